Source: an optimization exercise on an open RTL-to-GDS flow (aim: small area, a short achievable clock period and few clock cycles). Production flows keep margins and buffers that such runs may drop.
RTL that was checked went through simulation tests only; none was proved equivalent to the original.
Runs are listed by start time; runs that overlapped did not see each other's results, and the first one shown may already differ from the original design.
Some runs may be left out. An edit can pass the tests and still lose a function that they never use.
No functional check of the RTL was part of runs 5, 8 to 16 and 22 to 24.
Power is estimated from default activity; no workload was simulated.

[config.mk]
export PLATFORM = sky130hd
export DESIGN_NAME = cvfp
export DESIGN_NICKNAME = cvfp
export VERILOG_FILES = /design/flow/design.v
export SDC_FILE = /design/flow/constraint.sdc
export NUM_CORES = 4
export LEC_CHECK = 0
export CAP_MARGIN = 20
export CORE_MARGIN = 2
export CORE_UTILIZATION = 40
export PLACE_DENSITY = 0.6
export SLEW_MARGIN = 20
[constraint.sdc]
create_clock -name core_clock -period 10.0 [get_ports {clk}]
set_input_delay 2.0000 -clock core_clock [delete_from_list [all_inputs] [get_ports {clk}]]
set_output_delay 2.0000 -clock core_clock [all_outputs]
set_load 0.01 [all_outputs]
[design.v]
module cvfp (
    input  wire        clk,
    input  wire        rst,
    input  wire        cmd_valid,
    output wire        cmd_ready,
    input  wire [3:0]  cmd_op,
    input  wire [15:0] cmd_a,
    input  wire [7:0]  cmd_b,
    input  wire        pv_valid,
    output wire        pv_ready,
    input  wire [7:0]  pv_data,
    output reg         rsp_valid,
    output reg  [2:0]  rsp_code,
    output reg  [15:0] rsp_data
);
    localparam BUFSZ = 258;
    localparam OP_CLR   = 4'h0;
    localparam OP_PUSH  = 4'h1;
    localparam OP_RDB   = 4'h2;
    localparam OP_ENC   = 4'h3;
    localparam OP_SUM   = 4'h4;
    localparam OP_VAL   = 4'h5;
    localparam OP_WFQ   = 4'h6;
    localparam OP_FSZ   = 4'h7;
    localparam OP_GETF  = 4'h8;
    localparam OP_GETB  = 4'h9;
    localparam OP_GETSB = 4'hA;
    localparam OP_GETH  = 4'hB;
    localparam OP_RDST  = 4'hC;
    localparam R_OK         = 3'd0;
    localparam R_ERR        = 3'd1;
    localparam R_UNDERRUN   = 3'd2;
    localparam R_OVERFLOW   = 3'd3;
    localparam R_PARAMLEN   = 3'd4;
    localparam R_NOTVALID   = 3'd5;
    localparam R_PARAMRANGE = 3'd6;
    localparam R_BADOP      = 3'd7;
    localparam S_IDLE = 2'd0;
    localparam S_ENC  = 2'd1;    
    localparam S_WALK = 2'd2;    
    localparam W_SUM = 2'd0;
    localparam W_VAL = 2'd1;
    localparam W_WFQ = 2'd2;
    reg [7:0] buf_q [0:BUFSZ-1];
    reg [8:0] cnt;
    reg [3:0] status;            
    reg [1:0] state;
    reg [7:0] enc_p;             
    reg [7:0] enc_k;             
    reg [7:0] enc_sum;           
    reg [1:0] walk_kind;
    reg [8:0] walk_idx;          
    reg [8:0] walk_last;         
    reg [8:0] walk_chk;          
    reg [7:0] walk_sum;
    reg       walk_elen;         
    reg       walk_ecmd;         
    reg       walk_hdr;          
    assign cmd_ready = (state == S_IDLE);
    assign pv_ready  = (state == S_ENC) && (enc_k != enc_p);
    wire accept = cmd_valid && cmd_ready;
    wire [7:0]  len_b    = buf_q[3];
    wire [7:0]  cmd_byte = buf_q[4];
    wire [9:0]  len_p2   = {2'b00, len_b} + 10'd2;    
    wire [9:0]  len_p3   = {2'b00, len_b} + 10'd3;    
    wire [7:0]  npar     = (len_b > 8'd3) ? (len_b - 8'd3) : 8'd0;
    wire [16:0] a_ext    = {1'b0, cmd_a};
    wire [16:0] cnt_ext  = {8'b0, cnt};
    wire [8:0]  par_lo_idx = cmd_a[8:0] + 9'd5;
    wire [8:0]  par_hi_idx = cmd_a[8:0] + 9'd6;
    reg  [8:0]  rd_idx;
    always @(*) begin
        if (state == S_WALK)
            rd_idx = (walk_idx <= walk_last) ? walk_idx : walk_chk;
        else begin
            case (cmd_op)
            OP_RDB:  rd_idx = cmd_a[8:0];
            OP_GETF: rd_idx = (cmd_b[2:0] == 3'd5) ? len_p2[8:0] : {6'd0, cmd_b[2:0]};
            default: rd_idx = par_lo_idx;
            endcase
        end
    end
    wire [7:0]  rd_byte     = buf_q[rd_idx];
    wire [7:0]  par_hi_byte = buf_q[par_hi_idx];
    wire [7:0]  walk_res    = ~walk_sum;
    reg       wr_en;
    reg [8:0] wr_idx;
    reg [7:0] wr_data;
    reg       hdr_we;
    always @(*) begin
        wr_en   = 1'b0;
        wr_idx  = cnt;
        wr_data = cmd_b;
        hdr_we  = 1'b0;
        if (state == S_IDLE) begin
            if (accept && cmd_op == OP_PUSH && cnt != BUFSZ) begin
                wr_en   = 1'b1;
                wr_idx  = cnt;
                wr_data = cmd_b;
            end
            if (accept && cmd_op == OP_ENC && cmd_a[15:8] <= 8'd252)
                hdr_we = 1'b1;
        end else if (state == S_ENC) begin
            if (enc_k != enc_p) begin
                if (pv_valid) begin
                    wr_en   = 1'b1;
                    wr_idx  = {1'b0, enc_k} + 9'd5;
                    wr_data = pv_data;
                end
            end else begin
                wr_en   = 1'b1;
                wr_idx  = {1'b0, enc_p} + 9'd5;
                wr_data = ~enc_sum;
            end
        end
    end
    always @(posedge clk) begin
        if (wr_en)
            buf_q[wr_idx] <= wr_data;
        if (hdr_we) begin
            buf_q[0] <= 8'h55;
            buf_q[1] <= 8'h55;
            buf_q[2] <= cmd_a[7:0];
            buf_q[3] <= cmd_a[15:8] + 8'd3;
            buf_q[4] <= cmd_b;
        end
    end
    always @(posedge clk) begin
        if (rst) begin
            state     <= S_IDLE;
            cnt       <= 9'd0;
            status    <= 4'd0;
            rsp_valid <= 1'b0;
        end else begin
            rsp_valid <= 1'b0;
            case (state)
            S_IDLE: begin
                if (accept) begin
                    rsp_valid <= 1'b1;
                    rsp_code  <= R_OK;
                    rsp_data  <= 16'd0;
                    case (cmd_op)
                    OP_CLR: begin
                        cnt    <= 9'd0;
                        status <= 4'd0;
                    end
                    OP_PUSH: begin
                        if (cnt == BUFSZ) begin
                            rsp_code <= R_OVERFLOW;
                        end else begin
                            cnt    <= cnt + 9'd1;
                            status <= 4'd0;
                        end
                    end
                    OP_RDB: begin
                        if (a_ext >= cnt_ext)
                            rsp_code <= R_UNDERRUN;
                        else
                            rsp_data <= {8'd0, rd_byte};
                    end
                    OP_ENC: begin
                        if (cmd_a[15:8] > 8'd252) begin
                            rsp_code <= R_PARAMLEN;
                        end else begin
                            rsp_valid <= 1'b0;
                            status    <= 4'd0;
                            enc_p     <= cmd_a[15:8];
                            enc_k     <= 8'd0;
                            enc_sum   <= cmd_a[7:0] + (cmd_a[15:8] + 8'd3) + cmd_b;
                            state     <= S_ENC;
                        end
                    end
                    OP_SUM: begin
                        if (cnt < 9'd4 || {1'b0, cnt} < len_p2) begin
                            rsp_code <= R_UNDERRUN;
                        end else begin
                            rsp_valid <= 1'b0;
                            walk_kind <= W_SUM;
                            walk_idx  <= 9'd2;
                            walk_last <= {1'b0, len_b} + 9'd1;
                            walk_sum  <= 8'd0;
                            state     <= S_WALK;
                        end
                    end
                    OP_VAL: begin
                        if (cnt < 9'd5 || {1'b0, cnt} < len_p3) begin
                            rsp_code <= R_UNDERRUN;
                        end else begin
                            rsp_valid <= 1'b0;
                            walk_kind <= W_VAL;
                            walk_idx  <= 9'd2;
                            walk_last <= {1'b0, len_b} + 9'd1;
                            walk_chk  <= len_p2[8:0];
                            walk_sum  <= 8'd0;
                            walk_elen <= (len_b != cmd_a[7:0]);
                            walk_ecmd <= (cmd_byte != cmd_b);
                            state     <= S_WALK;
                        end
                    end
                    OP_WFQ: begin
                        if (cnt < 9'd6) begin
                            rsp_data <= 16'd0;
                        end else begin
                            rsp_valid <= 1'b0;
                            walk_kind <= W_WFQ;
                            walk_idx  <= 9'd2;
                            walk_last <= cnt - 9'd2;
                            walk_chk  <= cnt - 9'd1;
                            walk_sum  <= 8'd0;
                            walk_hdr  <= (buf_q[0] == 8'h55) && (buf_q[1] == 8'h55) &&
                                         ({1'b0, len_b} == cnt - 9'd3);
                            state     <= S_WALK;
                        end
                    end
                    OP_FSZ: begin
                        if (cnt < 9'd4)
                            rsp_code <= R_UNDERRUN;
                        else
                            rsp_data <= {6'd0, len_p3};
                    end
                    OP_GETF: begin
                        if (cmd_b > 8'd5)
                            rsp_code <= R_BADOP;
                        else if (cmd_b <= 8'd4) begin
                            if ({1'b0, cmd_b} >= cnt)
                                rsp_code <= R_UNDERRUN;
                            else
                                rsp_data <= {8'd0, rd_byte};
                        end else begin
                            if (cnt < 9'd4 || len_p2 >= {1'b0, cnt})
                                rsp_code <= R_UNDERRUN;
                            else
                                rsp_data <= {8'd0, rd_byte};
                        end
                    end
                    OP_GETB, OP_GETSB: begin
                        if (!status[0])
                            rsp_code <= R_NOTVALID;
                        else if (a_ext >= {9'd0, npar})
                            rsp_code <= R_PARAMRANGE;
                        else if (cmd_op == OP_GETB)
                            rsp_data <= {8'd0, rd_byte};
                        else
                            rsp_data <= {{8{rd_byte[7]}}, rd_byte};
                    end
                    OP_GETH: begin
                        if (!status[0])
                            rsp_code <= R_NOTVALID;
                        else if (a_ext + 17'd1 >= {9'd0, npar})
                            rsp_code <= R_PARAMRANGE;
                        else
                            rsp_data <= {par_hi_byte, rd_byte};
                    end
                    OP_RDST: begin
                        rsp_data <= {3'd0, cnt, status};
                    end
                    default: begin
                        rsp_code <= R_BADOP;
                    end
                    endcase
                end
            end
            S_ENC: begin
                if (enc_k != enc_p) begin
                    if (pv_valid) begin
                        enc_k   <= enc_k + 8'd1;
                        enc_sum <= enc_sum + pv_data;
                    end
                end else begin
                    cnt       <= {1'b0, enc_p} + 9'd6;
                    rsp_valid <= 1'b1;
                    rsp_code  <= R_OK;
                    rsp_data  <= 16'd0;
                    state     <= S_IDLE;
                end
            end
            S_WALK: begin
                if (walk_idx <= walk_last) begin
                    walk_sum <= walk_sum + rd_byte;
                    walk_idx <= walk_idx + 9'd1;
                end else begin
                    rsp_valid <= 1'b1;
                    state     <= S_IDLE;
                    case (walk_kind)
                    W_SUM: begin
                        rsp_code <= R_OK;
                        rsp_data <= {8'd0, walk_res};
                    end
                    W_VAL: begin
                        status   <= {(rd_byte != walk_res), walk_ecmd, walk_elen,
                                     !((rd_byte != walk_res) || walk_ecmd || walk_elen)};
                        rsp_code <= ((rd_byte != walk_res) || walk_ecmd || walk_elen) ? R_ERR : R_OK;
                        rsp_data <= {12'd0, (rd_byte != walk_res), walk_ecmd, walk_elen,
                                     !((rd_byte != walk_res) || walk_ecmd || walk_elen)};
                    end
                    default: begin
                        rsp_code <= R_OK;
                        rsp_data <= {15'd0, walk_hdr && (rd_byte == walk_res)};
                    end
                    endcase
                end
            end
            default: state <= S_IDLE;
            endcase
        end
    end
endmodule
[run.sh]
#!/bin/bash
# synth_recipe.tcl (not shown) runs the flow's synth.tcl, then flattens the netlist and writes it again
# the make line also repeats each setting of config.mk as NAME=value (left out here)
make -C /OpenROAD-flow-scripts/flow DESIGN_CONFIG=/design/flow/config.mk WORK_HOME=/design/flow/orfs CLKGATE_MAP_FILE= SYNTH_SCRIPT=/design/flow/synth_recipe.tcl finish
==> results of run 1 <==
## metrics by stage
step,utilization,instance area (sq um),setup WS (ns)
6_report,0.4500,125800,1.041
5_1_grt,0.4499,125800,0.8905
4_1_cts,0.4496,125700,1.410
3_5_place_dp,0.4222,118100,0.4212
3_3_place_gp,0.4221,118000,0.09962
2_1_floorplan,-,112600,-1.076
## sequential cells by signal, indices dropped and copies added (netlist names)
signal     cells
enc_sum        8
walk_last      9
cnt            9
enc_k          8
rsp_valid      1
rsp_data      16
walk_chk       9
rsp_code       3
walk_sum       8
walk_idx       9
walk_hdr       1
status         4
buf_q       2112
walk_elen      1
state          2
walk_kind      2
enc_p          8
walk_ecmd      1
## worst max-delay path by stage
stage	start	end	slack (ns)	cells past startpoint
4_1_cts	cmd_op[0]	walk_sum[7]$_SDFFCE_PN0P_	1.41	25
2_1_floorplan	cmd_b[1]	buf_q[100][1]$_DFFE_PP_	-1.08	2
3_5_place_dp	cmd_op[0]	walk_sum[7]$_SDFFCE_PN0P_	0.42	25
5_1_grt	cmd_op[0]	walk_sum[7]$_SDFFCE_PN0P_	0.89	25
3_3_place_gp	cmd_op[0]	walk_sum[7]$_SDFFCE_PN0P_	0.1	25
6_report	cmd_op[0]	walk_sum[7]$_SDFFCE_PN0P_	1.04	25
## logic make-up (layout without fill, tap and decap cells)
| group | count (synthesis) | count (layout) | share of synthesized area |
|---|---|---|---|
| AND/OR/NAND/NOR | 3607 | 3607 | 0.1384 |
| other | 0 | 12 | 0 |
| flip-flops | 2211 | 2211 | 0.5872 |
| multiplexers | 833 | 833 | 0.1516 |
| adder cells (fa/ha/maj) | 120 | 120 | 0.01401 |
| AO/OA/AOI/OAI | 992 | 992 | 0.06628 |
| XOR/XNOR | 136 | 136 | 0.01059 |
| buffers and inverters | 782 | 912 | 0.03193 |
## where the power goes
group,internal [W],switching (W)
clock network,0.00501,0.00384
logic,0.00147,0.00336
registers,0.0103,0.0000499
## worst register-to-register path, delay by kind of cell (launching register included)
family | cells | cell delay [ns]
AO/OA/AOI/OAI | 10 | 2.94
AND/OR/NAND/NOR | 9 | 2.33
buffers and inverters | 4 | 1.18
adder cells (fa/ha/maj) | 2 | 0.65
flip-flops | 1 | 0.50
## routing by layer
layer	wire, um	part of all wire
met1	158300	0.37
met2	186500	0.44
met3	55160	0.13
met4	23170	0.055
met5	98	0.00023
## cell usage in the layout, fill, tap and decap left out, types with 27 or more instances in the layout
cell,Yosys,layout
mux2i_1,126,126
a311oi_1,270,270
dfxtp_1,32,32
a31oi_1,27,27
edfxtp_1,2179,2179
nor3_1,36,34
a32oi_1,30,29
nand3_1,766,765
o311ai_0,41,39
bufinv_16,0,27
clkinv_2,0,45
nor2_1,428,407
xnor2_1,72,68
ha_1,110,109
o21ai_0,82,79
and3_1,151,149
inv_1,81,81
clkbuf_1,327,46
buf_12,0,54
xor2_1,64,63
a21oi_1,180,177
mux4_2,696,696
o21a_1,28,28
buf_4,78,276
a22oi_1,78,77
nand2_1,2026,2018
nand4_1,71,71
a311o_1,47,47
clkbuf_16,0,234
clkinv_1,5,54
clkdlybuf4s50_1,0,59
o22ai_1,34,28
## area by class of cell
type | instances | area (sq um)
Antenna cell | 12 | 30.03
Clock buffer | 283 | 6070
Clock inverter | 146 | 1595
Fill cell | 24790 | 153800
Inverter | 88 | 330.3
Multi-Input combinational cell | 5688 | 43250
Sequential cell | 2211 | 66070
Tap cell | 3724 | 4659
Timing Repair Buffer | 395 | 3835
==> summary.txt, run 1 <==
DRT Pass-1 Iters 6; Rel. slew slack 0.1398; TritonCTS clock tree done; critical path launch point type input port; Largest stage delay, worst path 1.11 ns; cells on worst reg2reg path 25; clock root cell clkbuf_16; Overflow after GRT 0; Fmax achieved 111.6 MHz; Slew @ Worst Pin approximately 1.3 ns; depth of the worst hold-timing path 2; overall die width 534.4 um; first-pass GRT wire length about 590 mm; Ys Warns 1; post-CTS setup buffer count 0; Worst setup EP type flip-flop; wirelength, routed roughly 420 mm; Starting Density 0.4024; port buffer count 61; most frequent CP cell buf_4; Syn Inst Count between 8k and 9k; Distinct cells, synth 97; Arr. time, crit path around 9.7 ns; Clock Latency Late Sink 0.95 ns; Clock Pin Slew Worst Setup and Hold Paths ~0.060 ns; CTS HTree Levels 4; top_reg_cell synth edfxtp_1; Lkg Pwr around 42 nW; Synth top cells by count edfxtp_1 (2179), nand2_1 (2026), nand3_1 (766), mux4_2 (696), nor2_1 (428); GRT Max-Usage Layer met2; register area share after synthesis 0.5872; max-cap violation count 0; M2 GR Usage 0.4339; vias in the first global route around 77k; Core Box Area approximately 280000 sq um; crit path max-delay cell type a2111oi_1; DPL Wire Length 282.8 mm; post-synth top area cell edfxtp_1; Core Rows approximately 190; Worst R2R End walk_sum[7]$_SDFFCE_PN0P_; All-Layer GR Usage 0.2902; Crit Path Class input port to flip-flop; final cell count without fillers approximately 13k; Async SR Flop Fraction 0; hold buffers post-CTS 0; Post-synth EDFFs about 2.2k; Hold EP buf_q[0][3]$_SDFFE_PP0P_; CTS Sinks approximately 2.2k; grt met1 use 0.3867; unrepaired setup endpoints after global routing false; endpoints failing hold 0; Die Y about 530 um; Final Cycle Share 0.8959; DR DRC count 0; routing usage on met3 0.08675; Power, Total approximately 0.024 W; largest net degree at the start of global routing roughly 210; Area contributors post-synth edfxtp_1 (58%), mux4_2 (14%), nand2_1 (6.8%); worst reg-to-reg setup slack about 2.2 ns; peak supply drop roughly 180 uV; Starting DRT DRC Count 12.49k; Post-Route Skew 0.07748 ns; min cycle time layout roughly 9 ns; CTS Buffer Depth 3; num ports 62; WL/cell between 30 and 40 um; Hold WS 0.4960 ns; #FFs+latches synth roughly 2.2k; CP bufs+invs 5; status timing/DRC/antenna clean; GPL Wtd Cong a little over 1; HP Class flip-flop to flip-flop; initial antenna violation count 21; total number of vias about 81k; Synth top area share 0.5815; DP Cell Count approximately 12k; CTS Buf Count 233; r2r startpoint walk_idx[7]$_SDFFCE_PN0P_; Avg Cell Area, Syn ~13 sq um; cts repair resizes 0; most frequent cell after synthesis edfxtp_1; final net count around 9k; power per standard cell area 190.9 nW/um^2; Net Count, Synth around 8.8k; die area 285600 sq um; final setup violation count 0; hold path start buf_q[0][3]$_SDFFE_PP0P_; vias per inst around 6.5; share of cells above drive strength 1 0.1670; Antenna Nets Post-Route 0; setup TNS 0 ns; CP Max Fanout just over 40; Required @ worst endpoint 10.70 ns; CP top delay family compound AO/OA/AOI/OAI gates; Final Max Slew Viols 0; Mapped Area between 100000 and 150000 sq um; Area Growth Syn to Fin 11.83%
Testbench counts, summed over its fixed seeds: cycles 72,011.
==> inputs of run 2 (changes only) <==
==> design.v (replaced) <==
module cvfp (
    input  wire        clk,
    input  wire        rst,
    input  wire        cmd_valid,
    output wire        cmd_ready,
    input  wire [3:0]  cmd_op,
    input  wire [15:0] cmd_a,
    input  wire [7:0]  cmd_b,
    input  wire        pv_valid,
    output wire        pv_ready,
    input  wire [7:0]  pv_data,
    output reg         rsp_valid,
    output reg  [2:0]  rsp_code,
    output reg  [15:0] rsp_data
);
    localparam BUFSZ = 258;
    localparam F     = 10;           
    localparam M     = BUFSZ - F;    
    localparam QN    = 4;            
    localparam QW    = 2;
    localparam OP_CLR   = 4'h0;
    localparam OP_PUSH  = 4'h1;
    localparam OP_RDB   = 4'h2;
    localparam OP_ENC   = 4'h3;
    localparam OP_SUM   = 4'h4;
    localparam OP_VAL   = 4'h5;
    localparam OP_WFQ   = 4'h6;
    localparam OP_FSZ   = 4'h7;
    localparam OP_GETF  = 4'h8;
    localparam OP_GETB  = 4'h9;
    localparam OP_GETSB = 4'hA;
    localparam OP_GETH  = 4'hB;
    localparam OP_RDST  = 4'hC;
    localparam R_OK         = 3'd0;
    localparam R_ERR        = 3'd1;
    localparam R_UNDERRUN   = 3'd2;
    localparam R_OVERFLOW   = 3'd3;
    localparam R_PARAMLEN   = 3'd4;
    localparam R_NOTVALID   = 3'd5;
    localparam R_PARAMRANGE = 3'd6;
    localparam R_BADOP      = 3'd7;
    localparam K_ZX = 2'd0;      
    localparam K_SX = 2'd1;      
    localparam K_HW = 2'd2;      
    reg [7:0] lo_c [0:F-1];      
    reg [7:0] rg   [0:M-1];      
    reg [7:0] ph;                
    wire [7:0] b0 = lo_c[0];
    wire [7:0] b1 = lo_c[1];
    wire [7:0] b3 = lo_c[3];     
    wire [7:0] b4 = lo_c[4];     
    wire [7:0] ph_n = (ph == M - 1) ? 8'd0 : ph + 8'd1;
    reg [8:0] cnt;
    reg [3:0] status;            
    reg [8:0] wp;                
    reg [7:0] wpe;               
    reg       w_al;              
    reg       enc_busy;          
    reg [7:0] s_w, s_a, s_v;
    reg        r_v, s_full;
    reg [3:0]  r_op, s_op;
    reg [15:0] r_a, s_a_q;
    reg [7:0]  r_b, s_b;
    reg        p_v;
    reg [7:0]  p_d;
    reg        pv_rdy;
    reg [7:0]  tk_left;          
    reg        q_v;
    reg [2:0]  q_code;
    reg [15:0] q_data;
    reg        q_rd;
    reg [1:0]  q_kind;
    reg        q_enc;
    reg        q_ring;           
    reg [7:0]  q_er;
    reg        q_go;             
    reg        q_lor, q_hir;     
    reg [7:0]  q_lo, q_hi;       
    reg [2:0]    f_code [0:QN-1];
    reg [15:0]   f_data [0:QN-1];
    reg          f_enc  [0:QN-1];
    reg [QW-1:0] f_rd, f_wr;
    reg [QW:0]   f_cnt;
    assign cmd_ready = !s_full;
    assign pv_ready  = pv_rdy;
    wire acc  = cmd_valid && !s_full;
    wire take = pv_valid && pv_rdy;
    wire wp_low   = (wp < F);
    wire w_ok     = wp_low || w_al;          
    wire a_hi     = |r_a[15:9];
    wire a_ge_cnt = a_hi || (r_a[8:0] >= cnt);
    wire a_lt_wp  = !a_hi && (r_a[8:0] < wp);
    wire q_out  = q_v && (!q_ring || q_go);
    wire q_adv  = !q_v || q_out;
    wire q_room = (f_cnt + q_v) < QN;
    reg r_can;
    always @(*) begin
        case (r_op)
        OP_RDB:  r_can = a_lt_wp || a_ge_cnt;
        OP_PUSH: r_can = !enc_busy && (w_ok || cnt == BUFSZ);
        default: r_can = !enc_busy;
        endcase
    end
    wire ex = r_v && r_can && q_adv && q_room;
    wire [9:0] len_p2 = {2'b00, b3} + 10'd2;
    wire [9:0] len_p3 = {2'b00, b3} + 10'd3;
    wire [7:0] npar   = (b3 > 8'd3) ? (b3 - 8'd3) : 8'd0;
    wire [7:0] enc_p  = r_a[15:8];
    wire [8:0] gidx = r_a[8:0] + 9'd5;
    reg  [8:0] ridx;
    always @(*) begin
        case (r_op)
        OP_RDB:  ridx = r_a[8:0];
        OP_GETF: ridx = (r_b[2:0] == 3'd5) ? len_p2[8:0] : {6'd0, r_b[2:0]};
        default: ridx = gidx;
        endcase
    end
    wire [8:0] ridx_p1 = ridx + 9'd1;
    wire       lo_ring = (ridx >= F);
    wire       hi_ring = (ridx_p1 >= F);
    wire [8:0] ridx_e  = ridx - F;
    wire [7:0] x_er    = lo_ring ? ridx_e[7:0] : 8'd0;
    wire [7:0] x_lo    = (ridx < F) ? lo_c[ridx[3:0]] : 8'd0;
    wire [7:0] x_hi    = (ridx_p1 < F) ? lo_c[ridx_p1[3:0]] : 8'd0;
    reg        x_rd;
    reg [1:0]  x_kind;
    reg [2:0]  x_code;
    reg [15:0] x_data;
    wire       v_elen = (b3 != r_a[7:0]);
    wire       v_ecmd = (b4 != r_b);
    wire       v_esum = (s_v != 8'hFF);
    wire       v_err  = v_elen || v_ecmd || v_esum;
    always @(*) begin
        x_rd   = 1'b0;
        x_kind = K_ZX;
        x_code = R_OK;
        x_data = 16'd0;
        case (r_op)
        OP_CLR: ;
        OP_PUSH:
            if (cnt == BUFSZ) x_code = R_OVERFLOW;
        OP_RDB:
            if (a_ge_cnt) x_code = R_UNDERRUN;
            else          x_rd   = 1'b1;
        OP_ENC:
            if (enc_p > 8'd252) x_code = R_PARAMLEN;
        OP_SUM:
            if (cnt < 9'd4 || {1'b0, cnt} < len_p2) x_code = R_UNDERRUN;
            else x_data = {8'd0, ~s_a};
        OP_VAL:
            if (cnt < 9'd5 || {1'b0, cnt} < len_p3) x_code = R_UNDERRUN;
            else begin
                x_code = v_err ? R_ERR : R_OK;
                x_data = {12'd0, v_esum, v_ecmd, v_elen, !v_err};
            end
        OP_WFQ:
            x_data = {15'd0, (cnt >= 9'd6) && (b0 == 8'h55) && (b1 == 8'h55) &&
                             ({1'b0, b3} == cnt - 9'd3) && (s_w == 8'hFF)};
        OP_FSZ:
            if (cnt < 9'd4) x_code = R_UNDERRUN;
            else x_data = {6'd0, len_p3};
        OP_GETF:
            if (r_b > 8'd5) x_code = R_BADOP;
            else if (r_b[2:0] == 3'd5) begin
                if (cnt < 9'd4 || len_p2 >= {1'b0, cnt}) x_code = R_UNDERRUN;
                else x_rd = 1'b1;
            end else begin
                if ({1'b0, r_b} >= cnt) x_code = R_UNDERRUN;
                else x_rd = 1'b1;
            end
        OP_GETB, OP_GETSB:
            if (!status[0]) x_code = R_NOTVALID;
            else if (r_a >= {8'd0, npar}) x_code = R_PARAMRANGE;
            else begin
                x_rd   = 1'b1;
                x_kind = (r_op == OP_GETSB) ? K_SX : K_ZX;
            end
        OP_GETH:
            if (!status[0]) x_code = R_NOTVALID;
            else if ({1'b0, r_a} + 17'd1 >= {9'd0, npar}) x_code = R_PARAMRANGE;
            else begin
                x_rd   = 1'b1;
                x_kind = K_HW;
            end
        OP_RDST:
            x_data = {3'd0, cnt, status};
        default:
            x_code = R_BADOP;
        endcase
    end
    wire x_hir  = (x_kind == K_HW) && hi_ring;
    wire x_ring = x_rd && (lo_ring || x_hir);
    wire do_push  = ex && (r_op == OP_PUSH) && (cnt != BUFSZ);
    wire do_clr   = ex && (r_op == OP_CLR);
    wire do_enc   = ex && (r_op == OP_ENC) && (enc_p <= 8'd252);
    wire do_byte  = enc_busy && p_v && w_ok;
    wire do_chk   = enc_busy && !p_v && (tk_left == 8'd0) && w_ok;
    wire       wr_en   = do_push || do_byte || do_chk;
    wire [7:0] wr_data = do_push ? r_b : (do_byte ? p_d : ~s_a);
    genvar gi;
    generate
        for (gi = 0; gi < F; gi = gi + 1) begin : g_lo
            always @(posedge clk) begin
                if (do_enc && gi <= 4) begin
                    case (gi)
                    0, 1:    lo_c[gi] <= 8'h55;
                    2:       lo_c[gi] <= r_a[7:0];
                    3:       lo_c[gi] <= enc_p + 8'd3;
                    default: lo_c[gi] <= r_b;
                    endcase
                end else if (wr_en && wp == gi)
                    lo_c[gi] <= wr_data;
            end
        end
        for (gi = 0; gi < M - 1; gi = gi + 1) begin : g_ring
            always @(posedge clk)
                rg[gi] <= rg[gi + 1];
        end
    endgenerate
    always @(posedge clk)
        rg[M - 1] <= (wr_en && !wp_low) ? wr_data : rg[0];
    always @(posedge clk) begin
        if (rst) begin
            cnt      <= 9'd0;
            wp       <= 9'd0;
            wpe      <= M - F;
            w_al     <= 1'b0;
            ph       <= 8'd0;
            status   <= 4'd0;
            enc_busy <= 1'b0;
        end else begin
            ph <= ph_n;
            if (ex) begin
                case (r_op)
                OP_CLR: begin
                    cnt    <= 9'd0;
                    status <= 4'd0;
                end
                OP_PUSH:
                    if (cnt != BUFSZ) begin
                        cnt    <= cnt + 9'd1;
                        status <= 4'd0;
                    end
                OP_ENC:
                    if (enc_p <= 8'd252) begin
                        cnt      <= {1'b0, enc_p} + 9'd6;
                        status   <= 4'd0;
                        enc_busy <= 1'b1;
                    end
                OP_VAL:
                    if (!(cnt < 9'd5 || {1'b0, cnt} < len_p3))
                        status <= {v_esum, v_ecmd, v_elen, !v_err};
                default: ;
                endcase
            end
            if (do_clr) begin
                wp   <= 9'd0;
                wpe  <= M - F;
                w_al <= (ph_n == M - F);
            end else if (do_enc) begin
                wp   <= 9'd5;
                wpe  <= M - F + 5;
                w_al <= (ph_n == M - F + 5);
            end else if (wr_en) begin
                wp   <= wp + 9'd1;
                wpe  <= (wpe == M - 1) ? 8'd0 : wpe + 8'd1;
            end else
                w_al <= (ph_n == wpe);
            if (do_chk)
                enc_busy <= 1'b0;
        end
    end
    always @(posedge clk) begin
        if (do_push) begin
            if (cnt == 9'd2)
                s_w <= r_b;
            else
                s_w <= s_w + r_b;
            if (cnt == 9'd3) begin
                s_a <= ((r_b >= 8'd1) ? s_w : 8'd0) + ((r_b >= 8'd2) ? r_b : 8'd0);
                s_v <= s_w + ((r_b >= 8'd1) ? r_b : 8'd0);
            end else begin
                if (cnt <= {1'b0, b3} + 9'd1) s_a <= s_a + r_b;
                if (cnt <= {1'b0, b3} + 9'd2) s_v <= s_v + r_b;
            end
        end else if (do_enc) begin
            s_a <= r_a[7:0] + (enc_p + 8'd3) + r_b;
            s_v <= 8'hFF;
            s_w <= 8'hFF;
        end else if (do_byte) begin
            s_a <= s_a + p_d;
        end
    end
    wire p_keep   = p_v && !do_byte;
    wire p_v_n    = take || p_keep;
    wire wp_n_low = wr_en ? (wp < F - 1) : wp_low;
    wire w_al_n   = wr_en ? w_al : (ph_n == wpe);
    always @(posedge clk) begin
        if (rst) begin
            r_v     <= 1'b0;
            s_full  <= 1'b0;
            p_v     <= 1'b0;
            pv_rdy  <= 1'b0;
            tk_left <= 8'd0;
        end else begin
            p_v <= p_v_n;
            if (do_enc) begin
                pv_rdy  <= (enc_p != 8'd0);
                tk_left <= enc_p;
            end else begin
                pv_rdy  <= ((tk_left > 8'd1) || (tk_left == 8'd1 && !take)) &&
                           (!p_v_n || wp_n_low || w_al_n);
                if (take)
                    tk_left <= tk_left - 8'd1;
            end
            if (ex || !r_v) begin
                r_v    <= s_full || acc;
                s_full <= 1'b0;
            end else if (acc)
                s_full <= 1'b1;
        end
    end
    always @(posedge clk) begin
        if (!p_keep)
            p_d <= pv_data;
        if (ex || !r_v) begin
            if (s_full) begin
                r_op <= s_op;
                r_a  <= s_a_q;
                r_b  <= s_b;
            end else begin
                r_op <= cmd_op;
                r_a  <= cmd_a;
                r_b  <= cmd_b;
            end
        end else if (!s_full) begin
            s_op  <= cmd_op;
            s_a_q <= cmd_a;
            s_b   <= cmd_b;
        end
    end
    always @(posedge clk) begin
        if (rst)
            q_v <= 1'b0;
        else if (q_adv)
            q_v <= ex;
        if (ex) begin
            q_code <= x_code;
            q_data <= x_data;
            q_rd   <= x_rd;
            q_kind <= x_kind;
            q_enc  <= (r_op == OP_ENC) && (enc_p != 8'd0) && (enc_p <= 8'd252);
            q_ring <= x_ring;
            q_er   <= x_er;
            q_go   <= (ph_n == x_er);
            q_lor  <= lo_ring;
            q_hir  <= x_hir;
            q_lo   <= x_lo;
            q_hi   <= x_hi;
        end else
            q_go   <= (ph_n == q_er);
    end
    wire [7:0] rd_lo = q_lor ? rg[0] : q_lo;
    wire [7:0] rd_hi = q_hir ? (q_lor ? rg[1] : rg[0]) : q_hi;
    reg [15:0] q_res;
    always @(*) begin
        if (!q_rd)
            q_res = q_data;
        else case (q_kind)
            K_SX:    q_res = {{8{rd_lo[7]}}, rd_lo};
            K_HW:    q_res = {rd_hi, rd_lo};
            default: q_res = {8'd0, rd_lo};
        endcase
    end
    wire bytes_in = (tk_left == 8'd0);
    wire f_empty  = (f_cnt == 0);
    wire head_ok  = f_empty ? (q_out && (!q_enc || bytes_in)) : (!f_enc[f_rd] || bytes_in);
    wire f_pop    = !f_empty && head_ok;
    wire f_push   = q_out && !(f_empty && head_ok);
    always @(posedge clk) begin
        if (rst) begin
            rsp_valid <= 1'b0;
            f_rd      <= 0;
            f_wr      <= 0;
            f_cnt     <= 0;
        end else begin
            rsp_valid <= head_ok;
            if (f_pop)
                f_rd <= (f_rd == QN - 1) ? 0 : f_rd + 1'b1;
            if (f_push)
                f_wr <= (f_wr == QN - 1) ? 0 : f_wr + 1'b1;
            f_cnt <= f_cnt + f_push - f_pop;
        end
        if (f_empty) begin
            rsp_code <= q_code;
            rsp_data <= q_res;
        end else begin
            rsp_code <= f_code[f_rd];
            rsp_data <= f_data[f_rd];
        end
        if (f_push) begin
            f_code[f_wr] <= q_code;
            f_data[f_wr] <= q_res;
            f_enc[f_wr]  <= q_enc;
        end
    end
endmodule
==> run 2 against run 1 <==
Effect of this change: still clean; final cell count down 47%; sequential power about the same; clock skew up 0.011 ns; utilization up 2.0 points; first-iteration DRC count down 80%; worst setup slack better by 4.1 ns; register-to-register slack better by 3.0 ns; final area down 42%; via count down 62%; maximum frequency up 84%; critical path type is now flip-flop to flip-flop; largest cell class unchanged; highest routed layer is now met4.
==> summary.txt, run 2 <==
largest family of logic cells by synthesized area compound AO/OA/AOI/OAI gates; CP Launch Point r_op[1]$_DFFE_PP_; final cell count without fillers 6672; top_reg_cell synth dfxtp_1; endpoints failing hold 0; die area around 160000 sq um; compound-cell area share of the yosys netlist 0.05657; Core Box Area ~160000 sq um; Avg Cell Area, Syn roughly 15 sq um; Synth top area share 0.6595; largest net degree at the start of global routing 60; Synth top cells by count dfxtp_1 (2083), edfxtp_1 (279), ha_1 (165), nand2_1 (157), nor2_1 (153); GPL Wtd Cong a little over 0.9; peak supply drop approximately 230 uV; overall die width approximately 400 um; Fillers 13.54k; initial antenna violation count 2; Clock Pin Slew Worst Setup and Hold Paths around 0.06 ns; Core Rows ~150; WL/cell between 15 and 20 um; CP bufs+invs 1; Starting Density 0.4039; TritonCTS clock tree done; Lkg Pwr between 20 and 30 nW; Async SR Flop Fraction 0; worst reg-to-reg setup slack between 5 and 6 ns; Final Core Density 0.4700; Die Y roughly 400 um; Sw Share 0.2312; Area contributors post-synth dfxtp_1 (66%), edfxtp_1 (13%), ha_1 (3.3%); multiplexer area fraction after synthesis 0.02560; r2r startpoint r_op[1]$_DFFE_PP_; Distinct cells, synth between 90 and 100; Worst Setup EP lo_c[5][0]$_DFFE_PP_; Overflow after GRT 0; DRT Pass-1 Iters 6; most frequent cell after synthesis dfxtp_1; Clock Latency Late Sink 0.83 ns; area share of and/or/nand/nor cells after synthesis 0.05091; #FFs+latches synth about 2.4k; Antenna Nets Post-Route 0; cts repair resizes 0; num ports 62; register area share after synthesis 0.7920; DR DRC count 0; post-CTS setup buffer count 0; CP top delay family simple AND/OR/NAND/NOR gates; final setup violation count 0; Crit Path Class flip-flop to flip-flop; vias in the first global route ~30k; first-pass GRT wire length between 150 and 200 mm; share of cells above drive strength 1 0.1051; largest registers rg x1984, lo_c x80, f_data x64; Fmax achieved about 200 MHz; Largest stage delay, worst path about 0.82 ns; Post-synth EDFFs 279; CTS HTree Levels 4; post-synthesis adder-cell area fraction 0.03756; All-Layer GR Usage 0.1433; DP Cell Count 6284; part of the power in the clock network 0.414; Worst R2R End lo_c[5][0]$_DFFE_PP_; Psw roughly 0.0046 W; most frequent cells in the layout dfxtp_1 (2083), edfxtp_1 (279), clkbuf_16 (216), ha_1 (165), nand2_1 (156); total number of vias about 30k; post-synthesis xor/xnor area fraction 0.02113; Multi-input gate area roughly 12000 sq um; clock root cell clkbuf_16; max-cap violation count 0; Area Growth Syn to Fin 16.36%; wirelength, routed 115.1 mm; Net Count, Synth between 4k and 5k; final net count around 4.7k; Stages on worst setup path 10; vias per inst ~4.6; critical path launch point type flip-flop; Rel. slew slack 0.2673; unrepaired setup endpoints after global routing false; Slew @ Worst Pin ~1.1 ns; Syn Inst Count between 4k and 5k; cell-internal power 0.01526 W; Ys Warns 3; crit path max-delay cell type edfxtp_1; Largest Register rg; Required @ worst endpoint 10.36 ns; DPL Wire Length around 74 mm; Worst setup EP type flip-flop; status timing/DRC/antenna clean; port buffer count 61; CTS Buffer Depth 3; critical path cell sequence or4b_1 > nor3_1 > nand3_1 > o211ai_1 > o21ai_1 > buf_4 > o21ai_2 > nand2b_1 > or3_1 > nor2_1; Post-Route Skew about 0.088 ns; Largest register FFs 1984; most common cell after layout, fill and taps aside dfxtp_1; Arr. time, crit path ~5.2 ns; Mapped Area about 63000 sq um; Seq pwr share 0.505; combinational share of power 0.081; setup TNS 0 ns; post-synth top area cell dfxtp_1; cells on worst reg2reg path 10; Starting DRT DRC Count around 2.5k; HP Class flip-flop to flip-flop; min cycle time layout ~4.9 ns; CTS Buf Count 211; power per standard cell area 269.7 nW/um^2; CP Max Fanout 23; Final Cycle Share 0.4878; Final Max Slew Viols 0; Storage cell area around 50000 sq um; hold buffers post-CTS 0; CTS Sinks between 2k and 2.5k
-- run 2: kinds of logic (layout without fill, tap and decap cells) --
family / after synthesis / count (layout)
other: 0 / 1
adder cells (fa/ha/maj): 181 / 181
flip-flops: 2362 / 2362
multiplexers: 129 / 129
AO/OA/AOI/OAI: 534 / 534
AND/OR/NAND/NOR: 645 / 645
buffers and inverters: 261 / 612
XOR/XNOR: 150 / 150
-- run 2: cell type report --
| class | instances | share of cell area |
|---|---|---|
| Clock inverter | 81 | 0.01687 |
| Sequential cell | 2362 | 0.6806 |
| Multi-Input combinational cell | 1639 | 0.1652 |
| Inverter | 134 | 0.006870 |
| Timing Repair Buffer | 91 | 0.01156 |
| Clock buffer | 306 | 0.08390 |
| Tap cell | 2058 | 0.03500 |
| Antenna cell | 1 | 0.00003401 |
-- run 2: worst min path at each step --
stage	start	to	depth (start not counted)
final	rg[48][6]$_DFF_P_	rg[47][6]$_DFF_P_	0
after CTS	rg[48][6]$_DFF_P_	rg[47][6]$_DFF_P_	0
after global routing	rg[194][6]$_DFF_P_	rg[193][6]$_DFF_P_	0
after detailed placement	rg[106][0]$_DFF_P_	rg[105][0]$_DFF_P_	0
after global placement	rg[237][2]$_DFF_P_	rg[236][2]$_DFF_P_	0
after floorplan	rg[101][0]$_DFF_P_	rg[100][0]$_DFF_P_	0
-- run 2: per-layer routing --
layer | global-route usage | part of all wire
met5 | 0 | 0
met4 | 0.05316 | 0.028
met3 | 0.03892 | 0.069
met2 | 0.1988 | 0.40
met1 | 0.2119 | 0.50
-- run 2: power by group through the flow --
stage / clock network, W / logic, W / registers, W
after floorplan: 0 / 0.00112 / 0.0101
after global placement: 0 / 0.00159 / 0.0102
after detailed placement: 0 / 0.00160 / 0.0102
after CTS: 0.00845 / 0.00161 / 0.0100
after global routing: 0.00883 / 0.00178 / 0.0100
final: 0.00821 / 0.00161 / 0.0100
-- run 2: stage by stage --
stage | area (sq um) | worst slack [ns] | power [W] | hold WS [ns]
floorplan | 63230 | 5.937 | 0.01124 | 0.3096
global placement | 66120 | 5.151 | 0.01182 | 0.3097
detailed placement | 66150 | 5.215 | 0.01184 | 0.3121
CTS | 73570 | 5.166 | 0.02009 | 0.2616
global route | 73580 | 4.617 | 0.02065 | 0.2686
finish | 73580 | 5.122 | 0.01984 | 0.2572
Testbench counts for the RTL of run 2, summed over its fixed seeds: cycles 52,111.
==> inputs of run 3 (changes only) <==
--- a/config.mk
+++ b/config.mk
@@ -7,2 +7,3 @@
 export LEC_CHECK = 0
+export ABC_CLOCK_PERIOD_IN_PS = 3000
 export CAP_MARGIN = 20
@@ -11,2 +12,4 @@
 export PLACE_DENSITY = 0.6
+export SETUP_SLACK_MARGIN = 5
 export SLEW_MARGIN = 20
+export TNS_END_PERCENT = 100
==> run 3 against run 2 <==
Effect of this change: clock power is essentially flat; still clean on timing, DRC and antenna; highest routed layer unchanged; power is essentially flat; via count hardly changed; clock-buffer cell count is the same; combinational power hardly changed; final area hardly changed; critical path depth grew 1; first-iteration DRC count decreased by 0.73%.
==> summary.txt, run 3 <==
CTS Buf Count 211; Clock Latency Late Sink ~0.83 ns; Ys Warns 3; All-Layer GR Usage 0.1433; CTS Buffer Depth 3; DPL Wire Length 73.93 mm; Async SR Flop Fraction 0; CP Max Fanout 59; Rel. slew slack 0.2674; Clock Pin Slew Worst Setup and Hold Paths roughly 0.060 ns; WL/cell about 17 um; Overflow after GRT 0; register area share after synthesis 0.7920; DP Worst Slack around 5.2 ns; Post-Route Skew 0.08823 ns; final cell count without fillers about 6.7k; overall die width between 400 and 500 um; most frequent cell after synthesis dfxtp_1; Synth top area share 0.6595; Starting Density 0.4039; status timing/DRC/antenna clean; Post-synth EDFFs roughly 280; peak supply drop approximately 230 uV; Final Max Slew Viols 0; Fmax achieved 215.3 MHz; Largest stage delay, worst path around 0.9 ns; Final WS setup 5.356 ns; crit path max-delay cell type or4b_1; Synth top cells by count dfxtp_1 (2083), edfxtp_1 (279), ha_1 (165), nand2_1 (157), nor2_1 (153); unrepaired setup endpoints after global routing false; Worst setup EP type flip-flop; Power, Total 0.01985 W; Area Growth Syn to Fin 16.45%; Avg Cell Area, Syn ~15 sq um; vias per inst ~4.6; largest registers rg x1984, lo_c x80, f_data x64; Crit Path Class flip-flop to flip-flop; Area contributors post-synth dfxtp_1 (66%), edfxtp_1 (13%), ha_1 (3.3%); TritonCTS clock tree done; max-cap violation count 0; post-synth top area cell dfxtp_1; Largest Register rg; Largest register FFs just under 2k; #FFs+latches synth 2362; most common cell after layout, fill and taps aside dfxtp_1; Starting DRT DRC Count between 2k and 2.5k; Antenna Nets Post-Route 0; power per standard cell area approximately 270 nW/um^2; endpoints failing hold 0; port buffer count 61; min cycle time layout 4.644 ns; DR DRC count 0; HP Class flip-flop to flip-flop; total number of vias between 30k and 40k; most frequent cells in the layout dfxtp_1 (2083), edfxtp_1 (279), clkbuf_16 (216), ha_1 (165), nand2_1 (156); Distinct cells, synth 96; wirelength, routed about 120 mm; GPL Wtd Cong 0.9289; Slew @ Worst Pin 1.099 ns; Final Cycle Share 0.4644; DRT Pass-1 Iters 6; num ports just over 60; final net count about 4.7k; DP Cell Count 6284; Die Y 401.6 um; CTS HTree Levels 4; Mapped Area between 60000 and 70000 sq um; top_reg_cell synth dfxtp_1; Lkg Pwr roughly 29 nW; clock root cell clkbuf_16; Required @ worst endpoint 10.51 ns; Arr. time, crit path ~5.2 ns; initial antenna violation count 2; Core Rows 145; critical path launch point type flip-flop; Net Count, Synth approximately 4.5k; setup TNS 0 ns; first-pass GRT wire length 181.3 mm; vias in the first global route 30.75k; Core Box Area ~160000 sq um; die area ~160000 sq um; hold buffers post-CTS 0; largest net degree at the start of global routing 60; critical path cell sequence or4b_1 > a41o_1 > o31ai_1 > o211ai_1 > o21ai_1 > buf_4 > or2_2 > buf_6 > nor2_1 > a211oi_1 > a21oi_1; CTS Sinks approximately 2.4k; Syn Inst Count roughly 4.3k; final setup violation count 0; share of cells above drive strength 1 0.1073
[run 3: timing repair]
item                       in CTS  in global routing
setup buffers                   0                  1
resized for setup               0                 13
setup endpoints to repair       0                 73
[run 3: cell families (layout without fill, tap and decap cells)]
logic type               count (synthesis)  count (layout)  share of synthesized area
other                                    0               1                          0
multiplexers                           129             129                    0.02560
flip-flops                            2362            2362                     0.7920
buffers and inverters                  261             613                    0.01626
AO/OA/AOI/OAI                          534             534                    0.05657
AND/OR/NAND/NOR                        645             645                    0.05091
XOR/XNOR                               150             150                    0.02113
adder cells (fa/ha/maj)                181             181                    0.03756
[run 3: final timing paths]
kind | startpoint | end | slack, ns | cells after the start
hold reg to reg | rg[48][6]$_DFF_P_ | rg[47][6]$_DFF_P_ | 0.26 | 0
hold / removal | rg[48][6]$_DFF_P_ | rg[47][6]$_DFF_P_ | 0.26 | 0
setup / recovery | r_op[1]$_DFFE_PP_ | s_a[5]$_DFFE_PP_ | 5.36 | 11
setup reg to reg | r_op[1]$_DFFE_PP_ | s_a[5]$_DFFE_PP_ | 5.36 | 11
[run 3: cell type report]
cell class | count | area (sq um)
diodes | 1 | 2.502
flip-flops and latches | 2362 | 50080
inverters | 134 | 505.5
clock buffers | 306 | 6173
well taps | 2058 | 2575
fillers | 13530 | 82930
multi-input cells | 1639 | 12200
repair buffers | 92 | 862.1
clock inverters | 81 | 1241
[run 3: stage by stage]
step | hold slack, ns | utilization | cell area, sq um
floorplan | 0.3096 | - | 63230
global placement | 0.3097 | 0.4223 | 66120
detailed placement | 0.3121 | 0.4225 | 66150
CTS | 0.2616 | 0.4699 | 73570
global route | 0.2686 | 0.4703 | 73630
finish | 0.2585 | 0.4703 | 73640
[run 3: power breakdown]
part | internal (W) | switching, W | leakage [nW]
Combinational | 0.000682 | 0.000934 | 5.67
Clock | 0.00477 | 0.00344 | 3.60
Sequential | 0.00980 | 0.000222 | 19.4
Total | 0.0153 | 0.00459 | 28.7
[run 3: layer usage]
metal / GRT usage / vias to the layer above / routed length, um
li1: - / 14900 / -
met3: 0.03892 / 212 / 8098
met2: 0.1988 / 824 / 46180
met1: 0.2119 / 14780 / 57640
met5: 0 / - / 0
met4: 0.05316 / 0 / 3244
[run 3: critical path: cells and delay by family, from the launching register on]
family,cells,cell delay (ns)
AO/OA/AOI/OAI,6,1.70
buffers and inverters,2,0.66
flip-flops,1,0.70
AND/OR/NAND/NOR,3,1.26
==> inputs of run 4 (changes only) <==
==> flow/run.sh (new file) <==
#!/bin/bash
set -euo pipefail
bash standard.sh SETUP_SLACK_MARGIN=${MARGIN:-6.5} finish > standard.log 2>&1
==> standard.sh (new file) <==
#!/bin/bash
# synth_recipe.tcl (not shown) runs the flow's synth.tcl, then flattens the netlist and writes it again
# the make line also repeats each setting of config.mk as NAME=value (left out here)
make -C /OpenROAD-flow-scripts/flow DESIGN_CONFIG=/design/flow/config.mk WORK_HOME=/design/flow/orfs CLKGATE_MAP_FILE= SYNTH_SCRIPT=/design/flow/synth_recipe.tcl "${@:-finish}"
--- a/config.mk
+++ b/config.mk
@@ -12,3 +12,2 @@
 export PLACE_DENSITY = 0.6
-export SETUP_SLACK_MARGIN = 5
 export SLEW_MARGIN = 20
removed: run.sh
==> run 4 against run 3 <==
Effect of this change: sequential power is essentially flat; clock-buffer cell count shrank 6; synthesized area is the same; final area grew 5.0%; global-route usage grew 0.62 points; non-clock buffer count grew 221; power grew 3.4%; largest power group unchanged.
==> summary.txt, run 4 <==
Net Count, Synth between 4k and 5k; Syn Inst Count roughly 4.3k; Lkg Pwr a little over 30 nW; compound-cell area share of the yosys netlist 0.05657; Largest stage delay, worst path between 0.6 and 0.7 ns; Slew @ Worst Pin about 1.1 ns; Post-synth EDFFs ~280; Starting DRT DRC Count 3011; #FFs+latches synth between 2k and 2.5k; unrepaired setup endpoints after global routing true; TritonCTS clock tree done; Antenna Nets Post-Route 0; Die Y about 400 um; total number of vias approximately 32k; CP Max Fanout 5; Largest register FFs a little under 2k; WL/cell 17.72 um; most common cell after layout, fill and taps aside dfxtp_1; Mapped Area 63230 sq um; port buffer count a little over 60; num ports between 60 and 70; overall die width 401.6 um; Worst setup EP type flip-flop; share of cells above drive strength 1 0.1914; DRT Pass-1 Iters 6; Final Core Density 0.4938; Area Growth Syn to Fin 22.28%; multiplexer area fraction after synthesis 0.02560; largest family of logic cells by synthesized area compound AO/OA/AOI/OAI gates; status timing/DRC/antenna clean; initial antenna violation count 3; die area roughly 160000 sq um; Distinct cells, synth 96; endpoints failing hold 0; Arr. time, crit path roughly 4.4 ns; Post-Route Skew around 0.09 ns; Rel. slew slack 0.2299; All-Layer GR Usage 0.1495; post-synthesis xor/xnor area fraction 0.02113; final setup violation count 0; vias per inst 4.662; min cycle time layout between 3 and 4 ns; largest registers rg x1984, lo_c x80, f_data x64; setup TNS 0 ns; Overflow after GRT 0; CTS Buf Count 210; Clock Pin Slew Worst Setup and Hold Paths roughly 0.07 ns; hold buffers post-CTS 0; most frequent cell after synthesis dfxtp_1; post-synth top area cell dfxtp_1; peak supply drop around 210 uV; HP Class flip-flop to flip-flop; vias in the first global route ~32k; wirelength, routed between 100 and 150 mm; CTS HTree Levels 4; Area contributors post-synth dfxtp_1 (66%), edfxtp_1 (13%), ha_1 (3.3%); most frequent CP cell o211ai_1; Core Box Area approximately 160000 sq um; critical path cell sequence or4b_4 > a21o_1 > a221o_2 > buf_6 > inv_6 > ha_4 > o211ai_1 > or3_4 > nor2_4 > inv_2 > a31oi_1 > o211ai_1 > a221oi_2; Core Rows 145; final net count between 4k and 5k; top_reg_cell synth dfxtp_1; most frequent cells in the layout dfxtp_1 (2071), edfxtp_1 (279), clkbuf_16 (220), buf_4 (203), ha_1 (149); Clock Latency Late Sink 0.83 ns; Synth top area share 0.6595; Required @ worst endpoint 10.67 ns; first-pass GRT wire length ~190 mm; crit path max-delay cell type or4b_4; Starting Density 0.4039; Fmax achieved between 200 and 300 MHz; CP bufs+invs 3; Crit Path Class flip-flop to flip-flop; post-synthesis adder-cell area fraction 0.03756; CP top delay family compound AO/OA/AOI/OAI gates; Avg Cell Area, Syn about 15 sq um; CTS Buffer Depth 3; max-cap violation count 0; Synth top cells by count dfxtp_1 (2083), edfxtp_1 (279), ha_1 (165), nand2_1 (157), nor2_1 (153); GPL Wtd Cong about 0.95; DPL Wire Length between 70 and 80 mm; Final Max Slew Viols 0; Final Cycle Share 0.3693; area share of and/or/nand/nor cells after synthesis 0.05091; Ys Warns 3; clock root cell clkbuf_16; critical path launch point type flip-flop; Largest Register rg; DR DRC count 0; power per standard cell area around 270 nW/um^2; Async SR Flop Fraction 0; largest net degree at the start of global routing between 40 and 50; CTS Sinks about 2.4k; register area share after synthesis 0.7920
run 4: what timing repair did:
| item | 4_1_cts | 5_1_grt |
|---|---|---|
| resized for setup | 212 | 170 |
| setup endpoints to repair | 403 | 267 |
| gates cloned | 8 | 1 |
| pin swaps | 27 | 89 |
| setup buffers | 126 | 94 |
run 4: layout make-up:
cell class,count,area (sq um)
timing repair inverter,4,30.03
tap,2058,2575
clock inverter,90,1448
multi-input combinational,1640,13470
inverter,134,538.0
timing repair buffer,313,2929
clock buffer,300,6217
antenna,3,7.507
sequential,2362,50110
fill,13140,79250
run 4: logic make-up after synthesis:
family / after synthesis
fa+ha+maj: 181
xor+xnor: 150
buf+inv: 261
mux: 129
flops: 2362
simple gates: 645
compound gates: 534
run 4: final timing paths:
kind,slack [ns],startpoint,cells past startpoint,to
worst max register to register,6.31,r_op[2]$_DFFE_PP_,13,q_go$_DFF_P_
worst min-delay path,0.26,rg[191][3]$_DFF_P_,0,rg[190][3]$_DFF_P_
worst min register to register,0.26,rg[191][3]$_DFF_P_,0,rg[190][3]$_DFF_P_
worst max-delay path,6.31,r_op[2]$_DFFE_PP_,13,q_go$_DFF_P_
run 4: layer usage:
layer / vias up / wire length (um) / GRT usage
li1: 15380 / - / -
met1: 15530 / 59850 / 0.2212
met2: 1032 / 49740 / 0.2086
met3: 253 / 8930 / 0.03685
met4: 0 / 3839 / 0.05879
met5: - / 0 / 0
run 4: power by group:
group	total, W	leakage [nW]	internal, W	switching (W)
Clock	0.00847	3.73	0.00498	0.00349
Sequential	0.00998	19.4	0.00980	0.000176
Combinational	0.00207	7.14	0.000924	0.00115
Total	0.0205	30.3	0.0157	0.00481
run 4: per-stage QoR:
stage	cells	power, W	area [sq um]	setup WS (ns)	hold slack [ns]
floorplan	4262	0.01125	63310	6.488	0.3096
global placement	6281	0.01184	66150	5.045	0.3100
detailed placement	6281	0.01185	66180	4.830	0.3121
CTS	6805	0.02053	75790	6.387	0.2497
global route	6901	0.02133	77310	6.229	0.2555
finish	6904	0.02052	77320	6.307	0.2615
==> inputs of run 5 (changes only) <==
--- a/design.v
+++ b/design.v
@@ -75,5 +75,6 @@
     reg [7:0]  q_er;
+    reg        q_new;            
     reg        q_go;             
     reg        q_lor, q_hir;     
-    reg [7:0]  q_lo, q_hi;       
+    reg [3:0]  q_li, q_hi_i;     
     reg [2:0]    f_code [0:QN-1];
@@ -87,3 +88,5 @@
     wire take = pv_valid && pv_rdy;
-    wire wp_low   = (wp < F);
+    reg  wp_low;                             
+    reg  cnt_full;                           
+    reg  bytes_in;                           
     wire w_ok     = wp_low || w_al;          
@@ -92,3 +95,3 @@
     wire a_lt_wp  = !a_hi && (r_a[8:0] < wp);
-    wire q_out  = q_v && (!q_ring || q_go);
+    wire q_out  = q_v && (!q_ring || (q_go && !q_new));
     wire q_adv  = !q_v || q_out;
@@ -99,3 +102,3 @@
         OP_RDB:  r_can = a_lt_wp || a_ge_cnt;
-        OP_PUSH: r_can = !enc_busy && (w_ok || cnt == BUFSZ);
+        OP_PUSH: r_can = !enc_busy && (w_ok || cnt_full);
         default: r_can = !enc_busy;
@@ -117,9 +120,17 @@
     end
-    wire [8:0] ridx_p1 = ridx + 9'd1;
+    wire [8:0] a_e  = r_a[8:0] - F;
+    wire [8:0] g_e  = r_a[8:0] - (F - 5);
+    wire [8:0] f_e  = {1'b0, b3} - (F - 2);
+    reg  [8:0] ridx_e;
+    always @(*) begin
+        case (r_op)
+        OP_RDB:  ridx_e = a_e;
+        OP_GETF: ridx_e = f_e;
+        default: ridx_e = g_e;
+        endcase
+    end
     wire       lo_ring = (ridx >= F);
-    wire       hi_ring = (ridx_p1 >= F);
-    wire [8:0] ridx_e  = ridx - F;
+    wire       hi_ring = (ridx >= F - 1);
     wire [7:0] x_er    = lo_ring ? ridx_e[7:0] : 8'd0;
-    wire [7:0] x_lo    = (ridx < F) ? lo_c[ridx[3:0]] : 8'd0;
-    wire [7:0] x_hi    = (ridx_p1 < F) ? lo_c[ridx_p1[3:0]] : 8'd0;
+    wire [3:0] x_hi_i  = ridx[3:0] + 4'd1;
     reg        x_rd;
@@ -228,2 +239,4 @@
             ph       <= 8'd0;
+            wp_low   <= 1'b1;
+            cnt_full <= 1'b0;
             status   <= 4'd0;
@@ -255,2 +268,10 @@
             end
+            if (do_clr || do_enc)
+                wp_low <= 1'b1;
+            else if (wr_en && wp == F - 1)
+                wp_low <= 1'b0;
+            if (do_clr || do_enc)
+                cnt_full <= 1'b0;
+            else if (do_push && cnt == BUFSZ - 1)
+                cnt_full <= 1'b1;
             if (do_clr) begin
@@ -296,2 +317,3 @@
     wire wp_n_low = wr_en ? (wp < F - 1) : wp_low;
+    wire tk_one   = (tk_left == 8'd1);
     wire w_al_n   = wr_en ? w_al : (ph_n == wpe);
@@ -304,2 +326,3 @@
             tk_left <= 8'd0;
+            bytes_in <= 1'b1;
         end else begin
@@ -307,9 +330,11 @@
             if (do_enc) begin
-                pv_rdy  <= (enc_p != 8'd0);
-                tk_left <= enc_p;
+                pv_rdy   <= (enc_p != 8'd0);
+                tk_left  <= enc_p;
+                bytes_in <= (enc_p == 8'd0);
             end else begin
-                pv_rdy  <= ((tk_left > 8'd1) || (tk_left == 8'd1 && !take)) &&
-                           (!p_v_n || wp_n_low || w_al_n);
-                if (take)
-                    tk_left <= tk_left - 8'd1;
+                pv_rdy   <= !bytes_in && !(tk_one && take) && (!p_v_n || wp_n_low || w_al_n);
+                if (take) begin
+                    tk_left  <= tk_left - 8'd1;
+                    bytes_in <= tk_one;
+                end
             end
@@ -346,3 +371,5 @@
             q_v <= ex;
-        if (ex) begin
+        q_go  <= (ph_n == q_er);
+        q_new <= q_adv;
+        if (q_adv) begin
             q_code <= x_code;
@@ -354,10 +381,10 @@
             q_er   <= x_er;
-            q_go   <= (ph_n == x_er);
             q_lor  <= lo_ring;
             q_hir  <= x_hir;
-            q_lo   <= x_lo;
-            q_hi   <= x_hi;
-        end else
-            q_go   <= (ph_n == q_er);
+            q_li   <= ridx[3:0];
+            q_hi_i <= x_hi_i;
+        end
     end
+    wire [7:0] q_lo  = (q_li < F) ? lo_c[q_li] : 8'd0;
+    wire [7:0] q_hi  = (q_hi_i < F) ? lo_c[q_hi_i] : 8'd0;
     wire [7:0] rd_lo = q_lor ? rg[0] : q_lo;
@@ -374,3 +401,2 @@
     end
-    wire bytes_in = (tk_left == 8'd0);
     wire f_empty  = (f_cnt == 0);
==> flow/run.sh (replaced) <==
#!/bin/bash
set -euo pipefail
bash standard.sh SETUP_SLACK_MARGIN=${MARGIN:-6.6} \
  "CTS_ARGS=-sink_clustering_enable -repair_clock_nets -dont_use_dummy_load -sink_clustering_size 24 -sink_clustering_max_diameter 60" \
  finish > standard.log 2>&1
--- a/config.mk
+++ b/config.mk
@@ -10,4 +10,4 @@
 export CORE_MARGIN = 2
-export CORE_UTILIZATION = 40
-export PLACE_DENSITY = 0.6
+export CORE_UTILIZATION = 60
+export PLACE_DENSITY = 0.7
 export SLEW_MARGIN = 20
==> run 5 against run 4 <==
Effect of this change: power down 18%; global-route usage up 9.8 points; synthesized area up 0.41%; utilization up 18 points; non-clock buffer count down 102; final area down 8.5%; hold slack worse by 0.012 ns; clock skew up 0.011 ns; wire length up 8.6%; highest routed layer is now met5.
==> summary.txt, run 5 <==
Ys Warns 3; min cycle time layout roughly 3.7 ns; worst reg-to-reg setup slack around 6.3 ns; vias in the first global route approximately 32k; Avg Cell Area, Syn approximately 14 sq um; area share of and/or/nand/nor cells after synthesis 0.05711; total number of vias 32.25k; register area share after synthesis 0.7862; Core Rows ~120; Clock Pin Slew Worst Setup and Hold Paths 0.09 ns; critical path launch point type flip-flop; final setup violation count 0; Rel. slew slack 0.3848; largest family of logic cells by synthesized area compound AO/OA/AOI/OAI gates; DR DRC count 0; Async SR Flop Fraction 0; initial antenna violation count 6; Worst setup EP type flip-flop; wirelength, routed about 130 mm; CTS Sinks 2358; Synth top area share 0.6580; Mapped Area approximately 63000 sq um; TritonCTS clock tree done; All-Layer GR Usage 0.2480; hold buffers post-CTS 0; Antenna Nets Post-Route 0; GPL Wtd Cong 0.9993; Synth top cells by count dfxtp_1 (2087), edfxtp_1 (271), nand2_1 (247), ha_1 (170), nor2_1 (169); clock root cell clkbuf_16; Starting Density 0.6040; Post-Route Skew about 0.10 ns; Largest register FFs about 2k; post-synth top area cell dfxtp_1; Largest Register rg; setup TNS 0 ns; Arr. time, crit path approximately 4.3 ns; num ports 62; Final Cycle Share 0.3696; Die Y roughly 330 um; Worst R2R End q_ring$_DFFE_PN_; vias per inst 5.361; CTS Buffer Depth 3; cells on worst reg2reg path 16; status timing/DRC/antenna clean; Post-synth EDFFs between 200 and 300; largest registers rg x1984, lo_c x80, f_data x64; endpoints failing hold 0; die area roughly 110000 sq um; final net count around 4.8k; post-synthesis xor/xnor area fraction 0.01973; compound-cell area share of the yosys netlist 0.06091; CTS Buf Count 134; unrepaired setup endpoints after global routing true; Core Box Area approximately 110000 sq um; most frequent cells in the layout dfxtp_1 (2076), edfxtp_1 (271), nand2_1 (243), nor2_1 (163), ha_1 (159); post-synthesis adder-cell area fraction 0.03839; placed cell areas approximately 66000 sq um; cell area after layout around 71000 sq um; largest net degree at the start of global routing 52; hold path start rg[237][3]$_DFF_P_; Area contributors post-synth dfxtp_1 (66%), edfxtp_1 (13%), ha_1 (3.4%); DPL Wire Length ~83 mm; Clock Latency Late Sink around 0.75 ns; Slew @ Worst Pin slightly above 0.9 ns; peak supply drop ~210 uV; Overflow after GRT 0; Starting DRT DRC Count around 2.8k; Fmax achieved roughly 270 MHz; Final Core Density 0.6728; DRT Pass-1 Iters 6; CP Max Fanout 6; first-pass GRT wire length 201.2 mm; #FFs+latches synth 2358; CTS HTree Levels 4; power per standard cell area ~240 nW/um^2; depth of the worst hold-timing path 0; overall die width roughly 330 um; Area Growth Syn to Fin 11.38%; Lkg Pwr approximately 27 nW; Fillers roughly 7.3k; multiplexer area fraction after synthesis 0.02140; top_reg_cell synth dfxtp_1; Syn Inst Count between 4k and 5k; max-cap violation count 0; most frequent cell after synthesis dfxtp_1; WL/cell around 22 um; Required @ worst endpoint roughly 11 ns; Net Count, Synth roughly 4.6k; Hold EP rg[236][3]$_DFF_P_; share of cells above drive strength 1 0.1115; Final Max Slew Viols 0; Crit Path Class flip-flop to flip-flop; port buffer count 61; CP Launch Point lo_c[3][2]$_DFFE_PP_; Distinct cells, synth between 80 and 90; HP Class flip-flop to flip-flop; r2r startpoint lo_c[3][2]$_DFFE_PP_; most common cell after layout, fill and taps aside dfxtp_1
## run 5: changes by cell type in the layout (fill, tap and decap cells not counted), moves of 17 or more
cell | previous run | this run
a21oi_1 | 109 | 143
a22oi_1 | 47 | 11
buf_4 | 203 | 132
bufinv_16 | 23 | 0
clkbuf_1 | 38 | 0
clkbuf_16 | 220 | 134
clkbuf_8 | 41 | 0
clkinv_2 | 35 | 0
mux2i_1 | 43 | 26
nand2_1 | 143 | 243
nor2_1 | 140 | 163
o21ai_0 | 89 | 151
## run 5: cells by family after synthesis
logic type / count (synthesis)
AOI/OAI and AO/OA: 602
xor gates and xnor gates: 143
adders and majority gates: 186
buffers and inverters: 268
DFF: 2358
muxes: 103
and+or+nand+nor: 754
## run 5: what timing repair did
item                                    in CTS  in global routing
gates cloned                                 3                  1
endpoints found under the setup margin     327                205
resized for setup                          140                 71
pin swaps                                   21                 41
setup buffers                               67                 42
endpoints found under the hold margin        0                  0
## run 5: final cells by class
class,instances,area (sq um),share of cell area
repair buffers,211,1871,0.02645
well taps,1391,1740,0.02461
flip-flops and latches,2358,49940,0.7062
diodes,4,10.01,0.0001415
repair inverters,1,7.507,0.0001062
clock buffers,134,3353,0.04742
inverters,127,500.5,0.007077
multi-input cells,1789,13300,0.1880
## run 5: through the flow
step	power (W)	hold slack [ns]	cells	setup slack [ns]
after floorplan	0.01115	0.3096	4414	6.600
after global placement	0.01178	0.3098	5763	5.676
after detailed placement	0.01178	0.3121	5764	5.744
after CTS	0.01688	0.2487	5968	6.301
after global routing	0.01746	0.2603	6011	6.216
final	0.01684	0.2496	6015	6.304
## run 5: how the worst max path moves through the flow
stage | to | cells past startpoint
floorplan | s_a[6]$_DFFE_PP_ | 15
global placement | lo_c[3][3]$_DFFE_PP_ | 7
detailed placement | lo_c[6][0]$_DFFE_PP_ | 10
CTS | q_ring$_DFFE_PN_ | 13
global route | q_ring$_DFFE_PN_ | 16
finish | q_ring$_DFFE_PN_ | 16
## run 5: routing by layer
layer	wire length, um	GRT usage	vias to the layer above
met5	35	0	-
met4	7541	0.1305	6
met3	8176	0.04462	325
met2	58040	0.3739	1097
met1	59120	0.3450	15500
li1	-	-	15320
## run 5: worst max-delay path: stages (launching register included)
cell and delay (ns):
edfxtp_1 0.48, inv_1 0.29, ha_1 0.22, a21oi_2 0.07, nand2b_1 0.17, nand3_1 0.15
nor3b_2 0.07, a21oi_2 0.26, ha_1 0.32, nand4_1 0.12, nor2_2 0.07, nor4_2 0.13
and3_1 0.20, o211ai_1 0.17, nor4b_4 0.18, o41ai_2 0.42, a21boi_1 0.23
## run 5: power breakdown
part           total (W)  switching (W)  internal, W  leakage (nW)
clock            0.00512        0.00274      0.00238          1.65
combinational    0.00181        0.00108     0.000730          6.30
sequential       0.00991       0.000179      0.00974          19.4
==> inputs of run 6 (changes only) <==
--- a/design.v
+++ b/design.v
@@ -59,2 +59,6 @@
     reg [7:0] s_w, s_a, s_v;
+    reg [9:0] dl;                
+    reg [7:0] np;                
+    reg [7:0] np_m1;             
+    reg       np_z;              
     reg        r_v, s_full;
@@ -95,3 +99,3 @@
     wire a_lt_wp  = !a_hi && (r_a[8:0] < wp);
-    wire q_out  = q_v && (!q_ring || (q_go && !q_new));
+    wire q_out  = q_v && (!(q_ring && q_rd) || (q_go && !q_new));
     wire q_adv  = !q_v || q_out;
@@ -109,3 +113,13 @@
     wire [9:0] len_p3 = {2'b00, b3} + 10'd3;
-    wire [7:0] npar   = (b3 > 8'd3) ? (b3 - 8'd3) : 8'd0;
+    wire       c4     = |cnt[8:2];                           
+    wire       c5     = c4 && (cnt[8:3] != 0 || cnt[1:0] != 0);
+    wire       c6     = c4 && (cnt[8:3] != 0 || cnt[1]);
+    wire       d_ge2  = !dl[9] && (dl[8:1] != 0);            
+    wire       d_ge3  = !dl[9] && (dl[8:2] != 0 || dl[1:0] == 2'd3);    
+    wire       d_eq3  = (dl == 10'd3);                       
+    wire       a_hi8  = |r_a[15:8];
+    wire       gb_rng = a_hi8 || (r_a[7:0] >= np);           
+    wire       gh_rng = np_z || a_hi8 || (r_a[7:0] >= np_m1);  
+    wire       is_rd_op = (r_op == OP_RDB) || (r_op == OP_GETF) || (r_op == OP_GETB) ||
+                          (r_op == OP_GETSB) || (r_op == OP_GETH);
     wire [7:0] enc_p  = r_a[15:8];
@@ -131,4 +145,19 @@
     end
-    wire       lo_ring = (ridx >= F);
-    wire       hi_ring = (ridx >= F - 1);
+    reg        lo_ring, hi_ring;
+    always @(*) begin
+        case (r_op)
+        OP_RDB: begin
+            lo_ring = (r_a[8:0] >= F);
+            hi_ring = 1'b0;
+        end
+        OP_GETF: begin
+            lo_ring = (r_b[2:0] == 3'd5) && (b3 >= F - 2);
+            hi_ring = 1'b0;
+        end
+        default: begin
+            lo_ring = (r_a[8:0] >= F - 5);
+            hi_ring = (r_a[8:0] >= F - 6);
+        end
+        endcase
+    end
     wire [7:0] x_er    = lo_ring ? ridx_e[7:0] : 8'd0;
@@ -158,6 +187,6 @@
         OP_SUM:
-            if (cnt < 9'd4 || {1'b0, cnt} < len_p2) x_code = R_UNDERRUN;
+            if (!c4 || !d_ge2) x_code = R_UNDERRUN;
             else x_data = {8'd0, ~s_a};
         OP_VAL:
-            if (cnt < 9'd5 || {1'b0, cnt} < len_p3) x_code = R_UNDERRUN;
+            if (!c5 || !d_ge3) x_code = R_UNDERRUN;
             else begin
@@ -167,6 +196,5 @@
         OP_WFQ:
-            x_data = {15'd0, (cnt >= 9'd6) && (b0 == 8'h55) && (b1 == 8'h55) &&
-                             ({1'b0, b3} == cnt - 9'd3) && (s_w == 8'hFF)};
+            x_data = {15'd0, c6 && (b0 == 8'h55) && (b1 == 8'h55) && d_eq3 && (s_w == 8'hFF)};
         OP_FSZ:
-            if (cnt < 9'd4) x_code = R_UNDERRUN;
+            if (!c4) x_code = R_UNDERRUN;
             else x_data = {6'd0, len_p3};
@@ -175,3 +203,3 @@
             else if (r_b[2:0] == 3'd5) begin
-                if (cnt < 9'd4 || len_p2 >= {1'b0, cnt}) x_code = R_UNDERRUN;
+                if (!c4 || !d_ge3) x_code = R_UNDERRUN;
                 else x_rd = 1'b1;
@@ -183,3 +211,3 @@
             if (!status[0]) x_code = R_NOTVALID;
-            else if (r_a >= {8'd0, npar}) x_code = R_PARAMRANGE;
+            else if (gb_rng) x_code = R_PARAMRANGE;
             else begin
@@ -190,3 +218,3 @@
             if (!status[0]) x_code = R_NOTVALID;
-            else if ({1'b0, r_a} + 17'd1 >= {9'd0, npar}) x_code = R_PARAMRANGE;
+            else if (gh_rng) x_code = R_PARAMRANGE;
             else begin
@@ -201,4 +229,4 @@
     end
-    wire x_hir  = (x_kind == K_HW) && hi_ring;
-    wire x_ring = x_rd && (lo_ring || x_hir);
+    wire x_hir  = (r_op == OP_GETH) && hi_ring;
+    wire x_ring = is_rd_op && (lo_ring || x_hir);
     wire do_push  = ex && (r_op == OP_PUSH) && (cnt != BUFSZ);
@@ -263,3 +291,3 @@
                 OP_VAL:
-                    if (!(cnt < 9'd5 || {1'b0, cnt} < len_p3))
+                    if (c5 && d_ge3)
                         status <= {v_esum, v_ecmd, v_elen, !v_err};
@@ -300,2 +328,6 @@
             if (cnt == 9'd3) begin
+                dl    <= 10'd4 - {2'b00, r_b};
+                np    <= (r_b > 8'd3) ? r_b - 8'd3 : 8'd0;
+                np_m1 <= r_b - 8'd4;
+                np_z  <= (r_b <= 8'd3);
                 s_a <= ((r_b >= 8'd1) ? s_w : 8'd0) + ((r_b >= 8'd2) ? r_b : 8'd0);
@@ -303,4 +335,5 @@
             end else begin
-                if (cnt <= {1'b0, b3} + 9'd1) s_a <= s_a + r_b;
-                if (cnt <= {1'b0, b3} + 9'd2) s_v <= s_v + r_b;
+                dl <= dl + 10'd1;
+                if (!d_ge2) s_a <= s_a + r_b;
+                if (!d_ge3) s_v <= s_v + r_b;
             end
@@ -308,2 +341,6 @@
             s_a <= r_a[7:0] + (enc_p + 8'd3) + r_b;
+            dl    <= 10'd3;
+            np    <= enc_p;
+            np_m1 <= enc_p - 8'd1;
+            np_z  <= (enc_p == 8'd0);
             s_v <= 8'hFF;
==> flow/run.sh (replaced) <==
#!/bin/bash
set -euo pipefail
bash standard.sh SETUP_SLACK_MARGIN=${MARGIN:-6.6} \
  "CTS_ARGS=-sink_clustering_enable -repair_clock_nets -dont_use_dummy_load -sink_clustering_size 24 -sink_clustering_max_diameter 60 -buf_list {sky130_fd_sc_hd__clkbuf_8 sky130_fd_sc_hd__clkbuf_16}" \
  finish > standard.log 2>&1
--- a/config.mk
+++ b/config.mk
@@ -10,4 +10,4 @@
 export CORE_MARGIN = 2
-export CORE_UTILIZATION = 60
-export PLACE_DENSITY = 0.7
+export CORE_UTILIZATION = 70
+export PLACE_DENSITY = 0.78
 export SLEW_MARGIN = 20
==> run 6 against run 5 <==
Effect of this change: register-to-register slack better by 0.25 ns; sequential cell count is 27 higher; still clean on timing, DRC and antenna; via count up 2.1%; worst setup slack better by 0.25 ns; power rose by 1.4%; wire length is 6.2% higher; die area fell by 14%; clock power is 3% higher; non-clock buffer count shrank 53; sequential share of layout area is 1.8 points higher; final cell count down 5.7%.
==> summary.txt, run 6 <==
status timing/DRC/antenna clean; Slew @ Worst Pin around 1.3 ns; final setup violation count 0; GPL Wtd Cong roughly 0.94; register area share after synthesis 0.7938; Distinct cells, synth 97; r2r startpoint r_b[4]$_DFFE_PP_; Crit Path Class flip-flop to flip-flop; Antenna Nets Post-Route 0; CP Launch Point r_b[4]$_DFFE_PP_; CP Max Fanout 5; Core Rows 110; DRT Pass-1 Iters 8; Syn Inst Count about 4.3k; critical path cell sequence buf_12 > nor4_4 > and2_4 > nand3b_1 > buf_4 > and2_1 > ha_1 > o21a_1 > a2111oi_1 > nor3_1 > xnor2_1 > mux2i_1 > a211oi_1; overall die width around 310 um; max-cap violation count 0; DPL Wire Length ~83 mm; first-pass GRT wire length 211.7 mm; CTS Buffer Depth 3; Largest register FFs 1984; hold buffers post-CTS 0; Worst Setup EP s_a[7]$_DFFE_PP_; Synth top cells by count dfxtp_1 (2087), edfxtp_1 (298), nand2_1 (203), nor2_1 (174), ha_1 (140); Overflow after GRT 0; CTS HTree Levels 4; All-Layer GR Usage 0.3042; Worst setup EP type flip-flop; Arr. time, crit path 3.91 ns; most frequent cell after synthesis dfxtp_1; Die Y ~300 um; die area ~94000 sq um; #FFs+latches synth ~2.4k; Clock Pin Slew Worst Setup and Hold Paths about 0.090 ns; min cycle time layout about 3.4 ns; wirelength, routed ~140 mm; initial antenna violation count 12; crit path max-delay cell type edfxtp_1; Final Max Slew Viols 0; TritonCTS clock tree done; largest net degree at the start of global routing slightly below 60; power per standard cell area 244.0 nW/um^2; most frequent cells in the layout dfxtp_1 (2084), edfxtp_1 (298), nand2_1 (201), nor2_1 (171); cells on worst reg2reg path 13; Required @ worst endpoint roughly 10 ns; Area Growth Syn to Fin 9.602%; critical path launch point type flip-flop; worst reg-to-reg setup slack 6.56 ns; top_reg_cell synth dfxtp_1; peak supply drop 182.8 uV; largest registers rg x1984, lo_c x80, f_data x64; HP Class flip-flop to flip-flop; Clock Latency Late Sink between 0.7 and 0.8 ns; Post-synth EDFFs 298; hold path start rg[239][3]$_DFF_P_; Net Count, Synth 4528; setup TNS 0 ns; Starting Density 0.7078; vias per inst about 5.8; Worst R2R End s_a[7]$_DFFE_PP_; Core Box Area about 90000 sq um; final net count roughly 4.7k; Avg Cell Area, Syn ~15 sq um; vias in the first global route between 30k and 40k; CTS Sinks 2385; Lkg Pwr between 20 and 30 nW; unrepaired setup endpoints after global routing true; Synth top area share 0.6538; clock root cell clkbuf_16; most common cell after layout, fill and taps aside dfxtp_1; num ports 62; CTS Buf Count between 100 and 150; endpoints failing hold 0; Post-Route Skew between 0.1 and 0.15 ns; Power, Total ~0.017 W; Fmax achieved 290.4 MHz; Final Cycle Share 0.3443; Async SR Flop Fraction 0; Mapped Area 63900 sq um; Area contributors post-synth dfxtp_1 (65%), edfxtp_1 (14%), ha_1 (2.7%); total number of vias ~33k; DR DRC count 0; share of cells above drive strength 1 0.09368; WL/cell about 25 um; port buffer count 61; Largest stage delay, worst path around 0.42 ns; Ys Warns 3; post-synth top area cell dfxtp_1; Starting DRT DRC Count 3657; Rel. slew slack 0.1451; Largest Register rg; Hold WS ~0.25 ns
## run 6: area by class of cell
type	instances	area, sq um
sequential	2385	50730
timing repair inverter	2	15.01
multi-input combinational	1686	12500
antenna	5	12.51
timing repair buffer	158	1451
fill	4914	20250
clock buffer	134	3353
tap	1176	1471
inverter	129	505.5
## run 6: worst min path at each step
stage               depth (start not counted)            endpoint
CTS                                         0  rg[238][3]$_DFF_P_
global placement                            0  rg[222][6]$_DFF_P_
floorplan                                   0  rg[100][0]$_DFF_P_
detailed placement                          0   rg[35][1]$_DFF_P_
global route                                0  rg[238][3]$_DFF_P_
finish                                      0  rg[238][3]$_DFF_P_
## run 6: cell families after synthesis
logic type,Yosys count,synth area share
muxes,129,0.02559
xor gates and xnor gates,144,0.01974
DFF,2385,0.7938
and+or+nand+nor,711,0.05539
adders and majority gates,155,0.03211
AOI/OAI and AO/OA,544,0.05723
buffers and inverters,265,0.01611
## run 6: where the power goes
part	total, W	switching, W	internal [W]
combinational	0.00176	0.00106	0.000699
clock	0.00527	0.00289	0.00239
sequential	0.0101	0.000189	0.00987
## run 6: worst max-delay path: cells and delay by family, from the launching register on
kind | cells | cell delay, ns
and+or+nand+nor | 5 | 0.97
AOI/OAI and AO/OA | 3 | 0.72
DFF | 1 | 0.42
buffers and inverters | 2 | 0.36
adders and majority gates | 1 | 0.33
muxes | 1 | 0.20
xor gates and xnor gates | 1 | 0.15
## run 6: per-stage QoR
stage / worst slack (ns) / instance area, sq um / util / std cells
after floorplan: 6.602 / 63950 / - / 4333
after global placement: 5.799 / 65740 / 0.7281 / 5466
after detailed placement: 5.818 / 65740 / 0.7281 / 5466
after CTS: 6.404 / 69450 / 0.7692 / 5621
after global routing: 6.393 / 70030 / 0.7756 / 5670
final: 6.557 / 70040 / 0.7757 / 5675
## run 6: per-layer routing
layer / global-route usage / vias to the layer above / part of all wire
met5: 0 / - / 0.00050
met4: 0.1083 / 10 / 0.036
met3: 0.05364 / 384 / 0.078
met2: 0.5033 / 1569 / 0.48
met1: 0.4080 / 15990 / 0.40
li1: - / 14960 / -
## run 6: what timing repair did
item                                    CTS  global route
resized for setup                        98            45
pin swaps                                 6            12
cloned                                    6             1
setup buffers                            15            48
endpoints found under the setup margin  289           140
Testbench counts for the RTL of run 6, summed over its fixed seeds: cycles 52,111.
==> inputs of run 7 (changes only) <==
==> flow/run.sh (replaced) <==
#!/bin/bash
set -euo pipefail
bash standard.sh SETUP_SLACK_MARGIN=${MARGIN:-6.6} \
  "CTS_ARGS=-sink_clustering_enable -repair_clock_nets -dont_use_dummy_load -sink_clustering_size 24 -sink_clustering_max_diameter 60" \
  finish > standard.log 2>&1
--- a/config.mk
+++ b/config.mk
@@ -10,4 +10,4 @@
 export CORE_MARGIN = 2
-export CORE_UTILIZATION = 70
-export PLACE_DENSITY = 0.78
+export CORE_UTILIZATION = 60
+export PLACE_DENSITY = 0.7
 export SLEW_MARGIN = 20
==> run 7 against run 6 <==
Effect of this change: sequential share of layout area fell by 0.32 points; worst setup slack improved by 0.095 ns; hold slack improved by 0.019 ns; sequential power barely moved; synthesized area did not move; synthesized cell count did not move; clock skew fell by 0.013 ns; global-route usage fell by 7.4 points; clock power fell by 2%; final area rose by 0.43%; highest routed layer unchanged.
==> summary.txt, run 7 <==
DR DRC count 0; critical path launch point type flip-flop; register area share after synthesis 0.7938; r2r startpoint r_op[0]$_DFFE_PP_; CP Max Fanout 12; Post-synth EDFFs approximately 300; Starting Density 0.6062; Avg Cell Area, Syn 14.75 sq um; initial antenna violation count 5; Post-Route Skew 0.09378 ns; WL/cell between 20 and 25 um; Mapped Area around 64000 sq um; Final Cycle Share 0.3348; post-synth top area cell dfxtp_1; DRT Pass-1 Iters 17; Hold WS 0.2666 ns; overall die width between 300 and 400 um; Core Box Area between 100000 and 150000 sq um; vias per inst 5.333; min cycle time layout roughly 3.3 ns; Arr. time, crit path roughly 3.7 ns; Final WS setup between 6 and 7 ns; clock root cell clkbuf_16; Slew @ Worst Pin approximately 1.1 ns; DP Worst Slack about 5.8 ns; max-cap violation count 0; Antenna Nets Post-Route 0; CTS Buffer Depth 3; Lkg Pwr between 20 and 30 nW; port buffer count between 60 and 70; largest net degree at the start of global routing 59; wirelength, routed around 120 mm; Final Max Slew Viols 0; vias in the first global route ~31k; Net Count, Synth about 4.5k; CP Launch Point r_op[0]$_DFFE_PP_; TritonCTS clock tree done; Rel. slew slack 0.2745; Overflow after GRT 0; hold buffers post-CTS 0; power per standard cell area between 200 and 250 nW/um^2; Fillers 7324; crit path max-delay cell type or4b_4; CTS Buf Count roughly 140; Distinct cells, synth 97; largest registers rg x1984, lo_c x80, f_data x64; Area contributors post-synth dfxtp_1 (65%), edfxtp_1 (14%), ha_1 (2.7%); status timing/DRC/antenna clean; most frequent cells in the layout dfxtp_1 (2084), edfxtp_1 (298), nand2_1 (202), nor2_1 (169), ha_1 (138); critical path cell sequence or4b_4 > a21boi_2 > nand4_2 > o21ai_4 > nand2_1 > nor3_1 > a21o_1; Required @ worst endpoint just over 10 ns; DPL Wire Length ~76 mm; Syn Inst Count between 4k and 5k; Largest Register rg; Largest register FFs ~2.0k; Starting DRT DRC Count approximately 2.4k; GPL Wtd Cong roughly 0.9; final net count approximately 4.7k; die area roughly 110000 sq um; Largest stage delay, worst path approximately 0.7 ns; setup TNS 0 ns; HP Class flip-flop to flip-flop; Core Rows 119; top_reg_cell synth dfxtp_1; total number of vias 31.49k; Area Growth Syn to Fin 10.08%; Clock Pin Slew Worst Setup and Hold Paths 0.09 ns; most frequent cell after synthesis dfxtp_1; Crit Path Class flip-flop to flip-flop; endpoints failing hold 0; Worst setup EP type flip-flop; Synth top cells by count dfxtp_1 (2087), edfxtp_1 (298), nand2_1 (203), nor2_1 (174), ha_1 (140); final cell count without fillers roughly 6k; All-Layer GR Usage 0.2303; num ports 62; #FFs+latches synth 2385; final setup violation count 0; hold path start rg[212][6]$_DFF_P_; first-pass GRT wire length between 150 and 200 mm; DP Cell Count approximately 5.7k; share of cells above drive strength 1 0.09528; most common cell after layout, fill and taps aside dfxtp_1; unrepaired setup endpoints after global routing true; Final Core Density 0.6673; Synth top area share 0.6538; peak supply drop 167.8 uV; Fmax achieved 298.7 MHz; Clock Latency Late Sink ~0.77 ns; CTS HTree Levels 4; CTS Sinks around 2.4k; Ys Warns 3; Die Y 330.4 um; Async SR Flop Fraction 0
==> run 7: cell counts after synthesis <==
Identical to the previous run, type by type.
==> run 7: worst paths after layout <==
kind | endpoint | slack, ns | cells past startpoint
worst max register to register | lo_c[4][4]$_DFFE_PP_ | 6.65 | 7
worst min-delay path | rg[211][6]$_DFF_P_ | 0.27 | 0
worst min register to register | rg[211][6]$_DFF_P_ | 0.27 | 0
worst max-delay path | lo_c[4][4]$_DFFE_PP_ | 6.65 | 7
==> run 7: cells by family after synthesis <==
| family | after synthesis | synth area share |
|---|---|---|
| flops | 2385 | 0.7938 |
| simple gates | 711 | 0.05539 |
| compound gates | 544 | 0.05723 |
| buf+inv | 265 | 0.01611 |
| fa+ha+maj | 155 | 0.03211 |
| xor+xnor | 144 | 0.01974 |
| mux | 129 | 0.02559 |
==> run 7: layout make-up <==
type / instances / area, sq um / area share
Tap cell: 1391 / 1740 / 0.02474
Sequential cell: 2385 / 50730 / 0.7212
Timing Repair Buffer: 176 / 1548 / 0.02200
Antenna cell: 1 / 2.502 / 0.00003557
Inverter: 129 / 514.2 / 0.007310
Multi-Input combinational cell: 1685 / 12390 / 0.1761
Timing Repair inverter: 2 / 15.01 / 0.0002134
Clock buffer: 136 / 3403 / 0.04838
==> run 7: what timing repair did <==
| item | CTS | global route |
|---|---|---|
| pin swaps | 5 | 8 |
| hold endpoints to repair | 0 | 0 |
| gates cloned | 4 | 0 |
| setup endpoints to repair | 257 | 169 |
| setup buffers | 44 | 40 |
| gates resized for setup | 83 | 41 |
==> run 7: stage by stage <==
step                power (W)  cell area, sq um
floorplan             0.01127             63950
global placement      0.01185             66000
detailed placement    0.01186             66000
CTS                   0.01702             69930
global route          0.01756             70340
finish                0.01695             70340
==> run 7: power breakdown <==
group	total (W)	switching, W	internal, W
clock	0.00519	0.00277	0.00242
sequential	0.0101	0.000199	0.00987
combinational	0.00170	0.000996	0.000699
==> run 7: critical path: cells and delay by family, from the launching register on <==
family	cells	cell delay [ns]
AND/OR/NAND/NOR	4	1.47
AO/OA/AOI/OAI	3	0.96
flip-flops	1	0.55
==> run 7: metal layers <==
metal,vias up,wire length [um],global-route usage
met5,-,13,0
met4,2,3632,0.07633
met3,258,8942,0.04587
met2,1065,53750,0.3436
met1,15160,58520,0.3391
li1,15000,-,-
==> inputs of run 8 (changes only) <==
--- a/design.v
+++ b/design.v
@@ -41,5 +41,2 @@
     localparam R_BADOP      = 3'd7;
-    localparam K_ZX = 2'd0;      
-    localparam K_SX = 2'd1;      
-    localparam K_HW = 2'd2;      
     reg [7:0] lo_c [0:F-1];      
@@ -57,8 +54,8 @@
     reg       w_al;              
+    reg       wp_low;            
+    reg       cnt_full;          
     reg       enc_busy;          
     reg [7:0] s_w, s_a, s_v;
-    reg [9:0] dl;                
-    reg [7:0] np;                
-    reg [7:0] np_m1;             
-    reg       np_z;              
+    reg [9:0] dl;
+    reg [7:0] np;
     reg        r_v, s_full;
@@ -67,2 +64,4 @@
     reg [7:0]  r_b, s_b;
+    reg        r_new;            
+    reg        r_go;             
     reg        p_v;
@@ -71,14 +70,3 @@
     reg [7:0]  tk_left;          
-    reg        q_v;
-    reg [2:0]  q_code;
-    reg [15:0] q_data;
-    reg        q_rd;
-    reg [1:0]  q_kind;
-    reg        q_enc;
-    reg        q_ring;           
-    reg [7:0]  q_er;
-    reg        q_new;            
-    reg        q_go;             
-    reg        q_lor, q_hir;     
-    reg [3:0]  q_li, q_hi_i;     
+    reg        bytes_in;         
     reg [2:0]    f_code [0:QN-1];
@@ -92,5 +80,2 @@
     wire take = pv_valid && pv_rdy;
-    reg  wp_low;                             
-    reg  cnt_full;                           
-    reg  bytes_in;                           
     wire w_ok     = wp_low || w_al;          
@@ -99,5 +84,12 @@
     wire a_lt_wp  = !a_hi && (r_a[8:0] < wp);
-    wire q_out  = q_v && (!(q_ring && q_rd) || (q_go && !q_new));
-    wire q_adv  = !q_v || q_out;
-    wire q_room = (f_cnt + q_v) < QN;
+    wire is_rdb   = (r_op == OP_RDB);
+    wire is_getf  = (r_op == OP_GETF);
+    wire is_geth  = (r_op == OP_GETH);
+    wire is_get   = (r_op == OP_GETB) || (r_op == OP_GETSB) || is_geth;
+    wire getf5    = (r_b[2:0] == 3'd5);
+    wire lo_ring  = is_rdb  ? (a_hi || r_a[8:0] >= F) :
+                    is_getf ? (getf5 && b3 >= F - 2) :
+                    (|r_a[15:9] || r_a[8:0] >= F - 5);
+    wire hi_ring  = (|r_a[15:9] || r_a[8:0] >= F - 6);
+    wire x_ringf  = (is_rdb || is_getf || is_get) && (lo_ring || (is_geth && hi_ring));
     reg r_can;
@@ -110,4 +102,4 @@
     end
-    wire ex = r_v && r_can && q_adv && q_room;
-    wire [9:0] len_p2 = {2'b00, b3} + 10'd2;
+    wire f_room = (f_cnt != QN);
+    wire ex = r_v && r_can && f_room && (!x_ringf || (r_go && !r_new));
     wire [9:0] len_p3 = {2'b00, b3} + 10'd3;
@@ -120,16 +112,5 @@
     wire       a_hi8  = |r_a[15:8];
-    wire       gb_rng = a_hi8 || (r_a[7:0] >= np);           
-    wire       gh_rng = np_z || a_hi8 || (r_a[7:0] >= np_m1);  
-    wire       is_rd_op = (r_op == OP_RDB) || (r_op == OP_GETF) || (r_op == OP_GETB) ||
-                          (r_op == OP_GETSB) || (r_op == OP_GETH);
+    wire       gb_rng = a_hi8 || (r_a[7:0] >= np);                          
+    wire       gh_rng = a_hi8 || ({1'b0, r_a[7:0]} + 9'd1 >= {1'b0, np});   
     wire [7:0] enc_p  = r_a[15:8];
-    wire [8:0] gidx = r_a[8:0] + 9'd5;
-    reg  [8:0] ridx;
-    always @(*) begin
-        case (r_op)
-        OP_RDB:  ridx = r_a[8:0];
-        OP_GETF: ridx = (r_b[2:0] == 3'd5) ? len_p2[8:0] : {6'd0, r_b[2:0]};
-        default: ridx = gidx;
-        endcase
-    end
     wire [8:0] a_e  = r_a[8:0] - F;
@@ -137,31 +118,17 @@
     wire [8:0] f_e  = {1'b0, b3} - (F - 2);
-    reg  [8:0] ridx_e;
+    wire [7:0] x_er = is_rdb ? a_e[7:0] : is_getf ? f_e[7:0] :
+                      (r_a[8:0] >= F - 5) ? g_e[7:0] : 8'd0;
+    reg [3:0] li;
     always @(*) begin
         case (r_op)
-        OP_RDB:  ridx_e = a_e;
-        OP_GETF: ridx_e = f_e;
-        default: ridx_e = g_e;
+        OP_RDB:  li = r_a[3:0];
+        OP_GETF: li = getf5 ? b3[3:0] + 4'd2 : {1'b0, r_b[2:0]};
+        default: li = r_a[3:0] + 4'd5;
         endcase
     end
-    reg        lo_ring, hi_ring;
-    always @(*) begin
-        case (r_op)
-        OP_RDB: begin
-            lo_ring = (r_a[8:0] >= F);
-            hi_ring = 1'b0;
-        end
-        OP_GETF: begin
-            lo_ring = (r_b[2:0] == 3'd5) && (b3 >= F - 2);
-            hi_ring = 1'b0;
-        end
-        default: begin
-            lo_ring = (r_a[8:0] >= F - 5);
-            hi_ring = (r_a[8:0] >= F - 6);
-        end
-        endcase
-    end
-    wire [7:0] x_er    = lo_ring ? ridx_e[7:0] : 8'd0;
-    wire [3:0] x_hi_i  = ridx[3:0] + 4'd1;
-    reg        x_rd;
-    reg [1:0]  x_kind;
+    wire [3:0] hi_i  = r_a[3:0] + 4'd6;
+    wire [7:0] c_lo  = (li < F) ? lo_c[li] : 8'd0;
+    wire [7:0] c_hi  = (hi_i < F) ? lo_c[hi_i] : 8'd0;
+    wire [7:0] rd_lo = lo_ring ? rg[0] : c_lo;
+    wire [7:0] rd_hi = hi_ring ? (lo_ring ? rg[1] : rg[0]) : c_hi;
     reg [2:0]  x_code;
@@ -173,4 +140,2 @@
     always @(*) begin
-        x_rd   = 1'b0;
-        x_kind = K_ZX;
         x_code = R_OK;
@@ -180,6 +145,6 @@
         OP_PUSH:
-            if (cnt == BUFSZ) x_code = R_OVERFLOW;
+            if (cnt_full) x_code = R_OVERFLOW;
         OP_RDB:
             if (a_ge_cnt) x_code = R_UNDERRUN;
-            else          x_rd   = 1'b1;
+            else          x_data = {8'd0, rd_lo};
         OP_ENC:
@@ -202,16 +167,17 @@
             if (r_b > 8'd5) x_code = R_BADOP;
-            else if (r_b[2:0] == 3'd5) begin
+            else if (getf5) begin
                 if (!c4 || !d_ge3) x_code = R_UNDERRUN;
-                else x_rd = 1'b1;
+                else x_data = {8'd0, rd_lo};
             end else begin
                 if ({1'b0, r_b} >= cnt) x_code = R_UNDERRUN;
-                else x_rd = 1'b1;
+                else x_data = {8'd0, rd_lo};
             end
-        OP_GETB, OP_GETSB:
+        OP_GETB:
             if (!status[0]) x_code = R_NOTVALID;
             else if (gb_rng) x_code = R_PARAMRANGE;
-            else begin
-                x_rd   = 1'b1;
-                x_kind = (r_op == OP_GETSB) ? K_SX : K_ZX;
-            end
+            else x_data = {8'd0, rd_lo};
+        OP_GETSB:
+            if (!status[0]) x_code = R_NOTVALID;
+            else if (gb_rng) x_code = R_PARAMRANGE;
+            else x_data = {{8{rd_lo[7]}}, rd_lo};
         OP_GETH:
@@ -219,6 +185,3 @@
             else if (gh_rng) x_code = R_PARAMRANGE;
-            else begin
-                x_rd   = 1'b1;
-                x_kind = K_HW;
-            end
+            else x_data = {rd_hi, rd_lo};
         OP_RDST:
@@ -229,5 +192,5 @@
     end
-    wire x_hir  = (r_op == OP_GETH) && hi_ring;
-    wire x_ring = is_rd_op && (lo_ring || x_hir);
-    wire do_push  = ex && (r_op == OP_PUSH) && (cnt != BUFSZ);
+    wire x_rdv = (is_rdb || is_getf || is_get) && (x_code == R_OK);
+    wire x_encw = (r_op == OP_ENC) && (enc_p != 8'd0) && (enc_p <= 8'd252);
+    wire do_push  = ex && (r_op == OP_PUSH) && !cnt_full;
     wire do_clr   = ex && (r_op == OP_CLR);
@@ -235,3 +198,3 @@
     wire do_byte  = enc_busy && p_v && w_ok;
-    wire do_chk   = enc_busy && !p_v && (tk_left == 8'd0) && w_ok;
+    wire do_chk   = enc_busy && !p_v && bytes_in && w_ok;
     wire       wr_en   = do_push || do_byte || do_chk;
@@ -280,3 +243,3 @@
                 OP_PUSH:
-                    if (cnt != BUFSZ) begin
+                    if (!cnt_full) begin
                         cnt    <= cnt + 9'd1;
@@ -328,6 +291,4 @@
             if (cnt == 9'd3) begin
-                dl    <= 10'd4 - {2'b00, r_b};
-                np    <= (r_b > 8'd3) ? r_b - 8'd3 : 8'd0;
-                np_m1 <= r_b - 8'd4;
-                np_z  <= (r_b <= 8'd3);
+                dl  <= 10'd4 - {2'b00, r_b};
+                np  <= (r_b > 8'd3) ? r_b - 8'd3 : 8'd0;
                 s_a <= ((r_b >= 8'd1) ? s_w : 8'd0) + ((r_b >= 8'd2) ? r_b : 8'd0);
@@ -341,8 +302,6 @@
             s_a <= r_a[7:0] + (enc_p + 8'd3) + r_b;
-            dl    <= 10'd3;
-            np    <= enc_p;
-            np_m1 <= enc_p - 8'd1;
-            np_z  <= (enc_p == 8'd0);
             s_v <= 8'hFF;
             s_w <= 8'hFF;
+            dl  <= 10'd3;
+            np  <= enc_p;
         end else if (do_byte) begin
@@ -354,11 +313,12 @@
     wire wp_n_low = wr_en ? (wp < F - 1) : wp_low;
-    wire tk_one   = (tk_left == 8'd1);
     wire w_al_n   = wr_en ? w_al : (ph_n == wpe);
+    wire tk_one   = (tk_left == 8'd1);
+    wire r_load   = ex || !r_v;
     always @(posedge clk) begin
         if (rst) begin
-            r_v     <= 1'b0;
-            s_full  <= 1'b0;
-            p_v     <= 1'b0;
-            pv_rdy  <= 1'b0;
-            tk_left <= 8'd0;
+            r_v      <= 1'b0;
+            s_full   <= 1'b0;
+            p_v      <= 1'b0;
+            pv_rdy   <= 1'b0;
+            tk_left  <= 8'd0;
             bytes_in <= 1'b1;
@@ -377,3 +337,3 @@
             end
-            if (ex || !r_v) begin
+            if (r_load) begin
                 r_v    <= s_full || acc;
@@ -387,3 +347,5 @@
             p_d <= pv_data;
-        if (ex || !r_v) begin
+        r_new <= r_load;
+        r_go  <= (ph_n == x_er) || !x_rdv;
+        if (r_load) begin
             if (s_full) begin
@@ -403,41 +365,6 @@
     end
-    always @(posedge clk) begin
-        if (rst)
-            q_v <= 1'b0;
-        else if (q_adv)
-            q_v <= ex;
-        q_go  <= (ph_n == q_er);
-        q_new <= q_adv;
-        if (q_adv) begin
-            q_code <= x_code;
-            q_data <= x_data;
-            q_rd   <= x_rd;
-            q_kind <= x_kind;
-            q_enc  <= (r_op == OP_ENC) && (enc_p != 8'd0) && (enc_p <= 8'd252);
-            q_ring <= x_ring;
-            q_er   <= x_er;
-            q_lor  <= lo_ring;
-            q_hir  <= x_hir;
-            q_li   <= ridx[3:0];
-            q_hi_i <= x_hi_i;
-        end
-    end
-    wire [7:0] q_lo  = (q_li < F) ? lo_c[q_li] : 8'd0;
-    wire [7:0] q_hi  = (q_hi_i < F) ? lo_c[q_hi_i] : 8'd0;
-    wire [7:0] rd_lo = q_lor ? rg[0] : q_lo;
-    wire [7:0] rd_hi = q_hir ? (q_lor ? rg[1] : rg[0]) : q_hi;
-    reg [15:0] q_res;
-    always @(*) begin
-        if (!q_rd)
-            q_res = q_data;
-        else case (q_kind)
-            K_SX:    q_res = {{8{rd_lo[7]}}, rd_lo};
-            K_HW:    q_res = {rd_hi, rd_lo};
-            default: q_res = {8'd0, rd_lo};
-        endcase
-    end
     wire f_empty  = (f_cnt == 0);
-    wire head_ok  = f_empty ? (q_out && (!q_enc || bytes_in)) : (!f_enc[f_rd] || bytes_in);
+    wire head_ok  = f_empty ? (ex && !x_encw) : (!f_enc[f_rd] || bytes_in);
     wire f_pop    = !f_empty && head_ok;
-    wire f_push   = q_out && !(f_empty && head_ok);
+    wire f_push   = ex && !(f_empty && !x_encw);
     always @(posedge clk) begin
@@ -457,4 +384,4 @@
         if (f_empty) begin
-            rsp_code <= q_code;
-            rsp_data <= q_res;
+            rsp_code <= x_code;
+            rsp_data <= x_data;
         end else begin
@@ -464,5 +391,5 @@
         if (f_push) begin
-            f_code[f_wr] <= q_code;
-            f_data[f_wr] <= q_res;
-            f_enc[f_wr]  <= q_enc;
+            f_code[f_wr] <= x_code;
+            f_data[f_wr] <= x_data;
+            f_enc[f_wr]  <= x_encw;
         end
==> run 8 against run 7 <==
Effect of this change: largest cell class unchanged; final cell count shrank 1.0%; sequential cell count is 49 lower; largest power group unchanged; clock-buffer cell count down 6; highest routed layer is now met4; critical path depth up 8; via count shrank 0.96%.
==> summary.txt, run 8 <==
Die Y approximately 320 um; r2r startpoint r_a[1]$_DFFE_PP_; Clock Pin Slew Worst Setup and Hold Paths roughly 0.09 ns; Fmax achieved about 250 MHz; top_reg_cell synth dfxtp_1; CTS Buffer Depth 3; Avg Cell Area, Syn 14.76 sq um; Syn Inst Count approximately 4.2k; vias in the first global route between 30k and 40k; Power, Total ~0.017 W; CTS Sinks about 2.3k; first-pass GRT wire length approximately 190 mm; hold path start rg[167][4]$_DFF_P_; power per standard cell area between 200 and 250 nW/um^2; Post-synth EDFFs 250; Hold WS 0.2731 ns; Area contributors post-synth dfxtp_1 (68%), edfxtp_1 (12%), ha_1 (2.7%); placed cell areas ~64000 sq um; Core Rows approximately 120; CTS Buf Count between 100 and 150; wirelength, routed 127.3 mm; unrepaired setup endpoints after global routing true; setup TNS 0 ns; Slew @ Worst Pin around 1.1 ns; GPL Wtd Cong 0.9689; max-cap violation count 0; CP Max Fanout 6; Worst R2R End status[2]$_SDFFE_PP0P_; Rel. slew slack 0.2931; DR DRC count 0; Starting Density 0.6050; status timing/DRC/antenna clean; vias per inst between 5 and 6; Async SR Flop Fraction 0; min cycle time layout 3.976 ns; Ys Warns 3; Overflow after GRT 0; register area share after synthesis 0.8004; #FFs+latches synth 2336; critical path launch point type flip-flop; WL/cell 21.78 um; largest net degree at the start of global routing 61; TritonCTS clock tree done; depth of the worst hold-timing path 0; ANT cells 0; Core Box Area between 100000 and 150000 sq um; final net count approximately 4.7k; peak supply drop ~230 uV; Lkg Pwr between 20 and 30 nW; initial antenna violation count 2; final setup violation count 0; worst reg-to-reg setup slack 6.02 ns; most frequent cell after synthesis dfxtp_1; endpoints failing hold 0; Worst setup EP type flip-flop; Largest Register rg; largest registers rg x1984, lo_c x80, f_data x64; Required @ worst endpoint between 10 and 15 ns; Clock Latency Late Sink 0.76 ns; Final Max Slew Viols 0; HP Class flip-flop to flip-flop; Post-Route Skew 0.1070 ns; Hold EP rg[166][4]$_DFF_P_; share of cells above drive strength 1 0.1495; cell area after layout 70460 sq um; CTS HTree Levels 4; most common cell after layout, fill and taps aside dfxtp_1; die area between 100000 and 150000 sq um; Antenna Nets Post-Route 0; cells on worst reg2reg path 15; Distinct cells, synth slightly above 80; Net Count, Synth between 4k and 5k; Crit Path Class flip-flop to flip-flop; most frequent cells in the layout dfxtp_1 (2077), edfxtp_1 (250), nand2_1 (165), nor2_1 (157), buf_4 (157); Area Growth Syn to Fin 14.47%; num ports 62; overall die width ~320 um; Mapped Area between 60000 and 70000 sq um; Synth top cells by count dfxtp_1 (2086), edfxtp_1 (250), nand2_1 (177), nor2_1 (171), ha_1 (135); Arr. time, crit path about 4.6 ns; clock root cell clkbuf_16; Largest register FFs roughly 2.0k; DPL Wire Length between 70 and 80 mm; Starting DRT DRC Count 2680; Final Cycle Share 0.3976; port buffer count 61; DRT Pass-1 Iters 6; total number of vias just over 30k; post-synth top area cell dfxtp_1; Synth top area share 0.6784; All-Layer GR Usage 0.2396
## run 8: layout make-up
cell class | count | area, sq um
clock buffer | 130 | 3253
multi-input combinational | 1592 | 12750
fill | 6708 | 31280
tap | 1368 | 1712
timing repair inverter | 1 | 7.507
timing repair buffer | 299 | 2970
inverter | 118 | 485.5
sequential | 2336 | 49280
## run 8: worst max-delay path, stage by stage (launching register included)
cell and delay [ns]:
edfxtp_1 0.38, buf_6 0.13, buf_6 0.12, clkinv_8 0.05, ha_4 0.16, a2111oi_4 0.34
nand3_1 0.15, or4_4 0.55, and2_4 0.20, a211o_4 0.35, buf_4 0.15, buf_6 0.10
buf_6 0.12, or4b_4 0.56, or3_1 0.39, a21oi_1 0.12
## run 8: cell families (layout without fill, tap and decap cells)
group / count (synthesis) / count (layout) / synth area share
AO/OA/AOI/OAI: 537 / 537 / 0.05722
XOR/XNOR: 142 / 142 / 0.02020
adder cells (fa/ha/maj): 151 / 151 / 0.03248
buffers and inverters: 247 / 548 / 0.01524
flip-flops: 2336 / 2336 / 0.8004
multiplexers: 120 / 120 / 0.02470
AND/OR/NAND/NOR: 637 / 642 / 0.04978
## run 8: per-stage QoR
stage	setup slack, ns	utilization	std cells
after floorplan	6.187	-	4170
after global placement	5.128	0.6285	5504
after detailed placement	5.090	0.6285	5504
after CTS	6.040	0.6788	5753
after global routing	5.927	0.6925	5844
final	6.024	0.6925	5844
## run 8: report_power, final
part	total (W)	switching [W]	internal [W]	leakage, nW
sequential	0.00981	0.000193	0.00962	19.1
clock	0.00500	0.00269	0.00231	1.60
combinational	0.00187	0.00103	0.000841	6.67
## run 8: how the worst max path moves through the flow
stage                     cells after the start                      to        startpoint
after floorplan                              17     f_cnt[2]$_SDFF_PP0_  r_a[1]$_DFFE_PP_
after global placement                       17     f_cnt[2]$_SDFF_PP0_  r_a[1]$_DFFE_PP_
after detailed placement                     10      s_a_q[5]$_DFFE_PN_  r_a[1]$_DFFE_PP_
after CTS                                    18     f_cnt[2]$_SDFF_PP0_  r_a[1]$_DFFE_PP_
after global routing                         19     f_cnt[2]$_SDFF_PP0_  r_a[1]$_DFFE_PP_
final                                        15  status[2]$_SDFFE_PP0P_  r_a[1]$_DFFE_PP_
## run 8: repair_timing
item / CTS / global route
pin swaps: 71 / 59
gates cloned: 9 / 5
hold buffers: 0 / 0
setup buffers: 110 / 86
setup endpoints to repair: 509 / 393
gates resized for setup: 256 / 125
## run 8: routing by layer
metal	track usage	vias to the layer above	part of all wire
li1	-	14700	-
met1	0.3453	15130	0.45
met2	0.3641	1090	0.44
met3	0.04311	269	0.069
met4	0.09019	0	0.038
met5	0	-	0
==> inputs of run 9 (changes only) <==
--- a/design.v
+++ b/design.v
@@ -41,5 +41,8 @@
     localparam R_BADOP      = 3'd7;
+    localparam K_ZX = 2'd0;      
+    localparam K_SX = 2'd1;      
+    localparam K_HW = 2'd2;      
     reg [7:0] lo_c [0:F-1];      
     reg [7:0] rg   [0:M-1];      
-    reg [7:0] ph;                
+    reg [8:0] php;               
     wire [7:0] b0 = lo_c[0];
@@ -48,3 +51,3 @@
     wire [7:0] b4 = lo_c[4];     
-    wire [7:0] ph_n = (ph == M - 1) ? 8'd0 : ph + 8'd1;
+    wire [8:0] php_n = (php == BUFSZ - 1) ? F : php + 9'd1;
     reg [8:0] cnt;
@@ -52,10 +55,7 @@
     reg [8:0] wp;                
-    reg [7:0] wpe;               
     reg       w_al;              
-    reg       wp_low;            
-    reg       cnt_full;          
     reg       enc_busy;          
     reg [7:0] s_w, s_a, s_v;
-    reg [9:0] dl;
-    reg [7:0] np;
+    reg [9:0] dl;                
+    reg [7:0] np;                
     reg        r_v, s_full;
@@ -64,4 +64,2 @@
     reg [7:0]  r_b, s_b;
-    reg        r_new;            
-    reg        r_go;             
     reg        p_v;
@@ -69,4 +67,16 @@
     reg        pv_rdy;
+    reg        r_early;          
     reg [7:0]  tk_left;          
-    reg        bytes_in;         
+    reg        q_v;
+    reg [2:0]  q_code;
+    reg [15:0] q_data;
+    reg        q_rd;
+    reg [1:0]  q_kind;
+    reg        q_enc;
+    reg        q_ring;           
+    reg [8:0]  q_ri;
+    reg        q_new;            
+    reg        q_go;             
+    reg        q_lor, q_hir;     
+    reg [3:0]  q_li, q_hi_i;     
     reg [2:0]    f_code [0:QN-1];
@@ -80,2 +90,5 @@
     wire take = pv_valid && pv_rdy;
+    reg  wp_low;                             
+    reg  cnt_full;                           
+    reg  bytes_in;                           
     wire w_ok     = wp_low || w_al;          
@@ -84,12 +97,5 @@
     wire a_lt_wp  = !a_hi && (r_a[8:0] < wp);
-    wire is_rdb   = (r_op == OP_RDB);
-    wire is_getf  = (r_op == OP_GETF);
-    wire is_geth  = (r_op == OP_GETH);
-    wire is_get   = (r_op == OP_GETB) || (r_op == OP_GETSB) || is_geth;
-    wire getf5    = (r_b[2:0] == 3'd5);
-    wire lo_ring  = is_rdb  ? (a_hi || r_a[8:0] >= F) :
-                    is_getf ? (getf5 && b3 >= F - 2) :
-                    (|r_a[15:9] || r_a[8:0] >= F - 5);
-    wire hi_ring  = (|r_a[15:9] || r_a[8:0] >= F - 6);
-    wire x_ringf  = (is_rdb || is_getf || is_get) && (lo_ring || (is_geth && hi_ring));
+    wire q_out  = q_v && (!(q_ring && q_rd) || (q_go && !q_new));
+    wire q_adv  = !q_v || q_out;
+    wire q_room = (f_cnt + q_v) < QN;
     reg r_can;
@@ -99,2 +105,3 @@
         OP_PUSH: r_can = !enc_busy && (w_ok || cnt_full);
+        OP_SUM:  r_can = !enc_busy || (bytes_in && !p_v);
         default: r_can = !enc_busy;
@@ -102,4 +109,4 @@
     end
-    wire f_room = (f_cnt != QN);
-    wire ex = r_v && r_can && f_room && (!x_ringf || (r_go && !r_new));
+    wire ex = r_v && r_can && q_adv && q_room;
+    wire [9:0] len_p2 = {2'b00, b3} + 10'd2;
     wire [9:0] len_p3 = {2'b00, b3} + 10'd3;
@@ -112,23 +119,37 @@
     wire       a_hi8  = |r_a[15:8];
-    wire       gb_rng = a_hi8 || (r_a[7:0] >= np);                          
-    wire       gh_rng = a_hi8 || ({1'b0, r_a[7:0]} + 9'd1 >= {1'b0, np});   
+    wire       gb_rng = a_hi8 || (r_a[7:0] >= np);           
+    wire       gh_rng = a_hi8 || ({1'b0, r_a[7:0]} + 9'd1 >= {1'b0, np});  
+    wire       is_rd_op = (r_op == OP_RDB) || (r_op == OP_GETF) || (r_op == OP_GETB) ||
+                          (r_op == OP_GETSB) || (r_op == OP_GETH);
     wire [7:0] enc_p  = r_a[15:8];
-    wire [8:0] a_e  = r_a[8:0] - F;
-    wire [8:0] g_e  = r_a[8:0] - (F - 5);
-    wire [8:0] f_e  = {1'b0, b3} - (F - 2);
-    wire [7:0] x_er = is_rdb ? a_e[7:0] : is_getf ? f_e[7:0] :
-                      (r_a[8:0] >= F - 5) ? g_e[7:0] : 8'd0;
-    reg [3:0] li;
+    wire [8:0] gidx = r_a[8:0] + 9'd5;
+    reg  [8:0] ridx;
     always @(*) begin
         case (r_op)
-        OP_RDB:  li = r_a[3:0];
-        OP_GETF: li = getf5 ? b3[3:0] + 4'd2 : {1'b0, r_b[2:0]};
-        default: li = r_a[3:0] + 4'd5;
+        OP_RDB:  ridx = r_a[8:0];
+        OP_GETF: ridx = (r_b[2:0] == 3'd5) ? len_p2[8:0] : {6'd0, r_b[2:0]};
+        default: ridx = gidx;
         endcase
     end
-    wire [3:0] hi_i  = r_a[3:0] + 4'd6;
-    wire [7:0] c_lo  = (li < F) ? lo_c[li] : 8'd0;
-    wire [7:0] c_hi  = (hi_i < F) ? lo_c[hi_i] : 8'd0;
-    wire [7:0] rd_lo = lo_ring ? rg[0] : c_lo;
-    wire [7:0] rd_hi = hi_ring ? (lo_ring ? rg[1] : rg[0]) : c_hi;
+    reg        lo_ring, hi_ring;
+    always @(*) begin
+        case (r_op)
+        OP_RDB: begin
+            lo_ring = (r_a[8:0] >= F);
+            hi_ring = 1'b0;
+        end
+        OP_GETF: begin
+            lo_ring = (r_b[2:0] == 3'd5) && (b3 >= F - 2);
+            hi_ring = 1'b0;
+        end
+        default: begin
+            lo_ring = (r_a[8:0] >= F - 5);
+            hi_ring = (r_a[8:0] >= F - 6);
+        end
+        endcase
+    end
+    wire [8:0] x_ri    = lo_ring ? ridx : F;       
+    wire [3:0] x_hi_i  = ridx[3:0] + 4'd1;
+    reg        x_rd;
+    reg [1:0]  x_kind;
     reg [2:0]  x_code;
@@ -140,2 +161,4 @@
     always @(*) begin
+        x_rd   = 1'b0;
+        x_kind = K_ZX;
         x_code = R_OK;
@@ -145,6 +168,6 @@
         OP_PUSH:
-            if (cnt_full) x_code = R_OVERFLOW;
+            if (cnt == BUFSZ) x_code = R_OVERFLOW;
         OP_RDB:
             if (a_ge_cnt) x_code = R_UNDERRUN;
-            else          x_data = {8'd0, rd_lo};
+            else          x_rd   = 1'b1;
         OP_ENC:
@@ -167,17 +190,16 @@
             if (r_b > 8'd5) x_code = R_BADOP;
-            else if (getf5) begin
+            else if (r_b[2:0] == 3'd5) begin
                 if (!c4 || !d_ge3) x_code = R_UNDERRUN;
-                else x_data = {8'd0, rd_lo};
+                else x_rd = 1'b1;
             end else begin
                 if ({1'b0, r_b} >= cnt) x_code = R_UNDERRUN;
-                else x_data = {8'd0, rd_lo};
+                else x_rd = 1'b1;
             end
-        OP_GETB:
+        OP_GETB, OP_GETSB:
             if (!status[0]) x_code = R_NOTVALID;
             else if (gb_rng) x_code = R_PARAMRANGE;
-            else x_data = {8'd0, rd_lo};
-        OP_GETSB:
-            if (!status[0]) x_code = R_NOTVALID;
-            else if (gb_rng) x_code = R_PARAMRANGE;
-            else x_data = {{8{rd_lo[7]}}, rd_lo};
+            else begin
+                x_rd   = 1'b1;
+                x_kind = (r_op == OP_GETSB) ? K_SX : K_ZX;
+            end
         OP_GETH:
@@ -185,3 +207,6 @@
             else if (gh_rng) x_code = R_PARAMRANGE;
-            else x_data = {rd_hi, rd_lo};
+            else begin
+                x_rd   = 1'b1;
+                x_kind = K_HW;
+            end
         OP_RDST:
@@ -192,5 +217,5 @@
     end
-    wire x_rdv = (is_rdb || is_getf || is_get) && (x_code == R_OK);
-    wire x_encw = (r_op == OP_ENC) && (enc_p != 8'd0) && (enc_p <= 8'd252);
-    wire do_push  = ex && (r_op == OP_PUSH) && !cnt_full;
+    wire x_hir  = (r_op == OP_GETH) && hi_ring;
+    wire x_ring = is_rd_op && (lo_ring || x_hir);
+    wire do_push  = ex && (r_op == OP_PUSH) && (cnt != BUFSZ);
     wire do_clr   = ex && (r_op == OP_CLR);
@@ -198,3 +223,3 @@
     wire do_byte  = enc_busy && p_v && w_ok;
-    wire do_chk   = enc_busy && !p_v && bytes_in && w_ok;
+    wire do_chk   = enc_busy && !p_v && (tk_left == 8'd0) && w_ok;
     wire       wr_en   = do_push || do_byte || do_chk;
@@ -227,5 +252,4 @@
             wp       <= 9'd0;
-            wpe      <= M - F;
             w_al     <= 1'b0;
-            ph       <= 8'd0;
+            php      <= F;
             wp_low   <= 1'b1;
@@ -235,3 +259,3 @@
         end else begin
-            ph <= ph_n;
+            php <= php_n;
             if (ex) begin
@@ -243,3 +267,3 @@
                 OP_PUSH:
-                    if (!cnt_full) begin
+                    if (cnt != BUFSZ) begin
                         cnt    <= cnt + 9'd1;
@@ -267,15 +291,9 @@
                 cnt_full <= 1'b1;
-            if (do_clr) begin
-                wp   <= 9'd0;
-                wpe  <= M - F;
-                w_al <= (ph_n == M - F);
-            end else if (do_enc) begin
-                wp   <= 9'd5;
-                wpe  <= M - F + 5;
-                w_al <= (ph_n == M - F + 5);
-            end else if (wr_en) begin
-                wp   <= wp + 9'd1;
-                wpe  <= (wpe == M - 1) ? 8'd0 : wpe + 8'd1;
-            end else
-                w_al <= (ph_n == wpe);
+            w_al <= w_al_n;
+            if (do_clr)
+                wp <= 9'd0;
+            else if (do_enc)
+                wp <= 9'd5;
+            else if (wr_en)
+                wp <= wp + 9'd1;
             if (do_chk)
@@ -291,4 +309,4 @@
             if (cnt == 9'd3) begin
-                dl  <= 10'd4 - {2'b00, r_b};
-                np  <= (r_b > 8'd3) ? r_b - 8'd3 : 8'd0;
+                dl    <= 10'd4 - {2'b00, r_b};
+                np    <= (r_b > 8'd3) ? r_b - 8'd3 : 8'd0;
                 s_a <= ((r_b >= 8'd1) ? s_w : 8'd0) + ((r_b >= 8'd2) ? r_b : 8'd0);
@@ -302,6 +320,6 @@
             s_a <= r_a[7:0] + (enc_p + 8'd3) + r_b;
+            dl    <= 10'd3;
+            np    <= enc_p;
             s_v <= 8'hFF;
             s_w <= 8'hFF;
-            dl  <= 10'd3;
-            np  <= enc_p;
         end else if (do_byte) begin
@@ -313,12 +331,16 @@
     wire wp_n_low = wr_en ? (wp < F - 1) : wp_low;
-    wire w_al_n   = wr_en ? w_al : (ph_n == wpe);
     wire tk_one   = (tk_left == 8'd1);
+    wire cons_n   = do_enc || (enc_busy && (wp_n_low || w_al_n));    
     wire r_load   = ex || !r_v;
+    wire c_p_ok   = (|cmd_a[15:8]) && !((&cmd_a[15:10]) && (|cmd_a[9:8]));     
+    wire early    = acc && !s_full && r_load && (cmd_op == OP_ENC) && c_p_ok &&
+                    bytes_in && !p_keep && !enc_busy && !(do_enc && enc_p != 8'd0);
+    wire w_al_n   = wr_en ? (wp_low ? (php_n == F) : w_al) : (php_n == wp);
     always @(posedge clk) begin
         if (rst) begin
-            r_v      <= 1'b0;
-            s_full   <= 1'b0;
-            p_v      <= 1'b0;
-            pv_rdy   <= 1'b0;
-            tk_left  <= 8'd0;
+            r_v     <= 1'b0;
+            s_full  <= 1'b0;
+            p_v     <= 1'b0;
+            pv_rdy  <= 1'b0;
+            tk_left <= 8'd0;
             bytes_in <= 1'b1;
@@ -326,3 +348,7 @@
             p_v <= p_v_n;
-            if (do_enc) begin
+            if (early) begin
+                pv_rdy   <= 1'b1;
+                tk_left  <= cmd_a[15:8];
+                bytes_in <= 1'b0;
+            end else if (do_enc && !r_early) begin
                 pv_rdy   <= (enc_p != 8'd0);
@@ -331,3 +357,3 @@
             end else begin
-                pv_rdy   <= !bytes_in && !(tk_one && take) && (!p_v_n || wp_n_low || w_al_n);
+                pv_rdy   <= !bytes_in && !(tk_one && take) && (!p_v_n || cons_n);
                 if (take) begin
@@ -347,4 +373,4 @@
             p_d <= pv_data;
-        r_new <= r_load;
-        r_go  <= (ph_n == x_er) || !x_rdv;
+        if (r_load)
+            r_early <= early;
         if (r_load) begin
@@ -365,6 +391,41 @@
     end
+    always @(posedge clk) begin
+        if (rst)
+            q_v <= 1'b0;
+        else if (q_adv)
+            q_v <= ex;
+        q_go  <= (php_n == q_ri);
+        q_new <= q_adv;
+        if (q_adv) begin
+            q_code <= x_code;
+            q_data <= x_data;
+            q_rd   <= x_rd;
+            q_kind <= x_kind;
+            q_enc  <= (r_op == OP_ENC) && (enc_p != 8'd0) && (enc_p <= 8'd252);
+            q_ring <= x_ring;
+            q_ri   <= x_ri;
+            q_lor  <= lo_ring;
+            q_hir  <= x_hir;
+            q_li   <= ridx[3:0];
+            q_hi_i <= x_hi_i;
+        end
+    end
+    wire [7:0] q_lo  = (q_li < F) ? lo_c[q_li] : 8'd0;
+    wire [7:0] q_hi  = (q_hi_i < F) ? lo_c[q_hi_i] : 8'd0;
+    wire [7:0] rd_lo = q_lor ? rg[0] : q_lo;
+    wire [7:0] rd_hi = q_hir ? (q_lor ? rg[1] : rg[0]) : q_hi;
+    reg [15:0] q_res;
+    always @(*) begin
+        if (!q_rd)
+            q_res = q_data;
+        else case (q_kind)
+            K_SX:    q_res = {{8{rd_lo[7]}}, rd_lo};
+            K_HW:    q_res = {rd_hi, rd_lo};
+            default: q_res = {8'd0, rd_lo};
+        endcase
+    end
     wire f_empty  = (f_cnt == 0);
-    wire head_ok  = f_empty ? (ex && !x_encw) : (!f_enc[f_rd] || bytes_in);
+    wire head_ok  = f_empty ? (q_out && (!q_enc || bytes_in)) : (!f_enc[f_rd] || bytes_in);
     wire f_pop    = !f_empty && head_ok;
-    wire f_push   = ex && !(f_empty && !x_encw);
+    wire f_push   = q_out && !(f_empty && head_ok);
     always @(posedge clk) begin
@@ -384,4 +445,4 @@
         if (f_empty) begin
-            rsp_code <= x_code;
-            rsp_data <= x_data;
+            rsp_code <= q_code;
+            rsp_data <= q_res;
         end else begin
@@ -391,5 +452,5 @@
         if (f_push) begin
-            f_code[f_wr] <= x_code;
-            f_data[f_wr] <= x_data;
-            f_enc[f_wr]  <= x_encw;
+            f_code[f_wr] <= q_code;
+            f_data[f_wr] <= q_res;
+            f_enc[f_wr]  <= q_enc;
         end
==> run 9 against run 8 <==
Effect of this change: utilization down 2.4 points; sequential cell count up 35; critical path depth down 2; worst setup slack better by 0.62 ns.
==> summary.txt, run 9 <==
Synth top area share 0.6606; port buffer count 61; Rel. slew slack 0.2599; Largest Register rg; DRT Pass-1 Iters 6; Clock Latency Late Sink approximately 0.76 ns; final net count ~4.6k; initial antenna violation count 3; DP Cell Count between 5k and 6k; share of cells above drive strength 1 0.09460; clock root cell clkbuf_16; All-Layer GR Usage 0.2250; vias per inst between 5 and 6; Core Box Area a little over 100000 sq um; endpoints failing hold 0; overall die width around 330 um; Fmax achieved around 300 MHz; Starting DRT DRC Count approximately 2.8k; HP Class flip-flop to flip-flop; Starting Density 0.6073; peak supply drop about 230 uV; Core Rows 118; Psw 0.003941 W; WL/cell ~21 um; DPL Wire Length a little over 70 mm; Largest register FFs 1984; max-cap violation count 0; CTS Buf Count ~140; Syn Inst Count between 4k and 5k; top_reg_cell synth dfxtp_1; status timing/DRC/antenna clean; final cell count without fillers a little under 6k; Lkg Pwr 26.82 nW; power per standard cell area about 240 nW/um^2; total number of vias about 30k; Die Y between 300 and 400 um; hold buffers post-CTS 0; most frequent cells in the layout dfxtp_1 (2075), edfxtp_1 (291), nand2_1 (193), nor2_1 (175), clkbuf_16 (135); Final Max Slew Viols 0; DP Worst Slack roughly 5.5 ns; wirelength, routed roughly 120 mm; Fillers 7017; setup TNS 0 ns; Overflow after GRT 0; Net Count, Synth 4442; Post-synth EDFFs around 290; register area share after synthesis 0.7992; Final Cycle Share 0.3354; cell area after layout 69420 sq um; most frequent cell after synthesis dfxtp_1; largest registers rg x1984, lo_c x80, f_data x64; CP Max Fanout 5; Async SR Flop Fraction 0; Clock Pin Slew Worst Setup and Hold Paths approximately 0.08 ns; min cycle time layout 3.354 ns; first-pass GRT wire length about 180 mm; vias in the first global route roughly 30k; Final Core Density 0.6688; Distinct cells, synth 95; TritonCTS clock tree done; Synth top cells by count dfxtp_1 (2080), edfxtp_1 (291), nand2_1 (197), nor2_1 (178), a21oi_1 (141); combinational share of power 0.098; Final WS setup around 6.6 ns; CTS Sinks approximately 2.4k; Area contributors post-synth dfxtp_1 (66%), edfxtp_1 (14%), ha_1 (2.6%); num ports 62; Post-Route Skew between 0.08 and 0.09 ns; Antenna Nets Post-Route 0; Ys Warns 3; unrepaired setup endpoints after global routing true; post-synth top area cell dfxtp_1; part of the power in the clock network 0.307; Arr. time, crit path 3.78 ns; most common cell after layout, fill and taps aside dfxtp_1; ANT cells 0; Slew @ Worst Pin between 1 and 1.5 ns; critical path launch point type flip-flop; GPL Wtd Cong between 0.9 and 1; Worst setup EP type flip-flop; Seq pwr share 0.595; placed cell areas about 65000 sq um; CTS Buffer Depth 3; DR DRC count 0; #FFs+latches synth around 2.4k; Sw Share 0.2343; CTS HTree Levels 4; cell-internal power approximately 0.013 W; Avg Cell Area, Syn roughly 15 sq um; Required @ worst endpoint between 10 and 15 ns; final setup violation count 0; Area Growth Syn to Fin 10.13%; die area 107700 sq um; Mapped Area 63030 sq um; Crit Path Class flip-flop to flip-flop; largest net degree at the start of global routing 48
run 9: cell types whose count changed after synthesis, moves of 12 or more:
| cell | previous run | this run |
|---|---|---|
| clkbuf_1 | 107 | 88 |
| xor2_1 | 37 | 69 |
| nor3_1 | 49 | 61 |
| buf_1 | 13 | 26 |
| a21oi_1 | 119 | 141 |
| o21ai_0 | 134 | 116 |
| a22oi_1 | 19 | 3 |
| nand2_1 | 177 | 197 |
| nand2b_1 | 17 | 29 |
| edfxtp_1 | 250 | 291 |
| xnor2_1 | 105 | 71 |
run 9: per-layer routing:
metal | share of wire | up-vias | track usage
met1 | 0.47 | 14700 | 0.3356
met4 | 0.028 | 0 | 0.07359
met5 | 0 | - | 0
met2 | 0.44 | 921 | 0.3370
met3 | 0.060 | 222 | 0.03714
li1 | - | 14590 | -
run 9: cell families (layout without fill, tap and decap cells):
logic type	count (synthesis)	after routing	synth area share
DFF	2371	2371	0.7992
and+or+nand+nor	680	680	0.05167
AOI/OAI and AO/OA	533	533	0.05647
buffers and inverters	257	407	0.01588
adders and majority gates	144	144	0.03037
xor gates and xnor gates	140	140	0.01945
muxes	133	133	0.02694
run 9: worst max-delay path, stage by stage (launching register included):
cell and delay [ns]:
edfxtp_1 0.44, nor4_4 0.42, nand2b_4 0.11, or3_4 0.43
and2_4 0.17, ha_4 0.16, a21o_1 0.18, a21oi_2 0.15
o21bai_1 0.11, a2111oi_2 0.40, nor3_2 0.10, xnor2_1 0.16
mux2i_1 0.17, mux2i_1 0.09
run 9: worst paths after layout:
kind	startpoint	endpoint	slack, ns	depth (start not counted)
setup / recovery	r_b[6]$_DFFE_PP_	s_a[7]$_DFFE_PP_	6.65	13
setup reg to reg	r_b[6]$_DFFE_PP_	s_a[7]$_DFFE_PP_	6.65	13
hold reg to reg	rg[2][4]$_DFF_P_	rg[1][4]$_DFF_P_	0.28	0
hold / removal	rg[2][4]$_DFF_P_	rg[1][4]$_DFF_P_	0.28	0
run 9: power groups by stage:
| stage | logic [W] | clock network, W | registers (W) |
|---|---|---|---|
| after floorplan | 0.00109 | 0 | 0.0101 |
| after global placement | 0.00153 | 0 | 0.0102 |
| after detailed placement | 0.00153 | 0 | 0.0103 |
| after CTS | 0.00158 | 0.00531 | 0.0100 |
| after global routing | 0.00179 | 0.00564 | 0.0100 |
| final | 0.00165 | 0.00516 | 0.0100 |
run 9: final cells by class:
class                      count  area (sq um)  area share
timing repair inverter         1         7.507   0.0001081
clock buffer                 135          3378     0.04867
sequential                  2371         50390      0.7259
timing repair buffer         148          1326     0.01911
tap                         1380          1727     0.02487
multi-input combinational   1630         12110      0.1745
inverter                     123         479.2    0.006903
run 9: repair_timing:
| action | 4_1_cts | 5_1_grt |
|---|---|---|
| setup endpoints to repair | 332 | 227 |
| setup buffers | 34 | 24 |
| gates cloned | 2 | 0 |
| gates resized for setup | 88 | 49 |
| pin swaps | 5 | 23 |
run 9: stage by stage:
step / power (W) / hold slack [ns]
final: 0.01682 / 0.2806
after global routing: 0.01746 / 0.2831
after CTS: 0.01690 / 0.2811
after detailed placement: 0.01178 / 0.3121
after global placement: 0.01178 / 0.3096
after floorplan: 0.01121 / 0.3096
==> inputs of run 10 (changes only) <==
==> flow/run.sh (replaced) <==
#!/bin/bash
set -euo pipefail
bash standard.sh SETUP_SLACK_MARGIN=${MARGIN:-6.6} \
  "CTS_ARGS=-sink_clustering_enable -repair_clock_nets -dont_use_dummy_load -sink_clustering_size 20 -sink_clustering_max_diameter 50 -sink_clustering_buffer sky130_fd_sc_hd__clkbuf_8" \
  finish > standard.log 2>&1
--- a/config.mk
+++ b/config.mk
@@ -10,4 +10,4 @@
 export CORE_MARGIN = 2
-export CORE_UTILIZATION = 60
-export PLACE_DENSITY = 0.7
+export CORE_UTILIZATION = 70
+export PLACE_DENSITY = 0.78
 export SLEW_MARGIN = 20
==> run 10 against run 9 <==
Effect of this change: global-route usage up 2.9 points; via count up 1.1%; wire length down 2.4%; non-clock buffer count up 11; sequential share of layout area up 1.3 points; worst setup slack worse by 0.016 ns; clock power down about 20%; synthesized area unchanged; combinational power up 7%.
==> summary.txt, run 10 <==
largest net degree at the start of global routing 48; Arr. time, crit path between 3 and 4 ns; hold path start rg[243][0]$_DFF_P_; most frequent cell after synthesis dfxtp_1; DR DRC count 0; total number of vias 30.78k; Async SR Flop Fraction 0; cell-internal power between 0.01 and 0.015 W; Post-synth EDFFs between 200 and 300; CP bufs+invs 1; wirelength, routed about 120 mm; die area around 90000 sq um; Starting Density 0.7035; part of the power in the clock network 0.260; Clock Pin Slew Worst Setup and Hold Paths ~0.10 ns; DRT Pass-1 Iters 7; #FFs+latches synth 2371; endpoints failing hold 0; Avg Cell Area, Syn 14.80 sq um; Distinct cells, synth 95; cells on worst reg2reg path 14; largest registers rg x1984, lo_c x80, f_data x64; Synth top cells by count dfxtp_1 (2080), edfxtp_1 (291), nand2_1 (197), nor2_1 (178), a21oi_1 (141); Worst setup EP type flip-flop; CTS Buffer Depth 3; Area Growth Syn to Fin 8.242%; r2r startpoint r_b[6]$_DFFE_PP_; Worst R2R End s_v[7]$_SDFFCE_PP1P_; HP Class flip-flop to flip-flop; Ys Warns 3; Starting DRT DRC Count between 3k and 4k; Fillers between 5k and 6k; Slew @ Worst Pin around 1.1 ns; combinational share of power 0.112; GPL Wtd Cong 1.027; depth of the worst hold-timing path 0; Crit Path Class flip-flop to flip-flop; Post-Route Skew 0.07992 ns; register area share after synthesis 0.7992; setup TNS 0 ns; top_reg_cell synth dfxtp_1; min cycle time layout roughly 3.4 ns; WL/cell between 20 and 25 um; CP top delay family compound AO/OA/AOI/OAI gates; All-Layer GR Usage 0.2543; CTS HTree Levels 4; Final Max Slew Viols 0; Clock Latency Late Sink 0.74 ns; Final Core Density 0.7615; Core Box Area ~90000 sq um; CTS Sinks 2371; Lkg Pwr roughly 26 nW; Hold EP rg[242][0]$_DFF_P_; post-synth top area cell dfxtp_1; Largest Register rg; TritonCTS clock tree done; critical path launch point type flip-flop; CTS Buf Count 152; crit path max-delay cell type edfxtp_1; status timing/DRC/antenna clean; Die Y 304.1 um; clock root cell clkbuf_16; Rel. slew slack 0.2859; Power, Total 0.01588 W; vias in the first global route just over 30k; power per standard cell area 232.7 nW/um^2; Final Cycle Share 0.3370; Required @ worst endpoint around 10 ns; Mapped Area approximately 63000 sq um; first-pass GRT wire length 179.6 mm; port buffer count 61; initial antenna violation count 6; Net Count, Synth roughly 4.4k; Area contributors post-synth dfxtp_1 (66%), edfxtp_1 (14%), ha_1 (2.6%); Synth top area share 0.6606; vias per inst between 5 and 6; num ports 62; DP Worst Slack approximately 5.6 ns; hold buffers post-CTS 0; Syn Inst Count ~4.3k; Fmax achieved between 200 and 300 MHz; Antenna Nets Post-Route 0; CP Max Fanout 5; overall die width 304.1 um; Largest stage delay, worst path just over 0.5 ns; unrepaired setup endpoints after global routing true; Final WS setup ~6.6 ns; share of cells above drive strength 1 0.1032; Overflow after GRT 0; Largest register FFs approximately 2.0k; worst reg-to-reg setup slack 6.63 ns; Sw Share 0.2415; max-cap violation count 0; Seq pwr share 0.628; most common cell after layout, fill and taps aside dfxtp_1; Core Rows between 100 and 150; peak supply drop about 170 uV; DP Cell Count 5392; final setup violation count 0; final cell count without fillers ~5.6k; final net count 4622; most frequent cells in the layout dfxtp_1 (2074), edfxtp_1 (291), nand2_1 (193), nor2_1 (174), clkbuf_8 (135); critical path cell sequence nor4_4 > nand2b_1 > or3_4 > nand2_4 > inv_1 > ha_1 > a21o_1 > a21oi_2 > nor2b_1 > o21a_1 > o41a_1 > a211o_1 > nand2_1 > o21ai_1; DPL Wire Length about 75 mm; Psw between 0.003 and 0.004 W
## run 10: cell count changes in the layout (fill, tap and decap cells not counted), moves of 6 or more
cell | previous run | this run
clkbuf_8 | 0 | 135
clkbuf_16 | 135 | 18
dlygate4sd2_1 | 16 | 5
buf_4 | 79 | 89
clkdlybuf4s15_1 | 1 | 7
clkdlybuf4s15_2 | 2 | 8
## run 10: how the worst max path moves through the flow
| stage | start | slack, ns | endpoint | cells past startpoint |
|---|---|---|---|---|
| CTS | r_b[1]$_DFFE_PP_ | 6.57 | s_a[7]$_DFFE_PP_ | 17 |
| global placement | cmd_op[1] | 5.68 | bytes_in$_SDFFE_PP1P_ | 9 |
| finish | r_b[6]$_DFFE_PP_ | 6.63 | s_v[7]$_SDFFCE_PP1P_ | 14 |
| global route | r_b[6]$_DFFE_PP_ | 6.48 | s_a[6]$_DFFE_PP_ | 15 |
| floorplan | r_b[1]$_DFFE_PP_ | 6.50 | s_v[7]$_SDFFCE_PP1P_ | 17 |
| detailed placement | cmd_op[1] | 5.61 | bytes_in$_SDFFE_PP1P_ | 9 |
## run 10: routing by layer
metal / track usage / vias to the layer above / part of all wire
li1: - / 14640 / -
met1: 0.3647 / 14580 / 0.44
met2: 0.3807 / 1252 / 0.44
met3: 0.06219 / 303 / 0.087
met4: 0.09302 / 6 / 0.036
met5: 0 / - / 0.00031
## run 10: layout make-up
type	count	area, sq um	share of cell area
Multi-Input combinational cell	1630	12170	0.1784
Clock buffer	152	2283	0.03347
Timing Repair Buffer	159	1430	0.02096
Timing Repair inverter	1	7.507	0.0001100
Sequential cell	2371	50390	0.7385
Tap cell	1176	1471	0.02157
Antenna cell	2	5.005	0.00007335
Inverter	123	474.2	0.006950
## run 10: stage by stage
| step | area (sq um) | hold slack [ns] |
|---|---|---|
| 2_1_floorplan | 63150 | 0.3096 |
| 3_3_place_gp | 64900 | 0.3105 |
| 3_5_place_dp | 64900 | 0.3121 |
| 4_1_cts | 67780 | 0.2862 |
| 5_1_grt | 68220 | 0.2825 |
| 6_report | 68230 | 0.2875 |
## run 10: power groups by stage
| stage | Combinational (W) | Clock, W | Sequential (W) |
|---|---|---|---|
| 3_3_place_gp | 0.00159 | 0 | 0.0102 |
| 5_1_grt | 0.00190 | 0.00455 | 0.0100 |
| 3_5_place_dp | 0.00160 | 0 | 0.0102 |
| 2_1_floorplan | 0.00109 | 0 | 0.0101 |
| 4_1_cts | 0.00167 | 0.00424 | 0.00997 |
| 6_report | 0.00177 | 0.00413 | 0.00998 |
## run 10: worst register-to-register path, stage by stage (launching register included)
cell and delay (ns):
edfxtp_1 0.51, nor4_4 0.37, nand2b_1 0.11, or3_4 0.44
nand2_4 0.08, inv_1 0.04, ha_1 0.26, a21o_1 0.16
a21oi_2 0.13, nor2b_1 0.06, o21a_1 0.19, o41a_1 0.39
a211o_1 0.23, nand2_1 0.07, o21ai_1 0.06
## run 10: timing repair
action	CTS	global route
pin swaps	12	31
endpoints found under the setup margin	331	143
setup buffers	46	20
endpoints found under the hold margin	0	0
resized for setup	98	58
gates cloned	1	1
## run 10: logic make-up after synthesis
group / synth area share
and+or+nand+nor: 0.05167
AOI/OAI and AO/OA: 0.05647
xor gates and xnor gates: 0.01945
muxes: 0.02694
DFF: 0.7992
buffers and inverters: 0.01588
adders and majority gates: 0.03037
==> inputs of run 11 (changes only) <==
==> flow/run.sh (replaced) <==
#!/bin/bash
set -euo pipefail
bash standard.sh SETUP_SLACK_MARGIN=${MARGIN:-6.8} \
  "BUFFER_PORTS_ARGS=-buffer_cell sky130_fd_sc_hd__buf_4" \
  "CTS_ARGS=-sink_clustering_enable -repair_clock_nets -dont_use_dummy_load -sink_clustering_size 24 -sink_clustering_max_diameter 60" \
  finish > standard.log 2>&1
--- a/config.mk
+++ b/config.mk
@@ -10,4 +10,4 @@
 export CORE_MARGIN = 2
-export CORE_UTILIZATION = 70
-export PLACE_DENSITY = 0.78
+export CORE_UTILIZATION = 60
+export PLACE_DENSITY = 0.7
 export SLEW_MARGIN = 20
==> run 11 against run 10 <==
Effect of this change: combinational power up 4%; critical path depth rose by 4; utilization down 8.4 points; clock power rose by 25%; sequential cell count is the same; synthesized area did not move; worst setup slack improved by 0.0080 ns; synthesized cell count did not move; first-iteration DRC count shrank 20%; maximum frequency rose by 0.24%; via count grew 0.35%; die area rose by 16%; critical path type unchanged; largest power group unchanged.
==> summary.txt, run 11 <==
post-synthesis adder-cell area fraction 0.03037; overall die width between 300 and 400 um; top_reg_cell synth dfxtp_1; vias per inst between 5 and 6; CP bufs+invs 8; peak supply drop 204.9 uV; Largest stage delay, worst path ~0.46 ns; combinational share of power 0.108; critical path launch point type flip-flop; DP Cell Count ~5.6k; multiplexer area fraction after synthesis 0.02694; HP Class flip-flop to flip-flop; largest family of logic cells by synthesized area compound AO/OA/AOI/OAI gates; port buffer count around 60; Fmax achieved roughly 300 MHz; WL/cell roughly 21 um; post-synthesis xor/xnor area fraction 0.01945; unrepaired setup endpoints after global routing true; DPL Wire Length just over 70 mm; DRT Pass-1 Iters 6; max-cap violation count 0; largest net degree at the start of global routing 48; status timing/DRC/antenna clean; All-Layer GR Usage 0.2303; Avg Cell Area, Syn ~15 sq um; min cycle time layout 3.362 ns; most frequent cells in the layout dfxtp_1 (2063), edfxtp_1 (291), nand2_1 (191), nor2_1 (173), buf_4 (160); #FFs+latches synth between 2k and 2.5k; Net Count, Synth around 4.4k; clock root cell clkbuf_16; CP top delay family adder cells; Synth top area share 0.6606; wirelength, routed roughly 120 mm; Fillers approximately 7k; register area share after synthesis 0.7992; ANT cells 0; Core Rows 118; hold buffers post-CTS 0; critical path cell sequence buf_12 > clkinvlp_4 > buf_6 > buf_4 > buf_4 > fa_1 > inv_1 > ha_2 > inv_2 > fa_2 > inv_1 > a21o_1 > a21oi_2 > o21bai_1 > a21oi_1 > xnor2_1 > mux2i_1 > mux2i_1; DR DRC count 0; area share of and/or/nand/nor cells after synthesis 0.05167; Sw Share 0.2363; Antenna Nets Post-Route 0; CTS HTree Levels 4; Lkg Pwr roughly 27 nW; Clock Pin Slew Worst Setup and Hold Paths 0.09 ns; num ports 62; crit path max-delay cell type fa_1; endpoints failing hold 0; Mapped Area roughly 63000 sq um; final setup violation count 0; final cell count without fillers 5844; Overflow after GRT 0; most frequent cell after synthesis dfxtp_1; Slew @ Worst Pin about 1.1 ns; TritonCTS clock tree done; cell-internal power approximately 0.013 W; power per standard cell area between 200 and 250 nW/um^2; Hold WS ~0.28 ns; initial antenna violation count 6; vias in the first global route approximately 31k; post-synth top area cell dfxtp_1; Post-synth EDFFs about 290; Final Max Slew Viols 0; Crit Path Class flip-flop to flip-flop; Area contributors post-synth dfxtp_1 (66%), edfxtp_1 (14%), ha_1 (2.6%); largest registers rg x1984, lo_c x80, f_data x64; share of cells above drive strength 1 0.1299; GPL Wtd Cong ~0.92; Area Growth Syn to Fin 11.54%; Core Box Area 103800 sq um; first-pass GRT wire length 188.8 mm; Async SR Flop Fraction 0; CP Max Fanout 4; Largest Register rg; Largest register FFs 1984; Seq pwr share 0.587; CTS Sinks ~2.4k; part of the power in the clock network 0.304; most common cell after layout, fill and taps aside dfxtp_1; Ys Warns 3; die area roughly 110000 sq um; CTS Buffer Depth 3; compound-cell area share of the yosys netlist 0.05647; Distinct cells, synth between 90 and 100; Rel. slew slack 0.2758; Arr. time, crit path ~3.8 ns; Syn Inst Count 4258; Post-Route Skew 0.08356 ns; Die Y around 330 um; Psw 0.004019 W; Starting Density 0.6073; Synth top cells by count dfxtp_1 (2080), edfxtp_1 (291), nand2_1 (197), nor2_1 (178), a21oi_1 (141); Starting DRT DRC Count between 2k and 2.5k; total number of vias between 30k and 40k; setup TNS 0 ns; Worst setup EP type flip-flop; Clock Latency Late Sink roughly 0.73 ns; final net count between 4k and 5k; Required @ worst endpoint 10.43 ns; CTS Buf Count approximately 140; Final Cycle Share 0.3362
run 11: cell types whose count changed in the layout (fill, tap and decap cells not counted), moves of 9 or more:
cell,change
buf_12,+9
buf_4,+71
buf_6,+21
clkbuf_16,+121
clkbuf_8,-135
clkdlybuf4s50_1,-38
dfxtp_1,-11
dfxtp_2,+9
run 11: final timing paths:
path                                        start                 to  cells after the start  slack [ns]
worst max-delay path             r_b[1]$_DFFE_PP_   s_a[7]$_DFFE_PP_                     18        6.64
worst min-delay path            rg[74][1]$_DFF_P_  rg[73][1]$_DFF_P_                      0        0.28
worst max register to register   r_b[1]$_DFFE_PP_   s_a[7]$_DFFE_PP_                     18        6.64
worst min register to register  rg[74][1]$_DFF_P_  rg[73][1]$_DFF_P_                      0        0.28
run 11: stage by stage:
stage	util	total power [W]	worst slack, ns	cell area [sq um]
finish	0.6774	0.01701	6.638	70310
global route	0.6774	0.01765	6.505	70310
CTS	0.6698	0.01701	6.575	69520
detailed placement	0.6265	0.01178	5.687	65030
global placement	0.6265	0.01178	5.742	65030
floorplan	-	0.01121	6.493	63200
run 11: cell families after synthesis:
family,count (synthesis)
AOI/OAI and AO/OA,533
xor gates and xnor gates,140
adders and majority gates,144
buffers and inverters,257
DFF,2371
muxes,133
and+or+nand+nor,680
run 11: repair_timing:
item	4_1_cts	5_1_grt
gates cloned	3	5
pin swaps	28	41
gates resized for setup	116	72
setup endpoints to repair	347	189
setup buffers	68	41
run 11: power by group through the flow:
| stage | Combinational (W) | Sequential [W] | Clock [W] |
|---|---|---|---|
| 6_report | 0.00184 | 0.00999 | 0.00518 |
| 2_1_floorplan | 0.00109 | 0.0101 | 0 |
| 5_1_grt | 0.00200 | 0.0100 | 0.00565 |
| 3_5_place_dp | 0.00155 | 0.0102 | 0 |
| 4_1_cts | 0.00172 | 0.00999 | 0.00531 |
| 3_3_place_gp | 0.00156 | 0.0102 | 0 |
run 11: metal layers:
metal  share of wire  up-vias  wire (um)  GRT usage
li1                -    14740          -          -
met1            0.47    14980      57640     0.3390
met2            0.44      948      54490     0.3434
met3           0.064      227       7913    0.04463
met4           0.028        0       3438    0.07888
met5               0        -          0          0
run 11: cell type report:
| type | instances | area (sq um) | share of cell area |
|---|---|---|---|
| flip-flops and latches | 2371 | 50400 | 0.7169 |
| multi-input cells | 1631 | 12400 | 0.1764 |
| clock buffers | 135 | 3378 | 0.04805 |
| inverters | 123 | 485.5 | 0.006905 |
| repair buffers | 203 | 1906 | 0.02710 |
| repair inverters | 1 | 7.507 | 0.0001068 |
| well taps | 1380 | 1727 | 0.02456 |
run 11: worst register-to-register path: stages (launching register included):
cell,delay [ns]
edfxtp_1,0.37
buf_12,0.12
clkinvlp_4,0.12
buf_6,0.14
buf_4,0.12
buf_4,0.16
fa_1,0.46
inv_1,0.07
ha_2,0.19
inv_2,0.05
fa_2,0.38
inv_1,0.06
a21o_1,0.13
a21oi_2,0.07
o21bai_1,0.12
a21oi_1,0.09
xnor2_1,0.13
mux2i_1,0.19
mux2i_1,0.10
==> inputs of run 12 (changes only) <==
--- a/design.v
+++ b/design.v
@@ -60,3 +60,3 @@
     reg [7:0] np;                
-    reg        r_v, s_full;
+    reg        r_v, s_empty;
     reg [3:0]  r_op, s_op;
@@ -75,2 +75,3 @@
     reg        q_enc;
+    reg        q_sum;            
     reg        q_ring;           
@@ -84,5 +85,7 @@
     reg          f_enc  [0:QN-1];
+    reg          f_sum  [0:QN-1];
     reg [QW-1:0] f_rd, f_wr;
     reg [QW:0]   f_cnt;
-    assign cmd_ready = !s_full;
+    wire   s_full    = !s_empty;
+    assign cmd_ready = s_empty;
     assign pv_ready  = pv_rdy;
@@ -93,2 +96,4 @@
     reg  bytes_in;                           
+    reg  bw;                                 
+    reg  sum_pend;                           
     wire w_ok     = wp_low || w_al;          
@@ -104,4 +109,5 @@
         OP_RDB:  r_can = a_lt_wp || a_ge_cnt;
-        OP_PUSH: r_can = !enc_busy && (w_ok || cnt_full);
-        OP_SUM:  r_can = !enc_busy || (bytes_in && !p_v);
+        OP_PUSH: r_can = !enc_busy && !sum_pend && (w_ok || cnt_full);
+        OP_ENC:  r_can = !enc_busy && !sum_pend;
+        OP_SUM:  r_can = !enc_busy || !sum_pend;
         default: r_can = !enc_busy;
@@ -176,3 +182,3 @@
             if (!c4 || !d_ge2) x_code = R_UNDERRUN;
-            else x_data = {8'd0, ~s_a};
+            else x_data = {8'd0, (b3 == 8'd0) ? 8'hFF : (b3 == 8'd1) ? ~lo_c[2] : ~s_a};
         OP_VAL:
@@ -219,7 +225,8 @@
     wire x_ring = is_rd_op && (lo_ring || x_hir);
-    wire do_push  = ex && (r_op == OP_PUSH) && (cnt != BUFSZ);
-    wire do_clr   = ex && (r_op == OP_CLR);
-    wire do_enc   = ex && (r_op == OP_ENC) && (enc_p <= 8'd252);
+    wire x_go     = r_v && q_adv && q_room && !enc_busy;
+    wire do_push  = x_go && (r_op == OP_PUSH) && !sum_pend && w_ok && !cnt_full;
+    wire do_clr   = x_go && (r_op == OP_CLR);
+    wire do_enc   = x_go && (r_op == OP_ENC) && !sum_pend && (enc_p <= 8'd252);
     wire do_byte  = enc_busy && p_v && w_ok;
-    wire do_chk   = enc_busy && !p_v && (tk_left == 8'd0) && w_ok;
+    wire do_chk   = enc_busy && !p_v && bytes_in && w_ok;
     wire       wr_en   = do_push || do_byte || do_chk;
@@ -311,4 +318,4 @@
                 np    <= (r_b > 8'd3) ? r_b - 8'd3 : 8'd0;
-                s_a <= ((r_b >= 8'd1) ? s_w : 8'd0) + ((r_b >= 8'd2) ? r_b : 8'd0);
-                s_v <= s_w + ((r_b >= 8'd1) ? r_b : 8'd0);
+                s_a <= s_w + r_b;
+                s_v <= s_w + r_b;
             end else begin
@@ -336,3 +343,5 @@
     wire early    = acc && !s_full && r_load && (cmd_op == OP_ENC) && c_p_ok &&
-                    bytes_in && !p_keep && !enc_busy && !(do_enc && enc_p != 8'd0);
+                    bytes_in && !p_keep && !enc_busy && !sum_pend && !(do_enc && enc_p != 8'd0);
+    wire last_tk  = take && tk_one;                              
+    wire x_sumw   = (r_op == OP_SUM) && enc_busy;                
     wire w_al_n   = wr_en ? (wp_low ? (php_n == F) : w_al) : (php_n == wp);
@@ -341,3 +350,3 @@
             r_v     <= 1'b0;
-            s_full  <= 1'b0;
+            s_empty <= 1'b1;
             p_v     <= 1'b0;
@@ -346,3 +355,13 @@
             bytes_in <= 1'b1;
+            bw       <= 1'b0;
+            sum_pend <= 1'b0;
         end else begin
+            if (do_enc && enc_p != 8'd0 && !(r_early && (bytes_in || last_tk)))
+                bw <= 1'b1;
+            else if (last_tk)
+                bw <= 1'b0;
+            if (ex && x_sumw)
+                sum_pend <= 1'b1;
+            else if (sum_out)
+                sum_pend <= 1'b0;
             p_v <= p_v_n;
@@ -364,6 +383,6 @@
             if (r_load) begin
-                r_v    <= s_full || acc;
-                s_full <= 1'b0;
+                r_v     <= s_full || acc;
+                s_empty <= 1'b1;
             end else if (acc)
-                s_full <= 1'b1;
+                s_empty <= 1'b0;
         end
@@ -404,2 +423,3 @@
             q_enc  <= (r_op == OP_ENC) && (enc_p != 8'd0) && (enc_p <= 8'd252);
+            q_sum  <= x_sumw;
             q_ring <= x_ring;
@@ -427,3 +447,8 @@
     wire f_empty  = (f_cnt == 0);
-    wire head_ok  = f_empty ? (q_out && (!q_enc || bytes_in)) : (!f_enc[f_rd] || bytes_in);
+    wire enc_ok   = !bw || last_tk;                  
+    wire sum_ok   = bytes_in && !p_v;                
+    wire head_ok  = f_empty ? (q_out && (!q_enc || enc_ok) && (!q_sum || sum_ok)) :
+                              ((!f_enc[f_rd] || enc_ok) && (!f_sum[f_rd] || sum_ok));
+    wire head_sum = f_empty ? q_sum : f_sum[f_rd];
+    wire sum_out  = head_ok && head_sum;
     wire f_pop    = !f_empty && head_ok;
@@ -444,3 +469,6 @@
         end
-        if (f_empty) begin
+        if (head_sum) begin
+            rsp_code <= R_OK;
+            rsp_data <= {8'd0, ~s_a};
+        end else if (f_empty) begin
             rsp_code <= q_code;
@@ -455,2 +483,3 @@
             f_enc[f_wr]  <= q_enc;
+            f_sum[f_wr]  <= q_sum;
         end
==> run 12 against run 11 <==
Effect of this change: final cell count down 0.96%; hold slack worse by 0.031 ns; combinational power is 3% lower; wire length decreased by 3.5%; critical endpoint is now f_cnt[1]$_SDFF_PP0_; worst setup slack got worse by 0.23 ns; still clean on timing, DRC and antenna; final area shrank 1.3%.
==> summary.txt, run 12 <==
cell area after layout approximately 70000 sq um; Post-synth EDFFs between 200 and 300; port buffer count between 60 and 70; #FFs+latches synth about 2.4k; Async SR Flop Fraction 0; CTS HTree Levels 4; DPL Wire Length between 70 and 80 mm; worst reg-to-reg setup slack 6.83 ns; most frequent cell after synthesis dfxtp_1; Synth top cells by count dfxtp_1 (2082), edfxtp_1 (296), nand2_1 (207), nor2_1 (147), o21ai_0 (147); Lkg Pwr between 20 and 30 nW; Core Box Area between 100000 and 150000 sq um; Required @ worst endpoint about 11 ns; num ports 62; most frequent cells in the layout dfxtp_1 (2060), edfxtp_1 (296), nand2_1 (202), nor2_1 (144), o21ai_0 (144); CTS Sinks 2378; Slew @ Worst Pin 1.126 ns; die area roughly 110000 sq um; largest registers rg x1984, lo_c x80, f_data x64; Final Max Slew Viols 0; status timing/DRC/antenna clean; Worst R2R End s_a[6]$_DFFE_PP_; Clock Latency Late Sink between 0.7 and 0.8 ns; final net count approximately 4.6k; Worst setup EP type flip-flop; Area Growth Syn to Fin 10.74%; largest net degree at the start of global routing between 50 and 60; clock root cell clkbuf_16; Final WS setup 6.413 ns; max-cap violation count 0; DR DRC count 0; total number of vias about 31k; share of cells above drive strength 1 0.1188; WL/cell 20.59 um; endpoints failing hold 0; most common cell after layout, fill and taps aside dfxtp_1; Area contributors post-synth dfxtp_1 (66%), edfxtp_1 (14%), ha_1 (2.3%); Storage cell area 50610 sq um; r2r startpoint r_b[5]$_DFFE_PP_; Rel. slew slack 0.2297; CTS Buf Count between 100 and 150; Arr. time, crit path 4.18 ns; Final Core Density 0.6697; CTS Buffer Depth 3; setup TNS 0 ns; Antenna Nets Post-Route 0; Final Cycle Share 0.3587; wirelength, routed 119.2 mm; Core Rows between 100 and 150; Synth top area share 0.6649; unrepaired setup endpoints after global routing true; Clock Pin Slew Worst Setup and Hold Paths 0.08 ns; register area share after synthesis 0.8067; Starting DRT DRC Count 2803; GPL Wtd Cong 0.9494; Die Y ~330 um; Overflow after GRT 0; Starting Density 0.6048; Post-Route Skew around 0.078 ns; final setup violation count 0; critical path launch point type input port; Ys Warns 3; Syn Inst Count 4211; Avg Cell Area, Syn 14.89 sq um; Fillers ~7.3k; depth of the worst hold-timing path 0; Hold EP rg[30][2]$_DFF_P_; Mapped Area ~63000 sq um; Largest Register rg; placed cell areas between 60000 and 70000 sq um; top_reg_cell synth dfxtp_1; Crit Path Class input port to flip-flop; overall die width 327.2 um; first-pass GRT wire length between 150 and 200 mm; min cycle time layout approximately 3.6 ns; Net Count, Synth between 4k and 5k; initial antenna violation count 3; HP Class flip-flop to flip-flop; DP Worst Slack about 5.3 ns; cells on worst reg2reg path 8; Largest register FFs 1984; Distinct cells, synth 93; DRT Pass-1 Iters 5; Multi-input gate area roughly 12000 sq um; peak supply drop approximately 200 uV; hold path start rg[31][2]$_DFF_P_; TritonCTS clock tree done; CP Max Fanout 3; vias per inst between 5 and 6; All-Layer GR Usage 0.2220; post-synth top area cell dfxtp_1; vias in the first global route between 20k and 30k; Fmax achieved approximately 280 MHz; power per standard cell area 243.6 nW/um^2
[run 12: changes by cell type in the layout (fill, tap and decap cells not counted), moves of 12 or more]
| cell | delta |
|---|---|
| o21ai_0 | +34 |
| buf_4 | -23 |
| nand3_1 | +23 |
| mux2_2 | -17 |
| nor2_1 | -29 |
| nor3_1 | -17 |
| a21oi_1 | -12 |
[run 12: final cells by class]
type | instances | share of cell area
inverters | 114 | 0.006471
diodes | 4 | 0.0001442
clock buffers | 134 | 0.04831
repair buffers | 171 | 0.02105
multi-input cells | 1607 | 0.1701
flip-flops and latches | 2378 | 0.7291
well taps | 1380 | 0.02488
[run 12: through the flow]
step	instances	hold WS [ns]	total power (W)
2_1_floorplan	4211	0.3096	0.01123
4_1_cts	5749	0.2432	0.01695
5_1_grt	5784	0.2501	0.01753
6_report	5788	0.2528	0.01691
3_5_place_dp	5558	0.3121	0.01181
3_3_place_gp	5558	0.3095	0.01180
[run 12: worst max-delay path by stage]
stage / startpoint / cells past startpoint / end / slack [ns]
4_1_cts: pv_valid / 14 / f_cnt[1]$_SDFF_PP0_ / 6.47
2_1_floorplan: pv_valid / 13 / f_cnt[1]$_SDFF_PP0_ / 5.78
5_1_grt: pv_valid / 15 / f_cnt[2]$_SDFF_PP0_ / 6.34
3_5_place_dp: pv_valid / 15 / f_cnt[2]$_SDFF_PP0_ / 5.27
6_report: pv_valid / 14 / f_cnt[1]$_SDFF_PP0_ / 6.41
3_3_place_gp: pv_valid / 14 / f_cnt[1]$_SDFF_PP0_ / 5.22
[run 12: worst max-delay path, cell delays in order]
cell	delay [ns]
buf_8	0.10
nand4bb_4	0.10
nor4_4	0.04
and3b_2	0.25
nor2b_4	0.30
a221oi_2	0.14
nor2_2	0.15
inv_1	0.06
ha_1	0.28
inv_2	0.07
ha_4	0.12
inv_2	0.03
fa_2	0.50
nor2_1	0.03
[run 12: timing repair]
item                       4_1_cts  5_1_grt
cloned                           1        8
hold buffers                     0        0
setup buffers                   56       25
pin swaps                       12       31
setup endpoints to repair      349      330
resized for setup              111       61
[run 12: cell families (layout without fill, tap and decap cells)]
group | after synthesis | after routing | share of synthesized area
other cells | 0 | 4 | 0
simple gates | 673 | 681 | 0.05276
xor+xnor | 134 | 134 | 0.01872
buf+inv | 234 | 419 | 0.01465
compound gates | 554 | 554 | 0.05683
mux | 111 | 111 | 0.02339
fa+ha+maj | 127 | 127 | 0.02691
flops | 2378 | 2378 | 0.8067
[run 12: where the power goes]
part           total, W  leakage, nW  switching, W  internal, W
logic           0.00179         5.60       0.00107     0.000724
registers        0.0100         19.6      0.000193      0.00984
clock network   0.00508         1.65       0.00270      0.00238
[run 12: per-layer routing]
layer	part of all wire	up-vias	wire length (um)	GRT usage
met4	0.039	6	4693	0.09015
li1	-	14600	-	-
met1	0.47	14770	55800	0.3315
met5	0.00034	-	40	0
met3	0.076	272	9097	0.04760
met2	0.42	1042	49560	0.3166
==> inputs of run 13 (changes only) <==
--- a/flow/run.sh
+++ b/flow/run.sh
@@ -2,3 +2,3 @@
 set -euo pipefail
-bash standard.sh SETUP_SLACK_MARGIN=${MARGIN:-6.8} \
+bash standard.sh SETUP_SLACK_MARGIN=${MARGIN:-7.0} \
   "BUFFER_PORTS_ARGS=-buffer_cell sky130_fd_sc_hd__buf_4" \
==> run 13 against run 12 <==
Effect of this change: maximum frequency down 2.1%; critical path type unchanged; sequential share of layout area shrank 0.72 points; still clean on timing, DRC and antenna; clock-buffer cell count fell by 3.
==> summary.txt, run 13 <==
Largest stage delay, worst path around 0.52 ns; Starting DRT DRC Count 2866; Ys Warns 3; TritonCTS clock tree done; Post-Route Skew a little over 0.09 ns; endpoints failing hold 0; setup TNS 0 ns; CTS Buffer Depth 3; Die Y around 330 um; vias in the first global route about 30k; Core Box Area slightly above 100000 sq um; port buffer count a little over 60; Largest register FFs 1984; final net count roughly 4.6k; Area contributors post-synth dfxtp_1 (66%), edfxtp_1 (14%), ha_1 (2.3%); DPL Wire Length between 70 and 80 mm; min cycle time layout around 3.7 ns; CP top delay family adder cells; DR DRC count 0; Syn Inst Count 4211; wirelength, routed ~120 mm; Max Used Layer met5; share of cells above drive strength 1 0.1376; most frequent cells in the layout dfxtp_1 (2053), edfxtp_1 (296), nand2_1 (198), buf_4 (169), o21ai_0 (141); final setup violation count 0; Net Count, Synth between 4k and 5k; status timing/DRC/antenna clean; largest net degree at the start of global routing 51; critical path cell sequence buf_8 > nand4bb_4 > nor4_4 > and3b_2 > nor2b_4 > a221oi_2 > nor2_2 > inv_1 > ha_1 > inv_1 > ha_1 > inv_1 > fa_2 > nor2_1; num ports between 60 and 70; CTS Buf Count roughly 130; first-pass GRT wire length between 150 and 200 mm; vias per inst around 5.3; Antenna Nets Post-Route 0; Arr. time, crit path about 4.2 ns; Slew @ Worst Pin a little under 1 ns; initial antenna violation count 5; Starting Density 0.6048; Post-synth EDFFs 296; Synth top area share 0.6649; Final Core Density 0.6764; cells on worst reg2reg path 12; register area share after synthesis 0.8067; total number of vias roughly 31k; depth of the worst hold-timing path 0; WL/cell between 20 and 25 um; clock root cell clkbuf_16; #FFs+latches synth 2378; Required @ worst endpoint 10.55 ns; Avg Cell Area, Syn 14.89 sq um; Final Max Slew Viols 0; crit path max-delay cell type fa_2; Mapped Area 62680 sq um; most common cell after layout, fill and taps aside dfxtp_1; Async SR Flop Fraction 0; most frequent cell after synthesis dfxtp_1; GPL Wtd Cong approximately 0.95; met2 WL post-DR 49.57 mm; CTS HTree Levels 4; Core Rows 118; Clock Pin Slew Worst Setup and Hold Paths 0.09 ns; Area Growth Syn to Fin 11.84%; unrepaired setup endpoints after global routing true; Crit Path Class input port to flip-flop; Synth top cells by count dfxtp_1 (2082), edfxtp_1 (296), nand2_1 (207), nor2_1 (147), o21ai_0 (147); most frequent CP cell inv_1; Largest Register rg; max-cap violation count 0; post-synth top area cell dfxtp_1; largest registers rg x1984, lo_c x80, f_data x64; Stages on worst setup path 14; power per standard cell area ~240 nW/um^2; Rel. slew slack 0.3368; placed cell areas around 65000 sq um; top_reg_cell synth dfxtp_1; CP bufs+invs 4; Final Cycle Share 0.3663; CTS Sinks about 2.4k; Fmax achieved between 200 and 300 MHz; HP Class flip-flop to flip-flop; cell area after layout about 70000 sq um; DRT Pass-1 Iters 6; Clock Latency Late Sink between 0.7 and 0.8 ns; peak supply drop 217.7 uV; overall die width between 300 and 400 um; routed wl met3 9.520 mm; Lkg Pwr approximately 27 nW; CP Max Fanout 3; met1 WL approximately 57 mm; Distinct cells, synth between 90 and 100; Overflow after GRT 0; Worst setup EP type flip-flop; die area about 110000 sq um; All-Layer GR Usage 0.2259; critical path launch point type input port; Fillers between 7k and 8k
==> run 13: power by group <==
part	leakage (nW)	switching (W)	total [W]	internal (W)
logic	5.86	0.00112	0.00192	0.000793
clock network	1.61	0.00270	0.00503	0.00233
registers	19.6	0.000187	0.0100	0.00984
==> run 13: cell families (layout without fill, tap and decap cells) <==
kind of cell	count (synthesis)	in the layout	synth area share
AO/OA/AOI/OAI	554	555	0.05683
XOR/XNOR	134	134	0.01872
adder cells (fa/ha/maj)	127	127	0.02691
buffers and inverters	234	457	0.01465
flip-flops	2378	2378	0.8067
multiplexers	111	111	0.02339
other	0	1	0
AND/OR/NAND/NOR	673	685	0.05276
==> run 13: timing repair <==
| action | CTS | global route |
|---|---|---|
| endpoints found under the setup margin | 459 | 350 |
| setup buffers | 70 | 51 |
| hold buffers | 0 | 0 |
| gates cloned | 13 | 2 |
| resized for setup | 156 | 91 |
| pin swaps | 28 | 49 |
==> run 13: worst paths after layout <==
| kind | slack (ns) | to | start |
|---|---|---|---|
| worst max-delay path | 6.34 | f_cnt[1]$_SDFF_PP0_ | pv_valid |
| worst max register to register | 6.80 | s_a[7]$_DFFE_PP_ | r_a[10]$_DFFE_PP_ |
| worst min-delay path | 0.28 | rg[9][2]$_DFF_P_ | rg[10][2]$_DFF_P_ |
| worst min register to register | 0.28 | rg[9][2]$_DFF_P_ | rg[10][2]$_DFF_P_ |
==> run 13: final cells by class <==
cell class,instances,area (sq um),area share
Sequential cell,2378,50610,0.7219
Multi-Input combinational cell,1612,12160,0.1735
Clock buffer,131,3278,0.04676
Timing Repair Buffer,212,1853,0.02643
Tap cell,1380,1727,0.02463
Inverter,114,471.7,0.006728
Antenna cell,1,2.502,0.00003569
==> run 13: metrics by stage <==
stage	hold slack (ns)	total power, W	setup WS, ns	cells
after global placement	0.3096	0.01182	5.235	5560
final	0.2813	0.01697	6.337	5828
after global routing	0.2746	0.01759	6.269	5827
after CTS	0.2720	0.01694	6.405	5774
after floorplan	0.3096	0.01124	5.778	4211
after detailed placement	0.3121	0.01182	5.224	5560
==> run 13: layer usage <==
layer | track usage | vias to the layer above
li1 | - | 14700
met1 | 0.3438 | 14820
met2 | 0.3188 | 1175
met3 | 0.04420 | 265
met4 | 0.09035 | 2
met5 | 0 | -
==> inputs of run 14 (changes only) <==
--- a/design.v
+++ b/design.v
@@ -61,2 +61,3 @@
     reg        r_v, s_empty;
+    reg        s_full;           
     reg [3:0]  r_op, s_op;
@@ -88,3 +89,2 @@
     reg [QW:0]   f_cnt;
-    wire   s_full    = !s_empty;
     assign cmd_ready = s_empty;
@@ -351,2 +351,3 @@
             s_empty <= 1'b1;
+            s_full  <= 1'b0;
             p_v     <= 1'b0;
@@ -385,4 +386,7 @@
                 s_empty <= 1'b1;
-            end else if (acc)
+                s_full  <= 1'b0;
+            end else if (acc) begin
                 s_empty <= 1'b0;
+                s_full  <= 1'b1;
+            end
         end
@@ -447,3 +451,3 @@
     wire f_empty  = (f_cnt == 0);
-    wire enc_ok   = !bw || last_tk;                  
+    wire enc_ok   = !bw;                             
     wire sum_ok   = bytes_in && !p_v;                
--- a/flow/run.sh
+++ b/flow/run.sh
@@ -2,3 +2,3 @@
 set -euo pipefail
-bash standard.sh SETUP_SLACK_MARGIN=${MARGIN:-7.0} \
+bash standard.sh SETUP_SLACK_MARGIN=${MARGIN:-6.8} \
   "BUFFER_PORTS_ARGS=-buffer_cell sky130_fd_sc_hd__buf_4" \
==> run 14 against run 13 <==
Effect of this change: global-route usage increased by 0.67 points; highest routed layer is now met4; utilization decreased by 0.35 points; sequential power about the same; synthesized cell count increased by 1.2%; wire length increased by 2.6%; sequential cell count increased by 1; via count increased by 1.2%; first-iteration DRC count increased by 1.5%; clock-buffer cell count increased by 8; clock skew increased by 0.020 ns; critical path type unchanged; hold slack got worse by 0.0027 ns; largest power group unchanged.
==> summary.txt, run 14 <==
status timing/DRC/antenna clean; Distinct cells, synth between 90 and 100; hold path start rg[124][1]$_DFF_P_; Largest Register rg; die area 107600 sq um; depth of the worst hold-timing path 0; setup TNS 0 ns; Synth top area share 0.6618; CP Max Fanout 5; Psw roughly 0.004 W; Post-Route Skew approximately 0.11 ns; Final Max Slew Viols 0; Rel. slew slack 0.3531; num ports 62; ANT cells 0; CTS Sinks approximately 2.4k; Crit Path Class input port to flip-flop; most frequent cells in the layout dfxtp_1 (2064), edfxtp_1 (296), nand2_1 (192), buf_4 (155), nor2_1 (151); Storage cell area 50610 sq um; Ys Warns 3; cell area after layout 69850 sq um; Mapped Area around 63000 sq um; largest net degree at the start of global routing a little under 50; Net Count, Synth 4430; HP Class flip-flop to flip-flop; Fmax achieved approximately 300 MHz; final net count ~4.6k; Core Rows between 100 and 150; post-synth top area cell dfxtp_1; CTS Buffer Depth 3; Area Growth Syn to Fin 10.85%; cell-internal power around 0.013 W; Async SR Flop Fraction 0; All-Layer GR Usage 0.2327; port buffer count between 60 and 70; Slew @ Worst Pin between 0.9 and 1 ns; Largest stage delay, worst path about 0.48 ns; vias per inst about 5.4; unrepaired setup endpoints after global routing true; #FFs+latches synth about 2.4k; DP Worst Slack ~5.7 ns; combinational share of power 0.107; Multi-input gate area between 10000 and 15000 sq um; Starting Density 0.6071; largest registers rg x1984, lo_c x80, f_data x64; overall die width between 300 and 400 um; Clock Pin Slew Worst Setup and Hold Paths 0.09 ns; Synth top cells by count dfxtp_1 (2083), edfxtp_1 (296), nand2_1 (199), nor2_1 (153), a21oi_1 (147); Seq pwr share 0.586; met1 WL a little under 60 mm; critical path cell sequence buf_6 > or4b_4 > nor4_4 > nand4_1 > buf_4 > a211oi_4 > buf_4 > a21oi_2 > o211ai_1 > a21oi_1; Starting DRT DRC Count 2908; Final WS setup roughly 6.7 ns; Post-synth EDFFs 296; Lkg Pwr 27.00 nW; total number of vias 31.34k; Final Cycle Share 0.3336; Worst R2R End s_a[7]$_DFFE_PP_; critical path launch point type input port; endpoints failing hold 0; WL/cell between 20 and 25 um; share of cells above drive strength 1 0.1197; most frequent cell after synthesis dfxtp_1; part of the power in the clock network 0.307; Avg Cell Area, Syn 14.78 sq um; Syn Inst Count 4262; CTS HTree Levels 4; top_reg_cell synth dfxtp_1; wirelength, routed around 120 mm; final setup violation count 0; Largest register FFs a little under 2k; register area share after synthesis 0.8029; Antenna Nets Post-Route 0; peak supply drop 222.9 uV; met2 WL post-DR ~53 mm; Fillers 7081; DPL Wire Length roughly 79 mm; placed cell areas 65020 sq um; GPL Wtd Cong 0.9544; Required @ worst endpoint around 11 ns; Arr. time, crit path 3.94 ns; Sw Share 0.2354; vias in the first global route approximately 30k; first-pass GRT wire length around 190 mm; clock root cell clkbuf_16; Area contributors post-synth dfxtp_1 (66%), edfxtp_1 (14%), ha_1 (2.3%); Clock Latency Late Sink around 0.76 ns; Max Used Layer met4; Worst setup EP type flip-flop; Power, Total roughly 0.017 W; cells on worst reg2reg path 9; Hold WS roughly 0.28 ns; Die Y 328.1 um; DR DRC count 0; CTS Buf Count about 140; max-cap violation count 0; Hold EP rg[123][1]$_DFF_P_; DRT Pass-1 Iters 7; power per standard cell area 244.2 nW/um^2; Core Box Area 103800 sq um; worst reg-to-reg setup slack between 6 and 7 ns; r2r startpoint r_b[5]$_DFFE_PP_; crit path max-delay cell type or4b_4; routed wl met3 about 8.3 mm; Overflow after GRT 0; min cycle time layout between 3 and 4 ns; TritonCTS clock tree done; initial antenna violation count 4; most common cell after layout, fill and taps aside dfxtp_1; most frequent CP cell buf_4
run 14: layout make-up:
cell class / instances / area share
multi-input cells: 1644 / 0.1725
clock buffers: 139 / 0.04980
inverters: 120 / 0.006879
flip-flops and latches: 2379 / 0.7246
repair buffers: 183 / 0.02121
repair inverters: 3 / 0.0003224
well taps: 1380 / 0.02472
run 14: cells by family after synthesis:
logic type      count (synthesis)  synth area share
simple gates                  716           0.05669
compound gates                570           0.05880
buf+inv                       241           0.01479
xor+xnor                      122           0.01696
flops                        2379            0.8029
mux                           106           0.02292
fa+ha+maj                     128           0.02697
run 14: how the worst max path moves through the flow:
stage / depth (start not counted) / endpoint / slack, ns / from
final: 10 / tk_left[2]$_SDFFE_PP0P_ / 6.66 / cmd_op[2]
after global routing: 10 / pv_rdy$_SDFF_PP0_ / 6.64 / cmd_op[2]
after CTS: 8 / lo_c[0][0]$_SDFFE_PP1P_ / 6.73 / r_op[0]$_DFFE_PP_
after detailed placement: 9 / tk_left[7]$_SDFFE_PP0P_ / 5.72 / cmd_op[2]
after global placement: 9 / tk_left[4]$_SDFFE_PP0P_ / 5.74 / cmd_op[2]
after floorplan: 7 / pv_rdy$_SDFF_PP0_ / 6.25 / cmd_op[2]
run 14: repair_timing:
item | CTS | global route
resized for setup | 106 | 49
hold buffers | 0 | 0
pin swaps | 15 | 24
endpoints found under the setup margin | 328 | 254
cloned | 4 | 1
setup buffers | 54 | 34
run 14: power by group through the flow:
| stage | registers, W | logic, W | clock network, W |
|---|---|---|---|
| after floorplan | 0.0101 | 0.00107 | 0 |
| after global placement | 0.0102 | 0.00158 | 0 |
| after detailed placement | 0.0102 | 0.00157 | 0 |
| after CTS | 0.00999 | 0.00171 | 0.00537 |
| after global routing | 0.0100 | 0.00197 | 0.00569 |
| final | 0.00999 | 0.00183 | 0.00523 |
run 14: metal layers:
layer / global-route usage / vias to the layer above
met1: 0.3463 / 15140
li1: - / 14880
met5: 0 / -
met2: 0.3439 / 1045
met3: 0.03853 / 285
met4: 0.08815 / 0
run 14: metrics by stage:
| step | std cells | utilization |
|---|---|---|
| 2_1_floorplan | 4262 | - |
| 3_3_place_gp | 5616 | 0.6264 |
| 3_5_place_dp | 5616 | 0.6264 |
| 4_1_cts | 5813 | 0.6679 |
| 5_1_grt | 5848 | 0.6730 |
| 6_report | 5848 | 0.6730 |
run 14: critical path, delay by kind of cell:
family	cells	cell delay (ns)
AO/OA/AOI/OAI	4	0.53
AND/OR/NAND/NOR	3	0.89
buffers and inverters	3	0.49
==> inputs of run 15 (changes only) <==
==> flow/run.sh (replaced) <==
#!/bin/bash
set -euo pipefail
bash standard.sh SETUP_SLACK_MARGIN=${MARGIN:-6.8} \
  "BUFFER_PORTS_ARGS=-buffer_cell sky130_fd_sc_hd__buf_4" \
  "CTS_ARGS=-sink_clustering_enable -repair_clock_nets -dont_use_dummy_load -sink_clustering_size 16 -sink_clustering_max_diameter 50 -sink_clustering_buffer sky130_fd_sc_hd__clkbuf_8" \
  finish > standard.log 2>&1
==> run 15 against run 14 <==
Effect of this change: via count is 0.62% higher; first-iteration DRC count is 1.4% higher; final area is 0.98% lower; sequential power hardly changed; wire length is 2.7% lower; critical path type unchanged; largest cell class unchanged.
==> summary.txt, run 15 <==
Clock Latency Late Sink 0.73 ns; power per standard cell area 235.6 nW/um^2; part of the power in the clock network 0.275; Antenna Nets Post-Route 0; Area contributors post-synth dfxtp_1 (66%), edfxtp_1 (14%), ha_1 (2.3%); unrepaired setup endpoints after global routing true; CTS Buf Count ~190; top_reg_cell synth dfxtp_1; DR DRC count 0; most frequent cells in the layout dfxtp_1 (2062), edfxtp_1 (296), nand2_1 (193), clkbuf_8 (168), buf_4 (155); DPL Wire Length approximately 80 mm; most frequent cell after synthesis dfxtp_1; Fmax achieved 299.5 MHz; Area Growth Syn to Fin 9.766%; Crit Path Class input port to flip-flop; peak supply drop ~200 uV; first-pass GRT wire length about 190 mm; largest registers rg x1984, lo_c x80, f_data x64; Rel. slew slack 0.3236; Sw Share 0.2401; vias per inst around 5.3; cells on worst reg2reg path 10; vias in the first global route roughly 31k; worst reg-to-reg setup slack 6.81 ns; #FFs+latches synth 2379; Hold EP rg[123][1]$_DFF_P_; DRT Pass-1 Iters 6; hold path start rg[124][1]$_DFF_P_; largest net degree at the start of global routing 49; Arr. time, crit path 3.97 ns; Seq pwr share 0.613; endpoints failing hold 0; Psw slightly below 0.004 W; Synth top cells by count dfxtp_1 (2083), edfxtp_1 (296), nand2_1 (199), nor2_1 (153), a21oi_1 (147); Post-Route Skew roughly 0.080 ns; GPL Wtd Cong about 0.95; HP Class flip-flop to flip-flop; most common cell after layout, fill and taps aside dfxtp_1; TritonCTS clock tree done; Core Box Area ~100000 sq um; r2r startpoint cnt[8]$_SDFFE_PP0P_; All-Layer GR Usage 0.2270; Worst R2R End bytes_in$_SDFFE_PP1P_; multiplexer area fraction after synthesis 0.02292; WL/cell 20.48 um; overall die width about 330 um; Async SR Flop Fraction 0; CP Max Fanout 11; largest family of logic cells by synthesized area compound AO/OA/AOI/OAI gates; Required @ worst endpoint approximately 11 ns; post-synthesis adder-cell area fraction 0.02697; Net Count, Synth between 4k and 5k; post-synth top area cell dfxtp_1; die area 107600 sq um; critical path launch point type input port; max-cap violation count 0; post-synthesis xor/xnor area fraction 0.01696; Post-synth EDFFs a little under 300; CTS HTree Levels 4; Final Cycle Share 0.3339; Largest Register rg; Starting Density 0.6071; Final Max Slew Viols 0; num ports 62; share of cells above drive strength 1 0.1295; Power, Total ~0.016 W; Synth top area share 0.6618; Slew @ Worst Pin around 1.0 ns; CTS Sinks 2379; Die Y around 330 um; total number of vias 31.54k; Fillers 7148; status timing/DRC/antenna clean; hold buffers post-CTS 0; clock root cell clkbuf_16; register area share after synthesis 0.8029; depth of the worst hold-timing path 0; compound-cell area share of the yosys netlist 0.05880; CTS Buffer Depth 3; Worst setup EP type flip-flop; wirelength, routed 120.9 mm; Starting DRT DRC Count approximately 2.9k; port buffer count 61; area share of and/or/nand/nor cells after synthesis 0.05669; final setup violation count 0; Distinct cells, synth just over 90; initial antenna violation count 7; combinational share of power 0.112; Avg Cell Area, Syn around 15 sq um; Largest register FFs around 2.0k; Core Rows 118; Clock Pin Slew Worst Setup and Hold Paths ~0.09 ns; Lkg Pwr roughly 27 nW; cell-internal power between 0.01 and 0.015 W; Mapped Area 63010 sq um; Ys Warns 3; Overflow after GRT 0; min cycle time layout between 3 and 4 ns; setup TNS 0 ns; final net count approximately 4.7k; Syn Inst Count 4262
-- run 15: cell counts after synthesis --
Identical to the previous run, type by type.
-- run 15: kinds of logic after synthesis --
logic type,after synthesis
flops,2379
compound gates,570
buf+inv,241
xor+xnor,122
mux,106
simple gates,716
fa+ha+maj,128
-- run 15: cell type report --
type                    instances  area (sq um)  area share
repair buffers                187          1544     0.02232
flip-flops and latches       2379         50610      0.7318
multi-input cells            1643         12040      0.1741
inverters                     120         471.7    0.006820
clock buffers                 185          2738     0.03958
well taps                    1380          1727     0.02497
repair inverters                3         22.52   0.0003256
diodes                          3         7.507   0.0001085
-- run 15: worst max-delay path by stage --
stage	start	endpoint	slack (ns)	cells past startpoint
3_3_place_gp	cmd_op[2]	tk_left[4]$_SDFFE_PP0P_	5.74	9
4_1_cts	r_op[0]$_DFFE_PP_	s_b[2]$_DFFE_PN_	6.69	8
2_1_floorplan	cmd_op[2]	pv_rdy$_SDFF_PP0_	6.25	7
3_5_place_dp	cmd_op[2]	tk_left[7]$_SDFFE_PP0P_	5.72	9
5_1_grt	cmd_op[2]	tk_left[0]$_SDFFE_PP0P_	6.60	10
6_report	cmd_op[2]	tk_left[4]$_SDFFE_PP0P_	6.66	10
-- run 15: per-layer routing --
layer  global-route usage  wire (um)  vias to the layer above
li1                     -          -                    14960
met1               0.3383      56700                    15190
met2               0.3273      50870                     1106
met3              0.04758       9127                      275
met4              0.08636       4124                        6
met5                    0         37                        -
-- run 15: metrics by stage --
step           instance area [sq um]  instances  setup WS, ns  hold slack, ns    util
2_1_floorplan                  63060       4262         6.254          0.3096       -
3_3_place_gp                   65020       5616         5.741          0.3097  0.6264
3_5_place_dp                   65020       5616         5.719          0.3121  0.6264
4_1_cts                        68530       5850         6.690          0.2936  0.6602
5_1_grt                        69160       5897         6.596          0.2925  0.6663
6_report                       69160       5900         6.661          0.3030  0.6664
-- run 15: power by group through the flow --
stage | clock network [W] | logic, W | registers [W]
2_1_floorplan | 0 | 0.00107 | 0.0101
3_3_place_gp | 0 | 0.00158 | 0.0102
3_5_place_dp | 0 | 0.00157 | 0.0102
4_1_cts | 0.00465 | 0.00170 | 0.00999
5_1_grt | 0.00499 | 0.00197 | 0.0100
6_report | 0.00448 | 0.00183 | 0.00998
-- run 15: worst max-delay path, cell delays in order --
cell and delay (ns):
buf_6 0.09, or4b_4 0.48, nor4_4 0.30, nand4_1 0.18
buf_6 0.21, a211oi_4 0.26, a21oi_4 0.12, inv_2 0.14
nand2_1 0.07, a21oi_1 0.11
-- run 15: repair_timing --
item	CTS	global route
cloned	4	0
hold endpoints to repair	0	0
setup endpoints to repair	318	255
pin swaps	13	21
setup buffers	45	47
resized for setup	111	47
==> inputs of run 16 (changes only) <==
--- a/design.v
+++ b/design.v
@@ -451,10 +451,12 @@
     wire f_empty  = (f_cnt == 0);
-    wire enc_ok   = !bw;                             
     wire sum_ok   = bytes_in && !p_v;                
-    wire head_ok  = f_empty ? (q_out && (!q_enc || enc_ok) && (!q_sum || sum_ok)) :
-                              ((!f_enc[f_rd] || enc_ok) && (!f_sum[f_rd] || sum_ok));
+    wire q_ok     = q_out && (!q_enc || !bw) && (!q_sum || sum_ok);
+    wire f_ok     = (!f_enc[f_rd] || !bw || last_tk) && (!f_sum[f_rd] || sum_ok);
+    wire head_ok  = f_empty ? q_ok : f_ok;
     wire head_sum = f_empty ? q_sum : f_sum[f_rd];
     wire sum_out  = head_ok && head_sum;
-    wire f_pop    = !f_empty && head_ok;
-    wire f_push   = q_out && !(f_empty && head_ok);
+    wire f_pop    = !f_empty && f_ok;
+    wire f_push   = q_out && !(f_empty && q_ok);
+    wire [QW:0] f_cnt_up = f_cnt + 1'b1;
+    wire [QW:0] f_cnt_dn = f_cnt - 1'b1;
     always @(posedge clk) begin
@@ -471,3 +473,6 @@
                 f_wr <= (f_wr == QN - 1) ? 0 : f_wr + 1'b1;
-            f_cnt <= f_cnt + f_push - f_pop;
+            if (f_push && !f_pop)
+                f_cnt <= f_cnt_up;
+            else if (f_pop && !f_push)
+                f_cnt <= f_cnt_dn;
         end
==> flow/run.sh (replaced) <==
#!/bin/bash
set -euo pipefail
bash standard.sh SETUP_SLACK_MARGIN=${MARGIN:-6.8} \
  "BUFFER_PORTS_ARGS=-buffer_cell sky130_fd_sc_hd__buf_4" \
  "CTS_ARGS=-sink_clustering_enable -repair_clock_nets -dont_use_dummy_load -sink_clustering_size 24 -sink_clustering_max_diameter 60" \
  finish > standard.log 2>&1
==> run 16 against run 15 <==
Effect of this change: critical endpoint is now rsp_data[12]$_SDFF_PP0_; clock power increased by 17%; clock-buffer cell count decreased by 45; largest cell class unchanged; power rose by 4.8%; critical path type is now flip-flop to flip-flop; hold slack lost 0.034 ns; worst setup slack improved by 0.12 ns; wire length down 0.54%; synthesized area is 0.21% lower; sequential share of layout area down 0.061 points; maximum frequency rose by 3.8%; utilization is 0.059 points higher.
==> summary.txt, run 16 <==
first-pass GRT wire length 182.6 mm; register area share after synthesis 0.8046; clock root cell clkbuf_16; Mapped Area 62880 sq um; overall die width roughly 330 um; Antenna Nets Post-Route 0; port buffer count 61; most frequent cell after synthesis dfxtp_1; top_reg_cell synth dfxtp_1; peak supply drop 230.7 uV; largest net degree at the start of global routing 44; vias in the first global route 29.88k; most frequent cells in the layout dfxtp_1 (2064), edfxtp_1 (296), nand2_1 (188), nor2_1 (145), clkbuf_16 (140); Arr. time, crit path between 3 and 4 ns; power per standard cell area 246.7 nW/um^2; Synth top area share 0.6632; DPL Wire Length ~76 mm; crit path max-delay cell type or2_2; Ys Warns 3; Largest register FFs 1984; Clock Pin Slew Worst Setup and Hold Paths roughly 0.09 ns; cells on worst reg2reg path 9; Final Max Slew Viols 0; Avg Cell Area, Syn approximately 15 sq um; depth of the worst hold-timing path 0; CTS Sinks approximately 2.4k; Worst R2R End rsp_data[12]$_SDFF_PP0_; Synth top cells by count dfxtp_1 (2083), edfxtp_1 (296), nand2_1 (193), nor2_1 (147), a21oi_1 (137); All-Layer GR Usage 0.2253; most common cell after layout, fill and taps aside dfxtp_1; CP Max Fanout 28; Largest Register rg; CTS Buf Count 140; Starting DRT DRC Count approximately 2.8k; unrepaired setup endpoints after global routing true; Power, Total 0.01707 W; Slew @ Worst Pin 1.095 ns; DRT Pass-1 Iters 6; status timing/DRC/antenna clean; #FFs+latches synth 2379; Lkg Pwr 26.70 nW; WL/cell 20.93 um; Rel. slew slack 0.2700; Area Growth Syn to Fin 10.10%; Clock Latency Late Sink between 0.7 and 0.8 ns; setup TNS 0 ns; CTS Buffer Depth 3; initial antenna violation count 7; wirelength, routed 120.2 mm; Fillers 7240; Post-synth EDFFs between 200 and 300; Die Y 327.7 um; Worst setup EP type flip-flop; Syn Inst Count about 4.2k; Net Count, Synth between 4k and 5k; vias per inst between 5 and 6; GPL Wtd Cong 0.9597; HP Class flip-flop to flip-flop; Final Core Density 0.6669; Post-Route Skew a little over 0.08 ns; Core Box Area about 100000 sq um; die area 107400 sq um; worst reg-to-reg setup slack roughly 6.8 ns; Final Cycle Share 0.3216; Starting Density 0.6058; Fmax achieved between 300 and 400 MHz; Hold EP rg[5][4]$_DFF_P_; DR DRC count 0; Async SR Flop Fraction 0; Core Rows 118; hold path start rg[6][4]$_DFF_P_; Required @ worst endpoint 10.64 ns; Crit Path Class flip-flop to flip-flop; TritonCTS clock tree done; critical path cell sequence buf_4 > or2_2 > a21oi_2 > o21ai_0 > a311oi_1 > nor3_1 > o22ai_1 > nand2_1 > a21oi_1; share of cells above drive strength 1 0.1090; critical path launch point type flip-flop; max-cap violation count 0; r2r startpoint q_hi_i[1]$_DFFE_PN_; post-synth top area cell dfxtp_1; total number of vias just over 30k; num ports 62; final setup violation count 0; min cycle time layout 3.216 ns; Overflow after GRT 0; Area contributors post-synth dfxtp_1 (66%), edfxtp_1 (14%), ha_1 (2.2%); CTS HTree Levels 4; Distinct cells, synth slightly below 100; Largest stage delay, worst path around 0.46 ns; final net count approximately 4.5k; largest registers rg x1984, lo_c x80, f_data x64; endpoints failing hold 0
## run 16: changes by cell type after synthesis, moves of 13 or more
| cell | before | now |
|---|---|---|
| nor3_1 | 68 | 55 |
| a21o_1 | 19 | 40 |
| clkbuf_1 | 98 | 82 |
| mux2i_1 | 34 | 50 |
| buf_2 | 10 | 30 |
| nand3_1 | 79 | 65 |
## run 16: timing repair
| item | 4_1_cts | 5_1_grt |
|---|---|---|
| pin swaps | 3 | 18 |
| gates cloned | 2 | 2 |
| hold buffers | 0 | 0 |
| setup endpoints to repair | 296 | 209 |
| setup buffers | 32 | 22 |
| resized for setup | 76 | 48 |
## run 16: worst max path at each step
stage / start / endpoint / depth (start not counted)
floorplan: pv_valid / f_cnt[2]$_SDFFE_PP0P_ / 10
CTS: rsp_valid$_SDFF_PP0_ / rsp_valid / 1
global placement: pv_valid / f_cnt[2]$_SDFFE_PP0P_ / 11
finish: q_hi_i[1]$_DFFE_PN_ / rsp_data[12]$_SDFF_PP0_ / 9
detailed placement: pv_valid / f_cnt[2]$_SDFFE_PP0P_ / 11
global route: q_li[2]$_DFFE_PN_ / rsp_data[12]$_SDFF_PP0_ / 10
## run 16: area by class of cell
cell class	instances	area (sq um)	area share
flip-flops and latches	2379	50620	0.7312
repair buffers	142	1194	0.01724
multi-input cells	1588	11740	0.1696
diodes	3	7.507	0.0001084
inverters	108	422.9	0.006109
repair inverters	2	15.01	0.0002169
clock buffers	140	3503	0.05061
well taps	1380	1727	0.02494
## run 16: metrics by stage
step	hold slack [ns]	std cells	worst slack, ns	instance area (sq um)
final	0.2693	5742	6.784	69220
after global routing	0.2741	5739	6.648	69220
after CTS	0.2643	5715	6.719	68790
after detailed placement	0.3121	5541	5.759	64770
after global placement	0.3098	5541	5.782	64770
after floorplan	0.3096	4202	6.410	62940
## run 16: layer usage
layer / part of all wire / wire length (um) / vias up / GRT usage
li1: - / - / 14500 / -
met1: 0.47 / 56680 / 14700 / 0.3363
met2: 0.42 / 50980 / 1068 / 0.3286
met3: 0.068 / 8194 / 259 / 0.03998
met4: 0.036 / 4338 / 0 / 0.08925
met5: 0 / 0 / - / 0
## run 16: cells by family (layout without fill, tap and decap cells)
logic type / after synthesis / after routing / share of synthesized area
flops: 2379 / 2379 / 0.8046
simple gates: 661 / 663 / 0.05250
compound gates: 544 / 544 / 0.05671
buf+inv: 237 / 392 / 0.01558
xor+xnor: 137 / 137 / 0.01974
fa+ha+maj: 126 / 126 / 0.02663
mux: 118 / 118 / 0.02426
other cells: 0 / 3 / 0
## run 16: worst max-delay path, delay by kind of cell (launching register included)
kind            cells  cell delay (ns)
compound gates      5             1.73
flops               1             0.38
buf+inv             1             0.25
simple gates        3             0.73
## run 16: report_power, final
| part | internal [W] | switching, W | total, W |
|---|---|---|---|
| Clock | 0.00248 | 0.00275 | 0.00523 |
| Sequential | 0.00984 | 0.000163 | 0.0100 |
| Combinational | 0.000731 | 0.00111 | 0.00184 |
==> inputs of run 17 (changes only) <==
--- a/design.v
+++ b/design.v
@@ -69,2 +69,3 @@
     reg        r_early;          
+    reg        s_early;          
     reg [7:0]  tk_left;          
@@ -294,4 +295,6 @@
                 wp_low <= 1'b0;
-            if (do_clr || do_enc)
+            if (do_clr)
                 cnt_full <= 1'b0;
+            else if (do_enc)
+                cnt_full <= (enc_p == 8'd252);
             else if (do_push && cnt == BUFSZ - 1)
@@ -342,4 +345,4 @@
     wire c_p_ok   = (|cmd_a[15:8]) && !((&cmd_a[15:10]) && (|cmd_a[9:8]));     
-    wire early    = acc && !s_full && r_load && (cmd_op == OP_ENC) && c_p_ok &&
-                    bytes_in && !p_keep && !enc_busy && !sum_pend && !(do_enc && enc_p != 8'd0);
+    wire early    = acc && (cmd_op == OP_ENC) && c_p_ok &&
+                    bytes_in && !p_v && !enc_busy && !sum_pend && !(r_v && r_op == OP_ENC);
     wire last_tk  = take && tk_one;                              
@@ -397,3 +400,5 @@
         if (r_load)
-            r_early <= early;
+            r_early <= s_full ? s_early : early;
+        else if (!s_full)
+            s_early <= early;
         if (r_load) begin
==> run 17 against run 16 <==
Effect of this change: critical path depth shrank 2; power grew 0.18%; global-route usage up 0.40 points; sequential cell count grew 1; synthesized area up 0.62%; hold slack improved by 0.0084 ns; sequential share of layout area fell by 0.54 points; final area rose by 0.79%; via count up 2.5%; clock power up 1%; maximum frequency shrank 0.13%; worst setup slack worse by 0.0041 ns; critical path type unchanged; largest cell class unchanged.
==> summary.txt, run 17 <==
status timing/DRC/antenna clean; Slew @ Worst Pin approximately 0.97 ns; Final Cycle Share 0.3220; Overflow after GRT 0; Hold EP rg[245][5]$_DFF_P_; post-synth top area cell dfxtp_1; ANT cells 0; CTS Sinks around 2.4k; total number of vias approximately 31k; first-pass GRT wire length around 190 mm; Lkg Pwr approximately 27 nW; r2r startpoint cnt[5]$_SDFFE_PP0P_; Final Core Density 0.6647; Ys Warns 3; top_reg_cell synth dfxtp_1; die area roughly 110000 sq um; DP Worst Slack between 5 and 6 ns; Largest stage delay, worst path about 0.65 ns; largest registers rg x1984, lo_c x80, f_data x64; peak supply drop approximately 240 uV; most common cell after layout, fill and taps aside dfxtp_1; Avg Cell Area, Syn approximately 15 sq um; Required @ worst endpoint around 10 ns; Largest Register rg; max-cap violation count 0; setup TNS 0 ns; share of cells above drive strength 1 0.1088; TritonCTS clock tree done; Post-Route Skew between 0.08 and 0.09 ns; CTS HTree Levels 4; DRT Pass-1 Iters 6; Core Box Area roughly 100000 sq um; endpoints failing hold 0; HP Class flip-flop to flip-flop; depth of the worst hold-timing path 0; Clock Pin Slew Worst Setup and Hold Paths roughly 0.08 ns; final setup violation count 0; Clock Latency Late Sink around 0.76 ns; largest net degree at the start of global routing 45; Hold WS about 0.28 ns; Synth top cells by count dfxtp_1 (2083), edfxtp_1 (297), nand2_1 (201), nor2_1 (160), o21ai_0 (129); crit path max-delay cell type or4_1; Fillers 7315; Final Max Slew Viols 0; Area Growth Syn to Fin 10.28%; Starting Density 0.6027; Crit Path Class flip-flop to flip-flop; Worst R2R End s_a[7]$_DFFE_PP_; vias per inst 5.351; CTS Buffer Depth 3; DPL Wire Length ~77 mm; most frequent cell after synthesis dfxtp_1; Distinct cells, synth 99; Die Y 328.7 um; Area contributors post-synth dfxtp_1 (66%), edfxtp_1 (14%), ha_1 (2.2%); port buffer count 61; clock root cell clkbuf_16; All-Layer GR Usage 0.2294; Arr. time, crit path 3.63 ns; WL/cell roughly 21 um; CP Launch Point cnt[5]$_SDFFE_PP0P_; Stages on worst setup path 7; Mapped Area around 63000 sq um; critical path launch point type flip-flop; Net Count, Synth around 4.4k; Synth top area share 0.6591; CTS Buf Count around 140; Largest register FFs around 2.0k; most frequent cells in the layout dfxtp_1 (2069), edfxtp_1 (297), nand2_1 (200), nor2_1 (156), buf_4 (149); initial antenna violation count 2; power per standard cell area 245.2 nW/um^2; Fmax achieved a little over 300 MHz; register area share after synthesis 0.8001; Power, Total 0.01710 W; critical path cell sequence or4_1 > nor4_4 > and2_1 > buf_4 > nor4_1 > a2111oi_1 > a211oi_2; Async SR Flop Fraction 0; Worst setup EP type flip-flop; Starting DRT DRC Count around 2.6k; min cycle time layout 3.220 ns; Antenna Nets Post-Route 0; CP top delay family simple AND/OR/NAND/NOR gates; Post-synth EDFFs a little under 300; vias in the first global route around 31k; overall die width roughly 330 um; unrepaired setup endpoints after global routing true; Syn Inst Count 4278; num ports 62; worst reg-to-reg setup slack between 6 and 7 ns; final net count around 4.6k; CP bufs+invs 1; cells on worst reg2reg path 7; CP Max Fanout 26; DR DRC count 0; Rel. slew slack 0.3514; Core Rows 119; Final WS setup 6.780 ns; hold path start rg[246][5]$_DFF_P_; wirelength, routed 123.0 mm; #FFs+latches synth approximately 2.4k; GPL Wtd Cong approximately 0.99
run 17: cell types whose count changed after synthesis, moves of 9 or more:
| cell | change |
|---|---|
| a21oi_1 | -18 |
| a31oi_1 | +12 |
| a32oi_1 | +9 |
| inv_1 | +13 |
| nor2_1 | +13 |
| nor3_1 | +14 |
run 17: cells by family after synthesis:
logic type / count (synthesis) / share of synthesized area
mux: 120 / 0.02423
simple gates: 708 / 0.05636
fa+ha+maj: 126 / 0.02646
buf+inv: 255 / 0.01618
xor+xnor: 125 / 0.01730
flops: 2380 / 0.8001
compound gates: 564 / 0.05937
run 17: how the worst max path moves through the flow:
stage / endpoint / slack, ns
after detailed placement: f_cnt[2]$_SDFFE_PP0P_ / 5.79
after floorplan: f_cnt[2]$_SDFFE_PP0P_ / 6.15
after global routing: s_a[7]$_DFFE_PP_ / 6.68
after global placement: f_cnt[2]$_SDFFE_PP0P_ / 5.84
final: s_a[7]$_DFFE_PP_ / 6.78
after CTS: pv_ready / 6.75
run 17: repair_timing:
item	CTS	global route
setup endpoints to repair	197	208
hold buffers	0	0
setup buffers	37	35
gates resized for setup	60	35
pin swaps	6	16
gates cloned	2	0
run 17: layout make-up:
type | count | area, sq um | share of cell area
flip-flops and latches | 2380 | 50640 | 0.7258
multi-input cells | 1643 | 11980 | 0.1718
clock buffers | 141 | 3528 | 0.05057
well taps | 1391 | 1740 | 0.02495
repair buffers | 172 | 1394 | 0.01998
inverters | 120 | 466.7 | 0.006689
repair inverters | 2 | 15.01 | 0.0002152
run 17: where the power goes:
part / internal, W / switching [W]
registers: 0.00984 / 0.000151
logic: 0.000718 / 0.00111
clock network: 0.00250 / 0.00278
run 17: through the flow:
step           instances  instance area, sq um
3_3_place_gp        5633                 65320
3_5_place_dp        5634                 65330
5_1_grt             5849                 69770
6_report            5849                 69770
2_1_floorplan       4278                 63430
4_1_cts             5814                 69330
run 17: per-layer routing:
metal,GRT usage,wire length (um)
met1,0.3380,56590
met2,0.3395,53640
met3,0.04432,8928
met4,0.08348,3888
met5,0,0
Testbench counts for the RTL of run 17, summed over its fixed seeds: cycles 50,654.
==> inputs of run 18 (changes only) <==
==> flow/run.sh (replaced) <==
#!/bin/bash
set -euo pipefail
bash standard.sh SETUP_SLACK_MARGIN=${MARGIN:-6.8} \
  "BUFFER_PORTS_ARGS=-buffer_cell sky130_fd_sc_hd__buf_4" \
  "CTS_ARGS=-sink_clustering_enable -repair_clock_nets -dont_use_dummy_load -sink_clustering_size 16 -sink_clustering_max_diameter 50 -sink_clustering_buffer sky130_fd_sc_hd__clkbuf_8" \
  finish > standard.log 2>&1
==> run 18 against run 17 <==
Effect of this change: largest power group unchanged; hold slack got worse by 0.014 ns; register-to-register slack improved by 0.04 ns; critical path type is now input port to flip-flop; clock skew increased by 0.013 ns; final cell count increased by 0.91%.
==> summary.txt, run 18 <==
status timing/DRC/antenna clean; routing usage on met3 0.04999; part of the power in the clock network 0.278; final cell count without fillers approximately 5.9k; vias in the first global route 30.77k; CTS Buffer Depth 3; Final WS setup around 6.8 ns; HP Class flip-flop to flip-flop; most frequent cell after synthesis dfxtp_1; max-cap violation count 0; WL/cell just over 20 um; cells on worst reg2reg path 7; post-synth top area cell dfxtp_1; DR DRC count 0; overall die width 328.7 um; final net count ~4.7k; wirelength, routed 119.2 mm; Overflow after GRT 0; Antenna Nets Post-Route 0; Distinct cells, synth between 90 and 100; Lkg Pwr 26.79 nW; final setup violation count 0; Hold WS about 0.26 ns; DP Worst Slack 5.795 ns; Core Box Area about 100000 sq um; port buffer count between 60 and 70; GPL Wtd Cong slightly below 1; Fmax achieved approximately 310 MHz; initial antenna violation count 3; Final Cycle Share 0.3219; Final Max Slew Viols 0; register area share after synthesis 0.8001; Arr. time, crit path 3.87 ns; depth of the worst hold-timing path 0; endpoints failing hold 0; CTS Buf Count ~190; critical path launch point type input port; ANT cells 0; top_reg_cell synth dfxtp_1; Clock Latency Late Sink 0.75 ns; Area Growth Syn to Fin 9.145%; Post-synth EDFFs around 300; Worst R2R End s_a[7]$_DFFE_PP_; Slew @ Worst Pin ~0.98 ns; Clock Pin Slew Worst Setup and Hold Paths 0.09 ns; power per standard cell area about 240 nW/um^2; Final Core Density 0.6578; hold path start rg[142][6]$_DFF_P_; total number of vias around 31k; Net Count, Synth approximately 4.4k; Largest Register rg; Synth top cells by count dfxtp_1 (2083), edfxtp_1 (297), nand2_1 (201), nor2_1 (160), o21ai_0 (129); Starting DRT DRC Count around 2.7k; unrepaired setup endpoints after global routing true; TritonCTS clock tree done; largest net degree at the start of global routing 45; Hold EP rg[141][6]$_DFF_P_; grt met1 use 0.3321; vias per inst 5.308; Worst setup EP type flip-flop; Fillers ~7.4k; All-Layer GR Usage 0.2225; Core Rows between 100 and 150; peak supply drop ~190 uV; Mapped Area approximately 63000 sq um; Post-Route Skew slightly below 0.1 ns; Sw Share 0.2414; worst reg-to-reg setup slack 6.82 ns; cell-internal power between 0.01 and 0.015 W; #FFs+latches synth 2380; most common cell after layout, fill and taps aside dfxtp_1; setup TNS 0 ns; r2r startpoint cnt[4]$_SDFFE_PP0P_; DPL Wire Length ~77 mm; hold buffers post-CTS 0; Rel. slew slack 0.3390; Die Y roughly 330 um; CTS Sinks 2380; most frequent cells in the layout dfxtp_1 (2066), edfxtp_1 (297), nand2_1 (198), clkbuf_8 (174), nor2_1 (157); num ports slightly above 60; Async SR Flop Fraction 0; Synth top area share 0.6591; CP Max Fanout 3; share of cells above drive strength 1 0.1193; clock root cell clkbuf_16; Psw approximately 0.0039 W; largest registers rg x1984, lo_c x80, f_data x64; CTS HTree Levels 4; die area between 100000 and 150000 sq um; DRT Pass-1 Iters 6; Starting Density 0.6027; Syn Inst Count ~4.3k; Required @ worst endpoint approximately 11 ns; Area contributors post-synth dfxtp_1 (66%), edfxtp_1 (14%), ha_1 (2.2%); min cycle time layout 3.219 ns; Largest register FFs 1984; first-pass GRT wire length about 180 mm; GRT Max-Usage Layer met1; combinational share of power 0.111; Seq pwr share 0.611; M2 GR Usage 0.3179; Crit Path Class input port to flip-flop; DP Cell Count between 5k and 6k; Avg Cell Area, Syn 14.79 sq um; Ys Warns 3
-- run 18: cell count changes in the layout (fill, tap and decap cells not counted), sizes merged --
| cell | delta |
|---|---|
| buf | +3 |
| clkbuf | +50 |
-- run 18: area by class of cell --
type                            count  area [sq um]  share of cell area
Timing Repair Buffer              175          1404             0.02033
Tap cell                         1391          1740             0.02520
Timing Repair inverter              2         15.01           0.0002174
Multi-Input combinational cell   1643         11960              0.1732
Inverter                          120         466.7            0.006759
Clock buffer                      191          2820             0.04084
Sequential cell                  2380         50640              0.7334
-- run 18: how the worst max path moves through the flow --
stage,cells after the start,slack (ns),to,from
6_report,11,6.78,f_cnt[2]$_SDFFE_PP0P_,pv_valid
5_1_grt,7,6.64,s_a[7]$_DFFE_PP_,cnt[5]$_SDFFE_PP0P_
4_1_cts,1,6.74,rsp_valid,rsp_valid$_SDFF_PP0_
3_5_place_dp,11,5.79,f_cnt[2]$_SDFFE_PP0P_,pv_valid
3_3_place_gp,11,5.84,f_cnt[2]$_SDFFE_PP0P_,pv_valid
2_1_floorplan,10,6.15,f_cnt[2]$_SDFFE_PP0P_,pv_valid
-- run 18: timing repair --
action	CTS	global route
cloned	2	0
endpoints found under the setup margin	180	181
setup buffers	41	34
pin swaps	6	10
endpoints found under the hold margin	0	0
gates resized for setup	57	36
-- run 18: logic make-up after synthesis --
family,share of synthesized area
AOI/OAI and AO/OA,0.05937
xor gates and xnor gates,0.01730
adders and majority gates,0.02646
buffers and inverters,0.01618
DFF,0.8001
muxes,0.02423
and+or+nand+nor,0.05636
-- run 18: critical path, stage by stage --
cell       delay, ns
buf_8           0.10
nand4bb_4       0.09
nor4_4          0.05
a21boi_2        0.21
a221o_1         0.25
ha_4            0.15
inv_2           0.03
fa_1            0.37
xor2_1          0.16
or3_1           0.31
a21oi_1         0.14
-- run 18: stage by stage --
stage / instance area [sq um] / total power [W]
2_1_floorplan: 63430 / 0.01126
3_3_place_gp: 65320 / 0.01185
6_report: 69050 / 0.01636
5_1_grt: 69050 / 0.01702
3_5_place_dp: 65330 / 0.01186
4_1_cts: 68650 / 0.01643
-- run 18: layer usage --
| metal | vias up | wire length (um) |
|---|---|---|
| met1 | 15050 | 55780 |
| met5 | - | 0 |
| met2 | 1076 | 50030 |
| met4 | 0 | 4150 |
| met3 | 269 | 9250 |
| li1 | 14930 | - |
-- run 18: power groups by stage --
stage          Combinational, W  Clock (W)  Sequential, W
2_1_floorplan           0.00110          0         0.0102
3_3_place_gp            0.00162          0         0.0102
3_5_place_dp            0.00163          0         0.0102
4_1_cts                 0.00172    0.00471         0.0100
5_1_grt                 0.00196    0.00505         0.0100
6_report                0.00182    0.00455        0.00999
==> inputs of run 19 (changes only) <==
--- a/config.mk
+++ b/config.mk
@@ -7,3 +7,3 @@
 export LEC_CHECK = 0
-export ABC_CLOCK_PERIOD_IN_PS = 3000
+export ABC_AREA = 1
 export CAP_MARGIN = 20
==> run 19 against run 18 <==
Effect of this change: still clean; power rose by 1.4%; synthesized area shrank 0.89%; combinational power grew 11%; hold slack improved by 0.018 ns; first-iteration DRC count fell by 0.22%; final cell count up 7.4%; clock skew fell by 0.0033 ns; largest cell class unchanged.
==> summary.txt, run 19 <==
Lkg Pwr approximately 28 nW; most frequent cell after synthesis dfxtp_1; Area contributors post-synth dfxtp_1 (67%), edfxtp_1 (14%), nand2_1 (3.3%); Clock Pin Slew Worst Setup and Hold Paths approximately 0.09 ns; Largest stage delay, worst path roughly 0.53 ns; CTS Sinks 2380; #FFs+latches synth roughly 2.4k; Crit Path Class flip-flop to flip-flop; All-Layer GR Usage 0.2288; DPL Wire Length about 79 mm; CTS Buf Count 184; Post-Route Skew around 0.093 ns; status timing/DRC/antenna clean; Syn Inst Count 4697; CP Max Fanout 4; Multi-input gate area 10740 sq um; Arr. time, crit path ~3.7 ns; final net count 5123; crit path max-delay cell type a21oi_1; Storage cell area 50660 sq um; Overflow after GRT 0; GPL Wtd Cong between 0.9 and 1; Core Rows between 100 and 150; Slew @ Worst Pin ~1 ns; depth of the worst hold-timing path 0; DR DRC count 0; top_reg_cell synth dfxtp_1; Mapped Area 62700 sq um; hold path start rg[246][4]$_DFF_P_; Final Max Slew Viols 0; Net Count, Synth roughly 5k; hold buffers post-CTS 0; setup TNS 0 ns; worst reg-to-reg setup slack between 6 and 7 ns; unrepaired setup endpoints after global routing true; endpoints failing hold 0; share of cells above drive strength 1 0.09465; Hold EP rg[245][4]$_DFF_P_; post-synth top area cell dfxtp_1; Starting Density 0.6050; critical path cell sequence inv_4 > ha_4 > nor3_1 > inv_1 > a21oi_1 > fa_1 > inv_1 > ha_1 > inv_1 > nor2_1 > nor2_1 > nand2_1 > nand3_1 > o21ai_1 > nand2_1 > nand2_1; Clock Latency Late Sink ~0.76 ns; num ports 62; CTS HTree Levels 4; WL/cell approximately 19 um; largest net degree at the start of global routing 44; vias in the first global route between 30k and 40k; Worst R2R End s_a[7]$_DFFE_PP_; Async SR Flop Fraction 0; cells on worst reg2reg path 16; Required @ worst endpoint about 10 ns; peak supply drop ~190 uV; Synth top area share 0.6651; Starting DRT DRC Count 2682; HP Class flip-flop to flip-flop; Die Y ~330 um; Rel. slew slack 0.3241; overall die width about 330 um; Synth top cells by count dfxtp_1 (2083), nand2_1 (552), inv_1 (341), edfxtp_1 (297), nor2_1 (281); Final Cycle Share 0.3295; wirelength, routed between 100 and 150 mm; clock root cell clkbuf_16; TritonCTS clock tree done; Largest register FFs between 1.5k and 2k; Distinct cells, synth 70; Area Growth Syn to Fin 9.026%; Fillers 7505; Worst setup EP type flip-flop; Final WS setup around 6.7 ns; Largest Register rg; Post-synth EDFFs approximately 300; most common cell after layout, fill and taps aside dfxtp_1; power per standard cell area 242.8 nW/um^2; largest registers rg x1984, lo_c x80, f_data x64; total number of vias approximately 32k; DRT Pass-1 Iters 8; r2r startpoint r_a[9]$_DFFE_PP_; die area about 110000 sq um; min cycle time layout 3.295 ns; critical path launch point type flip-flop; Fmax achieved about 300 MHz; most frequent cells in the layout dfxtp_1 (2064), nand2_1 (546), inv_1 (329), edfxtp_1 (297), nor2_1 (275); port buffer count around 60; max-cap violation count 0; vias per inst between 5 and 6; Ys Warns 3; Antenna Nets Post-Route 0; register area share after synthesis 0.8073; CTS Buffer Depth 3; first-pass GRT wire length 186.3 mm; final setup violation count 0; DP Worst Slack around 6.1 ns; initial antenna violation count 2; Core Box Area between 100000 and 150000 sq um; Avg Cell Area, Syn between 10 and 15 sq um
==> run 19: kinds of logic after synthesis <==
kind of cell | share of synthesized area
adders and majority gates | 0.02670
AOI/OAI and AO/OA | 0.05276
xor gates and xnor gates | 0.01006
and+or+nand+nor | 0.07661
buffers and inverters | 0.02658
DFF | 0.8073
==> run 19: worst max-delay path by stage <==
stage	from	endpoint
6_report	r_a[9]$_DFFE_PP_	s_a[7]$_DFFE_PP_
5_1_grt	r_a[9]$_DFFE_PP_	s_a[7]$_DFFE_PP_
4_1_cts	r_a[9]$_DFFE_PP_	s_a[7]$_DFFE_PP_
3_5_place_dp	q_rd$_DFFE_PN_	r_a[4]$_DFFE_PP_
3_3_place_gp	r_a[8]$_DFFE_PP_	s_a[7]$_DFFE_PP_
2_1_floorplan	pv_valid	f_cnt[2]$_SDFFE_PP0P_
==> run 19: where the power goes <==
part | switching [W] | leakage, nW | internal [W] | total, W
sequential | 0.000197 | 19.6 | 0.00990 | 0.0101
combinational | 0.00135 | 6.60 | 0.000669 | 0.00202
clock | 0.00267 | 1.41 | 0.00180 | 0.00447
==> run 19: repair_timing <==
| item | in CTS | in global routing |
|---|---|---|
| pin swaps | 26 | 12 |
| endpoints found under the setup margin | 237 | 122 |
| setup buffers | 27 | 22 |
| gates cloned | 4 | 2 |
| resized for setup | 90 | 19 |
==> run 19: layout make-up <==
| cell class | instances | area share |
|---|---|---|
| diodes | 1 | 0.00003661 |
| flip-flops and latches | 2380 | 0.7410 |
| clock buffers | 184 | 0.03985 |
| repair inverters | 2 | 0.0001830 |
| well taps | 1380 | 0.02526 |
| repair buffers | 136 | 0.01616 |
| multi-input cells | 1890 | 0.1571 |
| inverters | 363 | 0.02043 |
==> run 19: critical path, delay by kind of cell, from the launching register on <==
kind,cells,cell delay (ns)
fa+ha+maj,3,0.95
compound gates,2,0.59
buf+inv,4,0.39
flops,1,0.48
simple gates,7,0.57
==> run 19: stage by stage <==
stage          std cells    util  hold slack [ns]  total power (W)  cell area (sq um)
2_1_floorplan       4697       -           0.3096          0.01139              62770
3_3_place_gp        6096  0.6258           0.3095          0.01214              64860
3_5_place_dp        6096  0.6258           0.3121          0.01215              64860
4_1_cts             6311  0.6572           0.2803          0.01669              68120
5_1_grt             6335  0.6595           0.2776          0.01730              68360
6_report            6336  0.6596           0.2815          0.01659              68360
==> run 19: per-layer routing <==
layer	global-route usage	routed length, um
met2	0.3403	51690
met4	0.1104	5775
met1	0.3260	55750
met5	0	11
met3	0.04239	7831
==> inputs of run 20 (changes only) <==
==> flow/run.sh (replaced) <==
#!/bin/bash
set -euo pipefail
bash standard.sh SETUP_SLACK_MARGIN=${MARGIN:-6.8} \
  "BUFFER_PORTS_ARGS=-buffer_cell sky130_fd_sc_hd__buf_4" \
  "CTS_ARGS=-sink_clustering_enable -repair_clock_nets -dont_use_dummy_load -sink_clustering_size 20 -sink_clustering_max_diameter 60 -sink_clustering_buffer sky130_fd_sc_hd__clkbuf_8" \
  finish > standard.log 2>&1
--- a/config.mk
+++ b/config.mk
@@ -7,3 +7,3 @@
 export LEC_CHECK = 0
-export ABC_AREA = 1
+export ABC_CLOCK_PERIOD_IN_PS = 3000
 export CAP_MARGIN = 20
==> run 20 against run 19 <==
Effect of this change: combinational power fell by 9%; sequential cell count unchanged; non-clock buffer count up 32; first-iteration DRC count increased by 4.2%; register-to-register slack improved by 0.09 ns; clock skew rose by 0.0045 ns; die area grew 0.89%; global-route usage shrank 0.82 points; critical path type is now input port to flip-flop; highest routed layer is now met4.
==> summary.txt, run 20 <==
Final Max Slew Viols 0; All-Layer GR Usage 0.2206; min cycle time layout approximately 3.2 ns; DR DRC count 0; power per standard cell area 233.4 nW/um^2; most frequent cell after synthesis dfxtp_1; CTS Buf Count between 150 and 200; critical path launch point type input port; final setup violation count 0; #FFs+latches synth 2380; Ys Warns 3; Clock Latency Late Sink between 0.7 and 0.8 ns; Overflow after GRT 0; compound-cell area share of the yosys netlist 0.05937; final net count between 4k and 5k; Die Y 328.7 um; Largest stage delay, worst path ~0.37 ns; Fmax achieved around 310 MHz; critical path cell sequence buf_8 > nand4bb_4 > nor4_4 > a21boi_2 > a221o_1 > ha_4 > inv_2 > fa_1 > xor2_1 > or3_1 > a21oi_1; combinational share of power 0.114; DP Worst Slack between 5 and 6 ns; Area Growth Syn to Fin 8.455%; largest registers rg x1984, lo_c x80, f_data x64; most frequent cells in the layout dfxtp_1 (2070), edfxtp_1 (297), nand2_1 (200), nor2_1 (156), buf_4 (147); max-cap violation count 0; Post-Route Skew 0.09793 ns; Lkg Pwr 26.52 nW; total number of vias 31.08k; share of cells above drive strength 1 0.1121; Required @ worst endpoint between 10 and 15 ns; num ports 62; Core Box Area about 100000 sq um; CP top delay family compound AO/OA/AOI/OAI gates; Arr. time, crit path just under 4 ns; Hold WS around 0.27 ns; post-synthesis xor/xnor area fraction 0.01730; Final Cycle Share 0.3219; multiplexer area fraction after synthesis 0.02423; Final Core Density 0.6537; status timing/DRC/antenna clean; Async SR Flop Fraction 0; first-pass GRT wire length between 150 and 200 mm; Avg Cell Area, Syn around 15 sq um; DPL Wire Length approximately 77 mm; Mapped Area 63270 sq um; part of the power in the clock network 0.261; overall die width between 300 and 400 um; CTS Sinks 2380; setup TNS 0 ns; post-synth top area cell dfxtp_1; port buffer count 61; vias in the first global route 30.41k; Post-synth EDFFs slightly below 300; Starting Density 0.6027; Synth top area share 0.6591; Clock Pin Slew Worst Setup and Hold Paths roughly 0.11 ns; Core Rows between 100 and 150; TritonCTS clock tree done; Worst setup EP type flip-flop; DRT Pass-1 Iters 8; Fillers roughly 7.5k; Largest Register rg; Sw Share 0.2426; top_reg_cell synth dfxtp_1; wirelength, routed 118.3 mm; CTS Buffer Depth 3; Slew @ Worst Pin 1.023 ns; GPL Wtd Cong ~0.99; Largest register FFs 1984; Final WS setup 6.781 ns; initial antenna violation count 3; Starting DRT DRC Count 2794; Syn Inst Count 4278; CTS HTree Levels 4; vias per inst around 5.3; crit path max-delay cell type fa_1; placed cell areas roughly 65000 sq um; die area between 100000 and 150000 sq um; Storage cell area slightly above 50000 sq um; Crit Path Class input port to flip-flop; Psw approximately 0.0039 W; largest net degree at the start of global routing 45; clock root cell clkbuf_16; area share of and/or/nand/nor cells after synthesis 0.05636; Synth top cells by count dfxtp_1 (2083), edfxtp_1 (297), nand2_1 (201), nor2_1 (160), o21ai_0 (129); Rel. slew slack 0.3117; register area share after synthesis 0.8001; post-synthesis adder-cell area fraction 0.02646; HP Class flip-flop to flip-flop; cell-internal power around 0.012 W; Area contributors post-synth dfxtp_1 (66%), edfxtp_1 (14%), ha_1 (2.2%); CP Max Fanout 3; CP bufs+invs 2; Multi-input gate area around 12000 sq um; endpoints failing hold 0; ANT cells 0; Distinct cells, synth 99; most common cell after layout, fill and taps aside dfxtp_1; unrepaired setup endpoints after global routing true; largest family of logic cells by synthesized area compound AO/OA/AOI/OAI gates; peak supply drop 203.5 uV; Net Count, Synth approximately 4.4k; Seq pwr share 0.625; cell area after layout ~70000 sq um; Antenna Nets Post-Route 0; WL/cell between 20 and 25 um
## run 20: cell families after synthesis
| family | Yosys count |
|---|---|
| AO/OA/AOI/OAI | 564 |
| multiplexers | 120 |
| flip-flops | 2380 |
| buffers and inverters | 255 |
| AND/OR/NAND/NOR | 708 |
| XOR/XNOR | 125 |
| adder cells (fa/ha/maj) | 126 |
## run 20: area by class of cell
class                      count  area share
tap                         1391     0.02537
timing repair inverter         2   0.0002188
multi-input combinational   1643      0.1753
clock buffer                 157     0.03428
sequential                  2380      0.7380
timing repair buffer         168     0.01995
inverter                     120    0.006856
## run 20: power groups by stage
stage,clock [W],sequential (W),combinational (W)
3_3_place_gp,0,0.0102,0.00162
6_report,0.00419,0.0100,0.00183
5_1_grt,0.00466,0.0100,0.00197
4_1_cts,0.00433,0.0100,0.00171
2_1_floorplan,0,0.0102,0.00110
3_5_place_dp,0,0.0102,0.00163
## run 20: final timing paths
kind / start / to / slack (ns) / cells past startpoint
worst max-delay path: pv_valid / f_cnt[2]$_SDFFE_PP0P_ / 6.78 / 11
worst min-delay path: rg[246][5]$_DFF_P_ / rg[245][5]$_DFF_P_ / 0.27 / 0
worst max register to register: q_sum$_DFFE_PN_ / f_cnt[2]$_SDFFE_PP0P_ / 6.79 / 8
worst min register to register: rg[246][5]$_DFF_P_ / rg[245][5]$_DFF_P_ / 0.27 / 0
## run 20: repair_timing
action / 4_1_cts / 5_1_grt
hold buffers: 0 / 0
resized for setup: 53 / 50
cloned: 2 / 0
pin swaps: 6 / 16
setup buffers: 35 / 33
endpoints found under the setup margin: 198 / 196
## run 20: routing by layer
layer | GRT usage | vias up | part of all wire
li1 | - | 14830 | -
met1 | 0.3307 | 14890 | 0.47
met2 | 0.3176 | 1073 | 0.42
met3 | 0.04692 | 282 | 0.073
met4 | 0.07862 | 0 | 0.034
met5 | 0 | - | 0
## run 20: stage by stage
step	power, W	std cells
after floorplan	0.01126	4278
after global placement	0.01185	5633
after detailed placement	0.01186	5634
after CTS	0.01605	5828
after global routing	0.01665	5861
final	0.01601	5861
==> inputs of run 21 (changes only) <==
==> flow/run.sh (replaced) <==
#!/bin/bash
set -euo pipefail
bash standard.sh SETUP_SLACK_MARGIN=${MARGIN:-7.0} \
  "BUFFER_PORTS_ARGS=-buffer_cell sky130_fd_sc_hd__buf_4" \
  "CTS_ARGS=-sink_clustering_enable -repair_clock_nets -dont_use_dummy_load -sink_clustering_size 16 -sink_clustering_max_diameter 50 -sink_clustering_buffer sky130_fd_sc_hd__clkbuf_8" \
  finish > standard.log 2>&1
==> run 21 against run 20 <==
Effect of this change: global-route usage increased by 0.40 points; power increased by 2.5%; sequential share of layout area decreased by 0.80 points; critical endpoint is now s_a[6]$_DFFE_PP_.
==> summary.txt, run 21 <==
overall die width 328.7 um; Syn Inst Count about 4.3k; Synth top area share 0.6591; DRT Pass-1 Iters 6; WL/cell ~20 um; Fillers between 7k and 8k; Multi-input gate area roughly 12000 sq um; Ys Warns 3; peak supply drop ~180 uV; share of cells above drive strength 1 0.1300; Post-synth EDFFs a little under 300; max-cap violation count 0; Lkg Pwr between 20 and 30 nW; Required @ worst endpoint between 10 and 15 ns; post-synth top area cell dfxtp_1; wirelength, routed about 120 mm; cell area after layout slightly below 70000 sq um; top_reg_cell synth dfxtp_1; DR DRC count 0; CP top delay family adder cells; critical path cell sequence buf_6 > xor2_4 > fa_1 > inv_1 > ha_1 > a21o_1 > a21oi_2 > o21ai_0 > a21oi_1 > mux2i_1 > nand3_1 > a2bb2oi_1; Arr. time, crit path about 3.8 ns; port buffer count 61; crit path max-delay cell type fa_1; CTS HTree Levels 4; Area Growth Syn to Fin 9.667%; hold buffers post-CTS 0; Worst setup EP type flip-flop; TritonCTS clock tree done; Synth top cells by count dfxtp_1 (2083), edfxtp_1 (297), nand2_1 (201), nor2_1 (160), o21ai_0 (129); Starting Density 0.6027; ANT cells 0; placed cell areas ~65000 sq um; first-pass GRT wire length around 180 mm; Net Count, Synth between 4k and 5k; Die Y ~330 um; Area contributors post-synth dfxtp_1 (66%), edfxtp_1 (14%), ha_1 (2.2%); Crit Path Class flip-flop to flip-flop; Starting DRT DRC Count 2948; Final Cycle Share 0.3233; CTS Buf Count 190; Fmax achieved roughly 310 MHz; most frequent cells in the layout dfxtp_1 (2059), edfxtp_1 (297), nand2_1 (197), clkbuf_8 (173), nor2_1 (152); register area share after synthesis 0.8001; Avg Cell Area, Syn 14.79 sq um; Antenna Nets Post-Route 0; most frequent cell after synthesis dfxtp_1; Async SR Flop Fraction 0; worst reg-to-reg setup slack ~6.8 ns; initial antenna violation count 1; Largest register FFs approximately 2k; total number of vias ~31k; min cycle time layout 3.233 ns; Overflow after GRT 0; Distinct cells, synth slightly below 100; Post-Route Skew between 0.1 and 0.15 ns; largest net degree at the start of global routing 42; clock root cell clkbuf_16; final net count between 4k and 5k; Final Max Slew Viols 0; vias in the first global route 30.94k; status timing/DRC/antenna clean; Largest Register rg; Final Core Density 0.6610; vias per inst roughly 5.3; CTS Sinks around 2.4k; unrepaired setup endpoints after global routing true; setup TNS 0 ns; Rel. slew slack 0.3925; GPL Wtd Cong just under 1; #FFs+latches synth 2380; critical path launch point type flip-flop; power per standard cell area roughly 240 nW/um^2; Clock Latency Late Sink between 0.7 and 0.8 ns; die area around 110000 sq um; Largest stage delay, worst path roughly 0.58 ns; num ports between 60 and 70; Slew @ Worst Pin approximately 0.9 ns; final setup violation count 0; CTS Buffer Depth 3; largest registers rg x1984, lo_c x80, f_data x64; Storage cell area around 51000 sq um; Mapped Area 63270 sq um; All-Layer GR Usage 0.2245; HP Class flip-flop to flip-flop; CP bufs+invs 2; DPL Wire Length a little under 80 mm; endpoints failing hold 0; most common cell after layout, fill and taps aside dfxtp_1; Clock Pin Slew Worst Setup and Hold Paths ~0.09 ns; CP Max Fanout 6; Core Rows roughly 120; Core Box Area approximately 100000 sq um
[run 21: changes by cell type in the layout (fill, tap and decap cells not counted), sizes merged]
cell      change
clkinvlp      +2
buf          +14
clkbuf       +33
inv           -1
clkinv        -1
[run 21: path summary, 6_finish.rpt]
| path | cells past startpoint | startpoint | to |
|---|---|---|---|
| min reg2reg | 0 | rg[24][3]$_DFF_P_ | rg[23][3]$_DFF_P_ |
| max | 12 | r_a[10]$_DFFE_PP_ | s_a[6]$_DFFE_PP_ |
| min | 0 | rg[24][3]$_DFF_P_ | rg[23][3]$_DFF_P_ |
| max reg2reg | 12 | r_a[10]$_DFFE_PP_ | s_a[6]$_DFFE_PP_ |
[run 21: final cells by class]
class / count / area share
well taps: 1391 / 0.02508
clock buffers: 190 / 0.04045
repair buffers: 182 / 0.02186
inverters: 120 / 0.006907
multi-input cells: 1643 / 0.1754
repair inverters: 2 / 0.0002164
flip-flops and latches: 2380 / 0.7301
[run 21: power by group]
| group | internal, W | switching [W] | leakage (nW) | total, W |
|---|---|---|---|---|
| combinational | 0.000749 | 0.00113 | 5.78 | 0.00188 |
| clock | 0.00185 | 0.00268 | 1.45 | 0.00454 |
| sequential | 0.00985 | 0.000152 | 19.6 | 0.0100 |
| total | 0.0124 | 0.00397 | 26.8 | 0.0164 |
[run 21: through the flow]
stage	setup WS, ns	instances	hold WS [ns]	power [W]
6_report	6.767	5908	0.2915	0.01642
2_1_floorplan	6.152	4278	0.3096	0.01126
3_3_place_gp	5.854	5634	0.3098	0.01186
4_1_cts	6.738	5891	0.2825	0.01649
5_1_grt	6.628	5908	0.2919	0.01708
3_5_place_dp	5.836	5634	0.3121	0.01187
[run 21: worst reg2reg max path, cell delays in order (launching register included)]
cell and delay, ns:
edfxtp_1 0.53, buf_6 0.19, xor2_4 0.20, fa_1 0.58, inv_1 0.06, ha_1 0.29
a21o_1 0.20, a21oi_2 0.18, o21ai_0 0.11, a21oi_1 0.18, mux2i_1 0.28, nand3_1 0.11
a2bb2oi_1 0.13
[run 21: cells by family after synthesis]
group           Yosys count  share of synthesized area
flops                  2380                     0.8001
fa+ha+maj               126                    0.02646
simple gates            708                    0.05636
xor+xnor                125                    0.01730
mux                     120                    0.02423
buf+inv                 255                    0.01618
compound gates          564                    0.05937
[run 21: repair_timing]
action	4_1_cts	5_1_grt
gates cloned	2	0
pin swaps	23	6
hold endpoints to repair	0	0
endpoints found under the setup margin	400	235
setup buffers	65	17
gates resized for setup	112	53
[run 21: routing by layer]
layer	wire length, um	track usage
met1	56640	0.3352
met2	50890	0.3249
met3	8754	0.04535
met4	3858	0.08408
met5	0	0
==> inputs of run 22 (changes only) <==
--- a/design.v
+++ b/design.v
@@ -69,2 +69,4 @@
     reg        r_early;          
+    reg        r_new;            
+    reg        r_go;             
     reg        s_early;          
@@ -78,6 +80,2 @@
     reg        q_sum;            
-    reg        q_ring;           
-    reg [8:0]  q_ri;
-    reg        q_new;            
-    reg        q_go;             
     reg        q_lor, q_hir;     
@@ -103,4 +101,3 @@
     wire a_lt_wp  = !a_hi && (r_a[8:0] < wp);
-    wire q_out  = q_v && (!(q_ring && q_rd) || (q_go && !q_new));
-    wire q_adv  = !q_v || q_out;
+    wire q_out  = q_v;
     wire q_room = (f_cnt + q_v) < QN;
@@ -116,3 +113,3 @@
     end
-    wire ex = r_v && r_can && q_adv && q_room;
+    wire ex = r_v && r_can && q_room && (!x_ring || (r_go && !r_new));
     wire [9:0] len_p2 = {2'b00, b3} + 10'd2;
@@ -226,3 +223,4 @@
     wire x_ring = is_rd_op && (lo_ring || x_hir);
-    wire x_go     = r_v && q_adv && q_room && !enc_busy;
+    wire [8:0] php_nn = (php_n == BUFSZ - 1) ? F : php_n + 9'd1;
+    wire x_go     = r_v && q_room && !enc_busy;
     wire do_push  = x_go && (r_op == OP_PUSH) && !sum_pend && w_ok && !cnt_full;
@@ -399,2 +397,4 @@
             p_d <= pv_data;
+        r_new <= r_load;
+        r_go  <= (php_nn == x_ri) || !x_rd;
         if (r_load)
@@ -422,20 +422,14 @@
             q_v <= 1'b0;
-        else if (q_adv)
+        else
             q_v <= ex;
-        q_go  <= (php_n == q_ri);
-        q_new <= q_adv;
-        if (q_adv) begin
-            q_code <= x_code;
-            q_data <= x_data;
-            q_rd   <= x_rd;
-            q_kind <= x_kind;
-            q_enc  <= (r_op == OP_ENC) && (enc_p != 8'd0) && (enc_p <= 8'd252);
-            q_sum  <= x_sumw;
-            q_ring <= x_ring;
-            q_ri   <= x_ri;
-            q_lor  <= lo_ring;
-            q_hir  <= x_hir;
-            q_li   <= ridx[3:0];
-            q_hi_i <= x_hi_i;
-        end
+        q_code <= x_code;
+        q_data <= x_data;
+        q_rd   <= x_rd;
+        q_kind <= x_kind;
+        q_enc  <= (r_op == OP_ENC) && (enc_p != 8'd0) && (enc_p <= 8'd252);
+        q_sum  <= x_sumw;
+        q_lor  <= lo_ring;
+        q_hir  <= x_hir;
+        q_li   <= ridx[3:0];
+        q_hi_i <= x_hi_i;
     end
--- a/flow/run.sh
+++ b/flow/run.sh
@@ -2,3 +2,3 @@
 set -euo pipefail
-bash standard.sh SETUP_SLACK_MARGIN=${MARGIN:-7.0} \
+bash standard.sh SETUP_SLACK_MARGIN=${MARGIN:-6.8} \
   "BUFFER_PORTS_ARGS=-buffer_cell sky130_fd_sc_hd__buf_4" \
==> run 22 against run 21 <==
Effect of this change: sequential cell count is 10 lower; synthesized area decreased by 1.1%; sequential share of layout area rose by 0.21 points; final area decreased by 1.5%; die area fell by 1.1%.
==> summary.txt, run 22 <==
Mapped Area between 60000 and 70000 sq um; Crit Path Class input port to flip-flop; Sw Share 0.2429; most common cell after layout, fill and taps aside dfxtp_1; CTS Sinks roughly 2.4k; Clock Latency Late Sink roughly 0.73 ns; most frequent cell after synthesis dfxtp_1; Required @ worst endpoint approximately 11 ns; Die Y 326.9 um; register area share after synthesis 0.7995; Post-Route Skew 0.06221 ns; Arr. time, crit path between 4 and 5 ns; overall die width roughly 330 um; max-cap violation count 0; Rel. slew slack 0.2549; Area contributors post-synth dfxtp_1 (68%), edfxtp_1 (12%), ha_1 (2.3%); peak supply drop roughly 200 uV; combinational share of power 0.117; Synth top cells by count dfxtp_1 (2114), edfxtp_1 (256), nand2_1 (218), nor2_1 (145); Starting Density 0.6044; Avg Cell Area, Syn 14.73 sq um; power per standard cell area 239.3 nW/um^2; Final Max Slew Viols 0; Area Growth Syn to Fin 9.225%; CTS Buffer Depth 3; die area between 100000 and 150000 sq um; Net Count, Synth ~4.4k; post-synth top area cell dfxtp_1; CTS Buf Count 187; Post-synth EDFFs around 260; Slew @ Worst Pin 1.116 ns; first-pass GRT wire length around 180 mm; initial antenna violation count 1; Psw a little under 0.004 W; Hold WS roughly 0.27 ns; TritonCTS clock tree done; top_reg_cell synth dfxtp_1; Lkg Pwr 26.35 nW; WL/cell 19.97 um; status timing/DRC/antenna clean; Starting DRT DRC Count ~2.6k; final net count 4646; HP Class flip-flop to flip-flop; #FFs+latches synth ~2.4k; Final Cycle Share 0.3681; port buffer count 61; Clock Pin Slew Worst Setup and Hold Paths about 0.090 ns; vias per inst roughly 5.3; setup TNS 0 ns; largest registers rg x1984, lo_c x80, f_data x64; GPL Wtd Cong 0.9631; part of the power in the clock network 0.274; Syn Inst Count roughly 4.2k; final setup violation count 0; vias in the first global route around 30k; wirelength, routed 117.0 mm; DPL Wire Length 74.72 mm; Synth top area share 0.6766; Fmax achieved 271.7 MHz; min cycle time layout 3.681 ns; CP Max Fanout 2; endpoints failing hold 0; DR DRC count 0; Distinct cells, synth 99; share of cells above drive strength 1 0.1220; cell-internal power between 0.01 and 0.015 W; largest net degree at the start of global routing 52; Largest register FFs between 1.5k and 2k; Core Box Area around 100000 sq um; DRT Pass-1 Iters 7; Overflow after GRT 0; critical path launch point type input port; hold buffers post-CTS 0; All-Layer GR Usage 0.2187; Core Rows 118; Largest Register rg; Worst setup EP type flip-flop; Ys Warns 3; clock root cell clkbuf_16; Seq pwr share 0.609; total number of vias ~30k; unrepaired setup endpoints after global routing true; CTS HTree Levels 4; num ports 62; Async SR Flop Fraction 0; Antenna Nets Post-Route 0; most frequent cells in the layout dfxtp_1 (2106), edfxtp_1 (256), nand2_1 (215), clkbuf_8 (170), buf_4 (159); ANT cells 0
-- run 22: worst max-delay path, stage by stage --
cell	delay (ns)
buf_8	0.09
nand2_8	0.04
or4_4	0.43
nor4_4	0.29
nor2b_4	0.11
a221o_1	0.42
ha_4	0.18
inv_2	0.05
fa_2	0.18
xor2_1	0.07
or3_1	0.32
a21oi_2	0.12
-- run 22: final cells by class --
| class | count | area, sq um |
|---|---|---|
| timing repair inverter | 1 | 7.507 |
| timing repair buffer | 170 | 1325 |
| inverter | 112 | 436.7 |
| fill | 7249 | 35180 |
| tap | 1380 | 1727 |
| multi-input combinational | 1635 | 12040 |
| clock buffer | 187 | 2765 |
| sequential | 2370 | 50020 |
-- run 22: timing repair --
action	4_1_cts	5_1_grt
setup buffers	52	25
gates resized for setup	54	44
pin swaps	14	20
gates cloned	1	1
hold endpoints to repair	0	0
endpoints found under the setup margin	299	145
-- run 22: path summary, 6_finish.rpt --
kind                     start                     to  slack, ns  depth (start not counted)
max                   pv_valid  f_cnt[2]$_SDFFE_PP0P_       6.32                         12
min          rg[10][5]$_DFF_P_       rg[9][5]$_DFF_P_       0.27                          0
max reg2reg   r_a[8]$_DFFE_PP_       s_a[6]$_DFFE_PP_       6.73                         14
min reg2reg  rg[10][5]$_DFF_P_       rg[9][5]$_DFF_P_       0.27                          0
-- run 22: through the flow --
stage / cell area, sq um / std cells / total power (W) / setup slack, ns / util
6_report: 68320 / 5855 / 0.01635 / 6.319 / 0.6601
5_1_grt: 68320 / 5855 / 0.01700 / 6.259 / 0.6601
3_3_place_gp: 64520 / 5588 / 0.01186 / 5.375 / 0.6234
3_5_place_dp: 64540 / 5589 / 0.01187 / 5.372 / 0.6236
4_1_cts: 67930 / 5829 / 0.01640 / 6.343 / 0.6564
2_1_floorplan: 62630 / 4247 / 0.01127 / 5.853 / -
-- run 22: power groups by stage --
stage / combinational [W] / sequential, W / clock [W]
after global placement: 0.00166 / 0.0102 / 0
after detailed placement: 0.00166 / 0.0102 / 0
after CTS: 0.00181 / 0.00996 / 0.00464
after global routing: 0.00205 / 0.00997 / 0.00497
after floorplan: 0.00119 / 0.0101 / 0
final: 0.00191 / 0.00996 / 0.00449
-- run 22: cell families (layout without fill, tap and decap cells) --
| group | Yosys count | count (layout) | share of synthesized area |
|---|---|---|---|
| buf+inv | 243 | 470 | 0.01536 |
| fa+ha+maj | 130 | 130 | 0.02752 |
| flops | 2370 | 2370 | 0.7995 |
| simple gates | 694 | 695 | 0.05515 |
| compound gates | 558 | 558 | 0.05967 |
| xor+xnor | 140 | 140 | 0.01960 |
| mux | 112 | 112 | 0.02322 |
-- run 22: per-layer routing --
| metal | vias to the layer above | track usage | part of all wire |
|---|---|---|---|
| met4 | 0 | 0.08885 | 0.036 |
| met5 | - | 0 | 0 |
| met2 | 1012 | 0.3126 | 0.42 |
| li1 | 14750 | - | - |
| met3 | 280 | 0.04196 | 0.068 |
| met1 | 14880 | 0.3287 | 0.48 |
==> inputs of run 23 (changes only) <==
--- a/design.v
+++ b/design.v
@@ -87,3 +87,3 @@
     reg [QW-1:0] f_rd, f_wr;
-    reg [QW:0]   f_cnt;
+    reg [QN-1:0] f_occ;          
     assign cmd_ready = s_empty;
@@ -102,3 +102,3 @@
     wire q_out  = q_v;
-    wire q_room = (f_cnt + q_v) < QN;
+    wire q_room = !f_occ[QN-1] && !(f_occ[QN-2] && q_v);
     reg r_can;
@@ -449,13 +449,13 @@
     end
-    wire f_empty  = (f_cnt == 0);
+    wire f_empty  = !f_occ[0];
     wire sum_ok   = bytes_in && !p_v;                
     wire q_ok     = q_out && (!q_enc || !bw) && (!q_sum || sum_ok);
-    wire f_ok     = (!f_enc[f_rd] || !bw || last_tk) && (!f_sum[f_rd] || sum_ok);
-    wire head_ok  = f_empty ? q_ok : f_ok;
+    wire pop_reg  = !f_empty && (!f_enc[f_rd] || !bw) && (!f_sum[f_rd] || sum_ok);
+    wire pop_pv   = !f_empty && f_enc[f_rd] && bw && pv_rdy && tk_one;
+    wire f_pop    = pop_reg || (pop_pv && pv_valid);
+    wire head_ok  = f_empty ? q_ok : f_pop;
     wire head_sum = f_empty ? q_sum : f_sum[f_rd];
-    wire sum_out  = head_ok && head_sum;
-    wire f_pop    = !f_empty && f_ok;
+    wire sum_out  = head_sum && (f_empty ? q_ok : pop_reg);
     wire f_push   = q_out && !(f_empty && q_ok);
-    wire [QW:0] f_cnt_up = f_cnt + 1'b1;
-    wire [QW:0] f_cnt_dn = f_cnt - 1'b1;
+    wire [QW-1:0] f_rd_1 = (f_rd == QN - 1) ? 0 : f_rd + 1'b1;
     always @(posedge clk) begin
@@ -465,3 +465,3 @@
             f_wr      <= 0;
-            f_cnt     <= 0;
+            f_occ     <= 0;
         end else begin
@@ -469,3 +469,3 @@
             if (f_pop)
-                f_rd <= (f_rd == QN - 1) ? 0 : f_rd + 1'b1;
+                f_rd <= f_rd_1;
             if (f_push)
@@ -473,5 +473,5 @@
             if (f_push && !f_pop)
-                f_cnt <= f_cnt_up;
+                f_occ <= {f_occ[QN-2:0], 1'b1};
             else if (f_pop && !f_push)
-                f_cnt <= f_cnt_dn;
+                f_occ <= {1'b0, f_occ[QN-1:1]};
         end
==> run 23 against run 22 <==
Effect of this change: wire length is 0.90% lower; sequential share of layout area is 0.28 points higher; largest cell class unchanged; sequential cell count is 1 higher; first-iteration DRC count is 1.3% lower; critical path depth is 2 higher; hold slack worse by 0.0015 ns; power is 4.4% lower; final area is 0.31% lower; clock-buffer cell count is 7 lower; clock skew is 0.030 ns higher; utilization hardly changed; sequential power is 0.9% lower.
==> summary.txt, run 23 <==
most common cell after layout, fill and taps aside dfxtp_1; Core Box Area 103200 sq um; register area share after synthesis 0.8040; Syn Inst Count ~4.2k; Mapped Area 62220 sq um; TritonCTS clock tree done; first-pass GRT wire length about 180 mm; total number of vias between 30k and 40k; DPL Wire Length ~76 mm; Fillers between 7k and 8k; port buffer count 61; status timing/DRC/antenna clean; critical path launch point type flip-flop; Avg Cell Area, Syn around 15 sq um; Area Growth Syn to Fin 9.461%; Area contributors post-synth dfxtp_1 (68%), edfxtp_1 (12%), ha_1 (2.3%); Arr. time, crit path about 3.8 ns; WL/cell around 20 um; CTS Buffer Depth 3; All-Layer GR Usage 0.2178; hold path start rg[180][0]$_DFF_P_; depth of the worst hold-timing path 0; vias per inst about 5.2; Distinct cells, synth 92; CTS Buf Count 180; power per standard cell area roughly 230 nW/um^2; Hold EP rg[179][0]$_DFF_P_; Synth top area share 0.6805; Antenna Nets Post-Route 0; die area between 100000 and 150000 sq um; endpoints failing hold 0; Crit Path Class flip-flop to flip-flop; Die Y 326.0 um; Largest register FFs approximately 2.0k; worst reg-to-reg setup slack approximately 6.7 ns; post-synth top area cell dfxtp_1; Ys Warns 3; combinational share of power 0.088; most frequent cells in the layout dfxtp_1 (2096), edfxtp_1 (256), nand2_1 (185), nor2_1 (179), clkbuf_8 (163); Final WS setup between 6 and 7 ns; DR DRC count 0; num ports between 60 and 70; Clock Latency Late Sink 0.75 ns; DP Worst Slack roughly 5.7 ns; Psw about 0.0036 W; cells on worst reg2reg path 14; final net count approximately 4.6k; max-cap violation count 0; Required @ worst endpoint 10.41 ns; Final Core Density 0.6600; Final Max Slew Viols 0; CTS Sinks ~2.4k; r2r startpoint r_a[9]$_DFFE_PP_; part of the power in the clock network 0.280; HP Class flip-flop to flip-flop; Starting Density 0.6029; Overflow after GRT 0; setup TNS 0 ns; peak supply drop 176.3 uV; CP Max Fanout 3; share of cells above drive strength 1 0.1248; Sw Share 0.2293; min cycle time layout about 3.3 ns; overall die width approximately 330 um; vias in the first global route between 20k and 30k; Core Rows ~120; final setup violation count 0; hold buffers post-CTS 0; cell-internal power 0.01205 W; unrepaired setup endpoints after global routing true; Async SR Flop Fraction 0; Worst R2R End s_a[7]$_DFFE_PP_; Fmax achieved 299.6 MHz; Slew @ Worst Pin approximately 1 ns; Clock Pin Slew Worst Setup and Hold Paths roughly 0.09 ns; initial antenna violation count 9; DRT Pass-1 Iters 5; CTS HTree Levels 4; Final Cycle Share 0.3338; Rel. slew slack 0.3510; Net Count, Synth 4386; Post-Route Skew around 0.092 ns; Largest Register rg; GPL Wtd Cong slightly below 1; Synth top cells by count dfxtp_1 (2115), edfxtp_1 (256), nand2_1 (192), nor2_1 (188), a21oi_1 (159); Post-synth EDFFs 256; most frequent cell after synthesis dfxtp_1; Starting DRT DRC Count around 2.6k; largest registers rg x1984, lo_c x80, f_data x64; wirelength, routed 115.9 mm; CP Launch Point r_a[9]$_DFFE_PP_; clock root cell clkbuf_16; Lkg Pwr between 20 and 30 nW; #FFs+latches synth 2371; top_reg_cell synth dfxtp_1; Seq pwr share 0.631; Worst setup EP type flip-flop; largest net degree at the start of global routing 52
## run 23: layout make-up
cell class                 count  area, sq um  share of cell area
sequential                  2371        50060              0.7350
multi-input combinational   1608        11880              0.1744
clock buffer                 180         2669             0.03918
tap                         1380         1727             0.02535
timing repair buffer         159         1319             0.01936
inverter                     114        446.7            0.006558
antenna                        6        15.01           0.0002204
## run 23: critical path, cell delays in order (launching register included)
cell and delay [ns]:
edfxtp_1 0.48, inv_2 0.09, buf_6 0.12, ha_4 0.17, nand3b_1 0.27, nor2_2 0.28
xnor2_2 0.17, fa_1 0.52, inv_1 0.04, ha_1 0.31, a21oi_1 0.18, xnor2_1 0.13
nand2_1 0.07, o21ai_1 0.08, a22oi_1 0.08
## run 23: per-layer routing
| layer | up-vias | GRT usage | wire length [um] |
|---|---|---|---|
| met4 | 4 | 0.07834 | 3767 |
| met3 | 255 | 0.05645 | 10510 |
| met5 | - | 0 | 25 |
| met1 | 14500 | 0.3368 | 55650 |
| li1 | 14570 | - | - |
| met2 | 1040 | 0.2943 | 45950 |
## run 23: power groups by stage
stage	logic (W)	registers [W]	clock network [W]
after CTS	0.00131	0.00986	0.00456
after floorplan	0.000830	0.0100	0
final	0.00138	0.00987	0.00438
after global placement	0.00119	0.0101	0
after global routing	0.00149	0.00988	0.00488
after detailed placement	0.00119	0.0101	0
## run 23: through the flow
stage                     instance area (sq um)  total power, W  instances  hold slack (ns)
after floorplan                           62320         0.01085       4220           0.3096
after global placement                    64210         0.01129       5562           0.3095
after detailed placement                  64230         0.01129       5563           0.3121
after CTS                                 67600         0.01573       5793           0.2549
after global routing                      68090         0.01625       5812           0.2576
final                                     68110         0.01563       5818           0.2661
## run 23: repair_timing
item,CTS,global route
endpoints found under the setup margin,320,314
gates resized for setup,76,89
endpoints found under the hold margin,0,0
pin swaps,16,21
setup buffers,50,19
## run 23: worst max-delay path by stage
stage	to	depth (start not counted)
finish	s_a[7]$_DFFE_PP_	14
global route	s_a[7]$_DFFE_PP_	15
CTS	lo_c[2][2]$_DFFE_PP_	8
detailed placement	lo_c[6][7]$_DFFE_PP_	6
global placement	lo_c[6][5]$_DFFE_PP_	6
floorplan	f_occ[1]$_SDFFE_PP0P_	10
## run 23: kinds of logic (layout without fill, tap and decap cells)
logic type               after synthesis  after routing  synth area share
other                                  0              6                 0
XOR/XNOR                             143            143           0.02013
adder cells (fa/ha/maj)              126            126           0.02678
multiplexers                         115            115           0.02481
flip-flops                          2371           2371            0.8040
AO/OA/AOI/OAI                        531            531           0.05496
buffers and inverters                241            453           0.01506
AND/OR/NAND/NOR                      693            693           0.05423
==> inputs of run 24 (changes only) <==
--- a/design.v
+++ b/design.v
@@ -327,3 +327,3 @@
         end else if (do_enc) begin
-            s_a <= r_a[7:0] + (enc_p + 8'd3) + r_b;
+            s_a <= r_a[7:0] + r_a[15:8] + r_b + 8'd3;
             dl    <= 10'd3;
==> run 24 against run 23 <==
Effect of this change: largest power group unchanged; register-to-register slack better by 0.14 ns; clock-buffer cell count up 2; sequential power down 0.7%; hold slack better by 0.029 ns; highest routed layer unchanged; utilization down 0.081 points.
==> summary.txt, run 24 <==
status timing/DRC/antenna clean; Rel. slew slack 0.1680; min cycle time layout approximately 3.2 ns; clock root cell clkbuf_16; Die Y 326.4 um; crit path max-delay cell type dfxtp_4; HP Class flip-flop to flip-flop; Antenna Nets Post-Route 0; power per standard cell area ~230 nW/um^2; Area contributors post-synth dfxtp_1 (68%), edfxtp_1 (12%), ha_1 (2.5%); share of cells above drive strength 1 0.1248; Fillers 7351; Final Max Slew Viols 0; Arr. time, crit path between 1 and 1.5 ns; DPL Wire Length ~74 mm; All-Layer GR Usage 0.2203; setup TNS 0 ns; Final Cycle Share 0.3222; CTS HTree Levels 4; post-synth top area cell dfxtp_1; largest net degree at the start of global routing just under 50; Synth top area share 0.6791; WL/cell around 20 um; Lkg Pwr approximately 26 nW; Overflow after GRT 0; first-pass GRT wire length ~180 mm; unrepaired setup endpoints after global routing true; final setup violation count 0; ANT cells 0; TritonCTS clock tree done; CTS Buffer Depth 3; Required @ worst endpoint roughly 8.0 ns; Largest Register rg; vias per inst around 5.2; final net count between 4k and 5k; die area approximately 110000 sq um; CTS Buf Count between 150 and 200; GPL Wtd Cong 0.9342; Starting Density 0.6033; Largest register FFs between 1.5k and 2k; Largest stage delay, worst path 0.38 ns; Crit Path Class flip-flop to output port; Final Core Density 0.6592; wirelength, routed ~120 mm; Distinct cells, synth 92; endpoints failing hold 0; peak supply drop 205.4 uV; Avg Cell Area, Syn about 15 sq um; cell area after layout about 70000 sq um; DRT Pass-1 Iters 6; vias in the first global route 30.13k; Net Count, Synth approximately 4.4k; Synth top cells by count dfxtp_1 (2115), edfxtp_1 (256), nand2_1 (233), nor2_1 (183), a21oi_1 (144); worst reg-to-reg setup slack between 6 and 7 ns; largest registers rg x1984, lo_c x80, f_data x64; critical path cell sequence buf_6; Starting DRT DRC Count about 2.6k; DR DRC count 0; CP bufs+invs 1; CP Max Fanout 2; Core Rows approximately 120; Async SR Flop Fraction 0; most frequent cell after synthesis dfxtp_1; Ys Warns 3; port buffer count just over 60; register area share after synthesis 0.8024; overall die width 326.4 um; #FFs+latches synth roughly 2.4k; Clock Pin Slew Worst Setup and Hold Paths ~0.09 ns; critical path launch point type flip-flop; Syn Inst Count about 4.2k; most frequent cells in the layout dfxtp_1 (2082), edfxtp_1 (256), nand2_1 (230), nor2_1 (178), clkbuf_8 (165); Worst setup EP type output port; num ports 62; Mapped Area about 62000 sq um; Area Growth Syn to Fin 9.266%; Fmax achieved around 310 MHz; CP top delay family flip-flops; Post-synth EDFFs ~260; Core Box Area 103300 sq um; most common cell after layout, fill and taps aside dfxtp_1; Clock Latency Late Sink 0.73 ns; total number of vias around 31k; Slew @ Worst Pin 1.235 ns; max-cap violation count 0; initial antenna violation count 6; top_reg_cell synth dfxtp_1; CTS Sinks roughly 2.4k; Post-Route Skew 0.07731 ns; placed cell areas between 60000 and 70000 sq um
## run 24: layout make-up
class	count	area, sq um	area share
repair inverters	1	7.507	0.0001102
well taps	1380	1727	0.02535
flip-flops and latches	2371	50080	0.7352
clock buffers	182	2696	0.03958
repair buffers	162	1345	0.01974
inverters	99	401.6	0.005896
multi-input cells	1647	11860	0.1741
## run 24: worst reg2reg max path: stages, from the launching register on
cell and delay, ns:
edfxtp_1 0.43, inv_4 0.08, ha_4 0.26, inv_2 0.03
fa_1 0.50, ha_2 0.20, inv_2 0.04, fa_2 0.38
nor2b_2 0.14, o21ai_1 0.08, nand2b_1 0.10, a21o_1 0.13
a21oi_2 0.05, xnor2_1 0.19, nand2_1 0.09, o21ai_1 0.10
a22oi_1 0.08
## run 24: worst paths after layout
kind                             start            endpoint  cells after the start
setup / recovery  s_empty$_SDFFE_PP1P_           cmd_ready                      1
hold / removal      rg[114][5]$_DFF_P_  rg[113][5]$_DFF_P_                      0
setup reg to reg      r_a[9]$_DFFE_PP_    s_a[7]$_DFFE_PP_                     16
hold reg to reg     rg[114][5]$_DFF_P_  rg[113][5]$_DFF_P_                      0
## run 24: cell families after synthesis
family	share of synthesized area
mux	0.02591
buf+inv	0.01401
flops	0.8024
compound gates	0.05471
xor+xnor	0.01953
simple gates	0.05501
fa+ha+maj	0.02842
## run 24: metrics by stage
| step | power [W] | hold WS [ns] | setup slack, ns | cells |
|---|---|---|---|---|
| after floorplan | 0.01071 | 0.3096 | 6.459 | 4240 |
| after global placement | 0.01109 | 0.3095 | 5.218 | 5591 |
| after detailed placement | 0.01108 | 0.3121 | 5.161 | 5591 |
| after CTS | 0.01553 | 0.2783 | 6.716 | 5828 |
| after global routing | 0.01603 | 0.2803 | 6.650 | 5842 |
| final | 0.01543 | 0.2956 | 6.778 | 5842 |
## run 24: report_power, final
group / switching (W) / total (W) / internal [W]
Clock: 0.00266 / 0.00444 / 0.00178
Combinational: 0.000724 / 0.00119 / 0.000462
Sequential: 0.000107 / 0.00980 / 0.00969
Total: 0.00349 / 0.0154 / 0.0119
## run 24: what timing repair did
item,in CTS,in global routing
setup buffers,54,13
endpoints found under the setup margin,315,178
pin swaps,12,24
hold buffers,0,0
gates resized for setup,100,40
gates cloned,1,1
## run 24: routing by layer
layer	track usage	vias to the layer above	wire [um]
met5	0	-	12
met4	0.09533	2	4846
li1	-	14660	-
met1	0.3205	14650	54440
met2	0.3242	1043	49510
met3	0.04220	270	7590
==> inputs of run 25 (changes only) <==
--- a/design.v
+++ b/design.v
@@ -69,4 +69,2 @@
     reg        r_early;          
-    reg        r_new;            
-    reg        r_go;             
     reg        s_early;          
@@ -80,2 +78,6 @@
     reg        q_sum;            
+    reg        q_ring;           
+    reg [8:0]  q_ri;
+    reg        q_new;            
+    reg        q_go;             
     reg        q_lor, q_hir;     
@@ -101,3 +103,4 @@
     wire a_lt_wp  = !a_hi && (r_a[8:0] < wp);
-    wire q_out  = q_v;
+    wire q_out  = q_v && (!(q_ring && q_rd) || (q_go && !q_new));
+    wire q_adv  = !q_v || q_out;
     wire q_room = !f_occ[QN-1] && !(f_occ[QN-2] && q_v);
@@ -113,3 +116,3 @@
     end
-    wire ex = r_v && r_can && q_room && (!x_ring || (r_go && !r_new));
+    wire ex = r_v && r_can && q_adv && q_room;
     wire [9:0] len_p2 = {2'b00, b3} + 10'd2;
@@ -223,4 +226,3 @@
     wire x_ring = is_rd_op && (lo_ring || x_hir);
-    wire [8:0] php_nn = (php_n == BUFSZ - 1) ? F : php_n + 9'd1;
-    wire x_go     = r_v && q_room && !enc_busy;
+    wire x_go     = r_v && q_adv && q_room && !enc_busy;
     wire do_push  = x_go && (r_op == OP_PUSH) && !sum_pend && w_ok && !cnt_full;
@@ -327,3 +329,3 @@
         end else if (do_enc) begin
-            s_a <= r_a[7:0] + r_a[15:8] + r_b + 8'd3;
+            s_a <= r_a[7:0] + (enc_p + 8'd3) + r_b;
             dl    <= 10'd3;
@@ -397,4 +399,2 @@
             p_d <= pv_data;
-        r_new <= r_load;
-        r_go  <= (php_nn == x_ri) || !x_rd;
         if (r_load)
@@ -422,14 +422,20 @@
             q_v <= 1'b0;
-        else
+        else if (q_adv)
             q_v <= ex;
-        q_code <= x_code;
-        q_data <= x_data;
-        q_rd   <= x_rd;
-        q_kind <= x_kind;
-        q_enc  <= (r_op == OP_ENC) && (enc_p != 8'd0) && (enc_p <= 8'd252);
-        q_sum  <= x_sumw;
-        q_lor  <= lo_ring;
-        q_hir  <= x_hir;
-        q_li   <= ridx[3:0];
-        q_hi_i <= x_hi_i;
+        q_go  <= (php_n == q_ri);
+        q_new <= q_adv;
+        if (q_adv) begin
+            q_code <= x_code;
+            q_data <= x_data;
+            q_rd   <= x_rd;
+            q_kind <= x_kind;
+            q_enc  <= (r_op == OP_ENC) && (enc_p != 8'd0) && (enc_p <= 8'd252);
+            q_sum  <= x_sumw;
+            q_ring <= x_ring;
+            q_ri   <= x_ri;
+            q_lor  <= lo_ring;
+            q_hir  <= x_hir;
+            q_li   <= ridx[3:0];
+            q_hi_i <= x_hi_i;
+        end
     end
==> run 25 against run 24 <==
Effect of this change: register-to-register slack worse by 0.03 ns; final area is 1.1% higher; first-iteration DRC count is 22% higher; clock power hardly changed; final cell count is 0.15% higher; sequential cell count is 10 higher; synthesized area is 1.2% higher; via count is 0.88% higher; clock skew is 0.018 ns higher; synthesized cell count is 0.50% higher; critical path type is now flip-flop to flip-flop; largest power group unchanged; highest routed layer is now met4.
==> summary.txt, run 25 <==
HP Class flip-flop to flip-flop; Synth top area share 0.6613; Lkg Pwr 26.54 nW; CTS HTree Levels 4; Power, Total 0.01572 W; Core Box Area just over 100000 sq um; Crit Path Class flip-flop to flip-flop; Slew @ Worst Pin between 0.9 and 1 ns; Worst setup EP type flip-flop; Die Y approximately 330 um; Overflow after GRT 0; CP top delay family simple AND/OR/NAND/NOR gates; final setup violation count 0; register area share after synthesis 0.8027; wirelength, routed approximately 120 mm; Area contributors post-synth dfxtp_1 (66%), edfxtp_1 (14%), ha_1 (2.2%); unrepaired setup endpoints after global routing true; Starting Density 0.6070; num ports 62; power per standard cell area between 200 and 250 nW/um^2; vias in the first global route 30.53k; critical path cell sequence or4b_4 > or4_4 > or2_2 > o21ai_1; critical path launch point type flip-flop; overall die width 328.3 um; peak supply drop ~190 uV; Largest Register rg; min cycle time layout ~3.2 ns; Fillers 7127; clock root cell clkbuf_16; Area Growth Syn to Fin 9.127%; port buffer count between 60 and 70; vias per inst between 5 and 6; max-cap violation count 0; TritonCTS clock tree done; #FFs+latches synth 2381; Core Rows around 120; largest net degree at the start of global routing 50; most common cell after layout, fill and taps aside dfxtp_1; Net Count, Synth between 4k and 5k; total number of vias slightly above 30k; Clock Latency Late Sink approximately 0.73 ns; setup TNS 0 ns; largest registers rg x1984, lo_c x80, f_data x64; Required @ worst endpoint about 10 ns; die area between 100000 and 150000 sq um; Arr. time, crit path ~3.6 ns; Starting DRT DRC Count 3137; status timing/DRC/antenna clean; post-synth top area cell dfxtp_1; crit path max-delay cell type or4b_4; Mapped Area between 60000 and 70000 sq um; GPL Wtd Cong roughly 0.95; Ys Warns 3; initial antenna violation count 3; Synth top cells by count dfxtp_1 (2084), edfxtp_1 (297), nor2_1 (199), nand2_1 (186), o21ai_0 (155); DRT Pass-1 Iters 8; Avg Cell Area, Syn approximately 15 sq um; Post-synth EDFFs 297; r2r startpoint r_op[1]$_DFFE_PP_; hold path start rg[18][2]$_DFF_P_; most frequent cells in the layout dfxtp_1 (2064), edfxtp_1 (297), nor2_1 (193), nand2_1 (181), clkbuf_8 (164); Antenna Nets Post-Route 0; Largest stage delay, worst path 0.65 ns; CTS Buffer Depth 3; CTS Sinks 2381; DR DRC count 0; hold buffers post-CTS 0; ANT cells 0; Final Cycle Share 0.3228; CP bufs+invs 0; Syn Inst Count 4261; top_reg_cell synth dfxtp_1; CP Launch Point r_op[1]$_DFFE_PP_; share of cells above drive strength 1 0.1203; Post-Route Skew around 0.095 ns; Async SR Flop Fraction 0; Final Max Slew Viols 0; Clock Pin Slew Worst Setup and Hold Paths ~0.080 ns; WL/cell between 20 and 25 um; Rel. slew slack 0.3682; Largest register FFs around 2k; most frequent cell after synthesis dfxtp_1; endpoints failing hold 0; final net count roughly 4.6k; Fmax achieved approximately 310 MHz; CP Max Fanout 11; DPL Wire Length about 75 mm; Distinct cells, synth 94; All-Layer GR Usage 0.2229; CTS Buf Count around 180; first-pass GRT wire length ~180 mm
[run 25: report_power, final]
part	leakage, nW	switching, W	internal, W
registers	19.6	0.000139	0.00980
logic	5.53	0.000781	0.000546
clock network	1.39	0.00267	0.00178
total	26.5	0.00359	0.0121
[run 25: path summary, 6_finish.rpt]
path	endpoint	slack, ns	cells past startpoint
setup / recovery	np[0]$_DFFE_PP_	6.77	4
hold / removal	rg[17][2]$_DFF_P_	0.25	0
setup reg to reg	np[0]$_DFFE_PP_	6.77	4
hold reg to reg	rg[17][2]$_DFF_P_	0.25	0
[run 25: what timing repair did]
item	in CTS	in global routing
endpoints found under the setup margin	343	179
gates resized for setup	89	52
setup buffers	44	23
pin swaps	7	23
gates cloned	4	0
hold endpoints to repair	0	0
[run 25: metal layers]
layer  up-vias  GRT usage  wire (um)
met1     14810     0.3416      56830
met3       217    0.04939       9424
met2      1108     0.3154      49550
met5         -          0          0
li1      14770          -          -
met4         0    0.07147       3078
[run 25: per-stage QoR]
step           hold slack (ns)  cell area [sq um]  instances  utilization  setup slack, ns
2_1_floorplan           0.3096              63140       4261            -            6.419
3_3_place_gp            0.3096              65020       5598       0.6256            5.866
3_5_place_dp            0.3121              65040       5599       0.6257            5.640
4_1_cts                 0.2579              68430       5828       0.6583            6.758
5_1_grt                 0.2463              68840       5851       0.6624            6.694
6_report                0.2487              68840       5851       0.6624            6.772
[run 25: cell families (layout without fill, tap and decap cells)]
logic type | after synthesis | after routing | synth area share
flops | 2381 | 2381 | 0.8027
simple gates | 710 | 712 | 0.05579
compound gates | 549 | 549 | 0.05688
buf+inv | 244 | 452 | 0.01499
xor+xnor | 130 | 130 | 0.01870
fa+ha+maj | 124 | 124 | 0.02602
mux | 123 | 123 | 0.02493
[run 25: layout make-up]
| class | instances | area (sq um) | area share |
|---|---|---|---|
| multi-input cells | 1638 | 12000 | 0.1743 |
| flip-flops and latches | 2381 | 50670 | 0.7359 |
| well taps | 1380 | 1727 | 0.02508 |
| repair inverters | 2 | 15.01 | 0.0002181 |
| inverters | 111 | 432.9 | 0.006288 |
| clock buffers | 181 | 2683 | 0.03897 |
| repair buffers | 158 | 1324 | 0.01923 |
Testbench counts for the RTL of run 25, summed over its fixed seeds: cycles 50,654.
==> inputs of run 26 (changes only) <==
--- a/design.v
+++ b/design.v
@@ -329,3 +329,3 @@
         end else if (do_enc) begin
-            s_a <= r_a[7:0] + (enc_p + 8'd3) + r_b;
+            s_a <= r_a[7:0] + r_a[15:8] + r_b + 8'd3;
             dl    <= 10'd3;
==> run 26 against run 25 <==
Effect of this change: non-clock buffer count is 4 higher; final area about the same; largest power group unchanged; combinational power is 16% lower; clock skew grew 0.0015 ns; worst setup slack gained 0.048 ns; power decreased by 1.4%.
==> summary.txt, run 26 <==
final net count approximately 4.7k; Largest Register rg; critical path launch point type flip-flop; GPL Wtd Cong between 0.9 and 1; CP Max Fanout 1; most common cell after layout, fill and taps aside dfxtp_1; CTS Buffer Depth 3; vias in the first global route approximately 30k; HP Class flip-flop to flip-flop; Final Cycle Share 0.3179; first-pass GRT wire length roughly 180 mm; Core Box Area 104800 sq um; endpoints failing hold 0; Distinct cells, synth 96; unrepaired setup endpoints after global routing true; Largest register FFs roughly 2.0k; most frequent cell after synthesis dfxtp_1; Net Count, Synth around 4.4k; Largest stage delay, worst path 0.34 ns; Starting DRT DRC Count roughly 2.7k; Core Rows 119; Post-Route Skew slightly below 0.1 ns; vias per inst 5.287; Fmax achieved around 310 MHz; Area contributors post-synth dfxtp_1 (66%), edfxtp_1 (14%), ha_1 (2.4%); min cycle time layout between 3 and 4 ns; final setup violation count 0; Synth top cells by count dfxtp_1 (2084), edfxtp_1 (297), nand2_1 (201), nor2_1 (173), o21ai_0 (125); combinational share of power 0.072; post-synth top area cell dfxtp_1; Starting Density 0.6029; setup TNS 0 ns; crit path max-delay cell type dfxtp_2; CTS Buf Count ~190; Async SR Flop Fraction 0; DP Worst Slack between 5 and 6 ns; critical path cell sequence buf_6; Worst setup EP type output port; TritonCTS clock tree done; Ys Warns 3; Antenna Nets Post-Route 0; most frequent cells in the layout dfxtp_1 (2074), edfxtp_1 (297), nand2_1 (198), nor2_1 (171), clkbuf_8 (171); clock root cell clkbuf_16; wirelength, routed between 100 and 150 mm; Area Growth Syn to Fin 8.959%; cell area after layout roughly 69000 sq um; CP bufs+invs 1; Seq pwr share 0.638; Fillers approximately 7.4k; hold buffers post-CTS 0; Clock Latency Late Sink 0.76 ns; share of cells above drive strength 1 0.1185; DP Cell Count 5627; WL/cell 20.44 um; All-Layer GR Usage 0.2246; peak supply drop about 210 uV; power per standard cell area ~230 nW/um^2; Synth top area share 0.6602; port buffer count 61; Mapped Area between 60000 and 70000 sq um; Slew @ Worst Pin between 1 and 1.5 ns; die area 107900 sq um; Psw 0.003469 W; top_reg_cell synth dfxtp_1; largest registers rg x1984, lo_c x80, f_data x64; Final Max Slew Viols 0; overall die width around 330 um; cell-internal power about 0.012 W; Required @ worst endpoint roughly 8.0 ns; status timing/DRC/antenna clean; part of the power in the clock network 0.290; final cell count without fillers 5882; #FFs+latches synth between 2k and 2.5k; placed cell areas about 65000 sq um; CTS HTree Levels 4; Syn Inst Count 4273; Final WS setup between 6 and 7 ns; Avg Cell Area, Syn 14.79 sq um; Crit Path Class flip-flop to output port; ANT cells 0; Sw Share 0.2239; DPL Wire Length between 70 and 80 mm; num ports 62; total number of vias about 31k; Arr. time, crit path 1.18 ns; Clock Pin Slew Worst Setup and Hold Paths approximately 0.09 ns; largest net degree at the start of global routing 47; Post-synth EDFFs 297; Lkg Pwr 26.71 nW; initial antenna violation count 2; Rel. slew slack 0.3202; DR DRC count 0; register area share after synthesis 0.8013; CP top delay family flip-flops; DRT Pass-1 Iters 5; CTS Sinks roughly 2.4k; Overflow after GRT 0; Die Y between 300 and 400 um; max-cap violation count 0
## run 26: changes by cell type after synthesis, sizes merged, moves of 17 or more
cell,change
a21o,+17
inv,-19
nor2,-26
o21ai,-31
xnor2,-20
xor2,+24
## run 26: final timing paths
kind	slack [ns]	from	cells past startpoint	to
worst max register to register	6.86	r_op[1]$_DFFE_PP_	10	s_a_q[12]$_DFFE_PN_
worst min register to register	0.27	rg[236][4]$_DFF_P_	0	rg[235][4]$_DFF_P_
worst max-delay path	6.82	rsp_data[13]$_SDFF_PP0_	1	rsp_data[13]
worst min-delay path	0.27	rg[236][4]$_DFF_P_	0	rg[235][4]$_DFF_P_
## run 26: kinds of logic (layout without fill, tap and decap cells)
group,Yosys count,after routing,share of synthesized area
AOI/OAI and AO/OA,549,549,0.05775
xor gates and xnor gates,131,131,0.01816
adders and majority gates,132,132,0.02744
buffers and inverters,226,444,0.01360
DFF,2381,2381,0.8013
muxes,121,121,0.02427
and+or+nand+nor,733,733,0.05749
## run 26: area by class of cell
cell class	instances	area, sq um	area share
repair inverters	2	15.01	0.0002180
well taps	1391	1740	0.02528
inverters	94	377.9	0.005488
clock buffers	186	2751	0.03996
repair buffers	162	1292	0.01877
flip-flops and latches	2381	50650	0.7356
multi-input cells	1666	12030	0.1747
## run 26: power groups by stage
stage / clock (W) / sequential (W) / combinational [W]
4_1_cts: 0.00465 / 0.00988 / 0.00106
2_1_floorplan: 0 / 0.0100 / 0.000720
5_1_grt: 0.00500 / 0.00989 / 0.00121
3_5_place_dp: 0 / 0.0101 / 0.00101
3_3_place_gp: 0 / 0.0101 / 0.00101
6_report: 0.00449 / 0.00988 / 0.00112
## run 26: timing repair
item	4_1_cts	5_1_grt
resized for setup	55	38
pin swaps	5	14
cloned	2	0
setup endpoints to repair	295	155
setup buffers	42	25
## run 26: stage by stage
stage	power, W	utilization	hold WS (ns)
2_1_floorplan	0.01077	-	0.3096
3_3_place_gp	0.01113	0.6226	0.3096
3_5_place_dp	0.01113	0.6226	0.3121
4_1_cts	0.01559	0.6535	0.2713
5_1_grt	0.01611	0.6569	0.2696
6_report	0.01549	0.6569	0.2729
## run 26: metal layers
layer	track usage	up-vias	routed length, um
li1	-	14900	-
met1	0.3397	14930	57520
met2	0.3243	1035	50520
met3	0.04571	234	8803
met4	0.07435	0	3365
met5	0	-	0
Testbench counts for the RTL of run 26, summed over its fixed seeds: cycles 50,654.
==> inputs of run 27 (changes only) <==
==> flow/run.sh (replaced) <==
#!/bin/bash
set -euo pipefail
bash standard.sh SETUP_SLACK_MARGIN=${MARGIN:-6.8} \
  "BUFFER_PORTS_ARGS=-buffer_cell sky130_fd_sc_hd__buf_4" \
  "CTS_ARGS=-sink_clustering_enable -repair_clock_nets -dont_use_dummy_load -sink_clustering_size 20 -sink_clustering_max_diameter 60 -sink_clustering_buffer sky130_fd_sc_hd__clkbuf_8" \
  finish > standard.log 2>&1
==> run 27 against run 26 <==
Effect of this change: still clean; clock power decreased by 8.0%; maximum frequency decreased by 1.0%; synthesized area unchanged; clock-buffer cell count decreased by 34; highest routed layer unchanged.
==> summary.txt, run 27 <==
initial antenna violation count 2; Die Y ~330 um; largest net degree at the start of global routing 47; unrepaired setup endpoints after global routing true; total number of vias 30.92k; Clock Pin Slew Worst Setup and Hold Paths between 0.1 and 0.15 ns; Final Cycle Share 0.3213; Core Rows approximately 120; worst reg-to-reg setup slack just under 7 ns; DPL Wire Length between 70 and 80 mm; power per standard cell area approximately 220 nW/um^2; Psw ~0.0034 W; num ports 62; Mapped Area 63200 sq um; most frequent cell after synthesis dfxtp_1; CP bufs+invs 1; Hold EP rg[133][3]$_DFF_P_; Largest register FFs 1984; r2r startpoint r_op[1]$_DFFE_PP_; most frequent cells in the layout dfxtp_1 (2063), edfxtp_1 (297), nand2_1 (198), nor2_1 (171), buf_4 (140); Starting DRT DRC Count between 2k and 3k; ANT cells 0; peak supply drop slightly below 200 uV; most common cell after layout, fill and taps aside dfxtp_1; vias per inst approximately 5.3; Worst setup EP type output port; CTS HTree Levels 4; Clock Latency Late Sink between 0.7 and 0.8 ns; critical path cell sequence buf_6; clock root cell clkbuf_16; largest registers rg x1984, lo_c x80, f_data x64; TritonCTS clock tree done; final net count roughly 4.6k; #FFs+latches synth approximately 2.4k; endpoints failing hold 0; Largest stage delay, worst path between 0.3 and 0.4 ns; Net Count, Synth 4445; cells on worst reg2reg path 9; Overflow after GRT 0; CP Max Fanout 1; Synth top area share 0.6602; Sw Share 0.2250; CP Launch Point rsp_data[13]$_SDFF_PP0_; Ys Warns 3; Power, Total about 0.015 W; CP top delay family flip-flops; DRT Pass-1 Iters 5; Async SR Flop Fraction 0; hold path start rg[134][3]$_DFF_P_; post-synth top area cell dfxtp_1; critical path launch point type flip-flop; first-pass GRT wire length 182.8 mm; depth of the worst hold-timing path 0; final setup violation count 0; cell-internal power approximately 0.012 W; Antenna Nets Post-Route 0; Post-Route Skew between 0.08 and 0.09 ns; share of cells above drive strength 1 0.1153; max-cap violation count 0; Distinct cells, synth 96; hold buffers post-CTS 0; Fmax achieved about 310 MHz; GPL Wtd Cong 0.9304; port buffer count slightly above 60; Final Max Slew Viols 0; part of the power in the clock network 0.273; Avg Cell Area, Syn 14.79 sq um; HP Class flip-flop to flip-flop; Starting Density 0.6029; die area 107900 sq um; WL/cell around 21 um; wirelength, routed 120.2 mm; Seq pwr share 0.652; min cycle time layout 3.213 ns; vias in the first global route ~30k; setup TNS 0 ns; Arr. time, crit path about 1.2 ns; Largest Register rg; Lkg Pwr between 20 and 30 nW; Area contributors post-synth dfxtp_1 (66%), edfxtp_1 (14%), ha_1 (2.4%); Core Box Area between 100000 and 150000 sq um; Area Growth Syn to Fin 8.418%; status timing/DRC/antenna clean; Rel. slew slack 0.3086; CTS Buf Count around 150; register area share after synthesis 0.8013; overall die width between 300 and 400 um; Slew @ Worst Pin slightly above 1 ns; Worst R2R End pv_rdy$_SDFF_PP0_; CTS Sinks roughly 2.4k; top_reg_cell synth dfxtp_1; DR DRC count 0; Post-synth EDFFs around 300; CTS Buffer Depth 3; All-Layer GR Usage 0.2235; Synth top cells by count dfxtp_1 (2084), edfxtp_1 (297), nand2_1 (201), nor2_1 (173), o21ai_0 (125); crit path max-delay cell type dfxtp_2; Crit Path Class flip-flop to output port; Required @ worst endpoint around 8.0 ns; combinational share of power 0.075; Syn Inst Count 4273
[run 27: cell counts after synthesis]
No cell type changed its count.
[run 27: worst max path at each step]
stage                                    endpoint  slack, ns  cells after the start
after floorplan           tk_left[6]$_SDFFE_PP0P_       6.39                      8
after global placement    tk_left[5]$_SDFFE_PP0P_       5.52                      7
after detailed placement  tk_left[5]$_SDFFE_PP0P_       5.51                      7
after CTS                            rsp_data[13]       6.73                      1
after global routing                 rsp_data[13]       6.73                      1
final                                rsp_data[13]       6.79                      1
[run 27: repair_timing]
action / in CTS / in global routing
endpoints found under the setup margin: 308 / 135
gates cloned: 2 / 1
setup buffers: 44 / 32
resized for setup: 73 / 38
pin swaps: 5 / 15
hold endpoints to repair: 0 / 0
[run 27: power by group through the flow]
stage / clock network, W / registers (W) / logic, W
2_1_floorplan: 0 / 0.0100 / 0.000720
3_5_place_dp: 0 / 0.0101 / 0.00101
6_report: 0.00413 / 0.00988 / 0.00114
4_1_cts: 0.00428 / 0.00989 / 0.00107
3_3_place_gp: 0 / 0.0101 / 0.00101
5_1_grt: 0.00461 / 0.00990 / 0.00123
[run 27: metrics by stage]
stage               utilization  cell area [sq um]  cells  setup slack [ns]  hold WS, ns
CTS                      0.6496              68090   5825             6.730       0.2789
global placement         0.6226              65260   5627             5.521       0.3096
detailed placement       0.6226              65260   5627             5.506       0.3121
floorplan                     -              63370   4273             6.385       0.3096
global route             0.6537              68520   5859             6.732       0.2774
finish                   0.6537              68520   5859             6.787       0.2832
[run 27: metal layers]
metal / wire, um / global-route usage
met1: 57760 / 0.3385
met2: 49640 / 0.3191
met3: 9033 / 0.04818
met4: 3752 / 0.07614
met5: 0 / 0
[run 27: cells by family (layout without fill, tap and decap cells)]
logic type | Yosys count | count (layout) | share of synthesized area
flops | 2381 | 2381 | 0.8013
simple gates | 733 | 733 | 0.05749
compound gates | 549 | 549 | 0.05775
buf+inv | 226 | 421 | 0.01360
fa+ha+maj | 132 | 132 | 0.02744
xor+xnor | 131 | 131 | 0.01816
mux | 121 | 121 | 0.02427
[run 27: cell type report]
cell class                 instances  area (sq um)
timing repair buffer             173          1453
sequential                      2381         50670
timing repair inverter             2         15.01
inverter                          94         380.4
clock buffer                     152          2283
fill                            7450         36300
tap                             1391          1740
multi-input combinational       1666         11980
==> inputs of run 28 (changes only) <==
--- a/design.v
+++ b/design.v
@@ -401,4 +401,2 @@
             r_early <= s_full ? s_early : early;
-        else if (!s_full)
-            s_early <= early;
         if (r_load) begin
@@ -413,6 +411,8 @@
             end
-        end else if (!s_full) begin
-            s_op  <= cmd_op;
-            s_a_q <= cmd_a;
-            s_b   <= cmd_b;
+        end
+        if (!s_full) begin
+            s_early <= early;
+            s_op    <= cmd_op;
+            s_a_q   <= cmd_a;
+            s_b     <= cmd_b;
         end
==> flow/run.sh (replaced) <==
#!/bin/bash
set -euo pipefail
bash standard.sh SETUP_SLACK_MARGIN=${MARGIN:-6.8} \
  "BUFFER_PORTS_ARGS=-buffer_cell sky130_fd_sc_hd__buf_4" \
  "CTS_ARGS=-sink_clustering_enable -repair_clock_nets -dont_use_dummy_load -sink_clustering_size 16 -sink_clustering_max_diameter 50 -sink_clustering_buffer sky130_fd_sc_hd__clkbuf_8" \
  finish > standard.log 2>&1
==> run 28 against run 27 <==
Effect of this change: still clean; final cell count is essentially flat; sequential power is essentially flat; non-clock buffer count down 20; maximum frequency hardly changed; sequential cell count is the same; largest power group unchanged.
==> summary.txt, run 28 <==
CTS HTree Levels 4; Area contributors post-synth dfxtp_1 (67%), edfxtp_1 (13%), ha_1 (2.4%); Fmax achieved a little over 300 MHz; Worst R2R End q_code[1]$_DFFE_PN_; Clock Latency Late Sink between 0.7 and 0.8 ns; CTS Buf Count 180; critical path launch point type flip-flop; Slew @ Worst Pin 1.109 ns; peak supply drop ~160 uV; WL/cell between 15 and 20 um; share of cells above drive strength 1 0.1104; Crit Path Class flip-flop to output port; Stages on worst setup path 1; final setup violation count 0; vias in the first global route between 30k and 40k; All-Layer GR Usage 0.2196; #FFs+latches synth roughly 2.4k; post-synth top area cell dfxtp_1; CTS Sinks around 2.4k; power per standard cell area 223.6 nW/um^2; Worst setup EP type output port; setup TNS 0 ns; wirelength, routed 116.9 mm; Final WS setup between 6 and 7 ns; initial antenna violation count 5; largest registers rg x1984, lo_c x80, f_data x64; Mapped Area 62850 sq um; Area Growth Syn to Fin 8.607%; TritonCTS clock tree done; unrepaired setup endpoints after global routing true; Ys Warns 3; HP Class flip-flop to flip-flop; most common cell after layout, fill and taps aside dfxtp_1; CTS Buffer Depth 3; Async SR Flop Fraction 0; critical path cell sequence buf_6; Arr. time, crit path between 1 and 1.5 ns; Core Rows 118; cells on worst reg2reg path 9; final net count approximately 4.7k; first-pass GRT wire length between 150 and 200 mm; crit path max-delay cell type dfxtp_4; DP Worst Slack a little over 6 ns; CP bufs+invs 1; Synth top cells by count dfxtp_1 (2113), edfxtp_1 (268), nand2_1 (210), nor2_1 (176), o21ai_0 (156); r2r startpoint r_a[0]$_DFFE_PP_; Overflow after GRT 0; Rel. slew slack 0.2540; total number of vias approximately 30k; CP Max Fanout 2; num ports 62; part of the power in the clock network 0.288; Required @ worst endpoint 8.00 ns; endpoints failing hold 0; Sw Share 0.2210; DRT Pass-1 Iters 6; Antenna Nets Post-Route 0; Largest stage delay, worst path around 0.37 ns; Avg Cell Area, Syn between 10 and 15 sq um; Final Max Slew Viols 0; max-cap violation count 0; largest net degree at the start of global routing 52; Final Cycle Share 0.3212; Starting DRT DRC Count between 3k and 4k; status timing/DRC/antenna clean; min cycle time layout roughly 3.2 ns; most frequent cell after synthesis dfxtp_1; die area 107300 sq um; most frequent cells in the layout dfxtp_1 (2092), edfxtp_1 (268), nand2_1 (209), nor2_1 (170), clkbuf_8 (163); Post-Route Skew between 0.09 and 0.1 ns; worst reg-to-reg setup slack ~7 ns; CP Launch Point pv_rdy$_SDFF_PP0_; vias per inst around 5.3; register area share after synthesis 0.8011; Synth top area share 0.6731; depth of the worst hold-timing path 0; Final Core Density 0.6585; Worst Setup EP pv_ready; overall die width about 330 um; Psw roughly 0.0034 W; port buffer count 61; cell-internal power 0.01189 W; CP top delay family flip-flops; DR DRC count 0; Distinct cells, synth between 80 and 90; GPL Wtd Cong around 0.95; clock root cell clkbuf_16; Largest register FFs 1984; Die Y around 330 um; Core Box Area 103600 sq um; Syn Inst Count between 4k and 5k; Post-synth EDFFs roughly 270; Net Count, Synth 4454; Starting Density 0.6064; hold buffers post-CTS 0; Lkg Pwr 26.27 nW; top_reg_cell synth dfxtp_1; Seq pwr share 0.646; combinational share of power 0.066; Clock Pin Slew Worst Setup and Hold Paths approximately 0.09 ns; Largest Register rg; DPL Wire Length between 70 and 80 mm
==> run 28: changes by cell type after synthesis, sizes merged, moves of 10 or more <==
cell    before   now
dfxtp     2084  2113
edfxtp     297   268
o21ai      133   160
xnor2       67    90
xor2        64    46
and3        29    12
a211oi      32    17
and2        29    17
nand3       65    77
a21o        35    25
a21oi      127   137
a32oi       14     4
==> run 28: what timing repair did <==
| item | CTS | global route |
|---|---|---|
| gates resized for setup | 65 | 35 |
| hold endpoints to repair | 0 | 0 |
| cloned | 0 | 1 |
| setup buffers | 37 | 20 |
| pin swaps | 2 | 6 |
| setup endpoints to repair | 228 | 158 |
==> run 28: per-layer routing <==
metal	track usage	part of all wire
met1	0.3393	0.48
met2	0.3021	0.40
met3	0.05700	0.086
met4	0.06851	0.025
met5	0	0
==> run 28: worst min-delay path by stage <==
stage | start | endpoint | slack, ns
5_1_grt | rg[148][5]$_DFF_P_ | rg[147][5]$_DFF_P_ | 0.27
2_1_floorplan | rg[101][0]$_DFF_P_ | rg[100][0]$_DFF_P_ | 0.31
4_1_cts | rg[148][5]$_DFF_P_ | rg[147][5]$_DFF_P_ | 0.27
3_3_place_gp | rg[163][4]$_DFF_P_ | rg[162][4]$_DFF_P_ | 0.31
6_report | rg[148][5]$_DFF_P_ | rg[147][5]$_DFF_P_ | 0.27
3_5_place_dp | rg[162][0]$_DFF_P_ | rg[161][0]$_DFF_P_ | 0.31
==> run 28: cell type report <==
class	count	area, sq um
timing repair buffer	153	1244
multi-input combinational	1668	11840
antenna	1	2.502
sequential	2381	50380
fill	7509	35390
clock buffer	180	2669
timing repair inverter	1	7.507
inverter	99	384.1
tap	1380	1727
==> run 28: per-stage QoR <==
step,area [sq um],cells,power [W],hold WS (ns)
floorplan,62880,4282,0.01066,0.3096
global placement,64780,5623,0.01100,0.3096
detailed placement,64800,5624,0.01100,0.3121
CTS,67970,5841,0.01537,0.2690
global route,68250,5862,0.01587,0.2691
finish,68250,5863,0.01526,0.2708
==> run 28: power by group through the flow <==
stage	combinational [W]	clock, W	sequential, W
floorplan	0.000649	0	0.0100
global placement	0.000901	0	0.0101
detailed placement	0.000900	0	0.0101
CTS	0.000958	0.00456	0.00985
global route	0.00109	0.00491	0.00986
finish	0.00101	0.00440	0.00985
==> run 28: logic make-up after synthesis <==
kind of cell,Yosys count,synth area share
DFF,2381,0.8011
and+or+nand+nor,725,0.05692
AOI/OAI and AO/OA,556,0.05642
buffers and inverters,233,0.01447
xor gates and xnor gates,136,0.01895
adders and majority gates,132,0.02759
muxes,119,0.02449
Testbench counts for the RTL of run 28, summed over its fixed seeds: cycles 50,654.

what the ideal ports hide:
No port has a modelled driver above. Below, the same layouts with a new extraction and two added sets of constraints. Step 1 assumes that a clkbuf_16 drives the clock port and a buf_2 every other input. Step 2 also shifts input and output timing later by t, the mid clock arrival at the registers, as if the neighbouring blocks saw the same clock. a / b / c = ideal / step 1 / step 2; a / b = the first two.
| run | t, ns | setup WS [ns] | clock arrival spread, ns | pins driven straight from the clock port |
|---|---|---|---|---|
| run 1 | 1.010 | 1.041 / 1.111 / 0.101 | 0.079 / 0.078 | 1 |
| run 2 | 0.872 | 5.122 / 5.122 / 5.122 | 0.129 / 0.130 | 1 |
| run 3 | 0.873 | 5.356 / 5.356 / 5.356 | 0.126 / 0.126 | 1 |
| run 4 | 0.871 | 6.307 / 6.307 / 6.215 | 0.119 / 0.118 | 1 |
| run 5 | 0.777 | 6.304 / 6.304 / 5.883 | 0.120 / 0.120 | 1 |
| run 6 | 0.805 | 6.557 / 6.557 / 6.133 | 0.111 / 0.110 | 1 |
| run 7 | 0.789 | 6.652 / 6.594 / 6.115 | 0.103 / 0.103 | 1 |
| run 8 | 0.788 | 6.024 / 6.024 / 5.899 | 0.115 / 0.115 | 1 |
| run 9 | 0.775 | 6.646 / 6.600 / 5.952 | 0.104 / 0.104 | 1 |
| run 10 | 0.776 | 6.630 / 6.582 / 5.936 | 0.086 / 0.086 | 1 |
| run 11 | 0.772 | 6.638 / 6.627 / 6.354 | 0.113 / 0.113 | 1 |
| run 12 | 0.784 | 6.413 / 6.413 / 5.628 | 0.100 / 0.099 | 1 |
| run 13 | 0.778 | 6.337 / 6.338 / 5.560 | 0.098 / 0.098 | 1 |
| run 14 | 0.780 | 6.664 / 6.705 / 5.925 | 0.115 / 0.115 | 1 |
| run 15 | 0.768 | 6.661 / 6.701 / 5.933 | 0.090 / 0.090 | 1 |
| run 16 | 0.785 | 6.784 / 6.717 / 6.122 | 0.087 / 0.087 | 1 |
| run 17 | 0.788 | 6.780 / 6.724 / 6.009 | 0.089 / 0.089 | 1 |
| run 18 | 0.774 | 6.781 / 6.716 / 6.023 | 0.096 / 0.096 | 1 |
| run 19 | 0.785 | 6.705 / 6.675 / 6.191 | 0.098 / 0.098 | 1 |
| run 20 | 0.762 | 6.781 / 6.725 / 6.014 | 0.099 / 0.099 | 1 |
| run 21 | 0.767 | 6.767 / 6.725 / 6.100 | 0.105 / 0.104 | 1 |
| run 22 | 0.760 | 6.319 / 6.333 / 5.573 | 0.083 / 0.084 | 1 |
| run 23 | 0.770 | 6.662 / 6.662 / 6.158 | 0.092 / 0.092 | 1 |
| run 24 | 0.767 | 6.778 / 6.710 / 6.128 | 0.094 / 0.094 | 1 |
| run 25 | 0.764 | 6.772 / 6.752 / 6.185 | 0.129 / 0.129 | 1 |
| run 26 | 0.782 | 6.821 / 6.749 / 6.116 | 0.099 / 0.098 | 1 |
| run 27 | 0.785 | 6.787 / 6.717 / 6.094 | 0.093 / 0.092 | 1 |
| run 28 | 0.769 | 6.788 / 6.718 / 6.207 | 0.101 / 0.101 | 1 |
After both steps every run listed still meets setup and hold. The setup slack of run 1, which loses most, moves by +0.070 ns with the drivers and by -0.940 ns with both steps.
